Context: an optimization exercise on an open-source flow, tuned for small area, a short achievable clock period and few clock cycles per item. The choices shown serve that exercise and are no tape-out recipe.
Only simulation tests tie the RTL to the original design; equivalence was not proved.
Runs are listed by start time; runs that overlapped did not see each other's results, and the first one shown may already differ from the original design.
Some runs may be left out. An edit can pass the tests and still lose a function that they never use.

==> flow/design.v <==
module dds_engine (
  input  wire        clk,
  input  wire        rst,             
  input  wire        req_valid,
  output wire        req_ready,
  input  wire [31:0] req_phase_inc,
  input  wire [31:0] req_off1,
  input  wire [31:0] req_off2,
  input  wire [31:0] req_off3,
  input  wire [15:0] req_amp,         
  input  wire        req_en,
  input  wire [1:0]  req_kind,        
  input  wire [1:0]  req_firp,        
  input  wire [2:0]  req_pm,          
  input  wire [15:0] req_alpha,       
  output wire        out_valid,
  input  wire        out_ready,
  output wire [31:0] out_a,           
  output wire [31:0] out_b            
);
  localparam [1:0] S_IDLE = 2'd0,
                   S_CH   = 2'd1,
                   S_OUT  = 2'd2;
  function [8:0] lut_quarter;
    input [8:0] k;
    begin
      if (k[8])
        lut_quarter = 9'd511;           
      else
      case (k[7:0])
      8'd0: lut_quarter = 9'd0;
      8'd1: lut_quarter = 9'd3;
      8'd2: lut_quarter = 9'd6;
      8'd3: lut_quarter = 9'd9;
      8'd4: lut_quarter = 9'd13;
      8'd5: lut_quarter = 9'd16;
      8'd6: lut_quarter = 9'd19;
      8'd7: lut_quarter = 9'd22;
      8'd8: lut_quarter = 9'd25;
      8'd9: lut_quarter = 9'd28;
      8'd10: lut_quarter = 9'd31;
      8'd11: lut_quarter = 9'd34;
      8'd12: lut_quarter = 9'd38;
      8'd13: lut_quarter = 9'd41;
      8'd14: lut_quarter = 9'd44;
      8'd15: lut_quarter = 9'd47;
      8'd16: lut_quarter = 9'd50;
      8'd17: lut_quarter = 9'd53;
      8'd18: lut_quarter = 9'd56;
      8'd19: lut_quarter = 9'd59;
      8'd20: lut_quarter = 9'd63;
      8'd21: lut_quarter = 9'd66;
      8'd22: lut_quarter = 9'd69;
      8'd23: lut_quarter = 9'd72;
      8'd24: lut_quarter = 9'd75;
      8'd25: lut_quarter = 9'd78;
      8'd26: lut_quarter = 9'd81;
      8'd27: lut_quarter = 9'd84;
      8'd28: lut_quarter = 9'd87;
      8'd29: lut_quarter = 9'd90;
      8'd30: lut_quarter = 9'd94;
      8'd31: lut_quarter = 9'd97;
      8'd32: lut_quarter = 9'd100;
      8'd33: lut_quarter = 9'd103;
      8'd34: lut_quarter = 9'd106;
      8'd35: lut_quarter = 9'd109;
      8'd36: lut_quarter = 9'd112;
      8'd37: lut_quarter = 9'd115;
      8'd38: lut_quarter = 9'd118;
      8'd39: lut_quarter = 9'd121;
      8'd40: lut_quarter = 9'd124;
      8'd41: lut_quarter = 9'd127;
      8'd42: lut_quarter = 9'd130;
      8'd43: lut_quarter = 9'd133;
      8'd44: lut_quarter = 9'd136;
      8'd45: lut_quarter = 9'd139;
      8'd46: lut_quarter = 9'd142;
      8'd47: lut_quarter = 9'd145;
      8'd48: lut_quarter = 9'd148;
      8'd49: lut_quarter = 9'd151;
      8'd50: lut_quarter = 9'd154;
      8'd51: lut_quarter = 9'd157;
      8'd52: lut_quarter = 9'd160;
      8'd53: lut_quarter = 9'd163;
      8'd54: lut_quarter = 9'd166;
      8'd55: lut_quarter = 9'd169;
      8'd56: lut_quarter = 9'd172;
      8'd57: lut_quarter = 9'd175;
      8'd58: lut_quarter = 9'd178;
      8'd59: lut_quarter = 9'd181;
      8'd60: lut_quarter = 9'd184;
      8'd61: lut_quarter = 9'd187;
      8'd62: lut_quarter = 9'd190;
      8'd63: lut_quarter = 9'd193;
      8'd64: lut_quarter = 9'd196;
      8'd65: lut_quarter = 9'd198;
      8'd66: lut_quarter = 9'd201;
      8'd67: lut_quarter = 9'd204;
      8'd68: lut_quarter = 9'd207;
      8'd69: lut_quarter = 9'd210;
      8'd70: lut_quarter = 9'd213;
      8'd71: lut_quarter = 9'd216;
      8'd72: lut_quarter = 9'd218;
      8'd73: lut_quarter = 9'd221;
      8'd74: lut_quarter = 9'd224;
      8'd75: lut_quarter = 9'd227;
      8'd76: lut_quarter = 9'd230;
      8'd77: lut_quarter = 9'd233;
      8'd78: lut_quarter = 9'd235;
      8'd79: lut_quarter = 9'd238;
      8'd80: lut_quarter = 9'd241;
      8'd81: lut_quarter = 9'd244;
      8'd82: lut_quarter = 9'd246;
      8'd83: lut_quarter = 9'd249;
      8'd84: lut_quarter = 9'd252;
      8'd85: lut_quarter = 9'd255;
      8'd86: lut_quarter = 9'd257;
      8'd87: lut_quarter = 9'd260;
      8'd88: lut_quarter = 9'd263;
      8'd89: lut_quarter = 9'd265;
      8'd90: lut_quarter = 9'd268;
      8'd91: lut_quarter = 9'd271;
      8'd92: lut_quarter = 9'd273;
      8'd93: lut_quarter = 9'd276;
      8'd94: lut_quarter = 9'd279;
      8'd95: lut_quarter = 9'd281;
      8'd96: lut_quarter = 9'd284;
      8'd97: lut_quarter = 9'd286;
      8'd98: lut_quarter = 9'd289;
      8'd99: lut_quarter = 9'd292;
      8'd100: lut_quarter = 9'd294;
      8'd101: lut_quarter = 9'd297;
      8'd102: lut_quarter = 9'd299;
      8'd103: lut_quarter = 9'd302;
      8'd104: lut_quarter = 9'd304;
      8'd105: lut_quarter = 9'd307;
      8'd106: lut_quarter = 9'd309;
      8'd107: lut_quarter = 9'd312;
      8'd108: lut_quarter = 9'd314;
      8'd109: lut_quarter = 9'd317;
      8'd110: lut_quarter = 9'd319;
      8'd111: lut_quarter = 9'd322;
      8'd112: lut_quarter = 9'd324;
      8'd113: lut_quarter = 9'd327;
      8'd114: lut_quarter = 9'd329;
      8'd115: lut_quarter = 9'd331;
      8'd116: lut_quarter = 9'd334;
      8'd117: lut_quarter = 9'd336;
      8'd118: lut_quarter = 9'd338;
      8'd119: lut_quarter = 9'd341;
      8'd120: lut_quarter = 9'd343;
      8'd121: lut_quarter = 9'd345;
      8'd122: lut_quarter = 9'd348;
      8'd123: lut_quarter = 9'd350;
      8'd124: lut_quarter = 9'd352;
      8'd125: lut_quarter = 9'd355;
      8'd126: lut_quarter = 9'd357;
      8'd127: lut_quarter = 9'd359;
      8'd128: lut_quarter = 9'd361;
      8'd129: lut_quarter = 9'd364;
      8'd130: lut_quarter = 9'd366;
      8'd131: lut_quarter = 9'd368;
      8'd132: lut_quarter = 9'd370;
      8'd133: lut_quarter = 9'd372;
      8'd134: lut_quarter = 9'd374;
      8'd135: lut_quarter = 9'd377;
      8'd136: lut_quarter = 9'd379;
      8'd137: lut_quarter = 9'd381;
      8'd138: lut_quarter = 9'd383;
      8'd139: lut_quarter = 9'd385;
      8'd140: lut_quarter = 9'd387;
      8'd141: lut_quarter = 9'd389;
      8'd142: lut_quarter = 9'd391;
      8'd143: lut_quarter = 9'd393;
      8'd144: lut_quarter = 9'd395;
      8'd145: lut_quarter = 9'd397;
      8'd146: lut_quarter = 9'd399;
      8'd147: lut_quarter = 9'd401;
      8'd148: lut_quarter = 9'd403;
      8'd149: lut_quarter = 9'd405;
      8'd150: lut_quarter = 9'd407;
      8'd151: lut_quarter = 9'd409;
      8'd152: lut_quarter = 9'd410;
      8'd153: lut_quarter = 9'd412;
      8'd154: lut_quarter = 9'd414;
      8'd155: lut_quarter = 9'd416;
      8'd156: lut_quarter = 9'd418;
      8'd157: lut_quarter = 9'd420;
      8'd158: lut_quarter = 9'd421;
      8'd159: lut_quarter = 9'd423;
      8'd160: lut_quarter = 9'd425;
      8'd161: lut_quarter = 9'd427;
      8'd162: lut_quarter = 9'd428;
      8'd163: lut_quarter = 9'd430;
      8'd164: lut_quarter = 9'd432;
      8'd165: lut_quarter = 9'd433;
      8'd166: lut_quarter = 9'd435;
      8'd167: lut_quarter = 9'd437;
      8'd168: lut_quarter = 9'd438;
      8'd169: lut_quarter = 9'd440;
      8'd170: lut_quarter = 9'd441;
      8'd171: lut_quarter = 9'd443;
      8'd172: lut_quarter = 9'd445;
      8'd173: lut_quarter = 9'd446;
      8'd174: lut_quarter = 9'd448;
      8'd175: lut_quarter = 9'd449;
      8'd176: lut_quarter = 9'd451;
      8'd177: lut_quarter = 9'd452;
      8'd178: lut_quarter = 9'd454;
      8'd179: lut_quarter = 9'd455;
      8'd180: lut_quarter = 9'd456;
      8'd181: lut_quarter = 9'd458;
      8'd182: lut_quarter = 9'd459;
      8'd183: lut_quarter = 9'd461;
      8'd184: lut_quarter = 9'd462;
      8'd185: lut_quarter = 9'd463;
      8'd186: lut_quarter = 9'd465;
      8'd187: lut_quarter = 9'd466;
      8'd188: lut_quarter = 9'd467;
      8'd189: lut_quarter = 9'd468;
      8'd190: lut_quarter = 9'd470;
      8'd191: lut_quarter = 9'd471;
      8'd192: lut_quarter = 9'd472;
      8'd193: lut_quarter = 9'd473;
      8'd194: lut_quarter = 9'd474;
      8'd195: lut_quarter = 9'd476;
      8'd196: lut_quarter = 9'd477;
      8'd197: lut_quarter = 9'd478;
      8'd198: lut_quarter = 9'd479;
      8'd199: lut_quarter = 9'd480;
      8'd200: lut_quarter = 9'd481;
      8'd201: lut_quarter = 9'd482;
      8'd202: lut_quarter = 9'd483;
      8'd203: lut_quarter = 9'd484;
      8'd204: lut_quarter = 9'd485;
      8'd205: lut_quarter = 9'd486;
      8'd206: lut_quarter = 9'd487;
      8'd207: lut_quarter = 9'd488;
      8'd208: lut_quarter = 9'd489;
      8'd209: lut_quarter = 9'd490;
      8'd210: lut_quarter = 9'd491;
      8'd211: lut_quarter = 9'd492;
      8'd212: lut_quarter = 9'd492;
      8'd213: lut_quarter = 9'd493;
      8'd214: lut_quarter = 9'd494;
      8'd215: lut_quarter = 9'd495;
      8'd216: lut_quarter = 9'd496;
      8'd217: lut_quarter = 9'd496;
      8'd218: lut_quarter = 9'd497;
      8'd219: lut_quarter = 9'd498;
      8'd220: lut_quarter = 9'd499;
      8'd221: lut_quarter = 9'd499;
      8'd222: lut_quarter = 9'd500;
      8'd223: lut_quarter = 9'd501;
      8'd224: lut_quarter = 9'd501;
      8'd225: lut_quarter = 9'd502;
      8'd226: lut_quarter = 9'd502;
      8'd227: lut_quarter = 9'd503;
      8'd228: lut_quarter = 9'd503;
      8'd229: lut_quarter = 9'd504;
      8'd230: lut_quarter = 9'd505;
      8'd231: lut_quarter = 9'd505;
      8'd232: lut_quarter = 9'd505;
      8'd233: lut_quarter = 9'd506;
      8'd234: lut_quarter = 9'd506;
      8'd235: lut_quarter = 9'd507;
      8'd236: lut_quarter = 9'd507;
      8'd237: lut_quarter = 9'd508;
      8'd238: lut_quarter = 9'd508;
      8'd239: lut_quarter = 9'd508;
      8'd240: lut_quarter = 9'd509;
      8'd241: lut_quarter = 9'd509;
      8'd242: lut_quarter = 9'd509;
      8'd243: lut_quarter = 9'd509;
      8'd244: lut_quarter = 9'd510;
      8'd245: lut_quarter = 9'd510;
      8'd246: lut_quarter = 9'd510;
      8'd247: lut_quarter = 9'd510;
      8'd248: lut_quarter = 9'd510;
      8'd249: lut_quarter = 9'd511;
      8'd250: lut_quarter = 9'd511;
      8'd251: lut_quarter = 9'd511;
      8'd252: lut_quarter = 9'd511;
      8'd253: lut_quarter = 9'd511;
      8'd254: lut_quarter = 9'd511;
      8'd255: lut_quarter = 9'd511;
      endcase
    end
  endfunction
  function signed [9:0] lut;
    input [9:0] i;
    reg [8:0] m;
    begin
      case (i[9:8])
        2'd0: m = lut_quarter({1'b0, i[7:0]});
        2'd1: m = lut_quarter(9'd256 - {1'b0, i[7:0]});
        2'd2: m = lut_quarter({1'b0, i[7:0]});
        default: m = lut_quarter(9'd256 - {1'b0, i[7:0]});
      endcase
      if (i[9])
        lut = -$signed({1'b0, m});
      else
        lut = $signed({1'b0, m});
    end
  endfunction
  function signed [15:0] fir_coeff;
    input [1:0] p;
    input [2:0] k;
    begin
      fir_coeff = 16'sd0;
      case (p)
        2'd0: case (k)
          3'd0, 3'd7: fir_coeff = 16'sd0;
          3'd1, 3'd6: fir_coeff = 16'sd1024;
          3'd2, 3'd5: fir_coeff = 16'sd2048;
          default:    fir_coeff = 16'sd13312;
        endcase
        2'd1: case (k)
          3'd0, 3'd7: fir_coeff = 16'sd1024;
          3'd1, 3'd6: fir_coeff = 16'sd2048;
          3'd2, 3'd5: fir_coeff = 16'sd4096;
          default:    fir_coeff = 16'sd9216;
        endcase
        2'd2: fir_coeff = 16'sd4096;
        default: fir_coeff = 16'sd0;
      endcase
    end
  endfunction
  reg [1:0]  state;
  reg [1:0]  ch;
  reg [7:0]  tick;
  reg [31:0] phase;             
  reg [31:0] s_inc, s_off1, s_off2, s_off3;
  reg [15:0] s_amp;
  reg        s_en;
  reg [1:0]  s_kind;
  reg [1:0]  s_firp;
  reg [2:0]  s_pm;
  reg [15:0] s_alpha;
  reg [1:0]  act_kind;          
  reg signed [25:0] iir_y    [0:3];
  reg signed [9:0]  fir_hist [0:31];    
  reg [2:0]         fir_ptr  [0:3];
  reg [9:0] cc [0:3];
  reg  [31:0] off;
  always @(*) begin
    case (ch)
      2'd0: off = 32'd0;
      2'd1: off = s_off1;
      2'd2: off = s_off2;
      default: off = s_off3;
    endcase
  end
  wire [31:0] p    = phase + off;
  wire [9:0]  idx  = p[31:22];
  wire [9:0]  frac = p[21:12];
  wire signed [9:0]  s0 = lut(idx);
  wire signed [9:0]  s1 = lut(idx + 10'd1);
  wire signed [10:0] sdiff = s1 - s0;
  wire signed [21:0] dprod = sdiff * $signed({1'b0, frac});
  wire signed [10:0] v = s0 + (dprod >>> 10);                  
  wire signed [27:0] aprod = $signed({1'b0, s_amp}) * v;
  wire signed [27:0] asum  = aprod + 28'sd16384;
  wire signed [10:0] x     = asum >>> 15;                      
  wire signed [25:0] y_old  = iir_y[ch];
  wire signed [17:0] one_m_a = 18'sd65536 - $signed({2'b0, s_alpha});
  wire signed [43:0] iprod  = one_m_a * y_old;
  wire signed [27:0] ax     = $signed({1'b0, s_alpha}) * x;
  wire signed [43:0] yq_w   = (iprod >>> 16) + ax;
  wire signed [25:0] yq     = yq_w[25:0];
  wire signed [26:0] yr     = yq + 27'sd32768;
  wire signed [10:0] y_iir  = yr >>> 16;
  wire [2:0] w = fir_ptr[ch];
  reg signed [31:0] acc;
  reg signed [9:0]  tap;
  reg [2:0]         slot;
  integer k;
  always @(*) begin
    acc = 32'sd0;
    for (k = 0; k < 8; k = k + 1) begin
      slot = w - k[2:0];
      if (slot == w)
        tap = x[9:0];
      else
        tap = fir_hist[{ch, slot}];
      acc = acc + fir_coeff(s_firp, k[2:0]) * tap;
    end
  end
  wire signed [31:0] facc  = acc + 32'sd16384;
  wire signed [10:0] y_fir = facc >>> 15;
  reg signed [10:0] y;
  always @(*) begin
    case (s_kind)
      2'd1:    y = y_iir;
      2'd2:    y = y_fir;
      default: y = x;
    endcase
  end
  wire signed [11:0] ydc = y + 12'sd512;
  reg  [9:0] cc_ch;
  always @(*) begin
    if (!s_en || ({1'b0, ch} >= s_pm))
      cc_ch = 10'd512;
    else if (ydc < 12'sd0)
      cc_ch = 10'd0;
    else if (ydc > 12'sd1023)
      cc_ch = 10'd1023;
    else
      cc_ch = ydc[9:0];
  end
  assign req_ready = (state == S_IDLE);
  assign out_valid = (state == S_OUT);
  assign out_a = {6'b0, cc[1], 6'b0, cc[0]};
  assign out_b = {6'b0, cc[3], 6'b0, cc[2]};
  integer i;
  always @(posedge clk) begin
    if (rst) begin
      state    <= S_IDLE;
      ch       <= 2'd0;
      tick     <= 8'd0;
      phase    <= 32'd0;
      s_inc    <= 32'd0;
      s_off1   <= 32'd0;
      s_off2   <= 32'd0;
      s_off3   <= 32'd0;
      s_amp    <= 16'd0;
      s_en     <= 1'b0;
      s_kind   <= 2'd0;
      s_firp   <= 2'd0;
      s_pm     <= 3'd0;
      s_alpha  <= 16'd0;
      act_kind <= 2'd0;
      for (i = 0; i < 4; i = i + 1) begin
        iir_y[i]   <= 26'sd0;
        fir_ptr[i] <= 3'd0;
        cc[i]      <= 10'd512;
      end
      for (i = 0; i < 32; i = i + 1)
        fir_hist[i] <= 10'sd0;
    end else begin
      case (state)
        S_IDLE: begin
          if (req_valid) begin
            s_inc    <= req_phase_inc;
            s_off1   <= req_off1;
            s_off2   <= req_off2;
            s_off3   <= req_off3;
            s_amp    <= req_amp;
            s_en     <= req_en;
            s_kind   <= req_kind;
            s_firp   <= req_firp;
            s_pm     <= req_pm;
            s_alpha  <= req_alpha;
            act_kind <= req_kind;
            if (req_kind != act_kind) begin
              for (i = 0; i < 4; i = i + 1) begin
                iir_y[i]   <= 26'sd0;
                fir_ptr[i] <= 3'd0;
              end
              for (i = 0; i < 32; i = i + 1)
                fir_hist[i] <= 10'sd0;
            end
            tick  <= 8'd0;
            ch    <= 2'd0;
            state <= S_CH;
          end
        end
        S_CH: begin
          cc[ch] <= cc_ch;
          if (s_en) begin
            if (s_kind == 2'd1)
              iir_y[ch] <= yq;
            if (s_kind == 2'd2) begin
              fir_hist[{ch, w}] <= x[9:0];
              fir_ptr[ch]       <= w + 3'd1;
            end
          end
          ch <= ch + 2'd1;
          if (ch == 2'd3)
            state <= S_OUT;
        end
        S_OUT: begin
          if (out_ready) begin
            if (s_en)
              phase <= phase + s_inc;
            tick <= tick + 8'd1;
            if (tick == 8'd255)
              state <= S_IDLE;
            else
              state <= S_CH;
          end
        end
        default: state <= S_IDLE;
      endcase
    end
  end
endmodule
==> flow/run.sh <==
#!/bin/bash
# synth_recipe.tcl (not shown) runs the flow's synth.tcl, then flattens the netlist and writes it again
# the make line also repeats each setting of config.mk as NAME=value (left out here)
make -C /OpenROAD-flow-scripts/flow DESIGN_CONFIG=/design/flow/config.mk WORK_HOME=/design/flow/orfs CLKGATE_MAP_FILE= SYNTH_SCRIPT=/design/flow/synth_recipe.tcl finish
==> flow/config.mk <==
export PLATFORM = sky130hd
export DESIGN_NAME = dds_engine
export DESIGN_NICKNAME = dds_engine
export VERILOG_FILES = /design/flow/design.v
export SDC_FILE = /design/flow/constraint.sdc
export NUM_CORES = 4
export LEC_CHECK = 0
export CAP_MARGIN = 20
export CORE_MARGIN = 2
export CORE_UTILIZATION = 40
export PLACE_DENSITY = 0.6
export SLEW_MARGIN = 20
export SYNTH_MEMORY_MAX_BITS = 65536
==> flow/constraint.sdc <==
create_clock -name core_clock -period 30.0 [get_ports {clk}]
set_input_delay 6.0000 -clock core_clock [delete_from_list [all_inputs] [get_ports {clk}]]
set_output_delay 6.0000 -clock core_clock [all_outputs]
set_load 0.01 [all_outputs]
==> results.sh, run 1 <==
export IMPL_fin_hold_ws_ps=458
export IMPL_fmax_mhz=35.0
export IMPL_yosys_area_share_simple_pct=14.9
export IMPL_grt_ovfl_total=0
export IMPL_route_vias_total=78410
export IMPL_synthDistinctLibCells=120
export IMPL_cp_end_kind="register"
export IMPL_post_place_ws_ps=134
export IMPL_setup_ws_ps=1390
export IMPL_max_slew_worst_pin_slew_ps=1210
export IMPL_max_slew_margin_rel_pct=18.8
export IMPL_outcome="no timing/DRC/antenna violations"
export IMPL_fin_crit_sh_pct=95.4
export IMPL_final_setup_skew_ps=70.6
export IMPL_port_buffers=213
export IMPL_multi_input_area_um2=68100
export IMPL_synth_xor_area_share_pct=2.76
export IMPL_drt_iter0_drc=8039
export IMPL_setup_viol=0
export IMPL_cts_tree="done"
export IMPL_ys_dominant_reg_cell="edfxtp_1"
export IMPL_clk_pin_slew_ps=60
export IMPL_synth_comb_area_leader="adder cells"
export IMPL_synthArstFlopShare_pct=0
export IMPL_cts_sinks=690
export IMPL_r2r_cells=130
export IMPL_regArea_um2=18600
export IMPL_fp_dieW_um=489
export IMPL_wl_mm=354
export IMPL_die_area_um2=239000
export IMPL_synthToLayoutAreaGrowth_pct=10.7
export IMPL_yosysWarnings=1
export IMPL_nNetsFinal=12211
export IMPL_cts_root_buf="clkbuf_16"
export IMPL_gp_congestion=0.993
export IMPL_drc=0
export IMPL_synth_edf_count=476
export IMPL_grt_pass1_vias=79937
export IMPL_min_period_ps=28610
export IMPL_clockBufferDepth=3
export IMPL_grt_max_degree=169
export IMPL_drive_gt1_share_pct=9.56
export IMPL_syn_area_um2=93900
export IMPL_synth_compound_area_share_pct=10.6
export IMPL_cp_data_required_time_ps=30500
export IMPL_ys_ff_latch=690
export IMPL_crit_arrival_ps=29110
export IMPL_fill_cells=22580
export IMPL_path_common_cell="fa_1"
export IMPL_synth_cells=10255
export IMPL_dr_pass1_iters=8
export IMPL_critical_path_max_fanout=26
export IMPL_synth_avg_cell_area_um2=9.16
export IMPL_core_area_um2=233000
export IMPL_cap_violations=0
export IMPL_htreeDepth=3
export IMPL_hold_violations=0
export IMPL_initial_core_util_pct=40.3
export IMPL_critPathMaxStageDelay_ps=620
export IMPL_synth_largest_area_cell="fa_1"
export IMPL_maxSlewViolCount=0
export IMPL_hpwlAfterDp_mm=270
export IMPL_criticalPathCategory="reg2reg"
export IMPL_cts_hold_buffers_added=0
export IMPL_synth_area_leaders="fa_1 (23%), edfxtp_1 (15%), ha_1 (9.5%)"
export IMPL_clock_latency_ps=760
export IMPL_synth_mux_area_fraction_pct=11.1
export IMPL_grt_usage_pct=29.4
export IMPL_avgRoutedWirePerCell_um=26.3
export IMPL_fp_row_count=177
export IMPL_startpoint_type="register"
export IMPL_cts_buffers=82
export IMPL_crit_slowest_cell="or4_4"
export IMPL_antenna_found_initial=16
export IMPL_synth_seq_area_share_pct=19.8
export IMPL_min_path_type="reg2reg"
export IMPL_yosysTopAreaCellShare_pct=22.6
export IMPL_io_pins=238
export IMPL_drtAntennaViolNets=0
export IMPL_grt_pass1_wl_mm=524
export IMPL_dieHeight_um=489
export IMPL_vias_per_cell=5.82
export IMPL_synth_fa_ha_area_share_pct=32.2
export IMPL_holdPathStages=2
## Yosys cell counts (all sizes together), types with 107 or more instances
cell type  instances
dfxtp            214
mux4             258
a21oi            482
and2             194
o21ai            304
buf              173
ha               714
edfxtp           476
mux2i            442
nor2b            201
nand3            150
nor2             929
nand2           1290
clkbuf           512
fa              1062
inv             1424
nor3             107
xnor2            212
## worst max-delay path, delay by kind of cell (launching register included)
| family | cells | cell delay, ps |
|---|---|---|
| flip-flops | 1 | 380 |
| adder cells (fa/ha/maj) | 31 | 12530 |
| AND/OR/NAND/NOR | 17 | 2580 |
| buffers and inverters | 26 | 2580 |
| XOR/XNOR | 10 | 1660 |
| AO/OA/AOI/OAI | 46 | 8520 |
## flip-flops by register name, summed over array words and instances, names as in the netlist, 16 cells and up, named ones only
register,count
s_off2,32
s_inc,32
phase,32
cc,40
s_amp,16
s_off3,32
s_alpha,16
fir_hist,320
iir_y,104
s_off1,32
## what timing repair did
action	4_1_cts	5_1_grt
gates resized for setup	0	68
endpoints found under the setup margin	0	44
setup buffers	0	12
## cell type report
cell class | instances | share of cell area, %
clock inverter | 42 | 0.563
sequential | 690 | 17.9
clock buffer | 106 | 2.12
tap | 3132 | 3.77
inverter | 1433 | 5.18
multi-input combinational | 7470 | 65.5
timing repair buffer | 586 | 4.95
antenna | 7 | 0.0168
## placed cells by master (no fill, tap or decap), types with 73 or more instances in the layout
| master | netlist | final |
|---|---|---|
| inv_1 | 1417 | 1415 |
| nand2_1 | 1288 | 1280 |
| fa_1 | 1062 | 1062 |
| nor2_1 | 925 | 916 |
| ha_1 | 714 | 704 |
| edfxtp_1 | 476 | 476 |
| a21oi_1 | 479 | 469 |
| mux2i_1 | 441 | 440 |
| buf_4 | 35 | 352 |
| o21ai_0 | 278 | 272 |
| mux4_2 | 258 | 258 |
| clkdlybuf4s50_1 | 0 | 212 |
| dfxtp_1 | 214 | 210 |
| nor2b_1 | 201 | 201 |
| and2_1 | 194 | 192 |
| xnor2_1 | 206 | 177 |
| nand3_1 | 149 | 148 |
| nor3_1 | 103 | 101 |
| clkbuf_16 | 0 | 83 |
| a31oi_1 | 74 | 74 |
| and3_1 | 74 | 73 |
| nand2b_1 | 73 | 73 |
## worst paths after layout
| path | startpoint | end | slack (ps) |
|---|---|---|---|
| worst max-delay path | ch[0]$_SDFFE_PP0P_ | cc[1][0]$_SDFFCE_PN0P_ | 1390 |
| worst min-delay path | s_off2[7]$_SDFFE_PP0P_ | s_off2[7]$_SDFFE_PP0P_ | 460 |
| worst min register to register | s_off2[7]$_SDFFE_PP0P_ | s_off2[7]$_SDFFE_PP0P_ | 460 |
| worst max register to register | ch[0]$_SDFFE_PP0P_ | cc[1][0]$_SDFFCE_PN0P_ | 1390 |
## cell families (layout without fill, tap and decap cells)
logic type,Yosys count,in the layout
AOI/OAI and AO/OA,1517,1517
other,1,31
DFF,690,690
and+or+nand+nor,3148,3148
buffers and inverters,2118,2167
adders and majority gates,1777,1777
xor gates and xnor gates,288,288
muxes,716,716
## metal layers
metal  up-vias  part of all wire, %  global-route usage (%)
li1      34190                    -                       -
met1     39506                   39                    38.1
met2      3898                   45                    46.1
met3       804                  9.3                    5.85
met4        12                  6.6                    16.2
met5         -                0.053                   0.327
## stage by stage
step	cell area, um2	TNS (ps)	util, %	instances
CTS	103000	0	44.4	13445
detailed placement	101000	0	43.2	13297
global placement	101000	0	43.2	13297
global route	104000	-2380	44.6	13461
finish	104000	0	44.6	13466
floorplan	94100	0	-	10278
Testbench counts, summed over its fixed seeds: cycles 122,976, items 24,576.
Power of run 1 is not shown: default switching activity piles up to over one toggle a cycle in this logic, so the estimate is an artifact.
==> run 2, diff against run 1 <==
==> flow/design.v (replaced) <==
module dds_engine (
  input  wire        clk,
  input  wire        rst,             
  input  wire        req_valid,
  output wire        req_ready,
  input  wire [31:0] req_phase_inc,
  input  wire [31:0] req_off1,
  input  wire [31:0] req_off2,
  input  wire [31:0] req_off3,
  input  wire [15:0] req_amp,         
  input  wire        req_en,
  input  wire [1:0]  req_kind,        
  input  wire [1:0]  req_firp,        
  input  wire [2:0]  req_pm,          
  input  wire [15:0] req_alpha,       
  output wire        out_valid,
  input  wire        out_ready,
  output wire [31:0] out_a,           
  output wire [31:0] out_b            
);
  function [11:0] rom;
    input [7:0] k;
    begin
      case (k)
      8'd0: rom = {3'd3, 9'd0};
      8'd1: rom = {3'd3, 9'd3};
      8'd2: rom = {3'd3, 9'd6};
      8'd3: rom = {3'd4, 9'd9};
      8'd4: rom = {3'd3, 9'd13};
      8'd5: rom = {3'd3, 9'd16};
      8'd6: rom = {3'd3, 9'd19};
      8'd7: rom = {3'd3, 9'd22};
      8'd8: rom = {3'd3, 9'd25};
      8'd9: rom = {3'd3, 9'd28};
      8'd10: rom = {3'd3, 9'd31};
      8'd11: rom = {3'd4, 9'd34};
      8'd12: rom = {3'd3, 9'd38};
      8'd13: rom = {3'd3, 9'd41};
      8'd14: rom = {3'd3, 9'd44};
      8'd15: rom = {3'd3, 9'd47};
      8'd16: rom = {3'd3, 9'd50};
      8'd17: rom = {3'd3, 9'd53};
      8'd18: rom = {3'd3, 9'd56};
      8'd19: rom = {3'd4, 9'd59};
      8'd20: rom = {3'd3, 9'd63};
      8'd21: rom = {3'd3, 9'd66};
      8'd22: rom = {3'd3, 9'd69};
      8'd23: rom = {3'd3, 9'd72};
      8'd24: rom = {3'd3, 9'd75};
      8'd25: rom = {3'd3, 9'd78};
      8'd26: rom = {3'd3, 9'd81};
      8'd27: rom = {3'd3, 9'd84};
      8'd28: rom = {3'd3, 9'd87};
      8'd29: rom = {3'd4, 9'd90};
      8'd30: rom = {3'd3, 9'd94};
      8'd31: rom = {3'd3, 9'd97};
      8'd32: rom = {3'd3, 9'd100};
      8'd33: rom = {3'd3, 9'd103};
      8'd34: rom = {3'd3, 9'd106};
      8'd35: rom = {3'd3, 9'd109};
      8'd36: rom = {3'd3, 9'd112};
      8'd37: rom = {3'd3, 9'd115};
      8'd38: rom = {3'd3, 9'd118};
      8'd39: rom = {3'd3, 9'd121};
      8'd40: rom = {3'd3, 9'd124};
      8'd41: rom = {3'd3, 9'd127};
      8'd42: rom = {3'd3, 9'd130};
      8'd43: rom = {3'd3, 9'd133};
      8'd44: rom = {3'd3, 9'd136};
      8'd45: rom = {3'd3, 9'd139};
      8'd46: rom = {3'd3, 9'd142};
      8'd47: rom = {3'd3, 9'd145};
      8'd48: rom = {3'd3, 9'd148};
      8'd49: rom = {3'd3, 9'd151};
      8'd50: rom = {3'd3, 9'd154};
      8'd51: rom = {3'd3, 9'd157};
      8'd52: rom = {3'd3, 9'd160};
      8'd53: rom = {3'd3, 9'd163};
      8'd54: rom = {3'd3, 9'd166};
      8'd55: rom = {3'd3, 9'd169};
      8'd56: rom = {3'd3, 9'd172};
      8'd57: rom = {3'd3, 9'd175};
      8'd58: rom = {3'd3, 9'd178};
      8'd59: rom = {3'd3, 9'd181};
      8'd60: rom = {3'd3, 9'd184};
      8'd61: rom = {3'd3, 9'd187};
      8'd62: rom = {3'd3, 9'd190};
      8'd63: rom = {3'd3, 9'd193};
      8'd64: rom = {3'd2, 9'd196};
      8'd65: rom = {3'd3, 9'd198};
      8'd66: rom = {3'd3, 9'd201};
      8'd67: rom = {3'd3, 9'd204};
      8'd68: rom = {3'd3, 9'd207};
      8'd69: rom = {3'd3, 9'd210};
      8'd70: rom = {3'd3, 9'd213};
      8'd71: rom = {3'd2, 9'd216};
      8'd72: rom = {3'd3, 9'd218};
      8'd73: rom = {3'd3, 9'd221};
      8'd74: rom = {3'd3, 9'd224};
      8'd75: rom = {3'd3, 9'd227};
      8'd76: rom = {3'd3, 9'd230};
      8'd77: rom = {3'd2, 9'd233};
      8'd78: rom = {3'd3, 9'd235};
      8'd79: rom = {3'd3, 9'd238};
      8'd80: rom = {3'd3, 9'd241};
      8'd81: rom = {3'd2, 9'd244};
      8'd82: rom = {3'd3, 9'd246};
      8'd83: rom = {3'd3, 9'd249};
      8'd84: rom = {3'd3, 9'd252};
      8'd85: rom = {3'd2, 9'd255};
      8'd86: rom = {3'd3, 9'd257};
      8'd87: rom = {3'd3, 9'd260};
      8'd88: rom = {3'd2, 9'd263};
      8'd89: rom = {3'd3, 9'd265};
      8'd90: rom = {3'd3, 9'd268};
      8'd91: rom = {3'd2, 9'd271};
      8'd92: rom = {3'd3, 9'd273};
      8'd93: rom = {3'd3, 9'd276};
      8'd94: rom = {3'd2, 9'd279};
      8'd95: rom = {3'd3, 9'd281};
      8'd96: rom = {3'd2, 9'd284};
      8'd97: rom = {3'd3, 9'd286};
      8'd98: rom = {3'd3, 9'd289};
      8'd99: rom = {3'd2, 9'd292};
      8'd100: rom = {3'd3, 9'd294};
      8'd101: rom = {3'd2, 9'd297};
      8'd102: rom = {3'd3, 9'd299};
      8'd103: rom = {3'd2, 9'd302};
      8'd104: rom = {3'd3, 9'd304};
      8'd105: rom = {3'd2, 9'd307};
      8'd106: rom = {3'd3, 9'd309};
      8'd107: rom = {3'd2, 9'd312};
      8'd108: rom = {3'd3, 9'd314};
      8'd109: rom = {3'd2, 9'd317};
      8'd110: rom = {3'd3, 9'd319};
      8'd111: rom = {3'd2, 9'd322};
      8'd112: rom = {3'd3, 9'd324};
      8'd113: rom = {3'd2, 9'd327};
      8'd114: rom = {3'd2, 9'd329};
      8'd115: rom = {3'd3, 9'd331};
      8'd116: rom = {3'd2, 9'd334};
      8'd117: rom = {3'd2, 9'd336};
      8'd118: rom = {3'd3, 9'd338};
      8'd119: rom = {3'd2, 9'd341};
      8'd120: rom = {3'd2, 9'd343};
      8'd121: rom = {3'd3, 9'd345};
      8'd122: rom = {3'd2, 9'd348};
      8'd123: rom = {3'd2, 9'd350};
      8'd124: rom = {3'd3, 9'd352};
      8'd125: rom = {3'd2, 9'd355};
      8'd126: rom = {3'd2, 9'd357};
      8'd127: rom = {3'd2, 9'd359};
      8'd128: rom = {3'd3, 9'd361};
      8'd129: rom = {3'd2, 9'd364};
      8'd130: rom = {3'd2, 9'd366};
      8'd131: rom = {3'd2, 9'd368};
      8'd132: rom = {3'd2, 9'd370};
      8'd133: rom = {3'd2, 9'd372};
      8'd134: rom = {3'd3, 9'd374};
      8'd135: rom = {3'd2, 9'd377};
      8'd136: rom = {3'd2, 9'd379};
      8'd137: rom = {3'd2, 9'd381};
      8'd138: rom = {3'd2, 9'd383};
      8'd139: rom = {3'd2, 9'd385};
      8'd140: rom = {3'd2, 9'd387};
      8'd141: rom = {3'd2, 9'd389};
      8'd142: rom = {3'd2, 9'd391};
      8'd143: rom = {3'd2, 9'd393};
      8'd144: rom = {3'd2, 9'd395};
      8'd145: rom = {3'd2, 9'd397};
      8'd146: rom = {3'd2, 9'd399};
      8'd147: rom = {3'd2, 9'd401};
      8'd148: rom = {3'd2, 9'd403};
      8'd149: rom = {3'd2, 9'd405};
      8'd150: rom = {3'd2, 9'd407};
      8'd151: rom = {3'd1, 9'd409};
      8'd152: rom = {3'd2, 9'd410};
      8'd153: rom = {3'd2, 9'd412};
      8'd154: rom = {3'd2, 9'd414};
      8'd155: rom = {3'd2, 9'd416};
      8'd156: rom = {3'd2, 9'd418};
      8'd157: rom = {3'd1, 9'd420};
      8'd158: rom = {3'd2, 9'd421};
      8'd159: rom = {3'd2, 9'd423};
      8'd160: rom = {3'd2, 9'd425};
      8'd161: rom = {3'd1, 9'd427};
      8'd162: rom = {3'd2, 9'd428};
      8'd163: rom = {3'd2, 9'd430};
      8'd164: rom = {3'd1, 9'd432};
      8'd165: rom = {3'd2, 9'd433};
      8'd166: rom = {3'd2, 9'd435};
      8'd167: rom = {3'd1, 9'd437};
      8'd168: rom = {3'd2, 9'd438};
      8'd169: rom = {3'd1, 9'd440};
      8'd170: rom = {3'd2, 9'd441};
      8'd171: rom = {3'd2, 9'd443};
      8'd172: rom = {3'd1, 9'd445};
      8'd173: rom = {3'd2, 9'd446};
      8'd174: rom = {3'd1, 9'd448};
      8'd175: rom = {3'd2, 9'd449};
      8'd176: rom = {3'd1, 9'd451};
      8'd177: rom = {3'd2, 9'd452};
      8'd178: rom = {3'd1, 9'd454};
      8'd179: rom = {3'd1, 9'd455};
      8'd180: rom = {3'd2, 9'd456};
      8'd181: rom = {3'd1, 9'd458};
      8'd182: rom = {3'd2, 9'd459};
      8'd183: rom = {3'd1, 9'd461};
      8'd184: rom = {3'd1, 9'd462};
      8'd185: rom = {3'd2, 9'd463};
      8'd186: rom = {3'd1, 9'd465};
      8'd187: rom = {3'd1, 9'd466};
      8'd188: rom = {3'd1, 9'd467};
      8'd189: rom = {3'd2, 9'd468};
      8'd190: rom = {3'd1, 9'd470};
      8'd191: rom = {3'd1, 9'd471};
      8'd192: rom = {3'd1, 9'd472};
      8'd193: rom = {3'd1, 9'd473};
      8'd194: rom = {3'd2, 9'd474};
      8'd195: rom = {3'd1, 9'd476};
      8'd196: rom = {3'd1, 9'd477};
      8'd197: rom = {3'd1, 9'd478};
      8'd198: rom = {3'd1, 9'd479};
      8'd199: rom = {3'd1, 9'd480};
      8'd200: rom = {3'd1, 9'd481};
      8'd201: rom = {3'd1, 9'd482};
      8'd202: rom = {3'd1, 9'd483};
      8'd203: rom = {3'd1, 9'd484};
      8'd204: rom = {3'd1, 9'd485};
      8'd205: rom = {3'd1, 9'd486};
      8'd206: rom = {3'd1, 9'd487};
      8'd207: rom = {3'd1, 9'd488};
      8'd208: rom = {3'd1, 9'd489};
      8'd209: rom = {3'd1, 9'd490};
      8'd210: rom = {3'd1, 9'd491};
      8'd211: rom = {3'd0, 9'd492};
      8'd212: rom = {3'd1, 9'd492};
      8'd213: rom = {3'd1, 9'd493};
      8'd214: rom = {3'd1, 9'd494};
      8'd215: rom = {3'd1, 9'd495};
      8'd216: rom = {3'd0, 9'd496};
      8'd217: rom = {3'd1, 9'd496};
      8'd218: rom = {3'd1, 9'd497};
      8'd219: rom = {3'd1, 9'd498};
      8'd220: rom = {3'd0, 9'd499};
      8'd221: rom = {3'd1, 9'd499};
      8'd222: rom = {3'd1, 9'd500};
      8'd223: rom = {3'd0, 9'd501};
      8'd224: rom = {3'd1, 9'd501};
      8'd225: rom = {3'd0, 9'd502};
      8'd226: rom = {3'd1, 9'd502};
      8'd227: rom = {3'd0, 9'd503};
      8'd228: rom = {3'd1, 9'd503};
      8'd229: rom = {3'd1, 9'd504};
      8'd230: rom = {3'd0, 9'd505};
      8'd231: rom = {3'd0, 9'd505};
      8'd232: rom = {3'd1, 9'd505};
      8'd233: rom = {3'd0, 9'd506};
      8'd234: rom = {3'd1, 9'd506};
      8'd235: rom = {3'd0, 9'd507};
      8'd236: rom = {3'd1, 9'd507};
      8'd237: rom = {3'd0, 9'd508};
      8'd238: rom = {3'd0, 9'd508};
      8'd239: rom = {3'd1, 9'd508};
      8'd240: rom = {3'd0, 9'd509};
      8'd241: rom = {3'd0, 9'd509};
      8'd242: rom = {3'd0, 9'd509};
      8'd243: rom = {3'd1, 9'd509};
      8'd244: rom = {3'd0, 9'd510};
      8'd245: rom = {3'd0, 9'd510};
      8'd246: rom = {3'd0, 9'd510};
      8'd247: rom = {3'd0, 9'd510};
      8'd248: rom = {3'd1, 9'd510};
      8'd249: rom = {3'd0, 9'd511};
      8'd250: rom = {3'd0, 9'd511};
      8'd251: rom = {3'd0, 9'd511};
      8'd252: rom = {3'd0, 9'd511};
      8'd253: rom = {3'd0, 9'd511};
      8'd254: rom = {3'd0, 9'd511};
      8'd255: rom = {3'd0, 9'd511};
      endcase
    end
  endfunction
  function [9:0] sine;
    input [19:0] ph;                  
    reg   [1:0]  q;
    reg   [7:0]  k;
    reg   [11:0] e;
    reg   [12:0] pr;
    reg   [2:0]  t0, t1, t;
    begin
      q  = ph[19:18];
      k  = q[0] ? ~ph[17:10] : ph[17:10];
      e  = rom(k);
      pr = e[11:9] * ph[9:0];
      t0 = pr[12:10];
      t1 = pr[12:10] + {2'b0, |pr[9:0]};
      case (q)
        2'd0: t = t0;
        2'd1: t = e[11:9] - t1;
        2'd2: t = t1;
        default: t = e[11:9] - t0;
      endcase
      sine = {q[1], e[8:0] + {6'b0, t}};
    end
  endfunction
  function signed [9:0] ampmul;
    input [9:0]  sm;                  
    input [15:0] amp;
    reg   [11:0] me;
    reg   [2:0]  b;
    reg          one, two, neg;
    reg   [17:0] sel, row;
    reg   [25:0] acc;
    integer i;
    begin
      me  = {2'b00, sm[8:0], 1'b0};
      acc = 26'd16384;
      for (i = 0; i < 5; i = i + 1) begin
        b   = me[2*i +: 3];
        one = b[1] ^ b[0];
        two = (b[2] & ~b[1] & ~b[0]) | (~b[2] & b[1] & b[0]);
        neg = b[2] ^ sm[9];
        sel = one ? {2'b00, amp} : two ? {1'b0, amp, 1'b0} : 18'd0;
        row = neg ? ~sel : sel;
        acc = acc + ({~row[17], row[16:0]} << (2*i)) + ({25'd0, neg} << (2*i))
                  - (26'd1 << (17 + 2*i));
      end
      ampmul = acc[24:15];
    end
  endfunction
  function signed [9:0] fir_out;
    input [79:0] h;                   
    input [1:0]  firp;
    reg signed [10:0] s0, s1, s2, s3;
    reg signed [15:0] acc;
    begin
      s0 = $signed(h[9:0])   + $signed(h[79:70]);
      s1 = $signed(h[19:10]) + $signed(h[69:60]);
      s2 = $signed(h[29:20]) + $signed(h[59:50]);
      s3 = $signed(h[39:30]) + $signed(h[49:40]);
      case (firp)
        2'd0: acc = s1 + 2 * s2 + 13 * s3;
        2'd1: acc = s0 + 2 * s1 + 4 * s2 + 9 * s3;
        2'd2: acc = 4 * (s0 + s1 + s2 + s3);
        default: acc = 16'sd0;
      endcase
      acc = acc + 16'sd16;
      fir_out = acc[14:5];
    end
  endfunction
  reg        rdy;
  reg        busy;
  reg [7:0]  tcnt;
  reg        v1, v2, v3, ov;
  reg [31:0] P;
  reg [31:0] s_inc, s_off1, s_off2, s_off3;
  reg [15:0] s_amp, s_alpha;
  reg        s_en;
  reg [1:0]  s_kind, s_firp;
  reg [2:0]  s_pm;
  reg [1:0]  k_act;
  wire adv    = ~ov | out_ready;
  wire accept = rdy & req_valid;
  wire issue  = busy & adv;
  wire last   = issue & (tcnt == 8'd255);
  wire busy_n = accept | (busy & ~last);
  wire v1_n   = adv ? busy : v1;
  wire v2_n   = adv ? v1 : v2;
  wire v3_n   = adv ? v2 : v3;
  assign req_ready = rdy;
  assign out_valid = ov;
  reg [9:0]  sm0, sm1, sm2, sm3;                  
  reg signed [9:0] x0, x1, x2, x3;                
  reg [79:0] st0, st1, st2, st3;                  
  reg [9:0]  cc0, cc1, cc2, cc3;                  
  assign out_a = {6'b0, cc1, 6'b0, cc0};
  assign out_b = {6'b0, cc3, 6'b0, cc2};
  wire [31:0] p1 = P + s_off1;
  wire [31:0] p2 = P + s_off2;
  wire [31:0] p3 = P + s_off3;
  function [25:0] iir;
    input [25:0] y;
    input [9:0]  x;
    input [15:0] alpha;
    reg   [10:0] ehi;
    reg   [26:0] e;
    reg   [18:0] ae;
    reg   [2:0]  b;
    reg          one, two, neg;
    reg   [27:0] sel, row;
    reg   [41:0] acc;
    integer i;
    begin
      ehi = {x[9], x} + {~y[25], ~y[25:16]};
      e   = {ehi, ~y[15:0]};
      ae  = {2'b00, alpha, 1'b0};
      acc = {y, 16'b0} + {26'd0, alpha};
      for (i = 0; i < 9; i = i + 1) begin
        b   = ae[2*i +: 3];
        one = b[1] ^ b[0];
        two = (b[2] & ~b[1] & ~b[0]) | (~b[2] & b[1] & b[0]);
        neg = b[2] & ~(b[1] & b[0]);
        sel = one ? {e[26], e} : two ? {e, 1'b0} : 28'd0;
        row = neg ? ~sel : sel;
        acc = acc + ({~row[27], row[26:0]} << (2*i)) + ({41'd0, neg} << (2*i))
                  - (42'd1 << (27 + 2*i));
      end
      iir = acc[41:16];
    end
  endfunction
  function [79:0] st_next;
    input [79:0] st;
    input signed [9:0] x;
    input [1:0] kind;
    input [15:0] alpha;
    begin
      if (kind == 2'd1)
        st_next = {st[79:26], iir(st[25:0], x, alpha)};
      else
        st_next = {st[69:0], x};
    end
  endfunction
  function [9:0] cc_of;
    input [79:0] st;
    input [1:0]  kind;
    input [1:0]  firp;
    input        gate;
    reg signed [9:0] y;
    begin
      case (kind)
        2'd1:    y = st[25:16] + {9'b0, st[15]};
        2'd2:    y = fir_out(st, firp);
        default: y = st[9:0];
      endcase
      cc_of = gate ? 10'd512 : {~y[9], y[8:0]};
    end
  endfunction
  always @(posedge clk) begin
    if (rst) begin
      rdy   <= 1'b1;
      busy  <= 1'b0;
      v1    <= 1'b0;
      v2    <= 1'b0;
      v3    <= 1'b0;
      ov    <= 1'b0;
      P     <= 32'd0;
      k_act <= 2'd0;
    end else begin
      rdy  <= ~busy_n & ~v1_n & ~v2_n & ~v3_n;
      busy <= busy_n;
      v1   <= v1_n;
      v2   <= v2_n;
      v3   <= v3_n;
      if (adv)
        ov <= v3;
      if (accept)
        k_act <= req_kind;
      if (issue && s_en)
        P <= P + s_inc;
    end
    if (accept) begin
      s_inc   <= req_phase_inc;
      s_off1  <= req_off1;
      s_off2  <= req_off2;
      s_off3  <= req_off3;
      s_amp   <= req_amp;
      s_en    <= req_en;
      s_kind  <= req_kind;
      s_firp  <= req_firp;
      s_pm    <= req_pm;
      s_alpha <= req_alpha;
      tcnt    <= 8'd0;
    end else if (issue) begin
      tcnt    <= tcnt + 8'd1;
    end
    if (adv) begin
      sm0 <= sine(P[31:12]);
      sm1 <= sine(p1[31:12]);
      sm2 <= sine(p2[31:12]);
      sm3 <= sine(p3[31:12]);
      x0  <= ampmul(sm0, s_amp);
      x1  <= ampmul(sm1, s_amp);
      x2  <= ampmul(sm2, s_amp);
      x3  <= ampmul(sm3, s_amp);
      cc0 <= cc_of(st0, s_kind, s_firp, ~s_en | (s_pm == 3'd0));
      cc1 <= cc_of(st1, s_kind, s_firp, ~s_en | (s_pm <= 3'd1));
      cc2 <= cc_of(st2, s_kind, s_firp, ~s_en | (s_pm <= 3'd2));
      cc3 <= cc_of(st3, s_kind, s_firp, ~s_en | (s_pm <= 3'd3));
    end
    if (rst || (accept && req_kind != k_act)) begin
      st0 <= 80'd0;
      st1 <= 80'd0;
      st2 <= 80'd0;
      st3 <= 80'd0;
    end else if (adv && v2 && s_en) begin
      st0 <= st_next(st0, x0, s_kind, s_alpha);
      st1 <= st_next(st1, x1, s_kind, s_alpha);
      st2 <= st_next(st2, x2, s_kind, s_alpha);
      st3 <= st_next(st3, x3, s_kind, s_alpha);
    end
  end
endmodule
--- a/flow/config.mk
+++ b/flow/config.mk
@@ -6,8 +6,9 @@
 export NUM_CORES = 4
 export LEC_CHECK = 0
+export ABC_CLOCK_PERIOD_IN_PS = 6000
 export CAP_MARGIN = 20
 export CORE_MARGIN = 2
-export CORE_UTILIZATION = 40
-export PLACE_DENSITY = 0.6
+export CORE_UTILIZATION = 50
+export PLACE_DENSITY = 0.65
 export SLEW_MARGIN = 20
 export SYNTH_MEMORY_MAX_BITS = 65536
==> run 2 against run 1 <==
Against the previous run: fmax rose by 130%; area after synthesis is 47% higher; cell count rose by 46%; clock skew is 14 ps higher; wire length is 33% higher; final area up 40%; flip-flop and latch count decreased by 34; critical endpoint is now sm1[8]$_DFFE_PN_; first-iteration DRC count up 56%; critical path depth is 83 lower.
==> results.sh, run 2 <==
export IMPL_hpwlAfterDp_mm=343
export IMPL_post_cts_buffers=0
export IMPL_antenna_found_initial=18
export IMPL_rsz0062_at_grt="false"
export IMPL_maxSlewViolCount=0
export IMPL_place_inst=19549
export IMPL_ys_dominant_reg_cell="dfxtp_1"
export IMPL_min_path_type="reg2reg"
export IMPL_cp_end_kind="register"
export IMPL_critical_path_max_fanout=14
export IMPL_grt_max_degree=89
export IMPL_placed_area_um2=143000
export IMPL_wl_met2_mm=208
export IMPL_cp_top_family="compound AO/OA/AOI/OAI gates"
export IMPL_fill_cells=25756
export IMPL_dr_pass1_iters=8
export IMPL_startpoint_type="register"
export IMPL_clockBufferDepth=4
export IMPL_dieHeight_um=529
export IMPL_synthToLayoutAreaGrowth_pct=6.05
export IMPL_final_common_cell="inv_1"
export IMPL_drc=0
export IMPL_highest_layer="met5"
export IMPL_synth_seq_area_share_pct=11.6
export IMPL_fp_dieW_um=529
export IMPL_synth_avg_cell_area_um2=8.31
export IMPL_nNetsFinal=19058
export IMPL_fp_row_count=192
export IMPL_final_area_um2=146000
export IMPL_setup_viol=0
export IMPL_cts_buffers=94
export IMPL_gp_congestion=0.972
export IMPL_route_vias_total=121592
export IMPL_drt_iter0_drc=12554
export IMPL_fin_crit_sh_pct=41.9
export IMPL_synth_most_common_cell="inv_1"
export IMPL_crit_arrival_ps=13110
export IMPL_crit_start="P[14]$_SDFFE_PP0P_"
export IMPL_multi_input_area_um2=110000
export IMPL_initial_core_util_pct=50.3
export IMPL_hold_violations=0
export IMPL_min_period_ps=12560
export IMPL_port_buffers=213
export IMPL_regArea_um2=16000
export IMPL_syn_area_um2=138000
export IMPL_worstHoldStart="st2[48]$_SDFFE_PP0P_"
export IMPL_clock_latency_ps=870
export IMPL_clk_pin_slew_ps=60
export IMPL_cap_violations=0
export IMPL_critPathMaxStageDelay_ps=640
export IMPL_die_area_um2=280000
export IMPL_fin_tns_setup_ps=0
export IMPL_core_area_um2=274000
export IMPL_grt_usage_pct=33.0
export IMPL_vias_per_cell=6.16
export IMPL_worstReg2RegStart="P[14]$_SDFFE_PP0P_"
export IMPL_fin_hold_ws_ps=454
export IMPL_synthDistinctLibCells=113
export IMPL_path_common_cell="ha_1"
export IMPL_drive_gt1_share_pct=5.72
export IMPL_met3WireLength_mm=44.4
export IMPL_max_slew_margin_rel_pct=15.8
export IMPL_synth_edf_count=288
export IMPL_cts_sinks=656
export IMPL_wl_mm=469
export IMPL_final_cells=19723
export IMPL_max_slew_worst_pin_slew_ps=1260
export IMPL_synth_area_leaders="fa_1 (21%), ha_1 (12%), xnor2_1 (9.8%)"
export IMPL_synth_largest_area_cell="fa_1"
export IMPL_drtAntennaViolNets=0
export IMPL_synth_cells=16569
export IMPL_io_pins=238
export IMPL_avgRoutedWirePerCell_um=23.8
export IMPL_criticalPathCategory="reg2reg"
export IMPL_synthTopCellsByCount="inv_1 (1893), xnor2_1 (1541), nand2_1 (1501)"
export IMPL_grt_pass1_wl_mm=719
export IMPL_htreeDepth=3
export IMPL_mostFrequentLayoutCells="inv_1 (1889), xnor2_1 (1530), nand2_1 (1493), fa_1 (1460), ha_1 (1364)"
export IMPL_grt_ovfl_total=0
export IMPL_post_cts_resized=0
export IMPL_synthArstFlopShare_pct=0
export IMPL_yosysWarnings=1
export IMPL_outcome="no timing/DRC/antenna violations"
export IMPL_wl_met1_mm=194
export IMPL_cp_data_required_time_ps=30540
export IMPL_fmax_mhz=79.6
export IMPL_yosysTopAreaCellShare_pct=21.2
export IMPL_cts_tree="done"
export IMPL_cts_hold_buffers_added=0
export IMPL_worstPathBufferInverterCount=4
export IMPL_grt_pass1_vias=118344
export IMPL_cts_root_buf="clkbuf_16"
export IMPL_final_setup_skew_ps=84.4
export IMPL_ys_ff_latch=656
export IMPL_crit_slowest_cell="dfxtp_1"
[run 2: changes by cell type in the layout (fill, tap and decap cells not counted), moves of 179 or more]
cell,previous run,this run
xor2_1,59,304
nand2_1,1280,1493
a22oi_1,50,319
ha_1,704,1364
inv_1,1415,1889
o22ai_1,30,553
fa_1,1062,1460
edfxtp_1,476,288
mux2i_1,440,142
a221oi_1,38,217
mux4_2,258,8
o21ai_0,272,691
xnor2_1,177,1530
a21oi_1,469,1263
[run 2: final cells by class]
class / count / area share (%)
tap: 3589 / 3.07
multi-input combinational: 12774 / 75.4
clock buffer: 123 / 1.80
sequential: 656 / 11.0
clock inverter: 42 / 0.277
antenna: 9 / 0.0154
timing repair buffer: 617 / 3.53
inverter: 1913 / 4.93
[run 2: cell families (layout without fill, tap and decap cells)]
logic type | after synthesis | count (layout) | share of synthesized area (%)
XOR/XNOR | 1872 | 1872 | 12.1
multiplexers | 311 | 311 | 2.48
adder cells (fa/ha/maj) | 2868 | 2868 | 33.9
flip-flops | 656 | 656 | 11.6
buffers and inverters | 3162 | 2695 | 8.72
other | 1 | 33 | 0.00272
AO/OA/AOI/OAI | 4334 | 4334 | 20.1
AND/OR/NAND/NOR | 3365 | 3365 | 11.0
[run 2: layer usage]
layer | GRT usage (%) | up-vias
met4 | 13.8 | 14
met2 | 52.0 | 5782
met3 | 6.31 | 1087
met1 | 44.1 | 59050
li1 | - | 55659
met5 | 0 | -
[run 2: stage by stage]
| stage | setup WS, ps | util, % |
|---|---|---|
| 5_1_grt | 16630 | 53.3 |
| 6_report | 17440 | 53.3 |
| 4_1_cts | 17580 | 53.3 |
| 3_5_place_dp | 17730 | 52.2 |
| 2_1_floorplan | 18490 | - |
| 3_3_place_gp | 17780 | 52.2 |
[run 2: worst paths after layout]
kind,end,depth (start not counted),slack [ps]
worst max-delay path,sm1[8]$_DFFE_PN_,47,17440
worst min-delay path,st2[58]$_SDFFE_PP0P_,2,450
worst max register to register,sm1[8]$_DFFE_PN_,47,17440
worst min register to register,st2[58]$_SDFFE_PP0P_,2,450
[run 2: tightest hold or removal path: stages, from the launching register on]
cell	delay, ps
dfxtp_1	330
nand2_1	60
a21oi_1	50
Testbench counts for the RTL of run 2, summed over its fixed seeds: cycles 24,968, items 24,576.
Power of run 2 is left out for the same reason.
==> run 3, diff against run 2 <==
--- a/flow/design.v
+++ b/flow/design.v
@@ -285,21 +285,25 @@
     input [19:0] ph;                  
     reg   [1:0]  q;
+    reg   [9:0]  f;
     reg   [7:0]  k;
     reg   [11:0] e;
-    reg   [12:0] pr;
-    reg   [2:0]  t0, t1, t;
+    reg   [2:0]  d, t0, u, t;
+    reg          nz;
     begin
       q  = ph[19:18];
+      f  = ph[9:0];
       k  = q[0] ? ~ph[17:10] : ph[17:10];
       e  = rom(k);
-      pr = e[11:9] * ph[9:0];
-      t0 = pr[12:10];
-      t1 = pr[12:10] + {2'b0, |pr[9:0]};
-      case (q)
-        2'd0: t = t0;
-        2'd1: t = e[11:9] - t1;
-        2'd2: t = t1;
-        default: t = e[11:9] - t0;
+      d  = e[11:9];
+      case (d)
+        3'd0: begin t0 = 3'd0;             nz = 1'b0;     end
+        3'd1: begin t0 = 3'd0;             nz = |f;       end
+        3'd2: begin t0 = {2'b0, f[9]};     nz = |f[8:0];  end
+        3'd3: begin t0 = (f >= 10'd683) ? 3'd2 : (f >= 10'd342) ? 3'd1 : 3'd0;
+                                           nz = |f;       end
+        default: begin t0 = {1'b0, f[9:8]}; nz = |f[7:0]; end
       endcase
+      u = t0 + {2'b0, (q[0] ^ q[1]) & nz};
+      t = q[0] ? d - u : u;
       sine = {q[1], e[8:0] + {6'b0, t}};
     end
@@ -308,4 +312,5 @@
     input [9:0]  sm;                  
     input [15:0] amp;
+    input        dec;                 
     reg   [11:0] me;
     reg   [2:0]  b;
@@ -316,5 +321,5 @@
     begin
       me  = {2'b00, sm[8:0], 1'b0};
-      acc = 26'd16384;
+      acc = dec ? 26'h3ffc000 : 26'd16384;
       for (i = 0; i < 5; i = i + 1) begin
         b   = me[2*i +: 3];
@@ -334,5 +339,5 @@
     input [1:0]  firp;
     reg signed [10:0] s0, s1, s2, s3;
-    reg signed [15:0] acc;
+    reg signed [15:0] ra, rb, rc, rd, re, acc;
     begin
       s0 = $signed(h[9:0])   + $signed(h[79:70]);
@@ -341,81 +346,75 @@
       s3 = $signed(h[39:30]) + $signed(h[49:40]);
       case (firp)
-        2'd0: acc = s1 + 2 * s2 + 13 * s3;
-        2'd1: acc = s0 + 2 * s1 + 4 * s2 + 9 * s3;
-        2'd2: acc = 4 * (s0 + s1 + s2 + s3);
-        default: acc = 16'sd0;
+        2'd0: begin ra = s1;     rb = 2 * s2; rc = 4 * s3; rd = 8 * s3; re = s3;     end
+        2'd1: begin ra = s0;     rb = 2 * s1; rc = 4 * s2; rd = 8 * s3; re = s3;     end
+        2'd2: begin ra = 4 * s0; rb = 4 * s1; rc = 4 * s2; rd = 4 * s3; re = 16'sd0; end
+        default: begin ra = 16'sd0; rb = 16'sd0; rc = 16'sd0; rd = 16'sd0; re = 16'sd0; end
       endcase
-      acc = acc + 16'sd16;
+      acc = ra + rb + rc + rd + re + 16'sd16;
       fir_out = acc[14:5];
     end
   endfunction
-  reg        rdy;
-  reg        busy;
-  reg [7:0]  tcnt;
-  reg        v1, v2, v3, ov;
-  reg [31:0] P;
-  reg [31:0] s_inc, s_off1, s_off2, s_off3;
-  reg [15:0] s_amp, s_alpha;
-  reg        s_en;
-  reg [1:0]  s_kind, s_firp;
-  reg [2:0]  s_pm;
-  reg [1:0]  k_act;
-  wire adv    = ~ov | out_ready;
-  wire accept = rdy & req_valid;
-  wire issue  = busy & adv;
-  wire last   = issue & (tcnt == 8'd255);
-  wire busy_n = accept | (busy & ~last);
-  wire v1_n   = adv ? busy : v1;
-  wire v2_n   = adv ? v1 : v2;
-  wire v3_n   = adv ? v2 : v3;
-  assign req_ready = rdy;
-  assign out_valid = ov;
-  reg [9:0]  sm0, sm1, sm2, sm3;                  
-  reg signed [9:0] x0, x1, x2, x3;                
-  reg [79:0] st0, st1, st2, st3;                  
-  reg [9:0]  cc0, cc1, cc2, cc3;                  
-  assign out_a = {6'b0, cc1, 6'b0, cc0};
-  assign out_b = {6'b0, cc3, 6'b0, cc2};
-  wire [31:0] p1 = P + s_off1;
-  wire [31:0] p2 = P + s_off2;
-  wire [31:0] p3 = P + s_off3;
   function [25:0] iir;
     input [25:0] y;
-    input [9:0]  x;
-    input [15:0] alpha;
+    input [9:0]  z;
+    input [41:0] cf;                  
     reg   [10:0] ehi;
     reg   [26:0] e;
-    reg   [18:0] ae;
-    reg   [2:0]  b;
-    reg          one, two, neg;
-    reg   [27:0] sel, row;
-    reg   [41:0] acc;
+    reg   [27:0] sel, r;
+    reg   [41:0] acc, row;
+    reg          one, two, neg, pneg;
     integer i;
     begin
-      ehi = {x[9], x} + {~y[25], ~y[25:16]};
-      e   = {ehi, ~y[15:0]};
-      ae  = {2'b00, alpha, 1'b0};
-      acc = {y, 16'b0} + {26'd0, alpha};
-      for (i = 0; i < 9; i = i + 1) begin
-        b   = ae[2*i +: 3];
-        one = b[1] ^ b[0];
-        two = (b[2] & ~b[1] & ~b[0]) | (~b[2] & b[1] & b[0]);
-        neg = b[2] & ~(b[1] & b[0]);
+      ehi  = {z[9], z} + {~y[25], ~y[25:16]} + {10'd0, cf[40]};
+      e    = {ehi, ~y[15:0]};
+      acc  = cf[41] ? {z, {16{cf[40]}}, cf[39:24]} : {y, cf[39:24]};
+      pneg = 1'b0;
+      for (i = 0; i < 8; i = i + 1) begin
+        one = cf[i];
+        two = cf[8 + i];
+        neg = cf[16 + i];
         sel = one ? {e[26], e} : two ? {e, 1'b0} : 28'd0;
-        row = neg ? ~sel : sel;
-        acc = acc + ({~row[27], row[26:0]} << (2*i)) + ({41'd0, neg} << (2*i))
-                  - (42'd1 << (27 + 2*i));
+        r   = neg ? ~sel : sel;
+        if (i == 0)
+          row = {12'd0, ~r[27], r[27], r};
+        else if (i < 7)
+          row = ({13'd0, 1'b1, ~r[27], r[26:0]} << (2*i)) | ({41'd0, pneg} << (2*i - 2));
+        else
+          row = ({14'd0, ~r[27], r[26:0]} << (2*i)) | ({41'd0, pneg} << (2*i - 2));
+        acc  = acc + row;
+        pneg = neg;
       end
       iir = acc[41:16];
     end
   endfunction
+  function [41:0] iir_cfg;
+    input [15:0] alpha;
+    reg   [16:0] ae;
+    reg   [2:0]  b;
+    reg   [7:0]  one, two, neg;
+    reg   [16:0] aa;
+    reg          dec;
+    integer i;
+    begin
+      ae = {alpha, 1'b0};
+      for (i = 0; i < 8; i = i + 1) begin
+        b = ae[2*i +: 3];
+        one[i] = b[1] ^ b[0];
+        two[i] = (b[2] & ~b[1] & ~b[0]) | (~b[2] & b[1] & b[0]);
+        neg[i] = b[2] & ~(b[1] & b[0]);
+      end
+      aa  = {1'b0, alpha} + {2'b0, neg[7], 14'd0};
+      dec = alpha[15] & ~aa[16];
+      iir_cfg = {alpha[15], dec, aa[15:0], neg, two, one};
+    end
+  endfunction
   function [79:0] st_next;
     input [79:0] st;
     input signed [9:0] x;
     input [1:0] kind;
-    input [15:0] alpha;
+    input [41:0] cf;
     begin
       if (kind == 2'd1)
-        st_next = {st[79:26], iir(st[25:0], x, alpha)};
+        st_next = {st[79:26], iir(st[25:0], x, cf)};
       else
         st_next = {st[69:0], x};
@@ -437,28 +436,82 @@
     end
   endfunction
+  reg        rdy;                     
+  reg        busy;                    
+  reg [7:0]  tcnt;
+  reg        clrp;                    
+  reg        rstq;                    
+  reg        v1, v2, v3, v4;          
+  reg        ov, sv;                  
+  reg [31:0] P;
+  reg [31:0] s_inc, s_off1, s_off2, s_off3;
+  reg [15:0] s_amp, s_alpha;
+  reg        s_en;
+  reg [1:0]  s_kind, s_firp;
+  reg [2:0]  s_pm;
+  reg [1:0]  k_act;
+  reg [41:0] icf;                     
+  wire adv    = ~sv;
+  wire xdec   = (s_kind == 2'd1) & icf[40];
+  wire idle   = ~busy & ~v1 & ~v2 & ~v3 & ~v4;
+  wire take   = out_ready | ~ov;
+  wire accept = rdy & req_valid;
+  wire issue  = busy & adv;
+  wire last   = issue & (tcnt == 8'd255);
+  wire busy_n = accept | (busy & ~last);
+  wire v1_n   = adv ? busy : v1;
+  wire v2_n   = adv ? v1 : v2;
+  wire v3_n   = adv ? v2 : v3;
+  wire v4_n   = adv ? v3 : v4;
+  assign req_ready = rdy;
+  assign out_valid = ov;
+  reg [19:0] ph0, ph1, ph2, ph3;                  
+  reg [9:0]  sm0, sm1, sm2, sm3;                  
+  reg [9:0]  x0, x1, x2, x3;                      
+  reg [79:0] st0, st1, st2, st3;                  
+  reg [39:0] ob, sb;                              
+  assign out_a = {6'b0, ob[19:10], 6'b0, ob[9:0]};
+  assign out_b = {6'b0, ob[39:30], 6'b0, ob[29:20]};
+  wire [31:0] p1 = P + s_off1;
+  wire [31:0] p2 = P + s_off2;
+  wire [31:0] p3 = P + s_off3;
+  wire [39:0] dv = {cc_of(st3, s_kind, s_firp, ~s_en | (s_pm <= 3'd3)),
+                    cc_of(st2, s_kind, s_firp, ~s_en | (s_pm <= 3'd2)),
+                    cc_of(st1, s_kind, s_firp, ~s_en | (s_pm <= 3'd1)),
+                    cc_of(st0, s_kind, s_firp, ~s_en | (s_pm == 3'd0))};
   always @(posedge clk) begin
     if (rst) begin
       rdy   <= 1'b1;
       busy  <= 1'b0;
+      clrp  <= 1'b1;
       v1    <= 1'b0;
       v2    <= 1'b0;
       v3    <= 1'b0;
+      v4    <= 1'b0;
       ov    <= 1'b0;
-      P     <= 32'd0;
+      sv    <= 1'b0;
       k_act <= 2'd0;
     end else begin
-      rdy  <= ~busy_n & ~v1_n & ~v2_n & ~v3_n;
+      rdy  <= ~busy_n & ~v1_n & ~v2_n & ~v3_n & ~v4_n;
       busy <= busy_n;
+      clrp <= accept & (req_kind != k_act);
       v1   <= v1_n;
       v2   <= v2_n;
       v3   <= v3_n;
-      if (adv)
-        ov <= v3;
+      v4   <= v4_n;
       if (accept)
         k_act <= req_kind;
-      if (issue && s_en)
-        P <= P + s_inc;
+      if (take) begin
+        ov <= sv | v4;
+        sv <= 1'b0;
+      end else if (v4 && !sv) begin
+        sv <= 1'b1;
+      end
     end
-    if (accept) begin
+    rstq <= rst;
+    if (rstq)
+      P <= 32'd0;
+    else if (issue && s_en)
+      P <= P + s_inc;
+    if (idle) begin
       s_inc   <= req_phase_inc;
       s_off1  <= req_off1;
@@ -471,32 +524,38 @@
       s_pm    <= req_pm;
       s_alpha <= req_alpha;
-      tcnt    <= 8'd0;
-    end else if (issue) begin
-      tcnt    <= tcnt + 8'd1;
     end
+    icf <= iir_cfg(s_alpha);
+    if (accept)
+      tcnt <= 8'd0;
+    else if (issue)
+      tcnt <= tcnt + 8'd1;
     if (adv) begin
-      sm0 <= sine(P[31:12]);
-      sm1 <= sine(p1[31:12]);
-      sm2 <= sine(p2[31:12]);
-      sm3 <= sine(p3[31:12]);
-      x0  <= ampmul(sm0, s_amp);
-      x1  <= ampmul(sm1, s_amp);
-      x2  <= ampmul(sm2, s_amp);
-      x3  <= ampmul(sm3, s_amp);
-      cc0 <= cc_of(st0, s_kind, s_firp, ~s_en | (s_pm == 3'd0));
-      cc1 <= cc_of(st1, s_kind, s_firp, ~s_en | (s_pm <= 3'd1));
-      cc2 <= cc_of(st2, s_kind, s_firp, ~s_en | (s_pm <= 3'd2));
-      cc3 <= cc_of(st3, s_kind, s_firp, ~s_en | (s_pm <= 3'd3));
+      ph0 <= P[31:12];
+      ph1 <= p1[31:12];
+      ph2 <= p2[31:12];
+      ph3 <= p3[31:12];
+      sm0 <= sine(ph0);
+      sm1 <= sine(ph1);
+      sm2 <= sine(ph2);
+      sm3 <= sine(ph3);
+      x0  <= ampmul(sm0, s_amp, xdec);
+      x1  <= ampmul(sm1, s_amp, xdec);
+      x2  <= ampmul(sm2, s_amp, xdec);
+      x3  <= ampmul(sm3, s_amp, xdec);
     end
-    if (rst || (accept && req_kind != k_act)) begin
+    if (take)
+      ob <= sv ? sb : dv;
+    else if (!sv)
+      sb <= dv;
+    if (clrp) begin
       st0 <= 80'd0;
       st1 <= 80'd0;
       st2 <= 80'd0;
       st3 <= 80'd0;
-    end else if (adv && v2 && s_en) begin
-      st0 <= st_next(st0, x0, s_kind, s_alpha);
-      st1 <= st_next(st1, x1, s_kind, s_alpha);
-      st2 <= st_next(st2, x2, s_kind, s_alpha);
-      st3 <= st_next(st3, x3, s_kind, s_alpha);
+    end else if (adv && v3 && s_en) begin
+      st0 <= st_next(st0, x0, s_kind, icf);
+      st1 <= st_next(st1, x1, s_kind, icf);
+      st2 <= st_next(st2, x2, s_kind, icf);
+      st3 <= st_next(st3, x3, s_kind, icf);
     end
   end
--- a/flow/config.mk
+++ b/flow/config.mk
@@ -6,5 +6,5 @@
 export NUM_CORES = 4
 export LEC_CHECK = 0
-export ABC_CLOCK_PERIOD_IN_PS = 6000
+export ABC_AREA = 1
 export CAP_MARGIN = 20
 export CORE_MARGIN = 2
==> run 3 against run 2 <==
Against the previous run: utilization is 0.39 points higher; synthesized cell count is 2.1% higher; die area is 7.9% lower; wire length is 0.65% higher; cell count is 1.7% higher; area after synthesis is 7.9% lower; register-to-register slack better by 4800 ps; sequential share of layout area is 4.2 points higher; highest routed layer unchanged; fmax is 59% higher; global-route usage is 2.9 points higher; hold slack worse by 24 ps; critical endpoint is now ob[7]$_DFFE_PP_; still clean.
==> results.sh, run 3 <==
export IMPL_wl_mm=472
export IMPL_mostFrequentLayoutCells="nand2_1 (3073), inv_1 (2435), xor2_1 (1366), o22ai_1 (1203), a21oi_1 (1170)"
export IMPL_cts_buffers=106
export IMPL_cp_end_kind="register"
export IMPL_synth_most_common_cell="nand2_1"
export IMPL_min_to="icf[30]$_DFF_P_"
export IMPL_yosysTopAreaCellShare_pct=17.9
export IMPL_holdPathStages=0
export IMPL_synth_cells=16920
export IMPL_rsz0062_at_grt="false"
export IMPL_final_util_pct=53.7
export IMPL_fmax_mhz=126
export IMPL_ys_ff_latch=820
export IMPL_grt_usage_pct=35.8
export IMPL_maxSlewViolCount=0
export IMPL_cap_violations=0
export IMPL_startpoint_type="primary input"
export IMPL_gp_congestion=1.02
export IMPL_fin_tns_setup_ps=0
export IMPL_place_inst=19840
export IMPL_reg2reg_to="st3[19]$_SDFFE_PP0P_"
export IMPL_outcome="no timing/DRC/antenna violations"
export IMPL_initial_core_util_pct=50.4
export IMPL_hpwlAfterDp_mm=349
export IMPL_antenna_found_initial=2
export IMPL_drt_iter0_drc=11358
export IMPL_synthToLayoutAreaGrowth_pct=6.69
export IMPL_cts_tree="done"
export IMPL_max_slew_worst_pin_slew_ps=1210
export IMPL_setup_viol=0
export IMPL_met3WireLength_mm=42.8
export IMPL_ys_dominant_reg_cell="dfxtp_1"
export IMPL_critical_path_max_fanout=42
export IMPL_grt_pass1_vias=117219
export IMPL_fp_dieW_um=508
export IMPL_wl_met1_mm=179
export IMPL_min_path_type="reg2reg"
export IMPL_cts_sinks=820
export IMPL_worstHoldStart="s_alpha[6]$_DFFE_PP_"
export IMPL_cts_hold_buffers_added=0
export IMPL_yosysWarnings=1
export IMPL_final_setup_skew_ps=126
export IMPL_synth_seq_area_share_pct=16.2
export IMPL_dieHeight_um=508
export IMPL_grt_max_degree=205
export IMPL_avgRoutedWirePerCell_um=23.5
export IMPL_r2r_cells=31
export IMPL_htreeDepth=3
export IMPL_regArea_um2=20500
export IMPL_criticalPathCategory="in2reg"
export IMPL_crit_arrival_ps=8170
export IMPL_synth_largest_area_cell="fa_1"
export IMPL_syn_area_um2=127000
export IMPL_multi_input_area_um2=93400
export IMPL_post_cts_resized=0
export IMPL_io_pins=238
export IMPL_vias_per_cell=5.98
export IMPL_grt_ovfl_total=0
export IMPL_route_vias_total=119855
export IMPL_min_period_ps=7930
export IMPL_grt_pass1_wl_mm=712
export IMPL_hold_violations=0
export IMPL_final_cells=20049
export IMPL_fill_cells=24700
export IMPL_synthDistinctLibCells=83
export IMPL_clk_pin_slew_ps=60
export IMPL_final_common_cell="nand2_1"
export IMPL_nNetsFinal=18966
export IMPL_cts_root_buf="clkbuf_16"
export IMPL_post_cts_buffers=0
export IMPL_synthArstFlopShare_pct=0
export IMPL_dr_pass1_iters=8
export IMPL_synth_avg_cell_area_um2=7.49
export IMPL_cp_data_required_time_ps=30250
export IMPL_clockBufferDepth=3
export IMPL_fin_crit_sh_pct=26.4
export IMPL_die_area_um2=258000
export IMPL_drc=0
export IMPL_highest_layer="met5"
export IMPL_synth_area_leaders="fa_1 (18%), ha_1 (10%), edfxtp_1 (9.7%)"
export IMPL_max_slew_margin_rel_pct=18.9
export IMPL_worst_r2r_setup_slack_ps=22260
export IMPL_drtAntennaViolNets=0
export IMPL_core_area_um2=252000
export IMPL_synth_edf_count=408
export IMPL_worstReg2RegStart="icf[40]$_DFF_P_"
export IMPL_clock_latency_ps=840
export IMPL_drive_gt1_share_pct=3.97
export IMPL_wl_met2_mm=211
export IMPL_synthTopCellsByCount="nand2_1 (3074), inv_1 (2440), xor2_1 (1370)"
export IMPL_fp_row_count=184
export IMPL_port_buffers=213
## run 3: metal layers
layer	global-route usage, %	up-vias
met5	0	-
met3	6.39	1632
met4	24.4	2
li1	-	55216
met2	58.1	6255
met1	43.4	56750
## run 3: worst max path at each step
stage | slack, ps | to | from | cells past startpoint
5_1_grt | 21920 | st3[25]$_SDFFE_PP0P_ | icf[40]$_DFF_P_ | 31
6_report | 22070 | ob[7]$_DFFE_PP_ | out_ready | 4
4_1_cts | 22100 | out_b[25] | ob[39]$_DFFE_PP_ | 1
3_5_place_dp | 21740 | ob[20]$_DFFE_PP_ | out_ready | 4
3_3_place_gp | 21740 | ob[24]$_DFFE_PP_ | out_ready | 4
2_1_floorplan | 12650 | s_alpha[0]$_DFFE_PP_ | v3$_SDFF_PP0_ | 1
## run 3: critical path, stage by stage
cell and delay, ps:
clkdlybuf4s50_1 440, nor2_4 110, buf_4 520, clkinv_2 980
## run 3: kinds of logic (layout without fill, tap and decap cells)
logic type	after synthesis	after routing	synth area share [%]
AND/OR/NAND/NOR	5105	5105	16.5
flip-flops	820	820	16.2
multiplexers	5	5	0.0444
XOR/XNOR	1576	1576	11.1
AO/OA/AOI/OAI	3798	3798	17.5
other	1	31	0.00296
adder cells (fa/ha/maj)	2194	2194	28.4
buffers and inverters	3421	3172	10.4
## run 3: cell type report
type	instances	share of cell area (%)
multi-input cells	12702	69.0
clock buffers	136	2.14
clock inverters	66	0.553
diodes	7	0.0129
flip-flops and latches	820	15.2
inverters	2496	6.97
well taps	3348	3.10
repair buffers	474	3.04
## run 3: metrics by stage
| stage | hold slack (ps) | instance area (um2) | setup slack (ps) |
|---|---|---|---|
| 2_1_floorplan | 349 | 127000 | 12650 |
| 3_3_place_gp | 420 | 132000 | 21740 |
| 3_5_place_dp | 417 | 132000 | 21740 |
| 4_1_cts | 430 | 135000 | 22100 |
| 5_1_grt | 455 | 135000 | 21920 |
| 6_report | 430 | 135000 | 22070 |
Testbench counts for the RTL of run 3, summed over its fixed seeds: cycles 25,064, items 24,576.
Power of run 3 is left out for the same reason.
==> run 4, diff against run 3 <==
--- a/flow/design.v
+++ b/flow/design.v
@@ -355,37 +355,4 @@
     end
   endfunction
-  function [25:0] iir;
-    input [25:0] y;
-    input [9:0]  z;
-    input [41:0] cf;                  
-    reg   [10:0] ehi;
-    reg   [26:0] e;
-    reg   [27:0] sel, r;
-    reg   [41:0] acc, row;
-    reg          one, two, neg, pneg;
-    integer i;
-    begin
-      ehi  = {z[9], z} + {~y[25], ~y[25:16]} + {10'd0, cf[40]};
-      e    = {ehi, ~y[15:0]};
-      acc  = cf[41] ? {z, {16{cf[40]}}, cf[39:24]} : {y, cf[39:24]};
-      pneg = 1'b0;
-      for (i = 0; i < 8; i = i + 1) begin
-        one = cf[i];
-        two = cf[8 + i];
-        neg = cf[16 + i];
-        sel = one ? {e[26], e} : two ? {e, 1'b0} : 28'd0;
-        r   = neg ? ~sel : sel;
-        if (i == 0)
-          row = {12'd0, ~r[27], r[27], r};
-        else if (i < 7)
-          row = ({13'd0, 1'b1, ~r[27], r[26:0]} << (2*i)) | ({41'd0, pneg} << (2*i - 2));
-        else
-          row = ({14'd0, ~r[27], r[26:0]} << (2*i)) | ({41'd0, pneg} << (2*i - 2));
-        acc  = acc + row;
-        pneg = neg;
-      end
-      iir = acc[41:16];
-    end
-  endfunction
   function [41:0] iir_cfg;
     input [15:0] alpha;
@@ -409,16 +376,4 @@
     end
   endfunction
-  function [79:0] st_next;
-    input [79:0] st;
-    input signed [9:0] x;
-    input [1:0] kind;
-    input [41:0] cf;
-    begin
-      if (kind == 2'd1)
-        st_next = {st[79:26], iir(st[25:0], x, cf)};
-      else
-        st_next = {st[69:0], x};
-    end
-  endfunction
   function [9:0] cc_of;
     input [79:0] st;
@@ -441,5 +396,5 @@
   reg        clrp;                    
   reg        rstq;                    
-  reg        v1, v2, v3, v4;          
+  reg        v1, v2, v3, v4, v5;      
   reg        ov, sv;                  
   reg [31:0] P;
@@ -453,5 +408,5 @@
   wire adv    = ~sv;
   wire xdec   = (s_kind == 2'd1) & icf[40];
-  wire idle   = ~busy & ~v1 & ~v2 & ~v3 & ~v4;
+  wire idle   = ~busy & ~v1 & ~v2 & ~v3 & ~v4 & ~v5;
   wire take   = out_ready | ~ov;
   wire accept = rdy & req_valid;
@@ -463,4 +418,5 @@
   wire v3_n   = adv ? v2 : v3;
   wire v4_n   = adv ? v3 : v4;
+  wire v5_n   = adv ? v4 : v5;
   assign req_ready = rdy;
   assign out_valid = ov;
@@ -468,4 +424,6 @@
   reg [9:0]  sm0, sm1, sm2, sm3;                  
   reg [9:0]  x0, x1, x2, x3;                      
+  reg [9:0]  xc0, xc1, xc2, xc3;                  
+  reg [10:0] eh0, eh1, eh2, eh3;                  
   reg [79:0] st0, st1, st2, st3;                  
   reg [39:0] ob, sb;                              
@@ -479,4 +437,15 @@
                     cc_of(st1, s_kind, s_firp, ~s_en | (s_pm <= 3'd1)),
                     cc_of(st0, s_kind, s_firp, ~s_en | (s_pm == 3'd0))};
+  wire        iupd = v4 & s_en & (s_kind == 2'd1);
+  wire [25:0] yn0, yn1, yn2, yn3;
+  wire [10:0] ehn0, ehn1, ehn2, ehn3;
+  dds_iir iir0 (.y(st0[25:0]), .eh(eh0), .zc(xc0), .zn(x0), .cf(icf), .yn(yn0), .ehn(ehn0));
+  dds_iir iir1 (.y(st1[25:0]), .eh(eh1), .zc(xc1), .zn(x1), .cf(icf), .yn(yn1), .ehn(ehn1));
+  dds_iir iir2 (.y(st2[25:0]), .eh(eh2), .zc(xc2), .zn(x2), .cf(icf), .yn(yn2), .ehn(ehn2));
+  dds_iir iir3 (.y(st3[25:0]), .eh(eh3), .zc(xc3), .zn(x3), .cf(icf), .yn(yn3), .ehn(ehn3));
+  wire [10:0] ehf0 = {x0[9], x0} + {10'd0, icf[40]} + ~{st0[25], st0[25:16]};
+  wire [10:0] ehf1 = {x1[9], x1} + {10'd0, icf[40]} + ~{st1[25], st1[25:16]};
+  wire [10:0] ehf2 = {x2[9], x2} + {10'd0, icf[40]} + ~{st2[25], st2[25:16]};
+  wire [10:0] ehf3 = {x3[9], x3} + {10'd0, icf[40]} + ~{st3[25], st3[25:16]};
   always @(posedge clk) begin
     if (rst) begin
@@ -488,9 +457,10 @@
       v3    <= 1'b0;
       v4    <= 1'b0;
+      v5    <= 1'b0;
       ov    <= 1'b0;
       sv    <= 1'b0;
       k_act <= 2'd0;
     end else begin
-      rdy  <= ~busy_n & ~v1_n & ~v2_n & ~v3_n & ~v4_n;
+      rdy  <= ~busy_n & ~v1_n & ~v2_n & ~v3_n & ~v4_n & ~v5_n;
       busy <= busy_n;
       clrp <= accept & (req_kind != k_act);
@@ -499,10 +469,11 @@
       v3   <= v3_n;
       v4   <= v4_n;
+      v5   <= v5_n;
       if (accept)
         k_act <= req_kind;
       if (take) begin
-        ov <= sv | v4;
+        ov <= sv | v5;
         sv <= 1'b0;
-      end else if (v4 && !sv) begin
+      end else if (v5 && !sv) begin
         sv <= 1'b1;
       end
@@ -553,10 +524,769 @@
       st2 <= 80'd0;
       st3 <= 80'd0;
-    end else if (adv && v3 && s_en) begin
-      st0 <= st_next(st0, x0, s_kind, icf);
-      st1 <= st_next(st1, x1, s_kind, icf);
-      st2 <= st_next(st2, x2, s_kind, icf);
-      st3 <= st_next(st3, x3, s_kind, icf);
+    end else if (adv && v4 && s_en) begin
+      if (s_kind == 2'd1) begin
+        st0[25:0] <= yn0;
+        st1[25:0] <= yn1;
+        st2[25:0] <= yn2;
+        st3[25:0] <= yn3;
+      end else begin
+        st0 <= {st0[69:0], xc0};
+        st1 <= {st1[69:0], xc1};
+        st2 <= {st2[69:0], xc2};
+        st3 <= {st3[69:0], xc3};
+      end
+    end
+    if (adv) begin
+      xc0 <= x0;
+      xc1 <= x1;
+      xc2 <= x2;
+      xc3 <= x3;
+      eh0 <= iupd ? ehn0 : ehf0;
+      eh1 <= iupd ? ehn1 : ehf1;
+      eh2 <= iupd ? ehn2 : ehf2;
+      eh3 <= iupd ? ehn3 : ehf3;
     end
   end
 endmodule
+module dds_iir (
+  input  wire [25:0] y,               
+  input  wire [10:0] eh,              
+  input  wire [9:0]  zc,              
+  input  wire [9:0]  zn,              
+  input  wire [41:0] cf,              
+  output wire [25:0] yn,              
+  output wire [10:0] ehn              
+);
+  wire a15 = cf[41];
+  wire dec = cf[40];
+  wire [26:0] e  = {eh, ~y[15:0]};
+  wire [27:0] es = {e[26], e};
+  wire t1, t2, t3, t4, t5, t6, t7, t8, t9, t10, t11, t12, t13, t14, t15, t16, t17, t18, t19, t20, t21, t22, t23, t24, t25, t26, t27, t28, t29, t30, t31, t32, t33, t34, t35, t36, t37, t38, t39, t40, t41, t42, t43, t44, t45, t46, t47, t48, t49, t50, t51, t52, t53, t54, t55, t56, t57, t58, t59, t60, t61, t62, t63, t64, t65, t66, t67, t68, t69, t70, t71, t72, t73, t74, t75, t76, t77, t78, t79, t80, t81, t82, t83, t84, t85, t86, t87, t88, t89, t90, t91, t92, t93, t94, t95, t96, t97, t98, t99, t100, t101, t102, t103, t104, t105, t106, t107, t108, t109, t110, t111, t112, t113, t114, t115, t116, t117, t118, t119, t120, t121, t122, t123, t124, t125, t126, t127, t128, t129, t130, t131, t132, t133, t134, t135, t136, t137, t138, t139, t140, t141, t142, t143, t144, t145, t146, t147, t148, t149, t150, t151, t152, t153, t154, t155, t156, t157, t158, t159, t160, t161, t162, t163, t164, t165, t166, t167, t168, t169, t170, t171, t172, t173, t174, t175, t176, t177, t178, t179, t180, t181, t182, t183, t184, t185, t186, t187, t188, t189, t190, t191, t192, t193, t194, t195, t196, t197, t198, t199, t200, t201, t202, t203, t204, t205, t206, t207, t208, t209, t210, t211, t212, t213, t214, t215, t216, t217, t218, t219, t220, t221, t222, t223, t224, t225, t226, t227, t228, t229, t230, t231, t232, t233, t234, t235, t236, t237, t238, t239, t240, t241, t242, t243, t244, t245, t246, t247, t248, t249, t250, t251, t252, t253, t254, t255, t256, t257, t258, t259, t260, t261, t262, t263, t264, t265, t266, t267, t268, t269, t270, t271, t272, t273, t274, t275, t276, t277, t278, t279, t280, t281, t282, t283, t284, t285, t286, t287, t288, t289, t290, t291, t292, t293, t294, t295, t296, t297, t298, t299, t300, t301, t302, t303, t304, t305, t306, t307, t308, t309, t310, t311, t312, t313, t314, t315, t316, t317, t318, t319, t320, t321, t322, t323, t324, t325, t326, t327, t328, t329, t330, t331, t332, t333, t334, t335, t336, t337, t338, t339, t340, t341, t342, t343, t344, t345, t346, t347, t348, t349, t350, t351, t352, t353, t354, t355, t356, t357, t358, t359, t360, t361, t362, t363, t364, t365, t366, t367, t368, t369, t370, t371, t372, t373, t374, t375, t376, t377, t378, t379, t380, t381, t382, t383, t384, t385, t386, t387, t388, t389, t390, t391, t392, t393, t394, t395, t396, t397, t398, t399, t400, t401, t402, t403, t404, t405, t406, t407, t408, t409, t410, t411, t412, t413, t414, t415, t416, t417, t418, t419, t420, t421, t422, t423, t424, t425, t426, t427, t428, t429, t430, t431, t432, t433, t434, t435, t436, t437, t438, t439, t440, t441, t442, t443, t444, t445, t446, t447, t448, t449, t450, t451, t452, t453, t454, t455, t456, t457, t458, t459, t460, t461, t462, t463, t464, t465, t466, t467, t468, t469, t470, t471, t472, t473, t474, t475, t476, t477, t478, t479, t480, t481, t482, t483, t484, t485, t486, t487, t488, t489, t490, t491, t492, t493, t494, t495, t496, t497, t498, t499, t500, t501, t502, t503, t504, t505, t506, t507, t508, t509, t510, t511, t512, t513, t514, t515, t516, t517, t518, t519, t520, t521, t522, t523, t524, t525, t526, t527, t528, t529, t530, t531, t532, t533, t534, t535, t536, t537, t538, t539, t540, t541, t542, t543, t544, t545, t546, t547, t548, t549, t550, t551, t552, t553, t554, t555, t556, t557, t558, t559, t560, t561, t562, t563, t564, t565, t566, t567, t568, t569, t570, t571, t572, t573, t574, t575, t576, t577, t578, t579, t580, t581, t582, t583, t584, t585, t586, t587, t588, t589, t590, t591, t592, t593, t594, t595, t596, t597, t598, t599, t600, t601, t602, t603, t604, t605, t606, t607, t608, t609, t610, t611, t612, t613, t614, t615, t616, t617, t618, t619, t620, t621, t622, t623, t624, t625, t626, t627, t628, t629, t630, t631, t632, t633, t634, t635, t636, t637, t638, t639, t640, t641, t642, t643, t644, t645, t646, t647, t648, t649, t650, t651, t652, t653, t654, t655, t656, t657, t658, t659, t660, t661, t662, t663, t664, t665, t666, t667, t668, t669, t670, t671, t672, t673, t674, t675, t676, t677, t678, t679, t680, t681, t682, t683, t684, t685, t686, t687, t688, t689, t690, t691, t692, t693, t694, t695, t696, t697, t698, t699, t700, t701, t702, t703, t704, t705, t706, t707, t708, t709, t710, t711, t712;
+  assign t1 = cf[24];
+  assign t2 = ((cf[0] & es[0]) ^ cf[16]);
+  assign t3 = cf[16];
+  assign t4 = cf[25];
+  assign t5 = (((cf[0] & es[1]) | (cf[8] & es[0])) ^ cf[16]);
+  assign t6 = cf[26];
+  assign t7 = (((cf[0] & es[2]) | (cf[8] & es[1])) ^ cf[16]);
+  assign t8 = ((cf[1] & es[0]) ^ cf[17]);
+  assign t9 = cf[17];
+  assign t10 = cf[27];
+  assign t11 = (((cf[0] & es[3]) | (cf[8] & es[2])) ^ cf[16]);
+  assign t12 = (((cf[1] & es[1]) | (cf[9] & es[0])) ^ cf[17]);
+  assign t13 = cf[28];
+  assign t14 = (((cf[0] & es[4]) | (cf[8] & es[3])) ^ cf[16]);
+  assign t15 = (((cf[1] & es[2]) | (cf[9] & es[1])) ^ cf[17]);
+  assign t16 = ((cf[2] & es[0]) ^ cf[18]);
+  assign t17 = cf[18];
+  assign t18 = cf[29];
+  assign t19 = (((cf[0] & es[5]) | (cf[8] & es[4])) ^ cf[16]);
+  assign t20 = (((cf[1] & es[3]) | (cf[9] & es[2])) ^ cf[17]);
+  assign t21 = (((cf[2] & es[1]) | (cf[10] & es[0])) ^ cf[18]);
+  assign t22 = cf[30];
+  assign t23 = (((cf[0] & es[6]) | (cf[8] & es[5])) ^ cf[16]);
+  assign t24 = (((cf[1] & es[4]) | (cf[9] & es[3])) ^ cf[17]);
+  assign t25 = (((cf[2] & es[2]) | (cf[10] & es[1])) ^ cf[18]);
+  assign t26 = ((cf[3] & es[0]) ^ cf[19]);
+  assign t27 = cf[19];
+  assign t28 = cf[31];
+  assign t29 = (((cf[0] & es[7]) | (cf[8] & es[6])) ^ cf[16]);
+  assign t30 = (((cf[1] & es[5]) | (cf[9] & es[4])) ^ cf[17]);
+  assign t31 = (((cf[2] & es[3]) | (cf[10] & es[2])) ^ cf[18]);
+  assign t32 = (((cf[3] & es[1]) | (cf[11] & es[0])) ^ cf[19]);
+  assign t33 = cf[32];
+  assign t34 = (((cf[0] & es[8]) | (cf[8] & es[7])) ^ cf[16]);
+  assign t35 = (((cf[1] & es[6]) | (cf[9] & es[5])) ^ cf[17]);
+  assign t36 = (((cf[2] & es[4]) | (cf[10] & es[3])) ^ cf[18]);
+  assign t37 = (((cf[3] & es[2]) | (cf[11] & es[1])) ^ cf[19]);
+  assign t38 = ((cf[4] & es[0]) ^ cf[20]);
+  assign t39 = cf[20];
+  assign t40 = cf[33];
+  assign t41 = (((cf[0] & es[9]) | (cf[8] & es[8])) ^ cf[16]);
+  assign t42 = (((cf[1] & es[7]) | (cf[9] & es[6])) ^ cf[17]);
+  assign t43 = (((cf[2] & es[5]) | (cf[10] & es[4])) ^ cf[18]);
+  assign t44 = (((cf[3] & es[3]) | (cf[11] & es[2])) ^ cf[19]);
+  assign t45 = (((cf[4] & es[1]) | (cf[12] & es[0])) ^ cf[20]);
+  assign t46 = cf[34];
+  assign t47 = (((cf[0] & es[10]) | (cf[8] & es[9])) ^ cf[16]);
+  assign t48 = (((cf[1] & es[8]) | (cf[9] & es[7])) ^ cf[17]);
+  assign t49 = (((cf[2] & es[6]) | (cf[10] & es[5])) ^ cf[18]);
+  assign t50 = (((cf[3] & es[4]) | (cf[11] & es[3])) ^ cf[19]);
+  assign t51 = (((cf[4] & es[2]) | (cf[12] & es[1])) ^ cf[20]);
+  assign t52 = ((cf[5] & es[0]) ^ cf[21]);
+  assign t53 = cf[21];
+  assign t54 = cf[35];
+  assign t55 = (((cf[0] & es[11]) | (cf[8] & es[10])) ^ cf[16]);
+  assign t56 = (((cf[1] & es[9]) | (cf[9] & es[8])) ^ cf[17]);
+  assign t57 = (((cf[2] & es[7]) | (cf[10] & es[6])) ^ cf[18]);
+  assign t58 = (((cf[3] & es[5]) | (cf[11] & es[4])) ^ cf[19]);
+  assign t59 = (((cf[4] & es[3]) | (cf[12] & es[2])) ^ cf[20]);
+  assign t60 = (((cf[5] & es[1]) | (cf[13] & es[0])) ^ cf[21]);
+  assign t61 = cf[36];
+  assign t62 = (((cf[0] & es[12]) | (cf[8] & es[11])) ^ cf[16]);
+  assign t63 = (((cf[1] & es[10]) | (cf[9] & es[9])) ^ cf[17]);
+  assign t64 = (((cf[2] & es[8]) | (cf[10] & es[7])) ^ cf[18]);
+  assign t65 = (((cf[3] & es[6]) | (cf[11] & es[5])) ^ cf[19]);
+  assign t66 = (((cf[4] & es[4]) | (cf[12] & es[3])) ^ cf[20]);
+  assign t67 = (((cf[5] & es[2]) | (cf[13] & es[1])) ^ cf[21]);
+  assign t68 = ((cf[6] & es[0]) ^ cf[22]);
+  assign t69 = cf[22];
+  assign t70 = cf[37];
+  assign t71 = (((cf[0] & es[13]) | (cf[8] & es[12])) ^ cf[16]);
+  assign t72 = (((cf[1] & es[11]) | (cf[9] & es[10])) ^ cf[17]);
+  assign t73 = (((cf[2] & es[9]) | (cf[10] & es[8])) ^ cf[18]);
+  assign t74 = (((cf[3] & es[7]) | (cf[11] & es[6])) ^ cf[19]);
+  assign t75 = (((cf[4] & es[5]) | (cf[12] & es[4])) ^ cf[20]);
+  assign t76 = (((cf[5] & es[3]) | (cf[13] & es[2])) ^ cf[21]);
+  assign t77 = (((cf[6] & es[1]) | (cf[14] & es[0])) ^ cf[22]);
+  assign t78 = cf[38];
+  assign t79 = (((cf[0] & es[14]) | (cf[8] & es[13])) ^ cf[16]);
+  assign t80 = (((cf[1] & es[12]) | (cf[9] & es[11])) ^ cf[17]);
+  assign t81 = (((cf[2] & es[10]) | (cf[10] & es[9])) ^ cf[18]);
+  assign t82 = (((cf[3] & es[8]) | (cf[11] & es[7])) ^ cf[19]);
+  assign t83 = (((cf[4] & es[6]) | (cf[12] & es[5])) ^ cf[20]);
+  assign t84 = (((cf[5] & es[4]) | (cf[13] & es[3])) ^ cf[21]);
+  assign t85 = (((cf[6] & es[2]) | (cf[14] & es[1])) ^ cf[22]);
+  assign t86 = ((cf[7] & es[0]) ^ cf[23]);
+  assign t87 = cf[39];
+  assign t88 = (((cf[0] & es[15]) | (cf[8] & es[14])) ^ cf[16]);
+  assign t89 = (((cf[1] & es[13]) | (cf[9] & es[12])) ^ cf[17]);
+  assign t90 = (((cf[2] & es[11]) | (cf[10] & es[10])) ^ cf[18]);
+  assign t91 = (((cf[3] & es[9]) | (cf[11] & es[8])) ^ cf[19]);
+  assign t92 = (((cf[4] & es[7]) | (cf[12] & es[6])) ^ cf[20]);
+  assign t93 = (((cf[5] & es[5]) | (cf[13] & es[4])) ^ cf[21]);
+  assign t94 = (((cf[6] & es[3]) | (cf[14] & es[2])) ^ cf[22]);
+  assign t95 = (((cf[7] & es[1]) | (cf[15] & es[0])) ^ cf[23]);
+  assign t96 = (a15 ? dec : y[0]);
+  assign t97 = (((cf[0] & es[16]) | (cf[8] & es[15])) ^ cf[16]);
+  assign t98 = (((cf[1] & es[14]) | (cf[9] & es[13])) ^ cf[17]);
+  assign t99 = (((cf[2] & es[12]) | (cf[10] & es[11])) ^ cf[18]);
+  assign t100 = (((cf[3] & es[10]) | (cf[11] & es[9])) ^ cf[19]);
+  assign t101 = (((cf[4] & es[8]) | (cf[12] & es[7])) ^ cf[20]);
+  assign t102 = (((cf[5] & es[6]) | (cf[13] & es[5])) ^ cf[21]);
+  assign t103 = (((cf[6] & es[4]) | (cf[14] & es[3])) ^ cf[22]);
+  assign t104 = (((cf[7] & es[2]) | (cf[15] & es[1])) ^ cf[23]);
+  assign t105 = (a15 ? dec : y[1]);
+  assign t106 = (((cf[0] & es[17]) | (cf[8] & es[16])) ^ cf[16]);
+  assign t107 = (((cf[1] & es[15]) | (cf[9] & es[14])) ^ cf[17]);
+  assign t108 = (((cf[2] & es[13]) | (cf[10] & es[12])) ^ cf[18]);
+  assign t109 = (((cf[3] & es[11]) | (cf[11] & es[10])) ^ cf[19]);
+  assign t110 = (((cf[4] & es[9]) | (cf[12] & es[8])) ^ cf[20]);
+  assign t111 = (((cf[5] & es[7]) | (cf[13] & es[6])) ^ cf[21]);
+  assign t112 = (((cf[6] & es[5]) | (cf[14] & es[4])) ^ cf[22]);
+  assign t113 = (((cf[7] & es[3]) | (cf[15] & es[2])) ^ cf[23]);
+  assign t114 = (a15 ? dec : y[2]);
+  assign t115 = (((cf[0] & es[18]) | (cf[8] & es[17])) ^ cf[16]);
+  assign t116 = (((cf[1] & es[16]) | (cf[9] & es[15])) ^ cf[17]);
+  assign t117 = (((cf[2] & es[14]) | (cf[10] & es[13])) ^ cf[18]);
+  assign t118 = (((cf[3] & es[12]) | (cf[11] & es[11])) ^ cf[19]);
+  assign t119 = (((cf[4] & es[10]) | (cf[12] & es[9])) ^ cf[20]);
+  assign t120 = (((cf[5] & es[8]) | (cf[13] & es[7])) ^ cf[21]);
+  assign t121 = (((cf[6] & es[6]) | (cf[14] & es[5])) ^ cf[22]);
+  assign t122 = (((cf[7] & es[4]) | (cf[15] & es[3])) ^ cf[23]);
+  assign t123 = (a15 ? dec : y[3]);
+  assign t124 = (((cf[0] & es[19]) | (cf[8] & es[18])) ^ cf[16]);
+  assign t125 = (((cf[1] & es[17]) | (cf[9] & es[16])) ^ cf[17]);
+  assign t126 = (((cf[2] & es[15]) | (cf[10] & es[14])) ^ cf[18]);
+  assign t127 = (((cf[3] & es[13]) | (cf[11] & es[12])) ^ cf[19]);
+  assign t128 = (((cf[4] & es[11]) | (cf[12] & es[10])) ^ cf[20]);
+  assign t129 = (((cf[5] & es[9]) | (cf[13] & es[8])) ^ cf[21]);
+  assign t130 = (((cf[6] & es[7]) | (cf[14] & es[6])) ^ cf[22]);
+  assign t131 = (((cf[7] & es[5]) | (cf[15] & es[4])) ^ cf[23]);
+  assign t132 = (a15 ? dec : y[4]);
+  assign t133 = (((cf[0] & es[20]) | (cf[8] & es[19])) ^ cf[16]);
+  assign t134 = (((cf[1] & es[18]) | (cf[9] & es[17])) ^ cf[17]);
+  assign t135 = (((cf[2] & es[16]) | (cf[10] & es[15])) ^ cf[18]);
+  assign t136 = (((cf[3] & es[14]) | (cf[11] & es[13])) ^ cf[19]);
+  assign t137 = (((cf[4] & es[12]) | (cf[12] & es[11])) ^ cf[20]);
+  assign t138 = (((cf[5] & es[10]) | (cf[13] & es[9])) ^ cf[21]);
+  assign t139 = (((cf[6] & es[8]) | (cf[14] & es[7])) ^ cf[22]);
+  assign t140 = (((cf[7] & es[6]) | (cf[15] & es[5])) ^ cf[23]);
+  assign t141 = (a15 ? dec : y[5]);
+  assign t142 = (((cf[0] & es[21]) | (cf[8] & es[20])) ^ cf[16]);
+  assign t143 = (((cf[1] & es[19]) | (cf[9] & es[18])) ^ cf[17]);
+  assign t144 = (((cf[2] & es[17]) | (cf[10] & es[16])) ^ cf[18]);
+  assign t145 = (((cf[3] & es[15]) | (cf[11] & es[14])) ^ cf[19]);
+  assign t146 = (((cf[4] & es[13]) | (cf[12] & es[12])) ^ cf[20]);
+  assign t147 = (((cf[5] & es[11]) | (cf[13] & es[10])) ^ cf[21]);
+  assign t148 = (((cf[6] & es[9]) | (cf[14] & es[8])) ^ cf[22]);
+  assign t149 = (((cf[7] & es[7]) | (cf[15] & es[6])) ^ cf[23]);
+  assign t150 = (a15 ? dec : y[6]);
+  assign t151 = (((cf[0] & es[22]) | (cf[8] & es[21])) ^ cf[16]);
+  assign t152 = (((cf[1] & es[20]) | (cf[9] & es[19])) ^ cf[17]);
+  assign t153 = (((cf[2] & es[18]) | (cf[10] & es[17])) ^ cf[18]);
+  assign t154 = (((cf[3] & es[16]) | (cf[11] & es[15])) ^ cf[19]);
+  assign t155 = (((cf[4] & es[14]) | (cf[12] & es[13])) ^ cf[20]);
+  assign t156 = (((cf[5] & es[12]) | (cf[13] & es[11])) ^ cf[21]);
+  assign t157 = (((cf[6] & es[10]) | (cf[14] & es[9])) ^ cf[22]);
+  assign t158 = (((cf[7] & es[8]) | (cf[15] & es[7])) ^ cf[23]);
+  assign t159 = (a15 ? dec : y[7]);
+  assign t160 = (((cf[0] & es[23]) | (cf[8] & es[22])) ^ cf[16]);
+  assign t161 = (((cf[1] & es[21]) | (cf[9] & es[20])) ^ cf[17]);
+  assign t162 = (((cf[2] & es[19]) | (cf[10] & es[18])) ^ cf[18]);
+  assign t163 = (((cf[3] & es[17]) | (cf[11] & es[16])) ^ cf[19]);
+  assign t164 = (((cf[4] & es[15]) | (cf[12] & es[14])) ^ cf[20]);
+  assign t165 = (((cf[5] & es[13]) | (cf[13] & es[12])) ^ cf[21]);
+  assign t166 = (((cf[6] & es[11]) | (cf[14] & es[10])) ^ cf[22]);
+  assign t167 = (((cf[7] & es[9]) | (cf[15] & es[8])) ^ cf[23]);
+  assign t168 = (a15 ? dec : y[8]);
+  assign t169 = (((cf[0] & es[24]) | (cf[8] & es[23])) ^ cf[16]);
+  assign t170 = (((cf[1] & es[22]) | (cf[9] & es[21])) ^ cf[17]);
+  assign t171 = (((cf[2] & es[20]) | (cf[10] & es[19])) ^ cf[18]);
+  assign t172 = (((cf[3] & es[18]) | (cf[11] & es[17])) ^ cf[19]);
+  assign t173 = (((cf[4] & es[16]) | (cf[12] & es[15])) ^ cf[20]);
+  assign t174 = (((cf[5] & es[14]) | (cf[13] & es[13])) ^ cf[21]);
+  assign t175 = (((cf[6] & es[12]) | (cf[14] & es[11])) ^ cf[22]);
+  assign t176 = (((cf[7] & es[10]) | (cf[15] & es[9])) ^ cf[23]);
+  assign t177 = (a15 ? dec : y[9]);
+  assign t178 = (((cf[0] & es[25]) | (cf[8] & es[24])) ^ cf[16]);
+  assign t179 = (((cf[1] & es[23]) | (cf[9] & es[22])) ^ cf[17]);
+  assign t180 = (((cf[2] & es[21]) | (cf[10] & es[20])) ^ cf[18]);
+  assign t181 = (((cf[3] & es[19]) | (cf[11] & es[18])) ^ cf[19]);
+  assign t182 = (((cf[4] & es[17]) | (cf[12] & es[16])) ^ cf[20]);
+  assign t183 = (((cf[5] & es[15]) | (cf[13] & es[14])) ^ cf[21]);
+  assign t184 = (((cf[6] & es[13]) | (cf[14] & es[12])) ^ cf[22]);
+  assign t185 = (((cf[7] & es[11]) | (cf[15] & es[10])) ^ cf[23]);
+  assign t186 = (a15 ? dec : y[10]);
+  assign t187 = (((cf[0] & es[26]) | (cf[8] & es[25])) ^ cf[16]);
+  assign t188 = (((cf[1] & es[24]) | (cf[9] & es[23])) ^ cf[17]);
+  assign t189 = (((cf[2] & es[22]) | (cf[10] & es[21])) ^ cf[18]);
+  assign t190 = (((cf[3] & es[20]) | (cf[11] & es[19])) ^ cf[19]);
+  assign t191 = (((cf[4] & es[18]) | (cf[12] & es[17])) ^ cf[20]);
+  assign t192 = (((cf[5] & es[16]) | (cf[13] & es[15])) ^ cf[21]);
+  assign t193 = (((cf[6] & es[14]) | (cf[14] & es[13])) ^ cf[22]);
+  assign t194 = (((cf[7] & es[12]) | (cf[15] & es[11])) ^ cf[23]);
+  assign t195 = (a15 ? dec : y[11]);
+  assign t196 = ~(((cf[0] & es[27]) | (cf[8] & es[26])) ^ cf[16]);
+  assign t197 = (((cf[1] & es[25]) | (cf[9] & es[24])) ^ cf[17]);
+  assign t198 = (((cf[2] & es[23]) | (cf[10] & es[22])) ^ cf[18]);
+  assign t199 = (((cf[3] & es[21]) | (cf[11] & es[20])) ^ cf[19]);
+  assign t200 = (((cf[4] & es[19]) | (cf[12] & es[18])) ^ cf[20]);
+  assign t201 = (((cf[5] & es[17]) | (cf[13] & es[16])) ^ cf[21]);
+  assign t202 = (((cf[6] & es[15]) | (cf[14] & es[14])) ^ cf[22]);
+  assign t203 = (((cf[7] & es[13]) | (cf[15] & es[12])) ^ cf[23]);
+  assign t204 = (a15 ? dec : y[12]);
+  assign t205 = (((cf[1] & es[26]) | (cf[9] & es[25])) ^ cf[17]);
+  assign t206 = (((cf[2] & es[24]) | (cf[10] & es[23])) ^ cf[18]);
+  assign t207 = (((cf[3] & es[22]) | (cf[11] & es[21])) ^ cf[19]);
+  assign t208 = (((cf[4] & es[20]) | (cf[12] & es[19])) ^ cf[20]);
+  assign t209 = (((cf[5] & es[18]) | (cf[13] & es[17])) ^ cf[21]);
+  assign t210 = (((cf[6] & es[16]) | (cf[14] & es[15])) ^ cf[22]);
+  assign t211 = (((cf[7] & es[14]) | (cf[15] & es[13])) ^ cf[23]);
+  assign t212 = (a15 ? dec : y[13]);
+  assign t213 = ~(((cf[1] & es[27]) | (cf[9] & es[26])) ^ cf[17]);
+  assign t214 = (((cf[2] & es[25]) | (cf[10] & es[24])) ^ cf[18]);
+  assign t215 = (((cf[3] & es[23]) | (cf[11] & es[22])) ^ cf[19]);
+  assign t216 = (((cf[4] & es[21]) | (cf[12] & es[20])) ^ cf[20]);
+  assign t217 = (((cf[5] & es[19]) | (cf[13] & es[18])) ^ cf[21]);
+  assign t218 = (((cf[6] & es[17]) | (cf[14] & es[16])) ^ cf[22]);
+  assign t219 = (((cf[7] & es[15]) | (cf[15] & es[14])) ^ cf[23]);
+  assign t220 = (a15 ? dec : y[14]);
+  assign t221 = (((cf[2] & es[26]) | (cf[10] & es[25])) ^ cf[18]);
+  assign t222 = (((cf[3] & es[24]) | (cf[11] & es[23])) ^ cf[19]);
+  assign t223 = (((cf[4] & es[22]) | (cf[12] & es[21])) ^ cf[20]);
+  assign t224 = (((cf[5] & es[20]) | (cf[13] & es[19])) ^ cf[21]);
+  assign t225 = (((cf[6] & es[18]) | (cf[14] & es[17])) ^ cf[22]);
+  assign t226 = (((cf[7] & es[16]) | (cf[15] & es[15])) ^ cf[23]);
+  assign t227 = (a15 ? dec : y[15]);
+  assign t228 = ~(((cf[2] & es[27]) | (cf[10] & es[26])) ^ cf[18]);
+  assign t229 = (((cf[3] & es[25]) | (cf[11] & es[24])) ^ cf[19]);
+  assign t230 = (((cf[4] & es[23]) | (cf[12] & es[22])) ^ cf[20]);
+  assign t231 = (((cf[5] & es[21]) | (cf[13] & es[20])) ^ cf[21]);
+  assign t232 = (((cf[6] & es[19]) | (cf[14] & es[18])) ^ cf[22]);
+  assign t233 = (((cf[7] & es[17]) | (cf[15] & es[16])) ^ cf[23]);
+  assign t234 = (a15 ? zc[0] : y[16]);
+  assign t235 = (((cf[3] & es[26]) | (cf[11] & es[25])) ^ cf[19]);
+  assign t236 = (((cf[4] & es[24]) | (cf[12] & es[23])) ^ cf[20]);
+  assign t237 = (((cf[5] & es[22]) | (cf[13] & es[21])) ^ cf[21]);
+  assign t238 = (((cf[6] & es[20]) | (cf[14] & es[19])) ^ cf[22]);
+  assign t239 = (((cf[7] & es[18]) | (cf[15] & es[17])) ^ cf[23]);
+  assign t240 = (a15 ? zc[1] : y[17]);
+  assign t241 = ~(((cf[3] & es[27]) | (cf[11] & es[26])) ^ cf[19]);
+  assign t242 = (((cf[4] & es[25]) | (cf[12] & es[24])) ^ cf[20]);
+  assign t243 = (((cf[5] & es[23]) | (cf[13] & es[22])) ^ cf[21]);
+  assign t244 = (((cf[6] & es[21]) | (cf[14] & es[20])) ^ cf[22]);
+  assign t245 = (((cf[7] & es[19]) | (cf[15] & es[18])) ^ cf[23]);
+  assign t246 = (a15 ? zc[2] : y[18]);
+  assign t247 = (((cf[4] & es[26]) | (cf[12] & es[25])) ^ cf[20]);
+  assign t248 = (((cf[5] & es[24]) | (cf[13] & es[23])) ^ cf[21]);
+  assign t249 = (((cf[6] & es[22]) | (cf[14] & es[21])) ^ cf[22]);
+  assign t250 = (((cf[7] & es[20]) | (cf[15] & es[19])) ^ cf[23]);
+  assign t251 = (a15 ? zc[3] : y[19]);
+  assign t252 = ~(((cf[4] & es[27]) | (cf[12] & es[26])) ^ cf[20]);
+  assign t253 = (((cf[5] & es[25]) | (cf[13] & es[24])) ^ cf[21]);
+  assign t254 = (((cf[6] & es[23]) | (cf[14] & es[22])) ^ cf[22]);
+  assign t255 = (((cf[7] & es[21]) | (cf[15] & es[20])) ^ cf[23]);
+  assign t256 = (a15 ? zc[4] : y[20]);
+  assign t257 = (((cf[5] & es[26]) | (cf[13] & es[25])) ^ cf[21]);
+  assign t258 = (((cf[6] & es[24]) | (cf[14] & es[23])) ^ cf[22]);
+  assign t259 = (((cf[7] & es[22]) | (cf[15] & es[21])) ^ cf[23]);
+  assign t260 = (a15 ? zc[5] : y[21]);
+  assign t261 = ~(((cf[5] & es[27]) | (cf[13] & es[26])) ^ cf[21]);
+  assign t262 = (((cf[6] & es[25]) | (cf[14] & es[24])) ^ cf[22]);
+  assign t263 = (((cf[7] & es[23]) | (cf[15] & es[22])) ^ cf[23]);
+  assign t264 = (a15 ? zc[6] : y[22]);
+  assign t265 = (((cf[6] & es[26]) | (cf[14] & es[25])) ^ cf[22]);
+  assign t266 = (((cf[7] & es[24]) | (cf[15] & es[23])) ^ cf[23]);
+  assign t267 = (a15 ? zc[7] : y[23]);
+  assign t268 = ~(((cf[6] & es[27]) | (cf[14] & es[26])) ^ cf[22]);
+  assign t269 = (((cf[7] & es[25]) | (cf[15] & es[24])) ^ cf[23]);
+  assign t270 = (a15 ? zc[8] : y[24]);
+  assign t271 = (((cf[7] & es[26]) | (cf[15] & es[25])) ^ cf[23]);
+  assign t272 = (a15 ? zc[9] : y[25]);
+  assign t273 = ~(((cf[7] & es[27]) | (cf[15] & es[26])) ^ cf[23]);
+  assign t274 = (a15 ? zc[9] : y[25]);
+  assign t275 = t195 ^ t196;
+  assign t276 = t195 & t196;
+  assign t277 = t204 ^ t205;
+  assign t278 = t204 & t205;
+  assign t279 = t33 ^ t34;
+  assign t280 = t33 & t34;
+  assign t281 = t40 ^ t41;
+  assign t282 = t40 & t41;
+  assign t283 = t46 ^ t47 ^ t48;
+  assign t284 = (t46 & t47) | (t46 & t48) | (t47 & t48);
+  assign t285 = t49 ^ t50;
+  assign t286 = t49 & t50;
+  assign t287 = t54 ^ t55 ^ t56;
+  assign t288 = (t54 & t55) | (t54 & t56) | (t55 & t56);
+  assign t289 = t57 ^ t58;
+  assign t290 = t57 & t58;
+  assign t291 = t61 ^ t62 ^ t63;
+  assign t292 = (t61 & t62) | (t61 & t63) | (t62 & t63);
+  assign t293 = t64 ^ t65 ^ t66;
+  assign t294 = (t64 & t65) | (t64 & t66) | (t65 & t66);
+  assign t295 = t67 ^ t68;
+  assign t296 = t67 & t68;
+  assign t297 = t70 ^ t71 ^ t72;
+  assign t298 = (t70 & t71) | (t70 & t72) | (t71 & t72);
+  assign t299 = t73 ^ t74 ^ t75;
+  assign t300 = (t73 & t74) | (t73 & t75) | (t74 & t75);
+  assign t301 = t76 ^ t77;
+  assign t302 = t76 & t77;
+  assign t303 = t78 ^ t79 ^ t80;
+  assign t304 = (t78 & t79) | (t78 & t80) | (t79 & t80);
+  assign t305 = t81 ^ t82 ^ t83;
+  assign t306 = (t81 & t82) | (t81 & t83) | (t82 & t83);
+  assign t307 = t84 ^ t85 ^ t86;
+  assign t308 = (t84 & t85) | (t84 & t86) | (t85 & t86);
+  assign t309 = t87 ^ t88 ^ t89;
+  assign t310 = (t87 & t88) | (t87 & t89) | (t88 & t89);
+  assign t311 = t90 ^ t91 ^ t92;
+  assign t312 = (t90 & t91) | (t90 & t92) | (t91 & t92);
+  assign t313 = t93 ^ t94 ^ t95;
+  assign t314 = (t93 & t94) | (t93 & t95) | (t94 & t95);
+  assign t315 = t96 ^ t97 ^ t98;
+  assign t316 = (t96 & t97) | (t96 & t98) | (t97 & t98);
+  assign t317 = t99 ^ t100 ^ t101;
+  assign t318 = (t99 & t100) | (t99 & t101) | (t100 & t101);
+  assign t319 = t102 ^ t103 ^ t104;
+  assign t320 = (t102 & t103) | (t102 & t104) | (t103 & t104);
+  assign t321 = t105 ^ t106 ^ t107;
+  assign t322 = (t105 & t106) | (t105 & t107) | (t106 & t107);
+  assign t323 = t108 ^ t109 ^ t110;
+  assign t324 = (t108 & t109) | (t108 & t110) | (t109 & t110);
+  assign t325 = t111 ^ t112 ^ t113;
+  assign t326 = (t111 & t112) | (t111 & t113) | (t112 & t113);
+  assign t327 = t114 ^ t115 ^ t116;
+  assign t328 = (t114 & t115) | (t114 & t116) | (t115 & t116);
+  assign t329 = t117 ^ t118 ^ t119;
+  assign t330 = (t117 & t118) | (t117 & t119) | (t118 & t119);
+  assign t331 = t120 ^ t121 ^ t122;
+  assign t332 = (t120 & t121) | (t120 & t122) | (t121 & t122);
+  assign t333 = t123 ^ t124 ^ t125;
+  assign t334 = (t123 & t124) | (t123 & t125) | (t124 & t125);
+  assign t335 = t126 ^ t127 ^ t128;
+  assign t336 = (t126 & t127) | (t126 & t128) | (t127 & t128);
+  assign t337 = t129 ^ t130 ^ t131;
+  assign t338 = (t129 & t130) | (t129 & t131) | (t130 & t131);
+  assign t339 = t132 ^ t133 ^ t134;
+  assign t340 = (t132 & t133) | (t132 & t134) | (t133 & t134);
+  assign t341 = t135 ^ t136 ^ t137;
+  assign t342 = (t135 & t136) | (t135 & t137) | (t136 & t137);
+  assign t343 = t138 ^ t139 ^ t140;
+  assign t344 = (t138 & t139) | (t138 & t140) | (t139 & t140);
+  assign t345 = t141 ^ t142 ^ t143;
+  assign t346 = (t141 & t142) | (t141 & t143) | (t142 & t143);
+  assign t347 = t144 ^ t145 ^ t146;
+  assign t348 = (t144 & t145) | (t144 & t146) | (t145 & t146);
+  assign t349 = t147 ^ t148 ^ t149;
+  assign t350 = (t147 & t148) | (t147 & t149) | (t148 & t149);
+  assign t351 = t150 ^ t151 ^ t152;
+  assign t352 = (t150 & t151) | (t150 & t152) | (t151 & t152);
+  assign t353 = t153 ^ t154 ^ t155;
+  assign t354 = (t153 & t154) | (t153 & t155) | (t154 & t155);
+  assign t355 = t156 ^ t157 ^ t158;
+  assign t356 = (t156 & t157) | (t156 & t158) | (t157 & t158);
+  assign t357 = t159 ^ t160 ^ t161;
+  assign t358 = (t159 & t160) | (t159 & t161) | (t160 & t161);
+  assign t359 = t162 ^ t163 ^ t164;
+  assign t360 = (t162 & t163) | (t162 & t164) | (t163 & t164);
+  assign t361 = t165 ^ t166 ^ t167;
+  assign t362 = (t165 & t166) | (t165 & t167) | (t166 & t167);
+  assign t363 = t168 ^ t169 ^ t170;
+  assign t364 = (t168 & t169) | (t168 & t170) | (t169 & t170);
+  assign t365 = t171 ^ t172 ^ t173;
+  assign t366 = (t171 & t172) | (t171 & t173) | (t172 & t173);
+  assign t367 = t174 ^ t175 ^ t176;
+  assign t368 = (t174 & t175) | (t174 & t176) | (t175 & t176);
+  assign t369 = t177 ^ t178 ^ t179;
+  assign t370 = (t177 & t178) | (t177 & t179) | (t178 & t179);
+  assign t371 = t180 ^ t181 ^ t182;
+  assign t372 = (t180 & t181) | (t180 & t182) | (t181 & t182);
+  assign t373 = t183 ^ t184 ^ t185;
+  assign t374 = (t183 & t184) | (t183 & t185) | (t184 & t185);
+  assign t375 = t186 ^ t187 ^ t188;
+  assign t376 = (t186 & t187) | (t186 & t188) | (t187 & t188);
+  assign t377 = t189 ^ t190 ^ t191;
+  assign t378 = (t189 & t190) | (t189 & t191) | (t190 & t191);
+  assign t379 = t192 ^ t193 ^ t194;
+  assign t380 = (t192 & t193) | (t192 & t194) | (t193 & t194);
+  assign t381 = t197 ^ t198 ^ t199;
+  assign t382 = (t197 & t198) | (t197 & t199) | (t198 & t199);
+  assign t383 = t200 ^ t201 ^ t202;
+  assign t384 = (t200 & t201) | (t200 & t202) | (t201 & t202);
+  assign t385 = t203 ^ 1'b1 ^ t275;
+  assign t386 = (t203 & 1'b1) | (t203 & t275) | (1'b1 & t275);
+  assign t387 = t206 ^ t207 ^ t208;
+  assign t388 = (t206 & t207) | (t206 & t208) | (t207 & t208);
+  assign t389 = t209 ^ t210 ^ t211;
+  assign t390 = (t209 & t210) | (t209 & t211) | (t210 & t211);
+  assign t391 = 1'b1 ^ t276 ^ t277;
+  assign t392 = (1'b1 & t276) | (1'b1 & t277) | (t276 & t277);
+  assign t393 = t212 ^ t213 ^ t214;
+  assign t394 = (t212 & t213) | (t212 & t214) | (t213 & t214);
+  assign t395 = t215 ^ t216 ^ t217;
+  assign t396 = (t215 & t216) | (t215 & t217) | (t216 & t217);
+  assign t397 = t218 ^ t219 ^ t278;
+  assign t398 = (t218 & t219) | (t218 & t278) | (t219 & t278);
+  assign t399 = t220 ^ t221 ^ t222;
+  assign t400 = (t220 & t221) | (t220 & t222) | (t221 & t222);
+  assign t401 = t223 ^ t224 ^ t225;
+  assign t402 = (t223 & t224) | (t223 & t225) | (t224 & t225);
+  assign t403 = ~t226;
+  assign t404 = t226;
+  assign t405 = t227 ^ t228 ^ t229;
+  assign t406 = (t227 & t228) | (t227 & t229) | (t228 & t229);
+  assign t407 = t230 ^ t231 ^ t232;
+  assign t408 = (t230 & t231) | (t230 & t232) | (t231 & t232);
+  assign t409 = t234 ^ t235 ^ t236;
+  assign t410 = (t234 & t235) | (t234 & t236) | (t235 & t236);
+  assign t411 = t237 ^ t238;
+  assign t412 = t237 & t238;
+  assign t413 = t240 ^ t241 ^ t242;
+  assign t414 = (t240 & t241) | (t240 & t242) | (t241 & t242);
+  assign t415 = t246 ^ t247;
+  assign t416 = t246 & t247;
+  assign t417 = t13 ^ t14;
+  assign t418 = t13 & t14;
+  assign t419 = t18 ^ t19;
+  assign t420 = t18 & t19;
+  assign t421 = t22 ^ t23 ^ t24;
+  assign t422 = (t22 & t23) | (t22 & t24) | (t23 & t24);
+  assign t423 = t25 ^ t26;
+  assign t424 = t25 & t26;
+  assign t425 = t28 ^ t29 ^ t30;
+  assign t426 = (t28 & t29) | (t28 & t30) | (t29 & t30);
+  assign t427 = t31 ^ t32;
+  assign t428 = t31 & t32;
+  assign t429 = t35 ^ t36 ^ t37;
+  assign t430 = (t35 & t36) | (t35 & t37) | (t36 & t37);
+  assign t431 = t38 ^ t39 ^ t279;
+  assign t432 = (t38 & t39) | (t38 & t279) | (t39 & t279);
+  assign t433 = t42 ^ t43 ^ t44;
+  assign t434 = (t42 & t43) | (t42 & t44) | (t43 & t44);
+  assign t435 = t45 ^ t280 ^ t281;
+  assign t436 = (t45 & t280) | (t45 & t281) | (t280 & t281);
+  assign t437 = t51 ^ t52 ^ t53;
+  assign t438 = (t51 & t52) | (t51 & t53) | (t52 & t53);
+  assign t439 = t282 ^ t283 ^ t285;
+  assign t440 = (t282 & t283) | (t282 & t285) | (t283 & t285);
+  assign t441 = t59 ^ t60 ^ t284;
+  assign t442 = (t59 & t60) | (t59 & t284) | (t60 & t284);
+  assign t443 = t286 ^ t287 ^ t289;
+  assign t444 = (t286 & t287) | (t286 & t289) | (t287 & t289);
+  assign t445 = t69 ^ t288 ^ t290;
+  assign t446 = (t69 & t288) | (t69 & t290) | (t288 & t290);
+  assign t447 = t291 ^ t293 ^ t295;
+  assign t448 = (t291 & t293) | (t291 & t295) | (t293 & t295);
+  assign t449 = t292 ^ t294 ^ t296;
+  assign t450 = (t292 & t294) | (t292 & t296) | (t294 & t296);
+  assign t451 = t297 ^ t299 ^ t301;
+  assign t452 = (t297 & t299) | (t297 & t301) | (t299 & t301);
+  assign t453 = t298 ^ t300 ^ t302;
+  assign t454 = (t298 & t300) | (t298 & t302) | (t300 & t302);
+  assign t455 = t303 ^ t305 ^ t307;
+  assign t456 = (t303 & t305) | (t303 & t307) | (t305 & t307);
+  assign t457 = t304 ^ t306 ^ t308;
+  assign t458 = (t304 & t306) | (t304 & t308) | (t306 & t308);
+  assign t459 = t309 ^ t311 ^ t313;
+  assign t460 = (t309 & t311) | (t309 & t313) | (t311 & t313);
+  assign t461 = t310 ^ t312 ^ t314;
+  assign t462 = (t310 & t312) | (t310 & t314) | (t312 & t314);
+  assign t463 = t315 ^ t317 ^ t319;
+  assign t464 = (t315 & t317) | (t315 & t319) | (t317 & t319);
+  assign t465 = t316 ^ t318 ^ t320;
+  assign t466 = (t316 & t318) | (t316 & t320) | (t318 & t320);
+  assign t467 = t321 ^ t323 ^ t325;
+  assign t468 = (t321 & t323) | (t321 & t325) | (t323 & t325);
+  assign t469 = t322 ^ t324 ^ t326;
+  assign t470 = (t322 & t324) | (t322 & t326) | (t324 & t326);
+  assign t471 = t327 ^ t329 ^ t331;
+  assign t472 = (t327 & t329) | (t327 & t331) | (t329 & t331);
+  assign t473 = t328 ^ t330 ^ t332;
+  assign t474 = (t328 & t330) | (t328 & t332) | (t330 & t332);
+  assign t475 = t333 ^ t335 ^ t337;
+  assign t476 = (t333 & t335) | (t333 & t337) | (t335 & t337);
+  assign t477 = t334 ^ t336 ^ t338;
+  assign t478 = (t334 & t336) | (t334 & t338) | (t336 & t338);
+  assign t479 = t339 ^ t341 ^ t343;
+  assign t480 = (t339 & t341) | (t339 & t343) | (t341 & t343);
+  assign t481 = t340 ^ t342 ^ t344;
+  assign t482 = (t340 & t342) | (t340 & t344) | (t342 & t344);
+  assign t483 = t345 ^ t347 ^ t349;
+  assign t484 = (t345 & t347) | (t345 & t349) | (t347 & t349);
+  assign t485 = t346 ^ t348 ^ t350;
+  assign t486 = (t346 & t348) | (t346 & t350) | (t348 & t350);
+  assign t487 = t351 ^ t353 ^ t355;
+  assign t488 = (t351 & t353) | (t351 & t355) | (t353 & t355);
+  assign t489 = t352 ^ t354 ^ t356;
+  assign t490 = (t352 & t354) | (t352 & t356) | (t354 & t356);
+  assign t491 = t357 ^ t359 ^ t361;
+  assign t492 = (t357 & t359) | (t357 & t361) | (t359 & t361);
+  assign t493 = t358 ^ t360 ^ t362;
+  assign t494 = (t358 & t360) | (t358 & t362) | (t360 & t362);
+  assign t495 = t363 ^ t365 ^ t367;
+  assign t496 = (t363 & t365) | (t363 & t367) | (t365 & t367);
+  assign t497 = t364 ^ t366 ^ t368;
+  assign t498 = (t364 & t366) | (t364 & t368) | (t366 & t368);
+  assign t499 = t369 ^ t371 ^ t373;
+  assign t500 = (t369 & t371) | (t369 & t373) | (t371 & t373);
+  assign t501 = t370 ^ t372 ^ t374;
+  assign t502 = (t370 & t372) | (t370 & t374) | (t372 & t374);
+  assign t503 = t375 ^ t377 ^ t379;
+  assign t504 = (t375 & t377) | (t375 & t379) | (t377 & t379);
+  assign t505 = t376 ^ t378 ^ t380;
+  assign t506 = (t376 & t378) | (t376 & t380) | (t378 & t380);
+  assign t507 = t381 ^ t383 ^ t385;
+  assign t508 = (t381 & t383) | (t381 & t385) | (t383 & t385);
+  assign t509 = t382 ^ t384 ^ t386;
+  assign t510 = (t382 & t384) | (t382 & t386) | (t384 & t386);
+  assign t511 = t387 ^ t389 ^ t391;
+  assign t512 = (t387 & t389) | (t387 & t391) | (t389 & t391);
+  assign t513 = t388 ^ t390 ^ t392;
+  assign t514 = (t388 & t390) | (t388 & t392) | (t390 & t392);
+  assign t515 = t393 ^ t395 ^ t397;
+  assign t516 = (t393 & t395) | (t393 & t397) | (t395 & t397);
+  assign t517 = t394 ^ t396 ^ t398;
+  assign t518 = (t394 & t396) | (t394 & t398) | (t396 & t398);
+  assign t519 = t399 ^ t401 ^ t403;
+  assign t520 = (t399 & t401) | (t399 & t403) | (t401 & t403);
+  assign t521 = t233 ^ t400 ^ t402;
+  assign t522 = (t233 & t400) | (t233 & t402) | (t400 & t402);
+  assign t523 = t404 ^ t405 ^ t407;
+  assign t524 = (t404 & t405) | (t404 & t407) | (t405 & t407);
+  assign t525 = t239 ^ 1'b1 ^ t406;
+  assign t526 = (t239 & 1'b1) | (t239 & t406) | (1'b1 & t406);
+  assign t527 = t408 ^ t409 ^ t411;
+  assign t528 = (t408 & t409) | (t408 & t411) | (t409 & t411);
+  assign t529 = t243 ^ t244 ^ t245;
+  assign t530 = (t243 & t244) | (t243 & t245) | (t244 & t245);
+  assign t531 = t410 ^ t412 ^ t413;
+  assign t532 = (t410 & t412) | (t410 & t413) | (t412 & t413);
+  assign t533 = t248 ^ t249 ^ t250;
+  assign t534 = (t248 & t249) | (t248 & t250) | (t249 & t250);
+  assign t535 = 1'b1 ^ t414 ^ t415;
+  assign t536 = (1'b1 & t414) | (1'b1 & t415) | (t414 & t415);
+  assign t537 = t251 ^ t252 ^ t253;
+  assign t538 = (t251 & t252) | (t251 & t253) | (t252 & t253);
+  assign t539 = t254 ^ t255 ^ t416;
+  assign t540 = (t254 & t255) | (t254 & t416) | (t255 & t416);
+  assign t541 = t256 ^ t257 ^ t258;
+  assign t542 = (t256 & t257) | (t256 & t258) | (t257 & t258);
+  assign t543 = ~t259;
+  assign t544 = t259;
+  assign t545 = t260 ^ t261 ^ t262;
+  assign t546 = (t260 & t261) | (t260 & t262) | (t261 & t262);
+  assign t547 = t264 ^ t265;
+  assign t548 = t264 & t265;
+  assign t549 = t6 ^ t7;
+  assign t550 = t6 & t7;
+  assign t551 = t10 ^ t11;
+  assign t552 = t10 & t11;
+  assign t553 = t15 ^ t16 ^ t17;
+  assign t554 = (t15 & t16) | (t15 & t17) | (t16 & t17);
+  assign t555 = t20 ^ t21 ^ t418;
+  assign t556 = (t20 & t21) | (t20 & t418) | (t21 & t418);
+  assign t557 = t27 ^ t420 ^ t421;
+  assign t558 = (t27 & t420) | (t27 & t421) | (t420 & t421);
+  assign t559 = t422 ^ t424 ^ t425;
+  assign t560 = (t422 & t424) | (t422 & t425) | (t424 & t425);
+  assign t561 = t426 ^ t428 ^ t429;
+  assign t562 = (t426 & t428) | (t426 & t429) | (t428 & t429);
+  assign t563 = t430 ^ t432 ^ t433;
+  assign t564 = (t430 & t432) | (t430 & t433) | (t432 & t433);
+  assign t565 = t434 ^ t436 ^ t437;
+  assign t566 = (t434 & t436) | (t434 & t437) | (t436 & t437);
+  assign t567 = t438 ^ t440 ^ t441;
+  assign t568 = (t438 & t440) | (t438 & t441) | (t440 & t441);
+  assign t569 = t442 ^ t444 ^ t445;
+  assign t570 = (t442 & t444) | (t442 & t445) | (t444 & t445);
+  assign t571 = t446 ^ t448 ^ t449;
+  assign t572 = (t446 & t448) | (t446 & t449) | (t448 & t449);
+  assign t573 = t450 ^ t452 ^ t453;
+  assign t574 = (t450 & t452) | (t450 & t453) | (t452 & t453);
+  assign t575 = t454 ^ t456 ^ t457;
+  assign t576 = (t454 & t456) | (t454 & t457) | (t456 & t457);
+  assign t577 = t458 ^ t460 ^ t461;
+  assign t578 = (t458 & t460) | (t458 & t461) | (t460 & t461);
+  assign t579 = t462 ^ t464 ^ t465;
+  assign t580 = (t462 & t464) | (t462 & t465) | (t464 & t465);
+  assign t581 = t466 ^ t468 ^ t469;
+  assign t582 = (t466 & t468) | (t466 & t469) | (t468 & t469);
+  assign t583 = t470 ^ t472 ^ t473;
+  assign t584 = (t470 & t472) | (t470 & t473) | (t472 & t473);
+  assign t585 = t474 ^ t476 ^ t477;
+  assign t586 = (t474 & t476) | (t474 & t477) | (t476 & t477);
+  assign t587 = t478 ^ t480 ^ t481;
+  assign t588 = (t478 & t480) | (t478 & t481) | (t480 & t481);
+  assign t589 = t482 ^ t484 ^ t485;
+  assign t590 = (t482 & t484) | (t482 & t485) | (t484 & t485);
+  assign t591 = t486 ^ t488 ^ t489;
+  assign t592 = (t486 & t488) | (t486 & t489) | (t488 & t489);
+  assign t593 = t490 ^ t492 ^ t493;
+  assign t594 = (t490 & t492) | (t490 & t493) | (t492 & t493);
+  assign t595 = t494 ^ t496 ^ t497;
+  assign t596 = (t494 & t496) | (t494 & t497) | (t496 & t497);
+  assign t597 = t498 ^ t500 ^ t501;
+  assign t598 = (t498 & t500) | (t498 & t501) | (t500 & t501);
+  assign t599 = t502 ^ t504 ^ t505;
+  assign t600 = (t502 & t504) | (t502 & t505) | (t504 & t505);
+  assign t601 = t506 ^ t508 ^ t509;
+  assign t602 = (t506 & t508) | (t506 & t509) | (t508 & t509);
+  assign t603 = t510 ^ t512 ^ t513;
+  assign t604 = (t510 & t512) | (t510 & t513) | (t512 & t513);
+  assign t605 = t514 ^ t516 ^ t517;
+  assign t606 = (t514 & t516) | (t514 & t517) | (t516 & t517);
+  assign t607 = t518 ^ t520 ^ t521;
+  assign t608 = (t518 & t520) | (t518 & t521) | (t520 & t521);
+  assign t609 = t522 ^ t524 ^ t525;
+  assign t610 = (t522 & t524) | (t522 & t525) | (t524 & t525);
+  assign t611 = t526 ^ t528 ^ t529;
+  assign t612 = (t526 & t528) | (t526 & t529) | (t528 & t529);
+  assign t613 = t530 ^ t532 ^ t533;
+  assign t614 = (t530 & t532) | (t530 & t533) | (t532 & t533);
+  assign t615 = t534 ^ t536 ^ t537;
+  assign t616 = (t534 & t536) | (t534 & t537) | (t536 & t537);
+  assign t617 = t538 ^ t540 ^ t541;
+  assign t618 = (t538 & t540) | (t538 & t541) | (t540 & t541);
+  assign t619 = t263 ^ t542 ^ t544;
+  assign t620 = (t263 & t542) | (t263 & t544) | (t542 & t544);
+  assign t621 = t266 ^ 1'b1 ^ t546;
+  assign t622 = (t266 & 1'b1) | (t266 & t546) | (1'b1 & t546);
+  assign t623 = t267 ^ t268 ^ t269;
+  assign t624 = (t267 & t268) | (t267 & t269) | (t268 & t269);
+  assign t625 = t270 ^ t271;
+  assign t626 = t270 & t271;
+  assign t627 = t1 ^ t2;
+  assign t628 = t1 & t2;
+  assign t629 = t4 ^ t5;
+  assign t630 = t4 & t5;
+  assign t631 = t8 ^ t9 ^ t549;
+  assign t632 = (t8 & t9) | (t8 & t549) | (t9 & t549);
+  assign t633 = t12 ^ t550 ^ t551;
+  assign t634 = (t12 & t550) | (t12 & t551) | (t550 & t551);
+  assign t635 = t417 ^ t552 ^ t553;
+  assign t636 = (t417 & t552) | (t417 & t553) | (t552 & t553);
+  assign t637 = t419 ^ t554 ^ t555;
+  assign t638 = (t419 & t554) | (t419 & t555) | (t554 & t555);
+  assign t639 = t423 ^ t556 ^ t557;
+  assign t640 = (t423 & t556) | (t423 & t557) | (t556 & t557);
+  assign t641 = t427 ^ t558 ^ t559;
+  assign t642 = (t427 & t558) | (t427 & t559) | (t558 & t559);
+  assign t643 = t431 ^ t560 ^ t561;
+  assign t644 = (t431 & t560) | (t431 & t561) | (t560 & t561);
+  assign t645 = t435 ^ t562 ^ t563;
+  assign t646 = (t435 & t562) | (t435 & t563) | (t562 & t563);
+  assign t647 = t439 ^ t564 ^ t565;
+  assign t648 = (t439 & t564) | (t439 & t565) | (t564 & t565);
+  assign t649 = t443 ^ t566 ^ t567;
+  assign t650 = (t443 & t566) | (t443 & t567) | (t566 & t567);
+  assign t651 = t447 ^ t568 ^ t569;
+  assign t652 = (t447 & t568) | (t447 & t569) | (t568 & t569);
+  assign t653 = t451 ^ t570 ^ t571;
+  assign t654 = (t451 & t570) | (t451 & t571) | (t570 & t571);
+  assign t655 = t455 ^ t572 ^ t573;
+  assign t656 = (t455 & t572) | (t455 & t573) | (t572 & t573);
+  assign t657 = t459 ^ t574 ^ t575;
+  assign t658 = (t459 & t574) | (t459 & t575) | (t574 & t575);
+  assign t659 = t463 ^ t576 ^ t577;
+  assign t660 = (t463 & t576) | (t463 & t577) | (t576 & t577);
+  assign t661 = t467 ^ t578 ^ t579;
+  assign t662 = (t467 & t578) | (t467 & t579) | (t578 & t579);
+  assign t663 = t471 ^ t580 ^ t581;
+  assign t664 = (t471 & t580) | (t471 & t581) | (t580 & t581);
+  assign t665 = t475 ^ t582 ^ t583;
+  assign t666 = (t475 & t582) | (t475 & t583) | (t582 & t583);
+  assign t667 = t479 ^ t584 ^ t585;
+  assign t668 = (t479 & t584) | (t479 & t585) | (t584 & t585);
+  assign t669 = t483 ^ t586 ^ t587;
+  assign t670 = (t483 & t586) | (t483 & t587) | (t586 & t587);
+  assign t671 = t487 ^ t588 ^ t589;
+  assign t672 = (t487 & t588) | (t487 & t589) | (t588 & t589);
+  assign t673 = t491 ^ t590 ^ t591;
+  assign t674 = (t491 & t590) | (t491 & t591) | (t590 & t591);
+  assign t675 = t495 ^ t592 ^ t593;
+  assign t676 = (t495 & t592) | (t495 & t593) | (t592 & t593);
+  assign t677 = t499 ^ t594 ^ t595;
+  assign t678 = (t499 & t594) | (t499 & t595) | (t594 & t595);
+  assign t679 = t503 ^ t596 ^ t597;
+  assign t680 = (t503 & t596) | (t503 & t597) | (t596 & t597);
+  assign t681 = t507 ^ t598 ^ t599;
+  assign t682 = (t507 & t598) | (t507 & t599) | (t598 & t599);
+  assign t683 = t511 ^ t600 ^ t601;
+  assign t684 = (t511 & t600) | (t511 & t601) | (t600 & t601);
+  assign t685 = t515 ^ t602 ^ t603;
+  assign t686 = (t515 & t602) | (t515 & t603) | (t602 & t603);
+  assign t687 = t519 ^ t604 ^ t605;
+  assign t688 = (t519 & t604) | (t519 & t605) | (t604 & t605);
+  assign t689 = t523 ^ t606 ^ t607;
+  assign t690 = (t523 & t606) | (t523 & t607) | (t606 & t607);
+  assign t691 = t527 ^ t608 ^ t609;
+  assign t692 = (t527 & t608) | (t527 & t609) | (t608 & t609);
+  assign t693 = t531 ^ t610 ^ t611;
+  assign t694 = (t531 & t610) | (t531 & t611) | (t610 & t611);
+  assign t695 = t535 ^ t612 ^ t613;
+  assign t696 = (t535 & t612) | (t535 & t613) | (t612 & t613);
+  assign t697 = t539 ^ t614 ^ t615;
+  assign t698 = (t539 & t614) | (t539 & t615) | (t614 & t615);
+  assign t699 = t543 ^ t616 ^ t617;
+  assign t700 = (t543 & t616) | (t543 & t617) | (t616 & t617);
+  assign t701 = t545 ^ t618 ^ t619;
+  assign t702 = (t545 & t618) | (t545 & t619) | (t618 & t619);
+  assign t703 = t547 ^ t620 ^ t621;
+  assign t704 = (t547 & t620) | (t547 & t621) | (t620 & t621);
+  assign t705 = t548 ^ t622 ^ t623;
+  assign t706 = (t548 & t622) | (t548 & t623) | (t622 & t623);
+  assign t707 = 1'b1 ^ t624 ^ t625;
+  assign t708 = (1'b1 & t624) | (1'b1 & t625) | (t624 & t625);
+  assign t709 = t272 ^ t273 ^ t626;
+  assign t710 = (t272 & t273) | (t272 & t626) | (t273 & t626);
+  assign t711 = ~t274;
+  assign t712 = t274;
+  wire [42:0] s = {t710, t708, t706, t704, t702, t700, t698, t696, t694, t692, t690, t688, t686, t684, t682, t680, t678, t676, t674, t672, t670, t668, t666, t664, t662, t660, t658, t656, t654, t652, t650, t648, t646, t644, t642, t640, t638, t636, t634, t632, t630, t628, t3};
+  wire [42:0] c = {t711, t709, t707, t705, t703, t701, t699, t697, t695, t693, t691, t689, t687, t685, t683, t681, t679, t677, t675, t673, t671, t669, t667, t665, t663, t661, t659, t657, t655, t653, t651, t649, t647, t645, t643, t641, t639, t637, t635, t633, t631, t629, t627};
+  wire [32:0] lo  = {1'b0, s[31:0]} + {1'b0, c[31:0]};
+  wire [10:0] hi0 = s[42:32] + c[42:32];
+  wire [10:0] hi1 = s[42:32] + c[42:32] + 11'd1;
+  wire [10:0] hi  = lo[32] ? hi1 : hi0;
+  assign yn = {hi[9:0], lo[31:16]};
+  wire [10:0] ea = {zn[9], zn};
+  wire [10:0] eb = ~s[42:32];
+  wire [10:0] ec = ~c[42:32];
+  wire [10:0] es2 = ea ^ eb ^ ec;
+  wire [10:0] ec2 = {(ea[9:0] & eb[9:0]) | (ea[9:0] & ec[9:0]) | (eb[9:0] & ec[9:0]), dec};
+  wire [10:0] eh0 = es2 + ec2;
+  wire [10:0] eh1 = es2 + ec2 + 11'd1;
+  assign ehn = lo[32] ? eh0 : eh1;
+endmodule
==> flow/flow/run.sh (new file) <==
#!/bin/bash
# The standard layout (standard.sh), with the port buffers that
# global placement inserts made buf_4 cells instead of the default choice.
set -euo pipefail
export BUFFER_PORTS_ARGS="-buffer_cell sky130_fd_sc_hd__buf_4"
bash standard.sh > standard.log 2>&1
==> flow/standard.sh (new file) <==
#!/bin/bash
# synth_recipe.tcl (not shown) runs the flow's synth.tcl, then flattens the netlist and writes it again
# the make line also repeats each setting of config.mk as NAME=value (left out here)
make -C /OpenROAD-flow-scripts/flow DESIGN_CONFIG=/design/flow/config.mk WORK_HOME=/design/flow/orfs CLKGATE_MAP_FILE= SYNTH_SCRIPT=/design/flow/synth_recipe.tcl "${@:-finish}"
removed: flow/run.sh
==> run 4 against run 3 <==
Against the previous run: synthesized cell count rose by 5.2%; register-to-register slack worse by 240 ps; still clean on timing, DRC and antenna; largest cell class unchanged; cell count increased by 5.2%; critical path depth grew 17; first-iteration DRC count rose by 13%.
==> results.sh, run 4 <==
export IMPL_gp_congestion=1.00
export IMPL_min_period_ps=7980
export IMPL_yosysWarnings=1
export IMPL_mostFrequentLayoutCells="nand2_1 (3293), inv_1 (2557), xor2_1 (1399), o22ai_1 (1267), fa_1 (1177)"
export IMPL_avgRoutedWirePerCell_um=23.6
export IMPL_critical_path_max_fanout=23
export IMPL_grt_pass1_vias=122910
export IMPL_post_place_ws_ps=22220
export IMPL_post_cts_resized=0
export IMPL_hold_violations=0
export IMPL_antenna_found_initial=11
export IMPL_synthToLayoutAreaGrowth_pct=5.99
export IMPL_synth_area_leaders="fa_1 (18%), edfxtp_1 (11%), ha_1 (10%)"
export IMPL_post_cts_buffers=0
export IMPL_grt_ovfl_total=0
export IMPL_fin_crit_sh_pct=26.6
export IMPL_clockBufferDepth=3
export IMPL_met2_usage_pct=56.3
export IMPL_clk_pin_slew_ps=70
export IMPL_drc=0
export IMPL_fmax_mhz=125
export IMPL_syn_area_um2=134000
export IMPL_cts_root_buf="clkbuf_16"
export IMPL_ys_dominant_reg_cell="edfxtp_1"
export IMPL_drtAntennaViolNets=0
export IMPL_outcome="no timing/DRC/antenna violations"
export IMPL_dieHeight_um=522
export IMPL_cp_data_required_time_ps=30540
export IMPL_initial_core_util_pct=50.4
export IMPL_core_area_um2=266000
export IMPL_io_pins=238
export IMPL_setup_viol=0
export IMPL_final_setup_skew_ps=73.9
export IMPL_cts_buffers=113
export IMPL_route_vias_total=125621
export IMPL_clock_latency_ps=810
export IMPL_synth_largest_area_cell="fa_1"
export IMPL_synthArstFlopShare_pct=0
export IMPL_die_area_um2=272000
export IMPL_final_util_pct=53.4
export IMPL_startpoint_type="register"
export IMPL_rsz0062_at_grt="false"
export IMPL_max_slew_worst_pin_slew_ps=1220
export IMPL_fp_row_count=189
export IMPL_grt_max_degree=189
export IMPL_min_path_type="reg2reg"
export IMPL_grtUsageMet3_pct=7.04
export IMPL_worstPathCellList="nand2_1 > o21ai_0 > ha_1 > inv_1 > fa_1 > fa_1 > inv_1 > fa_1 > fa_1 > ha_1 > inv_1 > nor3_1 > nand2_1 > a21oi_1 > nor2_1 > nand2_1 > clkinv_1 > nand2_1 > xnor2_1 > nand2_1 > o21ai_0"
export IMPL_hpwlAfterDp_mm=368
export IMPL_htreeDepth=3
export IMPL_cts_hold_buffers_added=0
export IMPL_cp_end_kind="register"
export IMPL_synthTopCellsByCount="nand2_1 (3295), inv_1 (2562), xor2_1 (1399)"
export IMPL_setup_ws_ps=22020
export IMPL_cap_violations=0
export IMPL_cts_tree="done"
export IMPL_synth_avg_cell_area_um2=7.52
export IMPL_synth_most_common_cell="nand2_1"
export IMPL_port_buffers=213
export IMPL_wl_mm=497
export IMPL_cts_sinks=905
export IMPL_critPathMaxStageDelay_ps=1050
export IMPL_yosysTopAreaCellShare_pct=17.6
export IMPL_ys_ff_latch=905
export IMPL_crit_arrival_ps=8520
export IMPL_grt_pass1_wl_mm=751
export IMPL_worst_r2r_setup_slack_ps=22020
export IMPL_grt_use_met1_pct=44.5
export IMPL_final_common_cell="nand2_1"
export IMPL_nNetsFinal=19862
export IMPL_drt_iter0_drc=12813
export IMPL_grt_busiest_layer="met2"
export IMPL_synth_cells=17802
export IMPL_fp_dieW_um=522
export IMPL_synth_edf_count=492
export IMPL_drive_gt1_share_pct=5.27
export IMPL_maxSlewViolCount=0
export IMPL_dr_pass1_iters=7
export IMPL_fin_tns_setup_ps=0
export IMPL_crit_slowest_cell="dfxtp_1"
export IMPL_synth_seq_area_share_pct=17.2
export IMPL_max_slew_margin_rel_pct=18.7
export IMPL_grt_usage_pct=35.9
export IMPL_path_common_cell="nand2_1"
export IMPL_vias_per_cell=5.96
export IMPL_synthDistinctLibCells=78
export IMPL_criticalPathCategory="reg2reg"
==> run 4: metrics by stage <==
stage	hold WS (ps)	cell area [um2]	std cells
after detailed placement	399	138000	20857
after global placement	399	138000	20856
final	402	142000	21083
after global routing	415	142000	21076
after CTS	412	142000	21072
after floorplan	349	134000	17825
==> run 4: cell families (layout without fill, tap and decap cells) <==
family / after synthesis / count (layout) / share of synthesized area, %
and+or+nand+nor: 5728 / 5728 / 17.9
AOI/OAI and AO/OA: 3767 / 3767 / 16.3
buffers and inverters: 3569 / 3283 / 10.4
adders and majority gates: 2251 / 2251 / 27.6
xor gates and xnor gates: 1575 / 1575 / 10.5
DFF: 905 / 905 / 17.2
muxes: 6 / 6 / 0.0467
other: 1 / 35 / 0.00280
==> run 4: critical path: cells and delay by family (launching register included) <==
family / cells / cell delay [ps]
buffers and inverters: 4 / 790
adder cells (fa/ha/maj): 6 / 2590
flip-flops: 1 / 1050
AO/OA/AOI/OAI: 3 / 750
XOR/XNOR: 1 / 80
AND/OR/NAND/NOR: 7 / 2390
==> run 4: worst paths after layout <==
| kind | start | endpoint | cells past startpoint |
|---|---|---|---|
| max | icf[40]$_DFF_P_ | eh2[2]$_DFFE_PN_ | 21 |
| min | s_alpha[0]$_DFFE_PP_ | icf[24]$_DFF_P_ | 0 |
| max reg2reg | icf[40]$_DFF_P_ | eh2[2]$_DFFE_PN_ | 21 |
| min reg2reg | s_alpha[0]$_DFFE_PP_ | icf[24]$_DFF_P_ | 0 |
==> run 4: final cells by class <==
class / instances / area, um2
antenna: 11 / 27.5
clock buffer: 143 / 3050
clock inverter: 72 / 960
fill: 26156 / 124000
inverter: 2631 / 9950
multi-input combinational: 13351 / 97100
sequential: 905 / 23100
tap: 3533 / 4420
timing repair buffer: 437 / 3330
==> run 4: per-layer routing <==
| layer | share of wire [%] | up-vias |
|---|---|---|
| li1 | - | 58063 |
| met1 | 39 | 59446 |
| met2 | 44 | 6467 |
| met3 | 9.3 | 1637 |
| met4 | 8.3 | 8 |
| met5 | 0.010 | - |
Testbench counts for the RTL of run 4, summed over its fixed seeds: cycles 25,160, items 24,576.
Power of run 4 is left out for the same reason.
==> run 5, diff against run 4 <==
==> flow/design.v (replaced) <==
module dds_engine (
  input  wire        clk,
  input  wire        rst,             
  input  wire        req_valid,
  output wire        req_ready,
  input  wire [31:0] req_phase_inc,
  input  wire [31:0] req_off1,
  input  wire [31:0] req_off2,
  input  wire [31:0] req_off3,
  input  wire [15:0] req_amp,         
  input  wire        req_en,
  input  wire [1:0]  req_kind,        
  input  wire [1:0]  req_firp,        
  input  wire [2:0]  req_pm,          
  input  wire [15:0] req_alpha,       
  output wire        out_valid,
  input  wire        out_ready,
  output wire [31:0] out_a,           
  output wire [31:0] out_b            
);
  function [11:0] rom;
    input [7:0] k;
    begin
      case (k)
      8'd0: rom = {3'd3, 9'd0};
      8'd1: rom = {3'd3, 9'd3};
      8'd2: rom = {3'd3, 9'd6};
      8'd3: rom = {3'd4, 9'd9};
      8'd4: rom = {3'd3, 9'd13};
      8'd5: rom = {3'd3, 9'd16};
      8'd6: rom = {3'd3, 9'd19};
      8'd7: rom = {3'd3, 9'd22};
      8'd8: rom = {3'd3, 9'd25};
      8'd9: rom = {3'd3, 9'd28};
      8'd10: rom = {3'd3, 9'd31};
      8'd11: rom = {3'd4, 9'd34};
      8'd12: rom = {3'd3, 9'd38};
      8'd13: rom = {3'd3, 9'd41};
      8'd14: rom = {3'd3, 9'd44};
      8'd15: rom = {3'd3, 9'd47};
      8'd16: rom = {3'd3, 9'd50};
      8'd17: rom = {3'd3, 9'd53};
      8'd18: rom = {3'd3, 9'd56};
      8'd19: rom = {3'd4, 9'd59};
      8'd20: rom = {3'd3, 9'd63};
      8'd21: rom = {3'd3, 9'd66};
      8'd22: rom = {3'd3, 9'd69};
      8'd23: rom = {3'd3, 9'd72};
      8'd24: rom = {3'd3, 9'd75};
      8'd25: rom = {3'd3, 9'd78};
      8'd26: rom = {3'd3, 9'd81};
      8'd27: rom = {3'd3, 9'd84};
      8'd28: rom = {3'd3, 9'd87};
      8'd29: rom = {3'd4, 9'd90};
      8'd30: rom = {3'd3, 9'd94};
      8'd31: rom = {3'd3, 9'd97};
      8'd32: rom = {3'd3, 9'd100};
      8'd33: rom = {3'd3, 9'd103};
      8'd34: rom = {3'd3, 9'd106};
      8'd35: rom = {3'd3, 9'd109};
      8'd36: rom = {3'd3, 9'd112};
      8'd37: rom = {3'd3, 9'd115};
      8'd38: rom = {3'd3, 9'd118};
      8'd39: rom = {3'd3, 9'd121};
      8'd40: rom = {3'd3, 9'd124};
      8'd41: rom = {3'd3, 9'd127};
      8'd42: rom = {3'd3, 9'd130};
      8'd43: rom = {3'd3, 9'd133};
      8'd44: rom = {3'd3, 9'd136};
      8'd45: rom = {3'd3, 9'd139};
      8'd46: rom = {3'd3, 9'd142};
      8'd47: rom = {3'd3, 9'd145};
      8'd48: rom = {3'd3, 9'd148};
      8'd49: rom = {3'd3, 9'd151};
      8'd50: rom = {3'd3, 9'd154};
      8'd51: rom = {3'd3, 9'd157};
      8'd52: rom = {3'd3, 9'd160};
      8'd53: rom = {3'd3, 9'd163};
      8'd54: rom = {3'd3, 9'd166};
      8'd55: rom = {3'd3, 9'd169};
      8'd56: rom = {3'd3, 9'd172};
      8'd57: rom = {3'd3, 9'd175};
      8'd58: rom = {3'd3, 9'd178};
      8'd59: rom = {3'd3, 9'd181};
      8'd60: rom = {3'd3, 9'd184};
      8'd61: rom = {3'd3, 9'd187};
      8'd62: rom = {3'd3, 9'd190};
      8'd63: rom = {3'd3, 9'd193};
      8'd64: rom = {3'd2, 9'd196};
      8'd65: rom = {3'd3, 9'd198};
      8'd66: rom = {3'd3, 9'd201};
      8'd67: rom = {3'd3, 9'd204};
      8'd68: rom = {3'd3, 9'd207};
      8'd69: rom = {3'd3, 9'd210};
      8'd70: rom = {3'd3, 9'd213};
      8'd71: rom = {3'd2, 9'd216};
      8'd72: rom = {3'd3, 9'd218};
      8'd73: rom = {3'd3, 9'd221};
      8'd74: rom = {3'd3, 9'd224};
      8'd75: rom = {3'd3, 9'd227};
      8'd76: rom = {3'd3, 9'd230};
      8'd77: rom = {3'd2, 9'd233};
      8'd78: rom = {3'd3, 9'd235};
      8'd79: rom = {3'd3, 9'd238};
      8'd80: rom = {3'd3, 9'd241};
      8'd81: rom = {3'd2, 9'd244};
      8'd82: rom = {3'd3, 9'd246};
      8'd83: rom = {3'd3, 9'd249};
      8'd84: rom = {3'd3, 9'd252};
      8'd85: rom = {3'd2, 9'd255};
      8'd86: rom = {3'd3, 9'd257};
      8'd87: rom = {3'd3, 9'd260};
      8'd88: rom = {3'd2, 9'd263};
      8'd89: rom = {3'd3, 9'd265};
      8'd90: rom = {3'd3, 9'd268};
      8'd91: rom = {3'd2, 9'd271};
      8'd92: rom = {3'd3, 9'd273};
      8'd93: rom = {3'd3, 9'd276};
      8'd94: rom = {3'd2, 9'd279};
      8'd95: rom = {3'd3, 9'd281};
      8'd96: rom = {3'd2, 9'd284};
      8'd97: rom = {3'd3, 9'd286};
      8'd98: rom = {3'd3, 9'd289};
      8'd99: rom = {3'd2, 9'd292};
      8'd100: rom = {3'd3, 9'd294};
      8'd101: rom = {3'd2, 9'd297};
      8'd102: rom = {3'd3, 9'd299};
      8'd103: rom = {3'd2, 9'd302};
      8'd104: rom = {3'd3, 9'd304};
      8'd105: rom = {3'd2, 9'd307};
      8'd106: rom = {3'd3, 9'd309};
      8'd107: rom = {3'd2, 9'd312};
      8'd108: rom = {3'd3, 9'd314};
      8'd109: rom = {3'd2, 9'd317};
      8'd110: rom = {3'd3, 9'd319};
      8'd111: rom = {3'd2, 9'd322};
      8'd112: rom = {3'd3, 9'd324};
      8'd113: rom = {3'd2, 9'd327};
      8'd114: rom = {3'd2, 9'd329};
      8'd115: rom = {3'd3, 9'd331};
      8'd116: rom = {3'd2, 9'd334};
      8'd117: rom = {3'd2, 9'd336};
      8'd118: rom = {3'd3, 9'd338};
      8'd119: rom = {3'd2, 9'd341};
      8'd120: rom = {3'd2, 9'd343};
      8'd121: rom = {3'd3, 9'd345};
      8'd122: rom = {3'd2, 9'd348};
      8'd123: rom = {3'd2, 9'd350};
      8'd124: rom = {3'd3, 9'd352};
      8'd125: rom = {3'd2, 9'd355};
      8'd126: rom = {3'd2, 9'd357};
      8'd127: rom = {3'd2, 9'd359};
      8'd128: rom = {3'd3, 9'd361};
      8'd129: rom = {3'd2, 9'd364};
      8'd130: rom = {3'd2, 9'd366};
      8'd131: rom = {3'd2, 9'd368};
      8'd132: rom = {3'd2, 9'd370};
      8'd133: rom = {3'd2, 9'd372};
      8'd134: rom = {3'd3, 9'd374};
      8'd135: rom = {3'd2, 9'd377};
      8'd136: rom = {3'd2, 9'd379};
      8'd137: rom = {3'd2, 9'd381};
      8'd138: rom = {3'd2, 9'd383};
      8'd139: rom = {3'd2, 9'd385};
      8'd140: rom = {3'd2, 9'd387};
      8'd141: rom = {3'd2, 9'd389};
      8'd142: rom = {3'd2, 9'd391};
      8'd143: rom = {3'd2, 9'd393};
      8'd144: rom = {3'd2, 9'd395};
      8'd145: rom = {3'd2, 9'd397};
      8'd146: rom = {3'd2, 9'd399};
      8'd147: rom = {3'd2, 9'd401};
      8'd148: rom = {3'd2, 9'd403};
      8'd149: rom = {3'd2, 9'd405};
      8'd150: rom = {3'd2, 9'd407};
      8'd151: rom = {3'd1, 9'd409};
      8'd152: rom = {3'd2, 9'd410};
      8'd153: rom = {3'd2, 9'd412};
      8'd154: rom = {3'd2, 9'd414};
      8'd155: rom = {3'd2, 9'd416};
      8'd156: rom = {3'd2, 9'd418};
      8'd157: rom = {3'd1, 9'd420};
      8'd158: rom = {3'd2, 9'd421};
      8'd159: rom = {3'd2, 9'd423};
      8'd160: rom = {3'd2, 9'd425};
      8'd161: rom = {3'd1, 9'd427};
      8'd162: rom = {3'd2, 9'd428};
      8'd163: rom = {3'd2, 9'd430};
      8'd164: rom = {3'd1, 9'd432};
      8'd165: rom = {3'd2, 9'd433};
      8'd166: rom = {3'd2, 9'd435};
      8'd167: rom = {3'd1, 9'd437};
      8'd168: rom = {3'd2, 9'd438};
      8'd169: rom = {3'd1, 9'd440};
      8'd170: rom = {3'd2, 9'd441};
      8'd171: rom = {3'd2, 9'd443};
      8'd172: rom = {3'd1, 9'd445};
      8'd173: rom = {3'd2, 9'd446};
      8'd174: rom = {3'd1, 9'd448};
      8'd175: rom = {3'd2, 9'd449};
      8'd176: rom = {3'd1, 9'd451};
      8'd177: rom = {3'd2, 9'd452};
      8'd178: rom = {3'd1, 9'd454};
      8'd179: rom = {3'd1, 9'd455};
      8'd180: rom = {3'd2, 9'd456};
      8'd181: rom = {3'd1, 9'd458};
      8'd182: rom = {3'd2, 9'd459};
      8'd183: rom = {3'd1, 9'd461};
      8'd184: rom = {3'd1, 9'd462};
      8'd185: rom = {3'd2, 9'd463};
      8'd186: rom = {3'd1, 9'd465};
      8'd187: rom = {3'd1, 9'd466};
      8'd188: rom = {3'd1, 9'd467};
      8'd189: rom = {3'd2, 9'd468};
      8'd190: rom = {3'd1, 9'd470};
      8'd191: rom = {3'd1, 9'd471};
      8'd192: rom = {3'd1, 9'd472};
      8'd193: rom = {3'd1, 9'd473};
      8'd194: rom = {3'd2, 9'd474};
      8'd195: rom = {3'd1, 9'd476};
      8'd196: rom = {3'd1, 9'd477};
      8'd197: rom = {3'd1, 9'd478};
      8'd198: rom = {3'd1, 9'd479};
      8'd199: rom = {3'd1, 9'd480};
      8'd200: rom = {3'd1, 9'd481};
      8'd201: rom = {3'd1, 9'd482};
      8'd202: rom = {3'd1, 9'd483};
      8'd203: rom = {3'd1, 9'd484};
      8'd204: rom = {3'd1, 9'd485};
      8'd205: rom = {3'd1, 9'd486};
      8'd206: rom = {3'd1, 9'd487};
      8'd207: rom = {3'd1, 9'd488};
      8'd208: rom = {3'd1, 9'd489};
      8'd209: rom = {3'd1, 9'd490};
      8'd210: rom = {3'd1, 9'd491};
      8'd211: rom = {3'd0, 9'd492};
      8'd212: rom = {3'd1, 9'd492};
      8'd213: rom = {3'd1, 9'd493};
      8'd214: rom = {3'd1, 9'd494};
      8'd215: rom = {3'd1, 9'd495};
      8'd216: rom = {3'd0, 9'd496};
      8'd217: rom = {3'd1, 9'd496};
      8'd218: rom = {3'd1, 9'd497};
      8'd219: rom = {3'd1, 9'd498};
      8'd220: rom = {3'd0, 9'd499};
      8'd221: rom = {3'd1, 9'd499};
      8'd222: rom = {3'd1, 9'd500};
      8'd223: rom = {3'd0, 9'd501};
      8'd224: rom = {3'd1, 9'd501};
      8'd225: rom = {3'd0, 9'd502};
      8'd226: rom = {3'd1, 9'd502};
      8'd227: rom = {3'd0, 9'd503};
      8'd228: rom = {3'd1, 9'd503};
      8'd229: rom = {3'd1, 9'd504};
      8'd230: rom = {3'd0, 9'd505};
      8'd231: rom = {3'd0, 9'd505};
      8'd232: rom = {3'd1, 9'd505};
      8'd233: rom = {3'd0, 9'd506};
      8'd234: rom = {3'd1, 9'd506};
      8'd235: rom = {3'd0, 9'd507};
      8'd236: rom = {3'd1, 9'd507};
      8'd237: rom = {3'd0, 9'd508};
      8'd238: rom = {3'd0, 9'd508};
      8'd239: rom = {3'd1, 9'd508};
      8'd240: rom = {3'd0, 9'd509};
      8'd241: rom = {3'd0, 9'd509};
      8'd242: rom = {3'd0, 9'd509};
      8'd243: rom = {3'd1, 9'd509};
      8'd244: rom = {3'd0, 9'd510};
      8'd245: rom = {3'd0, 9'd510};
      8'd246: rom = {3'd0, 9'd510};
      8'd247: rom = {3'd0, 9'd510};
      8'd248: rom = {3'd1, 9'd510};
      8'd249: rom = {3'd0, 9'd511};
      8'd250: rom = {3'd0, 9'd511};
      8'd251: rom = {3'd0, 9'd511};
      8'd252: rom = {3'd0, 9'd511};
      8'd253: rom = {3'd0, 9'd511};
      8'd254: rom = {3'd0, 9'd511};
      8'd255: rom = {3'd0, 9'd511};
      endcase
    end
  endfunction
  function [9:0] sine;
    input [19:0] ph;                  
    reg   [1:0]  q;
    reg   [9:0]  f;
    reg   [7:0]  k;
    reg   [11:0] e;
    reg   [2:0]  d, t0, u, t;
    reg          nz;
    begin
      q  = ph[19:18];
      f  = ph[9:0];
      k  = q[0] ? ~ph[17:10] : ph[17:10];
      e  = rom(k);
      d  = e[11:9];
      case (d)
        3'd0: begin t0 = 3'd0;             nz = 1'b0;     end
        3'd1: begin t0 = 3'd0;             nz = |f;       end
        3'd2: begin t0 = {2'b0, f[9]};     nz = |f[8:0];  end
        3'd3: begin t0 = (f >= 10'd683) ? 3'd2 : (f >= 10'd342) ? 3'd1 : 3'd0;
                                           nz = |f;       end
        default: begin t0 = {1'b0, f[9:8]}; nz = |f[7:0]; end
      endcase
      u = t0 + {2'b0, (q[0] ^ q[1]) & nz};
      t = q[0] ? d - u : u;
      sine = {q[1], e[8:0] + {6'b0, t}};
    end
  endfunction
  function signed [9:0] fir_out;
    input [79:0] h;                   
    input [1:0]  firp;
    reg signed [10:0] s0, s1, s2, s3;
    reg signed [15:0] ra, rb, rc, rd, re, acc;
    begin
      s0 = $signed(h[9:0])   + $signed(h[79:70]);
      s1 = $signed(h[19:10]) + $signed(h[69:60]);
      s2 = $signed(h[29:20]) + $signed(h[59:50]);
      s3 = $signed(h[39:30]) + $signed(h[49:40]);
      case (firp)
        2'd0: begin ra = s1;     rb = 2 * s2; rc = 4 * s3; rd = 8 * s3; re = s3;     end
        2'd1: begin ra = s0;     rb = 2 * s1; rc = 4 * s2; rd = 8 * s3; re = s3;     end
        2'd2: begin ra = 4 * s0; rb = 4 * s1; rc = 4 * s2; rd = 4 * s3; re = 16'sd0; end
        default: begin ra = 16'sd0; rb = 16'sd0; rc = 16'sd0; rd = 16'sd0; re = 16'sd0; end
      endcase
      acc = ra + rb + rc + rd + re + 16'sd16;
      fir_out = acc[14:5];
    end
  endfunction
  function [25:0] iir;
    input [25:0] y;
    input [9:0]  z;
    input [41:0] cf;                  
    reg   [10:0] ehi;
    reg   [26:0] e;
    reg   [27:0] sel, r;
    reg   [41:0] acc, row;
    reg          one, two, neg, pneg;
    integer i;
    begin
      ehi  = {z[9], z} + {~y[25], ~y[25:16]} + {10'd0, cf[40]};
      e    = {ehi, ~y[15:0]};
      acc  = cf[41] ? {z, {16{cf[40]}}, cf[39:24]} : {y, cf[39:24]};
      pneg = 1'b0;
      for (i = 0; i < 8; i = i + 1) begin
        one = cf[i];
        two = cf[8 + i];
        neg = cf[16 + i];
        sel = one ? {e[26], e} : two ? {e, 1'b0} : 28'd0;
        r   = neg ? ~sel : sel;
        if (i == 0)
          row = {12'd0, ~r[27], r[27], r};
        else if (i < 7)
          row = ({13'd0, 1'b1, ~r[27], r[26:0]} << (2*i)) | ({41'd0, pneg} << (2*i - 2));
        else
          row = ({14'd0, ~r[27], r[26:0]} << (2*i)) | ({41'd0, pneg} << (2*i - 2));
        acc  = acc + row;
        pneg = neg;
      end
      iir = acc[41:16];
    end
  endfunction
  function [41:0] iir_cfg;
    input [15:0] alpha;
    reg   [16:0] ae;
    reg   [2:0]  b;
    reg   [7:0]  one, two, neg;
    reg   [16:0] aa;
    reg          dec;
    integer i;
    begin
      ae = {alpha, 1'b0};
      for (i = 0; i < 8; i = i + 1) begin
        b = ae[2*i +: 3];
        one[i] = b[1] ^ b[0];
        two[i] = (b[2] & ~b[1] & ~b[0]) | (~b[2] & b[1] & b[0]);
        neg[i] = b[2] & ~(b[1] & b[0]);
      end
      aa  = {1'b0, alpha} + {2'b0, neg[7], 14'd0};
      dec = alpha[15] & ~aa[16];
      iir_cfg = {alpha[15], dec, aa[15:0], neg, two, one};
    end
  endfunction
  function [79:0] st_next;
    input [79:0] st;
    input signed [9:0] x;
    input [1:0] kind;
    input [41:0] cf;
    begin
      if (kind == 2'd1)
        st_next = {st[79:26], iir(st[25:0], x, cf)};
      else
        st_next = {st[69:0], x};
    end
  endfunction
  function [9:0] cc_of;
    input [79:0] st;
    input [1:0]  kind;
    input [1:0]  firp;
    input        gate;
    reg signed [9:0] y;
    begin
      case (kind)
        2'd1:    y = st[25:16] + {9'b0, st[15]};
        2'd2:    y = fir_out(st, firp);
        default: y = st[9:0];
      endcase
      cc_of = gate ? 10'd512 : {~y[9], y[8:0]};
    end
  endfunction
  reg        rdy;                     
  reg        busy;                    
  reg        pend;                    
  reg [7:0]  tcnt;
  reg        rclr;                    
  reg        chg;                     
  reg        rstq;                    
  reg        v1, v2, v3, v4;          
  reg        f1, f2;                  
  reg        ov, sv;                  
  reg [31:0] P;
  reg [1:0]  k_act;
  reg [31:0] s_inc, s_off1, s_off2, s_off3;
  reg        s_en;
  reg [15:0] s_amp;
  reg        xdec;                    
  reg [1:0]  c_kind, c_firp;
  reg        c_en;
  reg [2:0]  c_pm;
  reg [41:0] icf;                     
  reg [1:0]  d_kind, d_firp;
  reg        d_en;
  reg [2:0]  d_pm;
  wire adv    = ~sv;
  wire take   = out_ready | ~ov;
  wire lda    = ~busy & ~pend & adv;
  wire start  = lda & req_valid;
  wire issue  = busy & adv;
  wire last   = issue & (tcnt == 8'd255);
  wire ldb    = adv & f1;             
  wire ldc    = adv & f2;             
  wire [41:0] req_cf = iir_cfg(req_alpha);
  wire f1_n   = adv ? (busy & (tcnt == 8'd0)) : f1;
  wire sv_n   = take ? 1'b0 : (sv | v4);
  assign req_ready = rdy;
  assign out_valid = ov;
  reg [19:0] ph0, ph1, ph2, ph3;                  
  reg [9:0]  sm0, sm1, sm2, sm3;                  
  reg [9:0]  x0, x1, x2, x3;                      
  reg [79:0] st0, st1, st2, st3;                  
  reg [39:0] ob, sb;                              
  assign out_a = {6'b0, ob[19:10], 6'b0, ob[9:0]};
  assign out_b = {6'b0, ob[39:30], 6'b0, ob[29:20]};
  wire [31:0] p1 = P + s_off1;
  wire [31:0] p2 = P + s_off2;
  wire [31:0] p3 = P + s_off3;
  wire [39:0] dv = {cc_of(st3, d_kind, d_firp, ~d_en | (d_pm <= 3'd3)),
                    cc_of(st2, d_kind, d_firp, ~d_en | (d_pm <= 3'd2)),
                    cc_of(st1, d_kind, d_firp, ~d_en | (d_pm <= 3'd1)),
                    cc_of(st0, d_kind, d_firp, ~d_en | (d_pm == 3'd0))};
  wire [9:0] xa0, xa1, xa2, xa3;
  dds_amp amp0 (.sm(sm0), .amp(s_amp), .dec(xdec), .x(xa0));
  dds_amp amp1 (.sm(sm1), .amp(s_amp), .dec(xdec), .x(xa1));
  dds_amp amp2 (.sm(sm2), .amp(s_amp), .dec(xdec), .x(xa2));
  dds_amp amp3 (.sm(sm3), .amp(s_amp), .dec(xdec), .x(xa3));
  always @(posedge clk) begin
    if (rst) begin
      rdy   <= 1'b0;
      busy  <= 1'b0;
      pend  <= 1'b0;
      rclr  <= 1'b1;
      v1    <= 1'b0;
      v2    <= 1'b0;
      v3    <= 1'b0;
      v4    <= 1'b0;
      f1    <= 1'b0;
      f2    <= 1'b0;
      ov    <= 1'b0;
      sv    <= 1'b0;
      k_act <= 2'd0;
    end else begin
      rdy  <= f1_n & ~sv_n;
      busy <= start | (busy & ~last);
      pend <= start | (pend & ~ldb);
      rclr <= 1'b0;
      if (adv) begin
        v1 <= busy;
        v2 <= v1;
        v3 <= v2;
        v4 <= v3;
        f1 <= busy & (tcnt == 8'd0);
        f2 <= f1;
      end
      if (ldb)
        k_act <= req_kind;
      if (take) begin
        ov <= sv | v4;
        sv <= 1'b0;
      end else if (v4 && !sv) begin
        sv <= 1'b1;
      end
    end
    rstq <= rst;
    if (rstq)
      P <= 32'd0;
    else if (issue && s_en)
      P <= P + s_inc;
    if (lda) begin
      s_inc  <= req_phase_inc;
      s_off1 <= req_off1;
      s_off2 <= req_off2;
      s_off3 <= req_off3;
      s_en   <= req_en;
    end
    if (ldb) begin
      s_amp  <= req_amp;
      xdec   <= (req_kind == 2'd1) & req_cf[40];
      c_kind <= req_kind;
      c_en   <= req_en;
      c_firp <= req_firp;
      c_pm   <= req_pm;
      icf    <= req_cf;
      chg    <= req_kind != k_act;
    end
    if (ldc) begin
      d_kind <= c_kind;
      d_en   <= c_en;
      d_firp <= c_firp;
      d_pm   <= c_pm;
    end
    if (start)
      tcnt <= 8'd0;
    else if (issue)
      tcnt <= tcnt + 8'd1;
    if (adv) begin
      ph0 <= P[31:12];
      ph1 <= p1[31:12];
      ph2 <= p2[31:12];
      ph3 <= p3[31:12];
      sm0 <= sine(ph0);
      sm1 <= sine(ph1);
      sm2 <= sine(ph2);
      sm3 <= sine(ph3);
      x0  <= xa0;
      x1  <= xa1;
      x2  <= xa2;
      x3  <= xa3;
    end
    if (take)
      ob <= sv ? sb : dv;
    else if (!sv)
      sb <= dv;
    if (rclr || (ldc && chg)) begin
      st0 <= 80'd0;
      st1 <= 80'd0;
      st2 <= 80'd0;
      st3 <= 80'd0;
    end else if (adv && v3 && c_en) begin
      st0 <= st_next(st0, x0, c_kind, icf);
      st1 <= st_next(st1, x1, c_kind, icf);
      st2 <= st_next(st2, x2, c_kind, icf);
      st3 <= st_next(st3, x3, c_kind, icf);
    end
  end
endmodule
module dds_amp (
  input  wire [9:0]  sm,              
  input  wire [15:0] amp,
  input  wire        dec,             
  output wire [9:0]  x
);
  wire [11:0] me = {2'b00, sm[8:0], 1'b0};
  wire [16:0] a  = {1'b0, amp};
  wire t1, t2, t3, t4, t5, t6, t7, t8, t9, t10, t11, t12, t13, t14, t15, t16, t17, t18, t19, t20, t21, t22, t23, t24, t25, t26, t27, t28, t29, t30, t31, t32, t33, t34, t35, t36, t37, t38, t39, t40, t41, t42, t43, t44, t45, t46, t47, t48, t49, t50, t51, t52, t53, t54, t55, t56, t57, t58, t59, t60, t61, t62, t63, t64, t65, t66, t67, t68, t69, t70, t71, t72, t73, t74, t75, t76, t77, t78, t79, t80, t81, t82, t83, t84, t85, t86, t87, t88, t89, t90, t91, t92, t93, t94, t95, t96, t97, t98, t99, t100, t101, t102, t103, t104, t105, t106, t107, t108, t109, t110, t111, t112, t113, t114, t115, t116, t117, t118, t119, t120, t121, t122, t123, t124, t125, t126, t127, t128, t129, t130, t131, t132, t133, t134, t135, t136, t137, t138, t139, t140, t141, t142, t143, t144, t145, t146, t147, t148, t149, t150, t151, t152, t153, t154, t155, t156, t157, t158, t159, t160, t161, t162, t163, t164, t165, t166, t167, t168, t169, t170, t171, t172, t173, t174, t175, t176, t177, t178, t179, t180, t181, t182, t183, t184, t185, t186, t187, t188, t189, t190, t191, t192, t193, t194, t195, t196, t197, t198, t199, t200, t201, t202, t203, t204, t205, t206, t207, t208, t209, t210, t211, t212, t213, t214, t215, t216, t217, t218, t219, t220, t221, t222, t223, t224, t225, t226, t227, t228, t229, t230, t231, t232, t233, t234, t235, t236, t237, t238, t239, t240, t241, t242, t243, t244, t245, t246, t247, t248, t249, t250, t251;
  assign t1 = me[1] ^ me[0];
  assign t2 = (me[2] & ~me[1] & ~me[0]) | (~me[2] & me[1] & me[0]);
  assign t3 = me[2] ^ sm[9];
  assign t4 = me[3] ^ me[2];
  assign t5 = (me[4] & ~me[3] & ~me[2]) | (~me[4] & me[3] & me[2]);
  assign t6 = me[4] ^ sm[9];
  assign t7 = me[5] ^ me[4];
  assign t8 = (me[6] & ~me[5] & ~me[4]) | (~me[6] & me[5] & me[4]);
  assign t9 = me[6] ^ sm[9];
  assign t10 = me[7] ^ me[6];
  assign t11 = (me[8] & ~me[7] & ~me[6]) | (~me[8] & me[7] & me[6]);
  assign t12 = me[8] ^ sm[9];
  assign t13 = me[9] ^ me[8];
  assign t14 = (me[10] & ~me[9] & ~me[8]) | (~me[10] & me[9] & me[8]);
  assign t15 = me[10] ^ sm[9];
  assign t16 = ((t1 & a[0]) ^ t3);
  assign t17 = t3;
  assign t18 = (((t1 & a[1]) | (t2 & a[0])) ^ t3);
  assign t19 = (((t1 & a[2]) | (t2 & a[1])) ^ t3);
  assign t20 = ((t4 & a[0]) ^ t6);
  assign t21 = t6;
  assign t22 = (((t1 & a[3]) | (t2 & a[2])) ^ t3);
  assign t23 = (((t4 & a[1]) | (t5 & a[0])) ^ t6);
  assign t24 = (((t1 & a[4]) | (t2 & a[3])) ^ t3);
  assign t25 = (((t4 & a[2]) | (t5 & a[1])) ^ t6);
  assign t26 = ((t7 & a[0]) ^ t9);
  assign t27 = t9;
  assign t28 = (((t1 & a[5]) | (t2 & a[4])) ^ t3);
  assign t29 = (((t4 & a[3]) | (t5 & a[2])) ^ t6);
  assign t30 = (((t7 & a[1]) | (t8 & a[0])) ^ t9);
  assign t31 = (((t1 & a[6]) | (t2 & a[5])) ^ t3);
  assign t32 = (((t4 & a[4]) | (t5 & a[3])) ^ t6);
  assign t33 = (((t7 & a[2]) | (t8 & a[1])) ^ t9);
  assign t34 = ((t10 & a[0]) ^ t12);
  assign t35 = t12;
  assign t36 = (((t1 & a[7]) | (t2 & a[6])) ^ t3);
  assign t37 = (((t4 & a[5]) | (t5 & a[4])) ^ t6);
  assign t38 = (((t7 & a[3]) | (t8 & a[2])) ^ t9);
  assign t39 = (((t10 & a[1]) | (t11 & a[0])) ^ t12);
  assign t40 = (((t1 & a[8]) | (t2 & a[7])) ^ t3);
  assign t41 = (((t4 & a[6]) | (t5 & a[5])) ^ t6);
  assign t42 = (((t7 & a[4]) | (t8 & a[3])) ^ t9);
  assign t43 = (((t10 & a[2]) | (t11 & a[1])) ^ t12);
  assign t44 = ((t13 & a[0]) ^ t15);
  assign t45 = t15;
  assign t46 = (((t1 & a[9]) | (t2 & a[8])) ^ t3);
  assign t47 = (((t4 & a[7]) | (t5 & a[6])) ^ t6);
  assign t48 = (((t7 & a[5]) | (t8 & a[4])) ^ t9);
  assign t49 = (((t10 & a[3]) | (t11 & a[2])) ^ t12);
  assign t50 = (((t13 & a[1]) | (t14 & a[0])) ^ t15);
  assign t51 = (((t1 & a[10]) | (t2 & a[9])) ^ t3);
  assign t52 = (((t4 & a[8]) | (t5 & a[7])) ^ t6);
  assign t53 = (((t7 & a[6]) | (t8 & a[5])) ^ t9);
  assign t54 = (((t10 & a[4]) | (t11 & a[3])) ^ t12);
  assign t55 = (((t13 & a[2]) | (t14 & a[1])) ^ t15);
  assign t56 = (((t1 & a[11]) | (t2 & a[10])) ^ t3);
  assign t57 = (((t4 & a[9]) | (t5 & a[8])) ^ t6);
  assign t58 = (((t7 & a[7]) | (t8 & a[6])) ^ t9);
  assign t59 = (((t10 & a[5]) | (t11 & a[4])) ^ t12);
  assign t60 = (((t13 & a[3]) | (t14 & a[2])) ^ t15);
  assign t61 = (((t1 & a[12]) | (t2 & a[11])) ^ t3);
  assign t62 = (((t4 & a[10]) | (t5 & a[9])) ^ t6);
  assign t63 = (((t7 & a[8]) | (t8 & a[7])) ^ t9);
  assign t64 = (((t10 & a[6]) | (t11 & a[5])) ^ t12);
  assign t65 = (((t13 & a[4]) | (t14 & a[3])) ^ t15);
  assign t66 = (((t1 & a[13]) | (t2 & a[12])) ^ t3);
  assign t67 = (((t4 & a[11]) | (t5 & a[10])) ^ t6);
  assign t68 = (((t7 & a[9]) | (t8 & a[8])) ^ t9);
  assign t69 = (((t10 & a[7]) | (t11 & a[6])) ^ t12);
  assign t70 = (((t13 & a[5]) | (t14 & a[4])) ^ t15);
  assign t71 = (((t1 & a[14]) | (t2 & a[13])) ^ t3);
  assign t72 = (((t4 & a[12]) | (t5 & a[11])) ^ t6);
  assign t73 = (((t7 & a[10]) | (t8 & a[9])) ^ t9);
  assign t74 = (((t10 & a[8]) | (t11 & a[7])) ^ t12);
  assign t75 = (((t13 & a[6]) | (t14 & a[5])) ^ t15);
  assign t76 = ~dec;
  assign t77 = (((t1 & a[15]) | (t2 & a[14])) ^ t3);
  assign t78 = (((t4 & a[13]) | (t5 & a[12])) ^ t6);
  assign t79 = (((t7 & a[11]) | (t8 & a[10])) ^ t9);
  assign t80 = (((t10 & a[9]) | (t11 & a[8])) ^ t12);
  assign t81 = (((t13 & a[7]) | (t14 & a[6])) ^ t15);
  assign t82 = (((t1 & a[16]) | (t2 & a[15])) ^ t3);
  assign t83 = (((t4 & a[14]) | (t5 & a[13])) ^ t6);
  assign t84 = (((t7 & a[12]) | (t8 & a[11])) ^ t9);
  assign t85 = (((t10 & a[10]) | (t11 & a[9])) ^ t12);
  assign t86 = (((t13 & a[8]) | (t14 & a[7])) ^ t15);
  assign t87 = ~t3;
  assign t88 = (((t4 & a[15]) | (t5 & a[14])) ^ t6);
  assign t89 = (((t7 & a[13]) | (t8 & a[12])) ^ t9);
  assign t90 = (((t10 & a[11]) | (t11 & a[10])) ^ t12);
  assign t91 = (((t13 & a[9]) | (t14 & a[8])) ^ t15);
  assign t92 = (((t4 & a[16]) | (t5 & a[15])) ^ t6);
  assign t93 = (((t7 & a[14]) | (t8 & a[13])) ^ t9);
  assign t94 = (((t10 & a[12]) | (t11 & a[11])) ^ t12);
  assign t95 = (((t13 & a[10]) | (t14 & a[9])) ^ t15);
  assign t96 = ~t6;
  assign t97 = (((t7 & a[15]) | (t8 & a[14])) ^ t9);
  assign t98 = (((t10 & a[13]) | (t11 & a[12])) ^ t12);
  assign t99 = (((t13 & a[11]) | (t14 & a[10])) ^ t15);
  assign t100 = (((t7 & a[16]) | (t8 & a[15])) ^ t9);
  assign t101 = (((t10 & a[14]) | (t11 & a[13])) ^ t12);
  assign t102 = (((t13 & a[12]) | (t14 & a[11])) ^ t15);
  assign t103 = ~t9;
  assign t104 = (((t10 & a[15]) | (t11 & a[14])) ^ t12);
  assign t105 = (((t13 & a[13]) | (t14 & a[12])) ^ t15);
  assign t106 = (((t10 & a[16]) | (t11 & a[15])) ^ t12);
  assign t107 = (((t13 & a[14]) | (t14 & a[13])) ^ t15);
  assign t108 = ~t12;
  assign t109 = (((t13 & a[15]) | (t14 & a[14])) ^ t15);
  assign t110 = (((t13 & a[16]) | (t14 & a[15])) ^ t15);
  assign t111 = ~t15;
  assign t112 = t76 ^ t77;
  assign t113 = t76 & t77;
  assign t114 = t82 ^ t83;
  assign t115 = t82 & t83;
  assign t116 = t31 ^ t32;
  assign t117 = t31 & t32;
  assign t118 = t36 ^ t37;
  assign t119 = t36 & t37;
  assign t120 = t40 ^ t41 ^ t42;
  assign t121 = (t40 & t41) | (t40 & t42) | (t41 & t42);
  assign t122 = t43 ^ t44;
  assign t123 = t43 & t44;
  assign t124 = t46 ^ t47 ^ t48;
  assign t125 = (t46 & t47) | (t46 & t48) | (t47 & t48);
  assign t126 = t49 ^ t50;
  assign t127 = t49 & t50;
  assign t128 = t51 ^ t52 ^ t53;
  assign t129 = (t51 & t52) | (t51 & t53) | (t52 & t53);
  assign t130 = t54 ^ t55;
  assign t131 = t54 & t55;
  assign t132 = t56 ^ t57 ^ t58;
  assign t133 = (t56 & t57) | (t56 & t58) | (t57 & t58);
  assign t134 = t59 ^ t60;
  assign t135 = t59 & t60;
  assign t136 = t61 ^ t62 ^ t63;
  assign t137 = (t61 & t62) | (t61 & t63) | (t62 & t63);
  assign t138 = t64 ^ t65;
  assign t139 = t64 & t65;
  assign t140 = t66 ^ t67 ^ t68;
  assign t141 = (t66 & t67) | (t66 & t68) | (t67 & t68);
  assign t142 = t69 ^ t70;
  assign t143 = t69 & t70;
  assign t144 = t71 ^ t72 ^ t73;
  assign t145 = (t71 & t72) | (t71 & t73) | (t72 & t73);
  assign t146 = t74 ^ t75 ^ 1'b1;
  assign t147 = (t74 & t75) | (t74 & 1'b1) | (t75 & 1'b1);
  assign t148 = t78 ^ t79 ^ t80;
  assign t149 = (t78 & t79) | (t78 & t80) | (t79 & t80);
  assign t150 = t81 ^ 1'b1 ^ t112;
  assign t151 = (t81 & 1'b1) | (t81 & t112) | (1'b1 & t112);
  assign t152 = t84 ^ t85 ^ t86;
  assign t153 = (t84 & t85) | (t84 & t86) | (t85 & t86);
  assign t154 = 1'b1 ^ t113 ^ t114;
  assign t155 = (1'b1 & t113) | (1'b1 & t114) | (t113 & t114);
  assign t156 = t87 ^ t88 ^ t89;
  assign t157 = (t87 & t88) | (t87 & t89) | (t88 & t89);
  assign t158 = t90 ^ t91 ^ t115;
  assign t159 = (t90 & t91) | (t90 & t115) | (t91 & t115);
  assign t160 = t92 ^ t93 ^ t94;
  assign t161 = (t92 & t93) | (t92 & t94) | (t93 & t94);
  assign t162 = t95 ^ 1'b1;
  assign t163 = t95 & 1'b1;
  assign t164 = t96 ^ t97 ^ t98;
  assign t165 = (t96 & t97) | (t96 & t98) | (t97 & t98);
  assign t166 = t100 ^ t101;
  assign t167 = t100 & t101;
  assign t168 = t24 ^ t25;
  assign t169 = t24 & t25;
  assign t170 = t28 ^ t29;
  assign t171 = t28 & t29;
  assign t172 = t33 ^ t34 ^ t35;
  assign t173 = (t33 & t34) | (t33 & t35) | (t34 & t35);
  assign t174 = t38 ^ t39 ^ t117;
  assign t175 = (t38 & t39) | (t38 & t117) | (t39 & t117);
  assign t176 = t45 ^ t119 ^ t120;
  assign t177 = (t45 & t119) | (t45 & t120) | (t119 & t120);
  assign t178 = t121 ^ t123 ^ t124;
  assign t179 = (t121 & t123) | (t121 & t124) | (t123 & t124);
  assign t180 = t125 ^ t127 ^ t128;
  assign t181 = (t125 & t127) | (t125 & t128) | (t127 & t128);
  assign t182 = t129 ^ t131 ^ t132;
  assign t183 = (t129 & t131) | (t129 & t132) | (t131 & t132);
  assign t184 = t133 ^ t135 ^ t136;
  assign t185 = (t133 & t135) | (t133 & t136) | (t135 & t136);
  assign t186 = t137 ^ t139 ^ t140;
  assign t187 = (t137 & t139) | (t137 & t140) | (t139 & t140);
  assign t188 = t141 ^ t143 ^ t144;
  assign t189 = (t141 & t143) | (t141 & t144) | (t143 & t144);
  assign t190 = t145 ^ t147 ^ t148;
  assign t191 = (t145 & t147) | (t145 & t148) | (t147 & t148);
  assign t192 = t149 ^ t151 ^ t152;
  assign t193 = (t149 & t151) | (t149 & t152) | (t151 & t152);
  assign t194 = t153 ^ t155 ^ t156;
  assign t195 = (t153 & t155) | (t153 & t156) | (t155 & t156);
  assign t196 = t157 ^ t159 ^ t160;
  assign t197 = (t157 & t159) | (t157 & t160) | (t159 & t160);
  assign t198 = t99 ^ t161 ^ t163;
  assign t199 = (t99 & t161) | (t99 & t163) | (t161 & t163);
  assign t200 = t102 ^ 1'b1 ^ t165;
  assign t201 = (t102 & 1'b1) | (t102 & t165) | (1'b1 & t165);
  assign t202 = t103 ^ t104 ^ t105;
  assign t203 = (t103 & t104) | (t103 & t105) | (t104 & t105);
  assign t204 = t106 ^ t107;
  assign t205 = t106 & t107;
  assign t206 = t19 ^ t20;
  assign t207 = t19 & t20;
  assign t208 = t22 ^ t23;
  assign t209 = t22 & t23;
  assign t210 = t26 ^ t27 ^ t168;
  assign t211 = (t26 & t27) | (t26 & t168) | (t27 & t168);
  assign t212 = t30 ^ t169 ^ t170;
  assign t213 = (t30 & t169) | (t30 & t170) | (t169 & t170);
  assign t214 = t116 ^ t171 ^ t172;
  assign t215 = (t116 & t171) | (t116 & t172) | (t171 & t172);
  assign t216 = t118 ^ t173 ^ t174;
  assign t217 = (t118 & t173) | (t118 & t174) | (t173 & t174);
  assign t218 = t122 ^ t175 ^ t176;
  assign t219 = (t122 & t175) | (t122 & t176) | (t175 & t176);
  assign t220 = t126 ^ t177 ^ t178;
  assign t221 = (t126 & t177) | (t126 & t178) | (t177 & t178);
  assign t222 = t130 ^ t179 ^ t180;
  assign t223 = (t130 & t179) | (t130 & t180) | (t179 & t180);
  assign t224 = t134 ^ t181 ^ t182;
  assign t225 = (t134 & t181) | (t134 & t182) | (t181 & t182);
  assign t226 = t138 ^ t183 ^ t184;
  assign t227 = (t138 & t183) | (t138 & t184) | (t183 & t184);
  assign t228 = t142 ^ t185 ^ t186;
  assign t229 = (t142 & t185) | (t142 & t186) | (t185 & t186);
  assign t230 = t146 ^ t187 ^ t188;
  assign t231 = (t146 & t187) | (t146 & t188) | (t187 & t188);
  assign t232 = t150 ^ t189 ^ t190;
  assign t233 = (t150 & t189) | (t150 & t190) | (t189 & t190);
  assign t234 = t154 ^ t191 ^ t192;
  assign t235 = (t154 & t191) | (t154 & t192) | (t191 & t192);
  assign t236 = t158 ^ t193 ^ t194;
  assign t237 = (t158 & t193) | (t158 & t194) | (t193 & t194);
  assign t238 = t162 ^ t195 ^ t196;
  assign t239 = (t162 & t195) | (t162 & t196) | (t195 & t196);
  assign t240 = t164 ^ t197 ^ t198;
  assign t241 = (t164 & t197) | (t164 & t198) | (t197 & t198);
  assign t242 = t166 ^ t199 ^ t200;
  assign t243 = (t166 & t199) | (t166 & t200) | (t199 & t200);
  assign t244 = t167 ^ t201 ^ t202;
  assign t245 = (t167 & t201) | (t167 & t202) | (t201 & t202);
  assign t246 = 1'b1 ^ t203 ^ t204;
  assign t247 = (1'b1 & t203) | (1'b1 & t204) | (t203 & t204);
  assign t248 = t108 ^ t109 ^ t205;
  assign t249 = (t108 & t109) | (t108 & t205) | (t109 & t205);
  assign t250 = t110 ^ 1'b1;
  assign t251 = t110 & 1'b1;
  wire [25:0] s = {t111, t249, t247, t245, t243, t241, t239, t237, t235, t233, t231, t229, t227, t225, t223, t221, t219, t217, t215, t213, t211, t209, t207, t21, t18, t16};
  wire [25:0] c = {t251, t250, t248, t246, t244, t242, t240, t238, t236, t234, t232, t230, t228, t226, t224, t222, t220, t218, t216, t214, t212, t210, t208, t206, 1'b0, t17};
  wire [25:0] acc = s + c;
  assign x = acc[24:15];
endmodule
==> run 5 against run 4 <==
Against the previous run: count of clock-buffer cells in the layout is 22 lower; still clean on timing, DRC and antenna; critical path type unchanged; cell count down 3.2%; register-to-register slack got worse by 20 ps; critical path depth increased by 11; final area down 4.5%; utilization hardly changed; non-clock buffer count increased by 64; first-iteration DRC count rose by 7.4%.
==> results.sh, run 5 <==
export IMPL_outcome="no timing/DRC/antenna violations"
export IMPL_drc=0
export IMPL_wl_mm=492
export IMPL_nNetsFinal=19218
export IMPL_cts_hold_buffers_added=0
export IMPL_core_area_um2=254000
export IMPL_holdPathStages=0
export IMPL_synth_edf_count=443
export IMPL_route_vias_total=122430
export IMPL_r2r_cells=32
export IMPL_fp_row_count=185
export IMPL_crit_slowest_cell="inv_1"
export IMPL_grt_pass1_vias=119331
export IMPL_final_util_pct=53.4
export IMPL_synth_most_common_cell="nand2_1"
export IMPL_syn_area_um2=127000
export IMPL_synthDistinctLibCells=76
export IMPL_grt_usage_pct=37.4
export IMPL_hpwlAfterDp_mm=367
export IMPL_fmax_mhz=125
export IMPL_startpoint_type="register"
export IMPL_synth_fa_ha_area_share_pct=27.2
export IMPL_final_common_cell="nand2_1"
export IMPL_antenna_found_initial=13
export IMPL_synth_seq_area_share_pct=16.3
export IMPL_critPathMaxStageDelay_ps=610
export IMPL_worstReg2RegStart="icf[40]$_DFFE_PP_"
export IMPL_criticalPathCategory="reg2reg"
export IMPL_placed_area_um2=132000
export IMPL_avgRoutedWirePerCell_um=24.1
export IMPL_min_to="d_kind[0]$_DFFE_PP_"
export IMPL_min_period_ps=8000
export IMPL_max_slew_margin_rel_pct=18.8
export IMPL_gp_congestion=1.06
export IMPL_fin_crit_sh_pct=26.7
export IMPL_critical_path_max_fanout=9
export IMPL_dr_pass1_iters=8
export IMPL_synth_cells=17227
export IMPL_clk_pin_slew_ps=70
export IMPL_dieHeight_um=509
export IMPL_synthTopCellsByCount="nand2_1 (3136), inv_1 (2632), xor2_1 (1412)"
export IMPL_grt_pass1_wl_mm=740
export IMPL_cts_buffers=102
export IMPL_fill_cells=25127
export IMPL_die_area_um2=259000
export IMPL_ys_dominant_reg_cell="edfxtp_1"
export IMPL_final_area_um2=135000
export IMPL_regArea_um2=20800
export IMPL_io_pins=238
export IMPL_grt_ovfl_total=0
export IMPL_grt_max_degree=170
export IMPL_cp_end_kind="register"
export IMPL_cp_data_required_time_ps=30630
export IMPL_clock_latency_ps=830
export IMPL_cts_tree="done"
export IMPL_synth_avg_cell_area_um2=7.39
export IMPL_yosys_area_share_simple_pct=17.1
export IMPL_synth_comb_area_leader="adder cells"
export IMPL_cts_root_buf="clkbuf_16"
export IMPL_htreeDepth=3
export IMPL_drtAntennaViolNets=0
export IMPL_drt_iter0_drc=13762
export IMPL_hold_violations=0
export IMPL_maxSlewViolCount=0
export IMPL_vias_per_cell=6.00
export IMPL_drive_gt1_share_pct=5.57
export IMPL_synth_largest_area_cell="fa_1"
export IMPL_cap_violations=0
export IMPL_worstHoldStart="c_kind[0]$_DFFE_PP_"
export IMPL_ys_ff_latch=817
export IMPL_yosysWarnings=1
export IMPL_post_cts_resized=0
export IMPL_synthArstFlopShare_pct=0
export IMPL_max_slew_worst_pin_slew_ps=1220
export IMPL_fin_hold_ws_ps=403
export IMPL_worst_r2r_setup_slack_ps=22000
export IMPL_final_setup_skew_ps=90.0
export IMPL_synth_compound_area_share_pct=17.3
export IMPL_crit_start="icf[40]$_DFFE_PP_"
export IMPL_post_cts_buffers=0
export IMPL_clockBufferDepth=3
export IMPL_yosysTopAreaCellShare_pct=17.3
export IMPL_synth_mux_area_fraction_pct=0.0236
export IMPL_fin_tns_setup_ps=0
export IMPL_synth_xor_area_share_pct=11.0
export IMPL_synth_area_leaders="fa_1 (17%), edfxtp_1 (10%), ha_1 (9.9%)"
export IMPL_reg2reg_to="st1[17]$_SDFFE_PP0P_"
export IMPL_rsz0062_at_grt="false"
export IMPL_setup_viol=0
export IMPL_min_path_type="reg2reg"
export IMPL_fp_dieW_um=509
export IMPL_cts_sinks=817
export IMPL_crit_arrival_ps=8640
export IMPL_port_buffers=213
export IMPL_multi_input_area_um2=92800
export IMPL_mostFrequentLayoutCells="nand2_1 (3134), inv_1 (2620), xor2_1 (1409), o22ai_1 (1184), a21oi_1 (1161)"
export IMPL_initial_core_util_pct=50.2
export IMPL_synthToLayoutAreaGrowth_pct=6.37
run 5: changes by cell type in the layout (fill, tap and decap cells not counted), moves of 36 or more:
cell and change:
nand2_1 -159, nor3_1 +38, o22ai_1 -83, edfxtp_1 -49
buf_4 +61, nand3b_1 -53, xnor2_1 -36, inv_1 +63
a21oi_1 +67, nand4_1 -83, nand3_1 -113, fa_1 -76
a31oi_1 -46, ha_1 -65
run 5: cells by family after synthesis:
group	after synthesis
mux	3
simple gates	5320
fa+ha+maj	2107
buf+inv	3629
other cells	1
compound gates	3793
xor+xnor	1557
flops	817
run 5: layout make-up:
| class | instances | area share [%] |
|---|---|---|
| multi-input cells | 12804 | 68.5 |
| flip-flops and latches | 817 | 15.3 |
| inverters | 2713 | 7.57 |
| well taps | 3366 | 3.11 |
| repair buffers | 501 | 2.85 |
| clock buffers | 121 | 1.99 |
| clock inverters | 73 | 0.629 |
| diodes | 8 | 0.0148 |
run 5: how the worst max path moves through the flow:
stage                                 to  cells after the start
CTS                 st3[21]$_SDFFE_PP0P_                     29
global placement    st3[21]$_SDFFE_PP0P_                     29
global route        st0[25]$_SDFFE_PP0P_                     33
detailed placement  st3[21]$_SDFFE_PP0P_                     29
floorplan           tcnt[3]$_SDFFE_PP0P_                      6
finish              st1[17]$_SDFFE_PP0P_                     32
run 5: routing by layer:
| metal | GRT usage [%] | vias to the layer above | share of wire, % |
|---|---|---|---|
| met3 | 7.59 | 1693 | 9.7 |
| met1 | 46.3 | 57994 | 38 |
| met2 | 58.9 | 6717 | 44 |
| met5 | 0 | - | 0.022 |
| met4 | 25.2 | 18 | 8.2 |
| li1 | - | 56008 | - |
run 5: through the flow:
step           std cells  setup slack, ps
3_5_place_dp       20200            22290
2_1_floorplan      17250            18800
4_1_cts            20394            22260
3_3_place_gp       20200            22110
5_1_grt            20396            21640
6_report           20403            22000
run 5: critical path, delay by kind of cell, from the launching register on:
kind            cells  cell delay (ps)
compound gates      9             1690
xor+xnor            1              190
fa+ha+maj           7             3050
buf+inv             7             1330
flops               1              380
simple gates        8             1160
Testbench counts for the RTL of run 5, summed over its fixed seeds: cycles 24,712, items 24,576.
Power of run 5 is left out for the same reason.
==> run 6, diff against run 5 <==
--- a/flow/config.mk
+++ b/flow/config.mk
@@ -9,6 +9,6 @@
 export CAP_MARGIN = 20
 export CORE_MARGIN = 2
-export CORE_UTILIZATION = 50
-export PLACE_DENSITY = 0.65
+export CORE_UTILIZATION = 60
+export PLACE_DENSITY = 0.72
 export SLEW_MARGIN = 20
 export SYNTH_MEMORY_MAX_BITS = 65536
==> run 6 against run 5 <==
Against the previous run: critical path depth is 3 lower; sequential share of layout area rose by 0.077 points; synthesized cell count did not move; clock skew down 3.0 ps; worst setup slack better by 170 ps; hold slack lost 60 ps; critical path type unchanged; critical endpoint is now st3[24]$_SDFFE_PP0P_; largest cell class unchanged; highest routed layer unchanged.
==> results.sh, run 6 <==
export IMPL_cts_sinks=817
export IMPL_multi_input_area_um2=92900
export IMPL_drc=0
export IMPL_crit_slowest_cell="nand3_1"
export IMPL_critical_path_max_fanout=16
export IMPL_nNetsFinal=19201
export IMPL_cts_hold_buffers_added=0
export IMPL_avgRoutedWirePerCell_um=24.0
export IMPL_initial_core_util_pct=60.2
export IMPL_synth_largest_area_cell="fa_1"
export IMPL_synth_area_leaders="fa_1 (17%), edfxtp_1 (10%), ha_1 (9.9%)"
export IMPL_cap_violations=0
export IMPL_post_cts_buffers=0
export IMPL_ys_ff_latch=817
export IMPL_gp_congestion=1.04
export IMPL_worstHoldStart="c_firp[1]$_DFFE_PP_"
export IMPL_route_vias_total=123497
export IMPL_fill_cells=19372
export IMPL_worstPathBufferInverterCount=4
export IMPL_cp_top_family="adder cells"
export IMPL_final_setup_skew_ps=87.0
export IMPL_drt_iter0_drc=14316
export IMPL_clk_pin_slew_ps=60
export IMPL_io_pins=238
export IMPL_cts_buffers=100
export IMPL_cts_tree="done"
export IMPL_crit_arrival_ps=8500
export IMPL_mostFrequentLayoutCells="nand2_1 (3134), inv_1 (2621), xor2_1 (1406), o22ai_1 (1184), a21oi_1 (1158)"
export IMPL_crit_start="st3[18]$_SDFFE_PP0P_"
export IMPL_grt_pass1_vias=119611
export IMPL_cp_end_kind="register"
export IMPL_rsz0062_at_grt="false"
export IMPL_wl_mm=476
export IMPL_syn_area_um2=127000
export IMPL_critPathMaxStageDelay_ps=750
export IMPL_fp_row_count=169
export IMPL_maxSlewViolCount=0
export IMPL_setup_viol=0
export IMPL_final_common_cell="nand2_1"
export IMPL_grt_max_degree=98
export IMPL_min_period_ps=7840
export IMPL_ys_dominant_reg_cell="edfxtp_1"
export IMPL_regArea_um2=20800
export IMPL_clockBufferDepth=3
export IMPL_fin_crit_sh_pct=26.1
export IMPL_synthToLayoutAreaGrowth_pct=5.82
export IMPL_synth_edf_count=443
export IMPL_criticalPathCategory="reg2reg"
export IMPL_fp_dieW_um=465
export IMPL_outcome="no timing/DRC/antenna violations"
export IMPL_grt_usage_pct=43.3
export IMPL_synth_seq_area_share_pct=16.3
export IMPL_grt_pass1_wl_mm=719
export IMPL_drtAntennaViolNets=0
export IMPL_hpwlAfterDp_mm=349
export IMPL_fmax_mhz=128
export IMPL_antenna_found_initial=12
export IMPL_core_area_um2=212000
export IMPL_synthArstFlopShare_pct=0
export IMPL_yosysTopAreaCellShare_pct=17.3
export IMPL_dr_pass1_iters=11
export IMPL_startpoint_type="register"
export IMPL_synthTopCellsByCount="nand2_1 (3136), inv_1 (2632), xor2_1 (1412)"
export IMPL_cts_root_buf="clkbuf_16"
export IMPL_clock_latency_ps=830
export IMPL_port_buffers=213
export IMPL_htreeDepth=3
export IMPL_synth_avg_cell_area_um2=7.39
export IMPL_min_path_type="reg2reg"
export IMPL_path_common_cell="a21oi_1"
export IMPL_drive_gt1_share_pct=5.54
export IMPL_hold_violations=0
export IMPL_die_area_um2=216000
export IMPL_post_cts_resized=0
export IMPL_yosysWarnings=1
export IMPL_dieHeight_um=465
export IMPL_grt_ovfl_total=0
export IMPL_cp_data_required_time_ps=30670
export IMPL_vias_per_cell=6.22
export IMPL_synth_cells=17227
export IMPL_max_slew_margin_rel_pct=23.1
export IMPL_fin_tns_setup_ps=0
export IMPL_max_slew_worst_pin_slew_ps=1150
export IMPL_worstReg2RegStart="st3[18]$_SDFFE_PP0P_"
export IMPL_synthDistinctLibCells=76
export IMPL_synth_most_common_cell="nand2_1"
[run 6: final cells by class]
| class | instances | share of cell area, % |
|---|---|---|
| inverter | 2713 | 7.61 |
| timing repair buffer | 486 | 2.72 |
| clock buffer | 119 | 1.99 |
| clock inverter | 70 | 0.730 |
| multi-input combinational | 12804 | 68.9 |
| tap | 2821 | 2.62 |
| sequential | 817 | 15.4 |
| antenna | 11 | 0.0204 |
[run 6: metrics by stage]
| step | util (%) | hold WS, ps | instances | setup slack (ps) | cell area [um2] |
|---|---|---|---|---|---|
| floorplan | - | 400 | 17250 | 18800 | 127000 |
| global placement | 61.9 | 402 | 19641 | 22360 | 131000 |
| detailed placement | 61.9 | 407 | 19641 | 22450 | 131000 |
| CTS | 63.7 | 356 | 19830 | 22460 | 135000 |
| global route | 63.7 | 371 | 19833 | 21800 | 135000 |
| finish | 63.7 | 343 | 19841 | 22160 | 135000 |
[run 6: layer usage]
metal	routed length [um]	track usage (%)	share of wire, %
met5	238	0.490	0.050
met4	45700	33.3	9.6
met3	55500	11.0	12
met2	203000	66.5	43
met1	172000	52.0	36
[run 6: cells by family (layout without fill, tap and decap cells)]
group,Yosys count,in the layout,share of synthesized area (%)
compound gates,3793,3793,17.3
xor+xnor,1557,1557,11.0
fa+ha+maj,2107,2107,27.2
buf+inv,3629,3388,11.0
flops,817,817,16.3
mux,3,3,0.0236
other cells,1,35,0.00294
simple gates,5320,5320,17.1
[run 6: worst paths after layout]
| check | cells past startpoint | end | slack (ps) |
|---|---|---|---|
| hold / removal | 0 | d_firp[1]$_DFFE_PP_ | 340 |
| setup reg to reg | 29 | st3[24]$_SDFFE_PP0P_ | 22160 |
| hold reg to reg | 0 | d_firp[1]$_DFFE_PP_ | 340 |
| setup / recovery | 29 | st3[24]$_SDFFE_PP0P_ | 22160 |
Power of run 6 is left out for the same reason.
==> run 7, diff against run 6 <==
--- a/flow/design.v
+++ b/flow/design.v
@@ -331,6 +331,7 @@
   function [25:0] iir;
     input [25:0] y;
-    input [9:0]  z;
+    input [9:0]  x;
     input [41:0] cf;                  
+    reg   [9:0]  z;
     reg   [10:0] ehi;
     reg   [26:0] e;
@@ -340,5 +341,6 @@
     integer i;
     begin
-      ehi  = {z[9], z} + {~y[25], ~y[25:16]} + {10'd0, cf[40]};
+      z    = x - {9'd0, cf[40]};
+      ehi  = {x[9], x} + {~y[25], ~y[25:16]};
       e    = {ehi, ~y[15:0]};
       acc  = cf[41] ? {z, {16{cf[40]}}, cf[39:24]} : {y, cf[39:24]};
@@ -425,5 +427,4 @@
   reg        s_en;
   reg [15:0] s_amp;
-  reg        xdec;                    
   reg [1:0]  c_kind, c_firp;
   reg        c_en;
@@ -461,8 +462,8 @@
                     cc_of(st0, d_kind, d_firp, ~d_en | (d_pm == 3'd0))};
   wire [9:0] xa0, xa1, xa2, xa3;
-  dds_amp amp0 (.sm(sm0), .amp(s_amp), .dec(xdec), .x(xa0));
-  dds_amp amp1 (.sm(sm1), .amp(s_amp), .dec(xdec), .x(xa1));
-  dds_amp amp2 (.sm(sm2), .amp(s_amp), .dec(xdec), .x(xa2));
-  dds_amp amp3 (.sm(sm3), .amp(s_amp), .dec(xdec), .x(xa3));
+  dds_amp amp0 (.sm(sm0), .amp(s_amp), .dec(1'b0), .x(xa0));
+  dds_amp amp1 (.sm(sm1), .amp(s_amp), .dec(1'b0), .x(xa1));
+  dds_amp amp2 (.sm(sm2), .amp(s_amp), .dec(1'b0), .x(xa2));
+  dds_amp amp3 (.sm(sm3), .amp(s_amp), .dec(1'b0), .x(xa3));
   always @(posedge clk) begin
     if (rst) begin
@@ -516,5 +517,4 @@
     if (ldb) begin
       s_amp  <= req_amp;
-      xdec   <= (req_kind == 2'd1) & req_cf[40];
       c_kind <= req_kind;
       c_en   <= req_en;
--- a/flow/config.mk
+++ b/flow/config.mk
@@ -11,4 +11,4 @@
 export CORE_UTILIZATION = 60
 export PLACE_DENSITY = 0.72
-export SLEW_MARGIN = 20
+export SLEW_MARGIN = 50
 export SYNTH_MEMORY_MAX_BITS = 65536
==> run 7 against run 6 <==
Against the previous run: first-iteration DRC count down 12%; worst setup slack improved by 360 ps; clock skew is 4.6 ps higher; fmax grew 4.8%; wire length fell by 2.1%; utilization rose by 0.42 points; critical path depth down 28; critical path type is now reg2out; largest cell class unchanged.
==> results.sh, run 7 <==
export IMPL_placed_area_um2=131000
export IMPL_cp_end_kind="output port"
export IMPL_route_vias_total=122143
export IMPL_path_depth=1
export IMPL_wl_mm=467
export IMPL_post_cts_buffers=0
export IMPL_outcome="no timing/DRC/antenna violations"
export IMPL_fill_cells=19005
export IMPL_yosysTopAreaCellShare_pct=17.3
export IMPL_grt_usage_pct=42.6
export IMPL_synth_edf_count=442
export IMPL_grt_busiest_layer="met2"
export IMPL_startpoint_type="register"
export IMPL_final_area_um2=135000
export IMPL_holdPathStages=2
export IMPL_grt_use_met1_pct=49.3
export IMPL_fin_tns_setup_ps=0
export IMPL_core_area_um2=210000
export IMPL_cap_violations=0
export IMPL_criticalPathCategory="reg2out"
export IMPL_grtUsageMet3_pct=9.02
export IMPL_grt_pass1_vias=121433
export IMPL_synthTopCellsByCount="nand2_1 (3003), inv_1 (2713), xor2_1 (1434)"
export IMPL_rsz0062_at_grt="false"
export IMPL_critical_path_max_fanout=1
export IMPL_max_slew_worst_pin_slew_ps=820
export IMPL_worstPathCellList="buf_4"
export IMPL_hpwlAfterDp_mm=349
export IMPL_synth_largest_area_cell="fa_1"
export IMPL_syn_area_um2=127000
export IMPL_min_period_ps=7480
export IMPL_grt_ovfl_total=0
export IMPL_post_cts_resized=0
export IMPL_hold_violations=0
export IMPL_synth_seq_area_share_pct=16.4
export IMPL_initial_core_util_pct=60.5
export IMPL_synthArstFlopShare_pct=0
export IMPL_final_common_cell="nand2_1"
export IMPL_die_area_um2=215000
export IMPL_min_path_type="reg2reg"
export IMPL_max_slew_margin_rel_pct=45.2
export IMPL_cts_buffers=97
export IMPL_cp_data_required_time_ps=24000
export IMPL_maxSlewViolCount=0
export IMPL_ys_dominant_reg_cell="edfxtp_1"
export IMPL_drt_iter0_drc=12579
export IMPL_synthToLayoutAreaGrowth_pct=6.04
export IMPL_cts_hold_buffers_added=0
export IMPL_avgRoutedWirePerCell_um=23.6
export IMPL_cts_tree="done"
export IMPL_cts_sinks=816
export IMPL_fp_row_count=168
export IMPL_port_buffers=213
export IMPL_drtAntennaViolNets=0
export IMPL_gp_congestion=1.03
export IMPL_clock_latency_ps=810
export IMPL_grt_max_degree=128
export IMPL_synth_avg_cell_area_um2=7.39
export IMPL_synthDistinctLibCells=70
export IMPL_place_inst=19560
export IMPL_cp_top_family="flip-flops"
export IMPL_crit_slowest_cell="edfxtp_1"
export IMPL_drive_gt1_share_pct=5.21
export IMPL_critPathMaxStageDelay_ps=490
export IMPL_io_pins=238
export IMPL_mostFrequentLayoutCells="nand2_1 (2987), inv_1 (2704), xor2_1 (1421), o22ai_1 (1214), a21oi_1 (1212)"
export IMPL_final_setup_skew_ps=91.6
export IMPL_final_cells=19751
export IMPL_vias_per_cell=6.18
export IMPL_synth_area_leaders="fa_1 (17%), edfxtp_1 (10%), ha_1 (10%)"
export IMPL_htreeDepth=3
export IMPL_cts_root_buf="clkbuf_16"
export IMPL_fp_dieW_um=464
export IMPL_synth_cells=17170
export IMPL_crit_arrival_ps=1480
export IMPL_clk_pin_slew_ps=70
export IMPL_nNetsFinal=19154
export IMPL_fmax_mhz=134
export IMPL_met2_usage_pct=69.4
export IMPL_dieHeight_um=464
export IMPL_antenna_found_initial=8
export IMPL_ys_ff_latch=816
export IMPL_r2r_cells=24
export IMPL_clockBufferDepth=3
export IMPL_worstPathBufferInverterCount=1
export IMPL_setup_viol=0
export IMPL_fin_hold_ws_ps=421
export IMPL_drc=0
export IMPL_yosysWarnings=1
export IMPL_synth_most_common_cell="nand2_1"
export IMPL_grt_pass1_wl_mm=713
export IMPL_fin_crit_sh_pct=24.9
export IMPL_dr_pass1_iters=9
## run 7: cell types whose count changed after synthesis, moves of 27 or more
| cell | previous run | this run |
|---|---|---|
| a21oi_1 | 1163 | 1217 |
| buf_2 | 68 | 41 |
| inv_1 | 2632 | 2713 |
| nand2_1 | 3136 | 3003 |
| nand2_2 | 42 | 10 |
| nand3_1 | 663 | 622 |
| o21ai_1 | 43 | 10 |
| o22ai_1 | 1184 | 1214 |
## run 7: kinds of logic (layout without fill, tap and decap cells)
| family | Yosys count | count (layout) | share of synthesized area [%] |
|---|---|---|---|
| and+or+nand+nor | 5080 | 5080 | 16.3 |
| AOI/OAI and AO/OA | 3870 | 3870 | 17.7 |
| buffers and inverters | 3689 | 3438 | 11.1 |
| adders and majority gates | 2125 | 2125 | 27.4 |
| xor gates and xnor gates | 1586 | 1586 | 11.1 |
| DFF | 816 | 816 | 16.4 |
| muxes | 3 | 3 | 0.0237 |
| other | 1 | 28 | 0.00295 |
## run 7: stage by stage
stage	worst slack (ps)	utilization, %
after global routing	22310	64.1
after floorplan	18660	-
after global placement	22230	62.2
after CTS	22520	64.1
final	22520	64.1
after detailed placement	22440	62.5
## run 7: cell type report
cell class | instances | area [um2] | area share (%)
diodes | 4 | 10.0 | 0.00744
repair buffers | 475 | 3820 | 2.84
inverters | 2779 | 10500 | 7.81
well taps | 2805 | 3510 | 2.61
clock inverters | 65 | 658 | 0.489
clock buffers | 119 | 2650 | 1.96
flip-flops and latches | 816 | 20800 | 15.4
multi-input cells | 12688 | 92700 | 68.9
## run 7: tightest hold or removal path, delay by kind of cell (launching register included)
kind	cells	cell delay, ps
DFF	1	320
AOI/OAI and AO/OA	1	50
and+or+nand+nor	1	60
## run 7: layer usage
| metal | vias up | part of all wire, % | wire length, um |
|---|---|---|---|
| met5 | - | 0.0073 | 34 |
| met4 | 6 | 9.2 | 42900 |
| met3 | 2034 | 9.9 | 46200 |
| met2 | 7012 | 45 | 211000 |
| met1 | 57266 | 36 | 166000 |
| li1 | 55825 | - | - |
## run 7: final timing paths
path	startpoint	to	slack, ps
max	ob[25]$_DFFE_PN_	out_b[5]	22520
min	st0[67]$_SDFFE_PP0P_	st0[77]$_SDFFE_PP0P_	420
min reg2reg	st0[67]$_SDFFE_PP0P_	st0[77]$_SDFFE_PP0P_	420
max reg2reg	icf[2]$_DFFE_PP_	st3[8]$_SDFFE_PP0P_	22550
Testbench counts for the RTL of run 7, summed over its fixed seeds: cycles 24,712, items 24,576.
Power of run 7 is left out for the same reason.
==> run 8, diff against run 7 <==
--- a/flow/config.mk
+++ b/flow/config.mk
@@ -10,4 +10,6 @@
 export CORE_MARGIN = 2
 export CORE_UTILIZATION = 60
+export CTS_CLUSTER_DIAMETER = 100
+export CTS_CLUSTER_SIZE = 30
 export PLACE_DENSITY = 0.72
 export SLEW_MARGIN = 50
==> run 8 against run 7 <==
Against the previous run: via count decreased by 0.30%; non-clock buffer count increased by 1; sequential share of layout area grew 0.15 points; utilization is 0.60 points lower; critical path depth stayed put; global-route usage decreased by 0.30 points; final area shrank 0.94%; worst setup slack got worse by 27 ps; hold slack improved by 27 ps; cell count fell by 0.44%; fmax fell by 0.36%; critical path type unchanged; highest routed layer unchanged.
==> results.sh, run 8 <==
export IMPL_outcome="no timing/DRC/antenna violations"
export IMPL_final_setup_skew_ps=96.4
export IMPL_ys_dominant_reg_cell="edfxtp_1"
export IMPL_final_util_pct=63.5
export IMPL_synthToLayoutAreaGrowth_pct=5.05
export IMPL_synthDistinctLibCells=70
export IMPL_die_area_um2=215000
export IMPL_synth_seq_area_share_pct=16.4
export IMPL_mostFrequentLayoutCells="nand2_1 (2987), inv_1 (2705), xor2_1 (1420), o22ai_1 (1214), a21oi_1 (1212)"
export IMPL_grt_usage_pct=42.3
export IMPL_worstHoldStart="c_firp[1]$_DFFE_PP_"
export IMPL_clockBufferDepth=3
export IMPL_dr_pass1_iters=9
export IMPL_dieHeight_um=464
export IMPL_port_buffers=213
export IMPL_drtAntennaViolNets=0
export IMPL_critPathMaxStageDelay_ps=500
export IMPL_cts_hold_buffers_added=0
export IMPL_synth_most_common_cell="nand2_1"
export IMPL_drc=0
export IMPL_post_cts_resized=0
export IMPL_vias_per_cell=6.19
export IMPL_fp_dieW_um=464
export IMPL_post_place_ws_ps=22440
export IMPL_crit_arrival_ps=1500
export IMPL_grt_max_degree=128
export IMPL_grt_pass1_vias=120738
export IMPL_synthTopCellsByCount="nand2_1 (3003), inv_1 (2713), xor2_1 (1434)"
export IMPL_htreeDepth=2
export IMPL_worstPathBufferInverterCount=1
export IMPL_core_area_um2=210000
export IMPL_synth_area_leaders="fa_1 (17%), edfxtp_1 (10%), ha_1 (10%)"
export IMPL_post_cts_buffers=0
export IMPL_clock_latency_ps=800
export IMPL_ys_ff_latch=816
export IMPL_cts_buffers=50
export IMPL_setup_ws_ps=22500
export IMPL_synth_avg_cell_area_um2=7.39
export IMPL_drt_iter0_drc=12512
export IMPL_antenna_found_initial=14
export IMPL_cts_sinks=816
export IMPL_fp_row_count=168
export IMPL_hold_violations=0
export IMPL_maxSlewViolCount=0
export IMPL_gp_congestion=1.03
export IMPL_cts_tree="done"
export IMPL_startpoint_type="register"
export IMPL_cts_root_buf="clkbuf_16"
export IMPL_grt_pass1_wl_mm=709
export IMPL_cap_violations=0
export IMPL_cp_end_kind="output port"
export IMPL_cp_top_family="flip-flops"
export IMPL_route_vias_total=121777
export IMPL_yosysTopAreaCellShare_pct=17.3
export IMPL_final_area_um2=133000
export IMPL_critical_path_max_fanout=1
export IMPL_synth_largest_area_cell="fa_1"
export IMPL_criticalPathCategory="reg2out"
export IMPL_io_pins=238
export IMPL_worstReg2RegStart="st3[21]$_SDFFE_PP0P_"
export IMPL_synth_cells=17170
export IMPL_yosysWarnings=1
export IMPL_initial_core_util_pct=60.5
export IMPL_crit_slowest_cell="edfxtp_1"
export IMPL_fmax_mhz=133
export IMPL_max_slew_worst_pin_slew_ps=800
export IMPL_worstPathCellList="buf_4"
export IMPL_setup_viol=0
export IMPL_synth_edf_count=442
export IMPL_synthArstFlopShare_pct=0
export IMPL_rsz0062_at_grt="false"
export IMPL_nNetsFinal=19108
export IMPL_clk_pin_slew_ps=110
export IMPL_hpwlAfterDp_mm=349
export IMPL_drive_gt1_share_pct=4.78
export IMPL_crit_start="ob[25]$_DFFE_PN_"
export IMPL_fin_tns_setup_ps=0
export IMPL_placed_area_um2=131000
export IMPL_final_common_cell="nand2_1"
export IMPL_fin_crit_sh_pct=25.0
export IMPL_max_slew_margin_rel_pct=46.6
export IMPL_wl_mm=464
export IMPL_cp_data_required_time_ps=24000
export IMPL_min_period_ps=7500
export IMPL_avgRoutedWirePerCell_um=23.6
export IMPL_grt_ovfl_total=0
export IMPL_syn_area_um2=127000
export IMPL_min_path_type="reg2reg"
run 8: through the flow:
stage,hold WS [ps],cells
finish,448,19664
detailed placement,423,19560
global route,453,19658
CTS,449,19654
floorplan,400,17193
global placement,434,19553
run 8: worst paths after layout:
check | slack, ps | depth (start not counted) | endpoint
setup / recovery | 22500 | 1 | out_b[5]
hold / removal | 450 | 0 | d_firp[1]$_DFFE_PP_
setup reg to reg | 22520 | 28 | st3[18]$_SDFFE_PP0P_
hold reg to reg | 450 | 0 | d_firp[1]$_DFFE_PP_
run 8: logic make-up after synthesis:
logic type / share of synthesized area (%)
AOI/OAI and AO/OA: 17.7
xor gates and xnor gates: 11.1
adders and majority gates: 27.4
buffers and inverters: 11.1
DFF: 16.4
muxes: 0.0237
other: 0.00295
and+or+nand+nor: 16.3
run 8: area by class of cell:
type	count	area, um2
well taps	2805	3510
multi-input cells	12688	92700
diodes	6	15.0
flip-flops and latches	816	20800
clock inverters	39	722
clock buffers	55	1280
inverters	2779	10500
fillers	19112	76600
repair buffers	476	3850
run 8: metal layers:
layer	vias up	routed length, um	GRT usage [%]
li1	55625	-	-
met1	57166	165000	49.2
met2	7021	212000	69.4
met3	1951	46100	8.47
met4	14	41100	30.7
met5	-	92	0
Power of run 8 is left out for the same reason.
==> run 9, diff against run 8 <==
--- a/flow/config.mk
+++ b/flow/config.mk
@@ -9,8 +9,8 @@
 export CAP_MARGIN = 20
 export CORE_MARGIN = 2
-export CORE_UTILIZATION = 60
+export CORE_UTILIZATION = 70
 export CTS_CLUSTER_DIAMETER = 100
 export CTS_CLUSTER_SIZE = 30
-export PLACE_DENSITY = 0.72
+export PLACE_DENSITY = 0.8
 export SLEW_MARGIN = 50
 export SYNTH_MEMORY_MAX_BITS = 65536
==> run 9 against run 8 <==
Against the previous run: first-iteration DRC count increased by 25%; synthesized cell count unchanged; cell count decreased by 2.2%; via count increased by 3.2%; clock skew decreased by 33 ps; worst setup slack got worse by 220 ps; utilization increased by 10 points; wire length decreased by 0.46%; area after synthesis unchanged; fmax decreased by 2.8%; critical path depth increased by 21; global-route usage increased by 6.7 points; critical path type is now reg2reg; critical endpoint is now st2[21]$_SDFFE_PP0P_; largest cell class unchanged.
==> results.sh, run 9 <==
export IMPL_outcome="no timing/DRC/antenna violations"
export IMPL_cts_hold_buffers_added=0
export IMPL_vias_per_cell=6.54
export IMPL_grt_pass1_wl_mm=704
export IMPL_synth_avg_cell_area_um2=7.39
export IMPL_drt_iter0_drc=15696
export IMPL_final_area_um2=133000
export IMPL_grt_ovfl_total=0
export IMPL_hold_violations=0
export IMPL_final_setup_skew_ps=63.8
export IMPL_initial_core_util_pct=70.3
export IMPL_startpoint_type="register"
export IMPL_mostFrequentLayoutCells="nand2_1 (2986), inv_1 (2701), xor2_1 (1420), o22ai_1 (1214), a21oi_1 (1214)"
export IMPL_nNetsFinal=19095
export IMPL_synth_seq_area_share_pct=16.4
export IMPL_synthDistinctLibCells=70
export IMPL_clockBufferDepth=3
export IMPL_crit_arrival_ps=8410
export IMPL_core_area_um2=181000
export IMPL_setup_viol=0
export IMPL_criticalPathCategory="reg2reg"
export IMPL_rsz0062_at_grt="false"
export IMPL_synth_edf_count=442
export IMPL_critical_path_max_fanout=66
export IMPL_clock_latency_ps=830
export IMPL_post_cts_resized=0
export IMPL_htreeDepth=2
export IMPL_fmax_mhz=129
export IMPL_crit_slowest_cell="nand2_8"
export IMPL_ys_ff_latch=816
export IMPL_worstPathCellList="clkinv_2 > nand2_8 > buf_4 > o22ai_1 > xor2_1 > fa_1 > inv_1 > fa_1 > fa_1 > inv_1 > fa_1 > inv_1 > ha_1 > nand2_1 > nor2_1 > inv_1 > nor4_1 > nand4_1 > nand3_1 > nor2_1 > o21ai_0 > a21oi_1"
export IMPL_avgRoutedWirePerCell_um=24.0
export IMPL_drtAntennaViolNets=0
export IMPL_synth_area_leaders="fa_1 (17%), edfxtp_1 (10%), ha_1 (10%)"
export IMPL_drc=0
export IMPL_gp_congestion=1.06
export IMPL_drive_gt1_share_pct=4.74
export IMPL_fp_dieW_um=430
export IMPL_fp_row_count=156
export IMPL_ys_dominant_reg_cell="edfxtp_1"
export IMPL_synthTopCellsByCount="nand2_1 (3003), inv_1 (2713), xor2_1 (1434)"
export IMPL_max_slew_worst_pin_slew_ps=882
export IMPL_route_vias_total=125690
export IMPL_cp_end_kind="register"
export IMPL_wl_mm=462
export IMPL_fin_crit_sh_pct=25.7
export IMPL_port_buffers=213
export IMPL_dieHeight_um=430
export IMPL_max_slew_margin_rel_pct=41.0
export IMPL_place_inst=19105
export IMPL_yosysTopAreaCellShare_pct=17.3
export IMPL_cts_tree="done"
export IMPL_grt_usage_pct=49.0
export IMPL_cts_root_buf="clkbuf_16"
export IMPL_die_area_um2=185000
export IMPL_min_path_type="reg2reg"
export IMPL_post_cts_buffers=0
export IMPL_synthToLayoutAreaGrowth_pct=4.72
export IMPL_min_period_ps=7720
export IMPL_grt_max_degree=114
export IMPL_cap_violations=0
export IMPL_synth_most_common_cell="nand2_1"
export IMPL_io_pins=238
export IMPL_dr_pass1_iters=14
export IMPL_final_common_cell="nand2_1"
export IMPL_syn_area_um2=127000
export IMPL_fill_cells=14415
export IMPL_cts_buffers=51
export IMPL_fin_tns_setup_ps=0
export IMPL_synth_cells=17170
export IMPL_final_cells=19229
export IMPL_synthArstFlopShare_pct=0
export IMPL_antenna_found_initial=25
export IMPL_synth_largest_area_cell="fa_1"
export IMPL_yosysWarnings=1
export IMPL_cp_data_required_time_ps=30690
export IMPL_hpwlAfterDp_mm=339
export IMPL_cts_sinks=816
export IMPL_maxSlewViolCount=0
export IMPL_grt_pass1_vias=122862
export IMPL_placed_area_um2=131000
export IMPL_clk_pin_slew_ps=120
export IMPL_critPathMaxStageDelay_ps=780
run 9: path summary, 6_finish.rpt:
path | depth (start not counted) | end | start | slack [ps]
hold reg to reg | 0 | d_firp[1]$_DFFE_PP_ | c_firp[1]$_DFFE_PP_ | 420
setup / recovery | 22 | st2[21]$_SDFFE_PP0P_ | icf[4]$_DFFE_PP_ | 22280
hold / removal | 0 | d_firp[1]$_DFFE_PP_ | c_firp[1]$_DFFE_PP_ | 420
setup reg to reg | 22 | st2[21]$_SDFFE_PP0P_ | icf[4]$_DFFE_PP_ | 22280
run 9: metal layers:
layer  vias up  wire (um)  global-route usage [%]
met1     57913     153000                    55.0
met5         -        182                       0
met3      2946      59100                    14.9
met4        22      53000                    44.2
li1      55665          -                       -
met2      9144     197000                    75.1
run 9: worst max-delay path: cells and delay by family, from the launching register on:
kind                       cells  cell delay [ps]
AOI/OAI and AO/OA              3              440
xor gates and xnor gates       1              210
adders and majority gates      5             2450
buffers and inverters          6             1590
DFF                            1              640
and+or+nand+nor                7             2190
run 9: cells by family after synthesis:
family / share of synthesized area (%)
AO/OA/AOI/OAI: 17.7
XOR/XNOR: 11.1
adder cells (fa/ha/maj): 27.4
buffers and inverters: 11.1
flip-flops: 16.4
multiplexers: 0.0237
other: 0.00295
AND/OR/NAND/NOR: 16.3
run 9: layout make-up:
type / instances / area [um2] / area share (%)
multi-input combinational: 12688 / 92700 / 69.8
sequential: 816 / 20800 / 15.6
inverter: 2779 / 10500 / 7.91
timing repair buffer: 462 / 3840 / 2.89
tap: 2370 / 2970 / 2.23
clock buffer: 60 / 1330 / 1.00
clock inverter: 36 / 733 / 0.551
antenna: 18 / 45.0 / 0.0339
run 9: per-stage QoR:
step	util, %	setup WS [ps]	hold slack (ps)
after floorplan	-	18660	400
after global placement	72.0	22290	401
after detailed placement	72.3	22480	405
after CTS	73.4	22580	423
after global routing	73.6	22120	439
final	73.6	22280	419
Power of run 9 is left out for the same reason.

[separate check: timing with driven ports]
The results above use ideal ports. As a check the final layouts listed here were re-extracted and re-timed, cells and wires unchanged. Step 1 sets driving cells, clkbuf_16 on the clock port and buf_2 on the other inputs (assumed; they add their load-dependent delay and slew). Step 2 times the ports against the registers' clock, not the clock port: input delays grow and output delays shrink by t, the midpoint of the rising clock arrivals with the driver on. a / b / c = no drivers / after step 1 / after step 2; a / b = the first two.
run	t (ns)	slack for setup (ns)	slew at the worst register clock pin (ns)	worst slew at a driven data input, ns	pins driven straight from the clock port
run 1	0.802	1.391 / 1.391 / 1.391	0.08 / 0.08	0.16	1
run 2	0.927	17.436 / 17.436 / 17.436	0.07 / 0.07	0.15	1
run 3	0.877	22.074 / 22.025 / 21.270	0.08 / 0.08	0.09	1
run 4	0.878	22.021 / 22.021 / 22.021	0.07 / 0.07	0.09	1
run 5	0.881	21.996 / 21.996 / 21.996	0.08 / 0.08	0.17	1
run 6	0.885	22.164 / 22.164 / 22.164	0.08 / 0.08	0.20	1
run 7	0.867	22.523 / 22.424 / 22.423	0.08 / 0.08	0.10	1
run 8	0.854	22.495 / 22.401 / 22.437	0.12 / 0.12	0.11	1
run 9	0.898	22.277 / 22.277 / 22.277	0.12 / 0.12	0.10	1
After both steps setup and hold are still met in every run listed. The setup slack of run 3, which loses most, moves by -0.049 ns with the drivers and by -0.804 ns with both steps.
